What follows belongs to an exercise in optimizing a design on an open flow for small area, a short achievable clock period and few clock cycles; a production flow would make more cautious choices. RTL that was checked went through simulation tests only; none was proved equivalent to the original. Runs are listed by start time; runs that overlapped did not see each other's results, and the first one shown may already differ from the original design. Not every run is shown, and edits may drop behaviour that the tests do not exercise. For runs 2, 5 to 7, 10, 11, 13, 14 and 16, only the layout was checked, not whether the RTL still works.

$ cat design/flow/run.sh
#!/bin/bash
# synth_recipe.tcl (not shown) runs the flow's synth.tcl, then flattens the netlist and writes it again
# the make line also repeats each setting of config.mk as NAME=value (left out here)
make -C /OpenROAD-flow-scripts/flow DESIGN_CONFIG=/design/flow/config.mk WORK_HOME=/design/flow/orfs CLKGATE_MAP_FILE= SYNTH_SCRIPT=/design/flow/synth_recipe.tcl finish
$ cat design/flow/config.mk
export PLATFORM = sky130hd
export DESIGN_NAME = str_loop
export DESIGN_NICKNAME = str_loop
export VERILOG_FILES = /design/flow/design.v
export SDC_FILE = /design/flow/constraint.sdc
export NUM_CORES = 4
export LEC_CHECK = 0
export CAP_MARGIN = 20
export CORE_MARGIN = 2
export CORE_UTILIZATION = 40
export SLEW_MARGIN = 20
$ cat design/flow/constraint.sdc
create_clock -name core_clock -period 13.0 [get_ports {clk}]
set_input_delay 2.6000 -clock core_clock [delete_from_list [all_inputs] [get_ports {clk}]]
set_output_delay 2.6000 -clock core_clock [all_outputs]
set_load 0.01 [all_outputs]
$ cat design/flow/design.v
module str_loop (
    input  wire               clk,
    input  wire               rst,
    input  wire               cmd_valid,
    input  wire [1:0]         cmd_op,       
    output wire               busy,
    input  wire [7:0]         nsps,
    input  wire [1:0]         ted_sel,
    input  wire               idx_sel,
    input  wire signed [23:0] k1,
    input  wire signed [23:0] k2,
    input  wire [15:0]        nrx,
    input  wire [15:0]        nmf,
    input  wire [15:0]        out_cap,
    output reg                mf_rd_en,
    output reg  [15:0]        mf_addr,
    input  wire [31:0]        mf_rdata,
    output reg                out_valid,
    output reg  [31:0]        out_sym,
    output reg  signed [33:0] out_err,
    output reg  signed [9:0]  out_tau,
    output reg                init_ok,
    output reg                stop,
    output reg  [1:0]         stop_cause,
    output reg                err_flag,
    output reg  [2:0]         err_code,
    output reg  signed [41:0] p2,
    output reg  signed [9:0]  tau,
    output reg  [15:0]        nout,
    output reg  [15:0]        clamp_tot,
    output reg  [15:0]        clamp_con
);
    localparam OP_INIT = 2'd0, OP_STEP = 2'd1, OP_RUN = 2'd2, OP_NOP = 2'd3;
    localparam ERR_NSPS = 3'd1, ERR_TED = 3'd3, ERR_SEQ = 3'd5;
    localparam CAUSE_END = 2'd1, CAUSE_LOW = 2'd2, CAUSE_FULL = 2'd3;
    localparam S_IDLE  = 4'd0,
               S_CHECK = 4'd1,
               S_RD_S  = 4'd2,
               S_RD_M  = 4'd3,
               S_RD_E  = 4'd4,
               S_GET_M = 4'd5,
               S_GET_E = 4'd6,
               S_TED   = 4'd7,
               S_LF    = 4'd8,
               S_EMIT  = 4'd9;
    localparam signed [59:0] ONE     = 60'sd1 << 40;
    localparam signed [59:0] MIN_ONE = -(60'sd1 << 40);
    reg [3:0] state;
    reg       run_mode;
    reg [7:0]         cfg_n;
    reg [1:0]         cfg_ted;
    reg               cfg_idx;
    reg signed [23:0] cfg_k1;
    reg signed [23:0] cfg_k2;
    reg [15:0]        idx_s, idx_m, idx_e;
    reg signed [15:0] s_i, s_q, m_i, m_q, e_i, e_q;
    reg signed [33:0] err_r;
    assign busy = (state != S_IDLE);
    wire [23:0]        base_i = nout * cfg_n;
    wire signed [25:0] s_idx  = $signed({2'b00, base_i}) + tau;
    wire signed [25:0] m_idx  = s_idx + $signed({18'd0, cfg_n[7:1]});
    wire signed [25:0] e_idx  = s_idx + $signed({18'd0, cfg_n});
    wire stop_short = ({1'b0, nrx} < {cfg_n, 1'b0});
    wire stop_low   = (s_idx < 0);
    wire stop_end   = (e_idx >= $signed({10'd0, nmf}));
    wire stop_full  = (nout == out_cap);
    wire signed [16:0] d_i = e_i - s_i;
    wire signed [16:0] d_q = e_q - s_q;
    wire signed [33:0] ga  = d_i * m_i + d_q * m_q;
    function signed [17:0] sgn_mul;    
        input signed [15:0] a;
        input signed [15:0] b;
        begin
            if (b > 0)
                sgn_mul = a;
            else if (b < 0)
                sgn_mul = -a;
            else
                sgn_mul = 18'sd0;
        end
    endfunction
    wire signed [18:0] zc_a = sgn_mul(s_i, e_i) - sgn_mul(e_i, s_i);
    wire signed [18:0] zc_b = sgn_mul(s_q, e_q) - sgn_mul(e_q, s_q);
    wire signed [33:0] zc   = -(zc_a + zc_b);
    reg signed [33:0] ted_err;
    always @(*) begin
        case (cfg_ted)
            2'd0:    ted_err = ga;
            2'd1:    ted_err = -ga;
            default: ted_err = zc;
        endcase
    end
    wire signed [57:0] p1_full = err_r * cfg_k1;
    wire signed [57:0] pk2     = err_r * cfg_k2;
    wire signed [59:0] t_sum   = p2 + (p1_full + pk2);
    wire               t_hi    = (t_sum > ONE);
    wire               t_lo    = (t_sum < MIN_ONE);
    wire signed [50:0] tau_prod  = p2 * $signed({1'b0, cfg_n});
    wire signed [10:0] tau_floor = tau_prod[50:40];
    wire [39:0]        tau_frac  = tau_prod[39:0];
    wire               tau_up    = (tau_frac > 40'h80_0000_0000) ||
                                   ((tau_frac == 40'h80_0000_0000) && tau_floor[0]);
    wire signed [10:0] tau_round = tau_floor + $signed({10'd0, tau_up});
    always @(posedge clk) begin
        if (rst) begin
            state      <= S_IDLE;
            run_mode   <= 1'b0;
            cfg_n      <= 8'd0;
            cfg_ted    <= 2'd0;
            cfg_idx    <= 1'b0;
            cfg_k1     <= 24'sd0;
            cfg_k2     <= 24'sd0;
            idx_s      <= 16'd0;
            idx_m      <= 16'd0;
            idx_e      <= 16'd0;
            s_i        <= 16'sd0;
            s_q        <= 16'sd0;
            m_i        <= 16'sd0;
            m_q        <= 16'sd0;
            e_i        <= 16'sd0;
            e_q        <= 16'sd0;
            err_r      <= 34'sd0;
            mf_rd_en   <= 1'b0;
            mf_addr    <= 16'd0;
            out_valid  <= 1'b0;
            out_sym    <= 32'd0;
            out_err    <= 34'sd0;
            out_tau    <= 10'sd0;
            init_ok    <= 1'b0;
            stop       <= 1'b0;
            stop_cause <= 2'd0;
            err_flag   <= 1'b0;
            err_code   <= 3'd0;
            p2         <= 42'sd0;
            tau        <= 10'sd0;
            nout       <= 16'd0;
            clamp_tot  <= 16'd0;
            clamp_con  <= 16'd0;
        end else begin
            mf_rd_en  <= 1'b0;
            out_valid <= 1'b0;
            case (state)
                S_IDLE: begin
                    if (cmd_valid) begin
                        err_flag <= 1'b0;
                        err_code <= 3'd0;
                        case (cmd_op)
                            OP_INIT: begin
                                if (nsps == 8'd0) begin
                                    init_ok  <= 1'b0;
                                    err_flag <= 1'b1;
                                    err_code <= ERR_NSPS;
                                end else if (ted_sel == 2'd3) begin
                                    init_ok  <= 1'b0;
                                    err_flag <= 1'b1;
                                    err_code <= ERR_TED;
                                end else begin
                                    cfg_n      <= nsps;
                                    cfg_ted    <= ted_sel;
                                    cfg_idx    <= idx_sel;
                                    cfg_k1     <= k1;
                                    cfg_k2     <= k2;
                                    p2         <= 42'sd0;
                                    tau        <= 10'sd0;
                                    nout       <= 16'd0;
                                    clamp_tot  <= 16'd0;
                                    clamp_con  <= 16'd0;
                                    stop       <= 1'b0;
                                    stop_cause <= 2'd0;
                                    init_ok    <= 1'b1;
                                end
                            end
                            OP_STEP, OP_RUN: begin
                                if (!init_ok) begin
                                    err_flag <= 1'b1;
                                    err_code <= ERR_SEQ;
                                end else if (!stop) begin
                                    run_mode <= (cmd_op == OP_RUN);
                                    state    <= S_CHECK;
                                end
                            end
                            default: ;   
                        endcase
                    end
                end
                S_CHECK: begin
                    if (stop_short) begin
                        stop       <= 1'b1;
                        stop_cause <= CAUSE_END;
                        state      <= S_IDLE;
                    end else if (stop_low) begin
                        stop       <= 1'b1;
                        stop_cause <= CAUSE_LOW;
                        state      <= S_IDLE;
                    end else if (stop_end) begin
                        stop       <= 1'b1;
                        stop_cause <= CAUSE_END;
                        state      <= S_IDLE;
                    end else if (stop_full) begin
                        stop       <= 1'b1;
                        stop_cause <= CAUSE_FULL;
                        state      <= S_IDLE;
                    end else begin
                        idx_s <= s_idx[15:0];
                        idx_m <= m_idx[15:0];
                        idx_e <= e_idx[15:0];
                        state <= S_RD_S;
                    end
                end
                S_RD_S: begin
                    mf_rd_en <= 1'b1;
                    mf_addr  <= idx_s;
                    state    <= S_RD_M;
                end
                S_RD_M: begin
                    mf_rd_en <= 1'b1;
                    mf_addr  <= idx_m;
                    state    <= S_RD_E;
                end
                S_RD_E: begin
                    s_i      <= mf_rdata[15:0];
                    s_q      <= mf_rdata[31:16];
                    mf_rd_en <= 1'b1;
                    mf_addr  <= idx_e;
                    state    <= S_GET_M;
                end
                S_GET_M: begin
                    m_i   <= mf_rdata[15:0];
                    m_q   <= mf_rdata[31:16];
                    state <= S_GET_E;
                end
                S_GET_E: begin
                    e_i   <= mf_rdata[15:0];
                    e_q   <= mf_rdata[31:16];
                    state <= S_TED;
                end
                S_TED: begin
                    err_r <= ted_err;
                    state <= S_LF;
                end
                S_LF: begin
                    if (t_hi || t_lo) begin
                        clamp_tot <= clamp_tot + 16'd1;
                        clamp_con <= clamp_con + 16'd1;
                    end else begin
                        clamp_con <= 16'd0;
                    end
                    if (t_hi)
                        p2 <= ONE[41:0];
                    else if (t_lo)
                        p2 <= MIN_ONE[41:0];
                    else
                        p2 <= t_sum[41:0];
                    state <= S_EMIT;
                end
                S_EMIT: begin
                    tau       <= tau_round[9:0];
                    out_valid <= 1'b1;
                    out_sym   <= cfg_idx ? {s_q, s_i} : {m_q, m_i};
                    out_err   <= err_r;
                    out_tau   <= tau_round[9:0];
                    nout      <= nout + 16'd1;
                    state     <= run_mode ? S_CHECK : S_IDLE;
                end
                default: state <= S_IDLE;
            endcase
        end
    end
endmodule
==> results_dict.tcl, run 1 <==
set metrics [dict create \
    status "timing/DRC/antenna clean" \
    cp-start-kind "register" \
    ys_seq_area_frac 0.07283 \
    max_stage_delay_ns 0.57 \
    wl_met3_um 20770 \
    max_clock_freq_mhz 84.05 \
    cts_tree "built" \
    crit_path_end_kind "register" \
    crit_fanout 15 \
    final_util 0.4344 \
    drtAntennaViolNets 0 \
    synth-edff-count 0 \
    ys.flop_type "dfxtp_1" \
    first_pass_iters 6 \
    r2r-start "s_i[1]" \
    drive_gt1_frac 0.03615 \
    drc_errors 0 \
    fin_tns_setup_ns 0 \
    path_class "register to register" \
    syn_nets 17710 \
    yosys.area.top_type "fa_1" \
    post-dp-hpwl_um 299600 \
    cts_buffers 57 \
    top_layer "met5" \
    cts_max_level 2 \
    boundaryPins 347 \
    postSynthAreaPerCell_um2 8.649 \
    layout_min_cycle_time_ns 11.90 \
    cts_resized 0 \
    globalRouteOverflowTotal 0 \
    cts_buffer_depth 3 \
    placedInstanceArea_mm2 0.1295 \
    min-delay-start "out_err[13]" \
    holdWs_ns 0.4532 \
    track_usage 0.2408 \
    synth_area_leaders "fa_1, inv_1, dfxtp_1, nand2_1, ha_1" \
    die_h_um 555.8 \
    design_area_mm2 0.1315 \
    hold_viol_final 0 \
    reg2reg_depth 45 \
    hold_depth 2 \
    grt_pass1_vias 96230 \
    cp-startpoint "s_i[1]" \
    fin_crit_sh 0.9153 \
    clk_latency_ns 0.80 \
    post-synth-top-count-cell "inv_1" \
    cts_hold_buf 0 \
    die_w_um 555.8 \
    vias_per_cell 5.140 \
    syn_inst 14080 \
    nNetsFinal 17610 \
    grt_pass1_wl_um 571700 \
    clk_pin_slew_ns 0.07 \
    tightest_slew_ns 1.208 \
    async_flop_share 0 \
    setup_viol 0 \
    route.met2.wl_um 179300 \
    yosys_warnings 1 \
    fin_skew_ns 0.1263 \
    port_buffers 345 \
    rows 202 \
    synth.top_cell.area_share 0.4620 \
    areaGrowthSynthToFinish_pct 8.016 \
    num_vias 92620 \
    initial_core_util 0.4022 \
    worst_path_max_delay_cell "fa_1" \
    crit_required_ns 13.67 \
    root_buffer "clkbuf_16" \
    drtIter0Drc 5906 \
    netlist_area_mm2 0.1218 \
    drv_cap 0 \
    cts_sinks 443 \
    worstPathArrival_ns 12.57 \
    synth_commonest_cells "inv_1, fa_1, nand2_1, and2_1, clkbuf_1" \
    max_slew_margin 0.1864 \
    drt-wirelength-per-cell_um 20.16 \
    hold_path_class "register to register" \
    fp.coreArea_mm2 0.3028 \
    rsz0062_at_grt "false" \
    grt_start_max_net_pins 82 \
    die-area_mm2 0.3089 \
    wl_met1_um 148600 \
    antenna_found_initial 19 \
    postCtsSetupRepairBufs 0 \
    ys_types 100 \
    place.gp.congestion 0.9393 \
    synth_seq_cells 443 \
    wl_um 363200 \
    slew_violations 0 \
]
## routing by layer
metal	GRT usage	vias to the layer above
li1	-	41730
met1	0.3118	47970
met2	0.4157	2406
met3	0.02949	512
met4	0.08059	10
met5	0	-
## cells by family (layout without fill, tap and decap cells)
family / after synthesis / after routing / synth area share
other: 0 / 16 / 0
buffers and inverters: 3875 / 3821 / 0.1198
muxes: 107 / 107 / 0.008826
DFF: 443 / 443 / 0.07283
xor gates and xnor gates: 309 / 309 / 0.02235
AOI/OAI and AO/OA: 1360 / 1360 / 0.07065
and+or+nand+nor: 4495 / 4495 / 0.1737
adders and majority gates: 3490 / 3490 / 0.5318
## worst paths after layout
path	endpoint	slack (ns)
worst min-delay path	out_err[13]	0.45
worst max register to register	err_r[27]	1.10
worst min register to register	out_err[13]	0.45
worst max-delay path	err_r[27]	1.10
## critical path: cells and delay by family (launching register included)
kind	cells	cell delay [ns]
compound gates	18	4.45
flops	1	0.39
fa+ha+maj	10	4.60
buf+inv	8	0.71
simple gates	7	1.28
xor+xnor	2	0.38
## cells in the final DEF, fill, tap and decap left out, types with 83 or more instances in the layout
cell             count
o21ai_0            247
xnor2_1            214
a211oi_1            91
xor2_1              83
fa_1              2810
nand2b_1           135
buf_4              256
mux2i_1            104
nor2_1             420
a21oi_1            495
and2_1             933
nand3_1            143
inv_1             3108
nand2_1           2291
nor2b_1            131
nor3_1             132
a21o_1             116
clkdlybuf4s50_1    344
dfxtp_1            395
ha_1               680
## area by class of cell
class | count | area (µm²)
antenna | 16 | 40.04
clock buffer | 67 | 1514
clock inverter | 37 | 419.2
fill | 30240 | 171200
inverter | 3109 | 11670
multi-input combinational | 9761 | 98470
sequential | 443 | 8929
tap | 3978 | 4977
timing repair buffer | 608 | 5515
## sequential cells by signal, summed over array words and instances, names as in the netlist, 8 cells and up
register	cells
tau	10
cfg_n	8
m_q	16
out_sym	32
m_i	16
cfg_k2	24
s_q	16
cfg_k1	24
s_i	16
out_err	34
idx_s	16
p2	42
idx_m	16
err_r	34
e_q	16
clamp_tot	16
nout	16
e_i	16
out_tau	10
idx_e	16
clamp_con	16
mf_addr	16
## stage by stage
step	cells	setup slack (ns)
6_report	18020	1.102
4_1_cts	18000	1.085
2_1_floorplan	14080	1.814
5_1_grt	18010	0.1123
3_5_place_dp	17900	1.101
3_3_place_gp	17900	1.217
Testbench counts, summed over its fixed seeds: cycles 61,149.
Power of run 1 is not shown: the default activity estimate is doubtful for this run.
==> run 2: changes to the inputs <==
==> design/flow/design.v (replaced) <==
module str_loop (
    input  wire               clk,
    input  wire               rst,
    input  wire               cmd_valid,
    input  wire [1:0]         cmd_op,       
    output reg                busy,
    input  wire [7:0]         nsps,
    input  wire [1:0]         ted_sel,
    input  wire               idx_sel,
    input  wire signed [23:0] k1,
    input  wire signed [23:0] k2,
    input  wire [15:0]        nrx,
    input  wire [15:0]        nmf,
    input  wire [15:0]        out_cap,
    output reg                mf_rd_en,
    output reg  [15:0]        mf_addr,
    input  wire [31:0]        mf_rdata,
    output reg                out_valid,
    output wire [31:0]        out_sym,
    output wire signed [33:0] out_err,
    output wire signed [9:0]  out_tau,
    output reg                init_ok,
    output reg                stop,
    output reg  [1:0]         stop_cause,
    output reg                err_flag,
    output reg  [2:0]         err_code,
    output reg  signed [41:0] p2,
    output reg  signed [9:0]  tau,
    output reg  [15:0]        nout,
    output reg  [15:0]        clamp_tot,
    output reg  [15:0]        clamp_con
);
    localparam OP_INIT = 2'd0, OP_STEP = 2'd1, OP_RUN = 2'd2;
    localparam ERR_NSPS = 3'd1, ERR_TED = 3'd3, ERR_SEQ = 3'd5;
    localparam CAUSE_END = 2'd1, CAUSE_LOW = 2'd2, CAUSE_FULL = 2'd3;
    localparam T_NONE = 2'd0, T_S = 2'd1, T_E = 2'd2, T_M = 2'd3;
    localparam F_IDLE = 3'd0, F_START = 3'd1, F_E = 3'd2, F_M = 3'd3,
               F_STOP = 3'd4, F_DONE = 3'd5;
    reg [7:0]         cfg_n;
    reg [1:0]         cfg_ted;
    reg               cfg_idx;
    reg signed [24:0] cfg_k;        
    reg [2:0]         fe;
    reg               run_mode;
    reg [1:0]         fe_cause;
    reg signed [17:0] fs;           
    reg [16:0]        fe_e, fe_m;   
    reg [15:0]        fcnt;         
    reg [1:0]         rk1, rk2;     
    reg signed [15:0] s_i, s_q, e_i, e_q, m_i, m_q;
    reg signed [16:0] d_i, d_q;
    reg signed [33:0] acc, err_r, err_b, err_c;
    reg [31:0]        sym1, sym2, sym3, sym4;
    reg signed [46:0] pl;
    reg signed [44:0] prod;
    reg               prod_ovf, prod_neg;
    reg signed [9:0]  tfl;
    reg               trb, tst;
    reg               v1, v2, v3, v4, v5, v6, v7;
    assign out_sym = sym4;
    assign out_err = err_c;
    assign out_tau = tau;
    wire accept = cmd_valid && !busy;
    wire zc_mode = cfg_ted[1];
    function signed [17:0] sgn_mul;    
        input signed [15:0] a;
        input signed [15:0] b;
        begin
            if (b > 0)
                sgn_mul = a;
            else if (b < 0)
                sgn_mul = -a;
            else
                sgn_mul = 18'sd0;
        end
    endfunction
    wire signed [18:0] zc_a = sgn_mul(s_i, e_i) - sgn_mul(e_i, s_i);
    wire signed [18:0] zc_b = sgn_mul(s_q, e_q) - sgn_mul(e_q, s_q);
    wire signed [33:0] zc   = -(zc_a + zc_b);
    wire signed [16:0] mul_a  = v1 ? d_i : (zc_mode ? 17'sd0 : d_q);
    wire signed [15:0] mul_b  = v1 ? m_i : m_q;
    wire signed [33:0] mac_ad = v1 ? 34'sd0 : acc;
    wire signed [33:0] mac    = mac_ad + mul_a * mul_b;
    wire signed [13:0] k_op   = v3 ? $signed({1'b0, cfg_k[12:0]})
                                   : $signed({{2{cfg_k[24]}}, cfg_k[24:13]});
    wire signed [47:0] k_ad   = v3 ? 48'sd0 : {{14{pl[46]}}, pl[46:13]};
    wire signed [47:0] kmac   = k_ad + err_r * k_op;
    wire               k_ovf  = !((&kmac[47:31]) || !(|kmac[47:31]));
    localparam signed [45:0] ONE     = 46'sd1 << 40;
    localparam signed [45:0] MIN_ONE = -(46'sd1 << 40);
    wire signed [45:0] t_sum = p2 + prod;
    wire               t_hi  = prod_ovf ? !prod_neg : (t_sum > ONE);
    wire               t_lo  = prod_ovf ?  prod_neg : (t_sum < MIN_ONE);
    wire signed [50:0] tau_prod = p2 * $signed({1'b0, cfg_n});
    wire               t_up     = trb && (tst || tfl[0]);
    wire signed [9:0]  tau_new  = tfl + $signed({9'd0, t_up});
    wire               mispred  = v7 && (tau_new != tau);
    wire               restart  = mispred && run_mode;
    wire signed [17:0] n18       = $signed({10'd0, cfg_n});
    wire               c_short   = ({1'b0, nrx} < {cfg_n, 1'b0});
    wire               c_end     = (fe_e >= {1'b0, nmf});
    wire               c_full    = (fcnt == out_cap);
    wire               in_flight = (rk1 == T_M) || (rk2 == T_M) ||
                                   v1 || v2 || v3 || v4 || v5 || v6 || v7;
    always @(posedge clk) begin
        if (rst) begin
            busy       <= 1'b0;
            fe         <= F_IDLE;
            run_mode   <= 1'b0;
            fe_cause   <= 2'd0;
            fs         <= 18'sd0;
            rk1        <= T_NONE;
            rk2        <= T_NONE;
            v1         <= 1'b0;
            v2         <= 1'b0;
            v3         <= 1'b0;
            v4         <= 1'b0;
            v5         <= 1'b0;
            v6         <= 1'b0;
            v7         <= 1'b0;
            mf_rd_en   <= 1'b0;
            mf_addr    <= 16'd0;
            out_valid  <= 1'b0;
            init_ok    <= 1'b0;
            stop       <= 1'b0;
            stop_cause <= 2'd0;
            err_flag   <= 1'b0;
            err_code   <= 3'd0;
            p2         <= 42'sd0;
            tau        <= 10'sd0;
            nout       <= 16'd0;
            clamp_tot  <= 16'd0;
            clamp_con  <= 16'd0;
        end else begin
            mf_rd_en  <= 1'b0;
            rk1       <= T_NONE;
            rk2       <= restart ? T_NONE : rk1;
            out_valid <= v7;
            if (accept) begin
                err_flag <= 1'b0;
                err_code <= 3'd0;
                case (cmd_op)
                    OP_INIT: begin
                        if (nsps == 8'd0) begin
                            init_ok  <= 1'b0;
                            err_flag <= 1'b1;
                            err_code <= ERR_NSPS;
                        end else if (ted_sel == 2'd3) begin
                            init_ok  <= 1'b0;
                            err_flag <= 1'b1;
                            err_code <= ERR_TED;
                        end else begin
                            p2         <= 42'sd0;
                            tau        <= 10'sd0;
                            nout       <= 16'd0;
                            clamp_tot  <= 16'd0;
                            clamp_con  <= 16'd0;
                            stop       <= 1'b0;
                            stop_cause <= 2'd0;
                            init_ok    <= 1'b1;
                            fs         <= 18'sd0;
                        end
                    end
                    OP_STEP, OP_RUN: begin
                        if (!init_ok) begin
                            err_flag <= 1'b1;
                            err_code <= ERR_SEQ;
                        end else if (!stop) begin
                            run_mode <= (cmd_op == OP_RUN);
                            busy     <= 1'b1;
                            fe       <= F_START;
                        end
                    end
                    default: ;   
                endcase
            end
            case (fe)
                F_START: begin
                    fcnt <= nout;
                    fe_e <= fs[16:0] + {9'd0, cfg_n};
                    fe_m <= fs[16:0] + {10'd0, cfg_n[7:1]};
                    if (c_short) begin
                        fe       <= F_STOP;
                        fe_cause <= CAUSE_END;
                    end else if (fs < 0) begin
                        fe       <= F_STOP;
                        fe_cause <= CAUSE_LOW;
                    end else begin
                        if (fs[16:0] < {1'b0, nmf}) begin
                            mf_rd_en <= 1'b1;
                            mf_addr  <= fs[15:0];
                            rk1      <= T_S;
                        end
                        fe <= F_E;
                    end
                end
                F_E: begin
                    if (c_end) begin
                        fe       <= F_STOP;
                        fe_cause <= CAUSE_END;
                    end else if (c_full) begin
                        fe       <= F_STOP;
                        fe_cause <= CAUSE_FULL;
                    end else begin
                        mf_rd_en <= 1'b1;
                        mf_addr  <= fe_e[15:0];
                        rk1      <= T_E;
                        fe_e     <= fe_e + {9'd0, cfg_n};
                        fe       <= F_M;
                    end
                end
                F_M: begin
                    mf_rd_en <= 1'b1;
                    mf_addr  <= fe_m[15:0];
                    rk1      <= T_M;
                    fe_m     <= fe_m + {9'd0, cfg_n};
                    fcnt     <= fcnt + 16'd1;
                    fe       <= run_mode ? F_E : F_DONE;
                end
                F_STOP, F_DONE: begin
                    if (!in_flight) begin
                        busy <= 1'b0;
                        fe   <= F_IDLE;
                        if (fe == F_STOP) begin
                            stop       <= 1'b1;
                            stop_cause <= fe_cause;
                        end
                    end
                end
                default: ;
            endcase
            if (restart) begin
                rk1 <= T_NONE;
                fe  <= F_START;
            end
            v1 <= (rk2 == T_M) && !restart;
            v2 <= v1 && !restart;
            v3 <= v2 && !restart;
            v4 <= v3 && !restart;
            v5 <= v4 && !restart;
            v6 <= v5 && !restart;
            v7 <= v6;
            if (v5 && !mispred) begin
                if (t_hi || t_lo) begin
                    clamp_tot <= clamp_tot + 16'd1;
                    clamp_con <= clamp_con + 16'd1;
                end else begin
                    clamp_con <= 16'd0;
                end
                if (t_hi)
                    p2 <= ONE[41:0];
                else if (t_lo)
                    p2 <= MIN_ONE[41:0];
                else
                    p2 <= t_sum[41:0];
            end
            if (v7) begin
                tau  <= tau_new;
                nout <= nout + 16'd1;
                fs   <= fs + n18 + tau_new - tau;
            end
        end
    end
    always @(posedge clk) begin
        case (rk2)
            T_S: begin
                e_i <= mf_rdata[15:0];
                e_q <= mf_rdata[31:16];
            end
            T_E: begin
                s_i <= e_i;
                s_q <= e_q;
                e_i <= mf_rdata[15:0];
                e_q <= mf_rdata[31:16];
            end
            T_M: begin
                m_i <= mf_rdata[15:0];
                m_q <= mf_rdata[31:16];
                if (cfg_ted == 2'd1) begin
                    d_i <= s_i - e_i;
                    d_q <= s_q - e_q;
                end else begin
                    d_i <= e_i - s_i;
                    d_q <= e_q - s_q;
                end
            end
            default: ;
        endcase
        if (v1) begin
            acc  <= zc_mode ? zc : mac;
            sym1 <= cfg_idx ? {s_q, s_i} : {m_q, m_i};
        end
        if (v2)
            err_r <= mac;
        if (v3) begin
            pl   <= kmac[46:0];
            sym2 <= sym1;
        end
        if (v4) begin
            prod     <= {kmac[31:0], pl[12:0]};
            prod_ovf <= k_ovf;
            prod_neg <= kmac[47];
            err_b    <= err_r;
        end
        if (v5)
            sym3 <= sym2;
        if (v6) begin
            tfl   <= tau_prod[49:40];
            trb   <= tau_prod[39];
            tst   <= |tau_prod[38:0];
            err_c <= err_b;
        end
        if (v7)
            sym4 <= sym3;
    end
    always @(posedge clk) begin
        if (accept && cmd_op == OP_INIT && nsps != 8'd0 && ted_sel != 2'd3) begin
            cfg_n   <= nsps;
            cfg_ted <= ted_sel;
            cfg_idx <= idx_sel;
            cfg_k   <= k1 + k2;
        end
    end
endmodule
==> run 2 against run 1 <==
  * Critical path type unchanged
  * Maximum frequency increased by 17%
  * Worst hold slack got worse by 0.063 ns
  * Synthesized area fell by 34%
  * Still clean on timing, DRC and antenna
  * Largest cell class unchanged
  * First-iteration DRC count decreased by 30%
  * Highest routed layer unchanged
  * Global-route usage is 2.1 points lower
  * Synthesized cell count fell by 42%
==> results_dict.tcl, run 2 <==
set metrics [dict create \
    synth_commonest_cells "inv_1, fa_1, nand2_1, edfxtp_1, ha_1" \
    hold_viol_final 0 \
    num_antenna_cells 0 \
    clk_pin_slew_ns 0.07 \
    ys_seq_area_frac 0.2594 \
    fin_tns_setup_ns 0 \
    final_util 0.4499 \
    drv_cap 0 \
    clk_latency_ns 0.77 \
    track_usage 0.2202 \
    syn_inst 8177 \
    die_h_um 451.9 \
    path_class "register to register" \
    cts_resized 0 \
    fill_cells 18930 \
    ys.flop_type "edfxtp_1" \
    hold_depth 0 \
    crit_family "adder cells" \
    first_pass_iters 6 \
    globalRouteOverflowTotal 0 \
    postSynthAreaPerCell_um2 9.812 \
    cts_buffers 91 \
    cts_sinks 747 \
    postCtsSetupRepairBufs 0 \
    num_vias 58520 \
    synth-edff-count 585 \
    crit_required_ns 13.47 \
    die-area_mm2 0.2042 \
    cts_max_level 3 \
    grt_start_max_net_pins 124 \
    rsz0062_at_grt "false" \
    yosys_warnings 1 \
    ys_types 84 \
    reg2reg_depth 28 \
    syn_nets 10010 \
    drtIter0Drc 4159 \
    placedInstanceArea_mm2 0.08648 \
    synth.top_cell.area_share 0.2770 \
    worst_slack_ns 2.817 \
    grt_pass1_vias 60210 \
    drc_errors 0 \
    initial_core_util 0.4023 \
    design_area_mm2 0.08973 \
    crit_path_end_kind "register" \
    wl_um 224000 \
    layout_min_cycle_time_ns 10.18 \
    netlist_area_mm2 0.08023 \
    areaGrowthSynthToFinish_pct 11.84 \
    top_register "pl" \
    most-common-layout-cells "inv_1, fa_1, nand2_1" \
    pre_cts_slack_ns 2.929 \
    port_buffers 345 \
    fin_skew_ns 0.07651 \
    synth_seq_cells 747 \
    regArea_mm2 0.02083 \
    drtAntennaViolNets 0 \
    root_buffer "clkbuf_16" \
    hold_path_class "register to register" \
    top_regs "pl x47, prod x45, p2 x42" \
    max_clock_freq_mhz 98.20 \
    max_stage_delay_ns 0.57 \
    async_flop_share 0 \
    tightest_slew_ns 1.231 \
    drt-wirelength-per-cell_um 20.15 \
    synth_area_leaders "fa_1, edfxtp_1, ha_1, inv_1, nand2_1" \
    max_slew_margin 0.1791 \
    post-dp-hpwl_um 174800 \
    antenna_found_initial 9 \
    rows 164 \
    die_w_um 451.9 \
    multi_input_area_mm2 0.05316 \
    slew_violations 0 \
    crit_buf_inv 5 \
    cp_common_cell "fa_1" \
    cp_num_cells 28 \
    fp.coreArea_mm2 0.1995 \
    yosys.area.top_type "fa_1" \
    place.gp.congestion 0.9430 \
    vias_per_cell 5.263 \
    status "timing/DRC/antenna clean" \
    layout_commonest_cell "inv_1" \
    setup_viol 0 \
    cts_hold_buf 0 \
    grt_pass1_wl_um 350400 \
    boundaryPins 347 \
    cp-start-kind "register" \
    worstPathArrival_ns 10.65 \
    nNetsFinal 10220 \
    worst_path_max_delay_cell "buf_4" \
    post-synth-top-count-cell "inv_1" \
    fin_crit_sh 0.7833 \
    largest_reg_flops 47 \
    cts_tree "built" \
    crit_fanout 45 \
    cts_buffer_depth 3 \
    drive_gt1_frac 0.04242 \
]
-- run 2: final timing paths --
path	startpoint	end	slack, ns
setup / recovery	v3	prod_ovf	2.82
hold / removal	sym1[11]	sym2[11]	0.39
setup reg to reg	v3	prod_ovf	2.82
hold reg to reg	sym1[11]	sym2[11]	0.39
-- run 2: cell families after synthesis --
group           Yosys count  synth area share
xor+xnor                329           0.03591
flops                   747            0.2594
fa+ha+maj              1690            0.3674
simple gates           2407            0.1435
compound gates         1177           0.09494
mux                     150           0.01981
buf+inv                1677           0.07911
-- run 2: area by class of cell --
type	instances	area share
clock buffer	106	0.02705
clock inverter	62	0.008840
inverter	1373	0.05743
multi-input combinational	5753	0.5924
sequential	747	0.2321
tap	2656	0.03703
timing repair buffer	422	0.04515
-- run 2: metrics by stage --
stage / std cells / hold slack [ns]
detailed placement: 10950 / 0.4045
global placement: 10950 / 0.4021
global route: 11120 / 0.3925
CTS: 11120 / 0.3818
floorplan: 8177 / 0.4003
finish: 11120 / 0.3903
-- run 2: per-layer routing --
layer	vias to the layer above	GRT usage	wire length [µm]	part of all wire
li1	26990	-	-	-
met1	29540	0.3002	97710	0.44
met2	1695	0.3644	105700	0.47
met3	292	0.03418	14080	0.063
met4	4	0.05910	6488	0.029
met5	-	0	28	0.00012
Power of run 2 is not shown: the default activity estimate is doubtful for this run.
==> run 3: changes to the inputs <==
--- a/design/flow/design.v
+++ b/design/flow/design.v
@@ -51,12 +51,12 @@
     reg signed [16:0] d_i, d_q;
     reg signed [33:0] acc, err_r, err_b, err_c;
-    reg [31:0]        sym1, sym2, sym3, sym4;
+    reg [31:0]        sym1, sym2, sym3;
     reg signed [46:0] pl;
     reg signed [44:0] prod;
     reg               prod_ovf, prod_neg;
-    reg signed [9:0]  tfl;
-    reg               trb, tst;
-    reg               v1, v2, v3, v4, v5, v6, v7;
-    assign out_sym = sym4;
+    reg signed [13:0] k_op;
+    reg               mp_r;
+    reg               v1, v2, v3, v4, v5, v6;
+    assign out_sym = sym3;
     assign out_err = err_c;
     assign out_tau = tau;
@@ -82,6 +82,4 @@
     wire signed [33:0] mac_ad = v1 ? 34'sd0 : acc;
     wire signed [33:0] mac    = mac_ad + mul_a * mul_b;
-    wire signed [13:0] k_op   = v3 ? $signed({1'b0, cfg_k[12:0]})
-                                   : $signed({{2{cfg_k[24]}}, cfg_k[24:13]});
     wire signed [47:0] k_ad   = v3 ? 48'sd0 : {{14{pl[46]}}, pl[46:13]};
     wire signed [47:0] kmac   = k_ad + err_r * k_op;
@@ -93,14 +91,20 @@
     wire               t_lo  = prod_ovf ?  prod_neg : (t_sum < MIN_ONE);
     wire signed [50:0] tau_prod = p2 * $signed({1'b0, cfg_n});
-    wire               t_up     = trb && (tst || tfl[0]);
+    wire signed [9:0]  tfl      = tau_prod[49:40];
+    wire               t_up     = tau_prod[39] && ((|tau_prod[38:0]) || tfl[0]);
     wire signed [9:0]  tau_new  = tfl + $signed({9'd0, t_up});
-    wire               mispred  = v7 && (tau_new != tau);
-    wire               restart  = mispred && run_mode;
+    wire               mispred  = v6 && (tau_new != tau);
+    wire               restart  = mp_r && run_mode;
     wire signed [17:0] n18       = $signed({10'd0, cfg_n});
     wire               c_short   = ({1'b0, nrx} < {cfg_n, 1'b0});
     wire               c_end     = (fe_e >= {1'b0, nmf});
     wire               c_full    = (fcnt == out_cap);
-    wire               in_flight = (rk1 == T_M) || (rk2 == T_M) ||
-                                   v1 || v2 || v3 || v4 || v5 || v6 || v7;
+    wire               younger   = (rk1 == T_M) || (rk2 == T_M) ||
+                                   v1 || v2 || v3 || v4 || v5;
+    wire               fe_end    = (fe == F_STOP) || (fe == F_DONE);
+    wire               finish    = fe_end && !younger && !restart &&
+                                   !(mispred && run_mode);
+    wire               start_ok  = accept && (cmd_op == OP_STEP || cmd_op == OP_RUN) &&
+                                   init_ok && !stop;
     always @(posedge clk) begin
         if (rst) begin
@@ -118,5 +122,5 @@
             v5         <= 1'b0;
             v6         <= 1'b0;
-            v7         <= 1'b0;
+            mp_r       <= 1'b0;
             mf_rd_en   <= 1'b0;
             mf_addr    <= 16'd0;
@@ -136,5 +140,6 @@
             rk1       <= T_NONE;
             rk2       <= restart ? T_NONE : rk1;
-            out_valid <= v7;
+            out_valid <= v6;
+            mp_r      <= mispred;
             if (accept) begin
                 err_flag <= 1'b0;
@@ -169,5 +174,5 @@
                             run_mode <= (cmd_op == OP_RUN);
                             busy     <= 1'b1;
-                            fe       <= F_START;
+                            fe       <= F_E;
                         end
                     end
@@ -177,7 +182,7 @@
             case (fe)
                 F_START: begin
-                    fcnt <= nout;
-                    fe_e <= fs[16:0] + {9'd0, cfg_n};
-                    fe_m <= fs[16:0] + {10'd0, cfg_n[7:1]};
+                    fe <= F_E;
+                end
+                F_E: begin
                     if (c_short) begin
                         fe       <= F_STOP;
@@ -186,15 +191,5 @@
                         fe       <= F_STOP;
                         fe_cause <= CAUSE_LOW;
-                    end else begin
-                        if (fs[16:0] < {1'b0, nmf}) begin
-                            mf_rd_en <= 1'b1;
-                            mf_addr  <= fs[15:0];
-                            rk1      <= T_S;
-                        end
-                        fe <= F_E;
-                    end
-                end
-                F_E: begin
-                    if (c_end) begin
+                    end else if (c_end) begin
                         fe       <= F_STOP;
                         fe_cause <= CAUSE_END;
@@ -219,5 +214,5 @@
                 end
                 F_STOP, F_DONE: begin
-                    if (!in_flight) begin
+                    if (finish) begin
                         busy <= 1'b0;
                         fe   <= F_IDLE;
@@ -230,8 +225,18 @@
                 default: ;
             endcase
-            if (restart) begin
-                rk1 <= T_NONE;
-                fe  <= F_START;
+            if (start_ok || restart) begin
+                fcnt <= nout;
+                fe_e <= fs[16:0] + {9'd0, cfg_n};
+                fe_m <= fs[16:0] + {10'd0, cfg_n[7:1]};
+                if (fs >= 0 && fs[16:0] < {1'b0, nmf}) begin
+                    mf_rd_en <= 1'b1;
+                    mf_addr  <= fs[15:0];
+                    rk1      <= T_S;
+                end else begin
+                    rk1      <= T_NONE;
+                end
             end
+            if (restart)
+                fe <= F_E;
             v1 <= (rk2 == T_M) && !restart;
             v2 <= v1 && !restart;
@@ -240,6 +245,5 @@
             v5 <= v4 && !restart;
             v6 <= v5 && !restart;
-            v7 <= v6;
-            if (v5 && !mispred) begin
+            if (v5 && !mp_r) begin
                 if (t_hi || t_lo) begin
                     clamp_tot <= clamp_tot + 16'd1;
@@ -255,5 +259,5 @@
                     p2 <= t_sum[41:0];
             end
-            if (v7) begin
+            if (v6) begin
                 tau  <= tau_new;
                 nout <= nout + 16'd1;
@@ -293,4 +297,6 @@
         if (v2)
             err_r <= mac;
+        k_op <= v2 ? $signed({1'b0, cfg_k[12:0]})
+                   : $signed({{2{cfg_k[24]}}, cfg_k[24:13]});
         if (v3) begin
             pl   <= kmac[46:0];
@@ -305,12 +311,6 @@
         if (v5)
             sym3 <= sym2;
-        if (v6) begin
-            tfl   <= tau_prod[49:40];
-            trb   <= tau_prod[39];
-            tst   <= |tau_prod[38:0];
+        if (v6)
             err_c <= err_b;
-        end
-        if (v7)
-            sym4 <= sym3;
     end
     always @(posedge clk) begin
==> run 3 against run 2 <==
  * Non-clock buffer count is 10 lower
  * Critical endpoint is now fs[17]
  * Critical path depth rose by 6
  * Synthesized area fell by 1.3%
  * Sequential share of layout area fell by 0.81 points
  * First-iteration DRC count decreased by 9.6%
  * Die area shrank 1.3%
  * Wire length down 1.0%
  * Still clean on timing, DRC and antenna
  * Via count is 0.41% higher
==> results_dict.tcl, run 3 <==
set metrics [dict create \
    crit_path_end_kind "register" \
    cts_resized 0 \
    synth_mux_area_frac 0.01915 \
    crit_buf_inv 6 \
    cp_num_cells 34 \
    post-synth-top-count-cell "inv_1" \
    synth_comb_area_leader "adder cells" \
    yosys_warnings 1 \
    port_buffers 345 \
    cts_hold_buf 0 \
    ys_types 91 \
    synth_seq_cells 717 \
    setup_viol 0 \
    synth-simple-area-share 0.1475 \
    grt_pass1_vias 61720 \
    ys.flop_type "edfxtp_1" \
    synth_compound_area_frac 0.1040 \
    status "timing/DRC/antenna clean" \
    wl_um 221700 \
    clk_latency_ns 0.73 \
    reg2reg_depth 34 \
    r2r-start "cfg_n[0]" \
    antenna_found_initial 4 \
    postCtsSetupRepairBufs 0 \
    syn_inst 8093 \
    cts_tree "built" \
    async_flop_share 0 \
    crit_required_ns 13.62 \
    hold_path_class "register to register" \
    top_regs "pl x47, prod x45, p2 x42" \
    drtIter0Drc 3758 \
    final_util 0.4486 \
    crit_fanout 45 \
    die_w_um 448.9 \
    wl_met3_um 10280 \
    hold_viol_final 0 \
    largest_reg_flops 47 \
    most-common-layout-cells "inv_1, fa_1, nand2_1" \
    r2r-end "fs[17]" \
    die-area_mm2 0.2016 \
    syn_nets 9927 \
    synth_commonest_cells "inv_1, fa_1, nand2_1, ha_1, edfxtp_1" \
    worstSetupEndpoint "fs[17]" \
    die_h_um 448.9 \
    fin_skew_ns 0.04099 \
    num_vias 58760 \
    synth_xor_area_frac 0.03474 \
    slew_violations 0 \
    fin_crit_sh 0.7892 \
    clk_pin_slew_ns 0.06 \
    root_buffer "clkbuf_16" \
    top_register "pl" \
    grt_start_max_net_pins 75 \
    layout_min_cycle_time_ns 10.26 \
    worst_path_max_delay_cell "nor4_1" \
    cts_sinks 717 \
    postSynthAreaPerCell_um2 9.785 \
    rows 163 \
    fin_tns_setup_ns 0 \
    post-dp-hpwl_um 174300 \
    route.met2.wl_um 112200 \
    ys_seq_area_frac 0.2496 \
    place.gp.congestion 0.9416 \
    first_pass_iters 6 \
    areaGrowthSynthToFinish_pct 11.59 \
    regToRegSetupSlack_ns 2.74 \
    cts_buffers 89 \
    cts_buffer_depth 3 \
    wl_met1_um 91540 \
    drt-wirelength-per-cell_um 20.18 \
    drv_cap 0 \
    rsz0062_at_grt "false" \
    synth_fa_ha_area_frac 0.3722 \
    max_clock_freq_mhz 97.48 \
    nNetsFinal 10100 \
    synth.top_cell.area_share 0.2806 \
    drtAntennaViolNets 0 \
    top_layer "met4" \
    cts_max_level 3 \
    yosys.area.top_type "fa_1" \
    path_class "register to register" \
    synth-edff-count 541 \
    worstPathArrival_ns 10.88 \
    drc_errors 0 \
    layout_commonest_cell "inv_1" \
    netlist_area_mm2 0.07919 \
    synth_area_leaders "fa_1, edfxtp_1, ha_1, inv_1, nand2_1" \
    boundaryPins 347 \
    tightest_slew_ns 1.242 \
    initial_core_util 0.4020 \
    grt_pass1_wl_um 352900 \
    vias_per_cell 5.349 \
    globalRouteOverflowTotal 0 \
    cp-start-kind "register" \
    max_stage_delay_ns 0.75 \
    track_usage 0.2218 \
    max_slew_margin 0.1723 \
    cp-startpoint "cfg_n[0]" \
    drive_gt1_frac 0.04244 \
    fp.coreArea_mm2 0.1970 \
    crit_family "adder cells" \
]
==> run 3: cell types whose count changed after synthesis, moves of 34 or more <==
cell / previous run / this run
a21oi_1: 307 / 341
a22oi_1: 29 / 79
and2_1: 427 / 369
edfxtp_1: 585 / 541
inv_1: 1370 / 1186
nand2_1: 896 / 962
xor2_1: 109 / 75
==> run 3: worst min path at each step <==
stage / start / end / slack (ns) / depth (start not counted)
3_5_place_dp: pl[5] / prod[5] / 0.40 / 0
3_3_place_gp: sym2[16] / sym3[16] / 0.40 / 0
2_1_floorplan: err_b[0] / err_c[0] / 0.40 / 0
6_report: sym2[0] / sym3[0] / 0.40 / 0
4_1_cts: sym2[20] / sym3[20] / 0.39 / 0
5_1_grt: err_b[3] / err_c[3] / 0.40 / 0
==> run 3: metrics by stage <==
stage / hold WS [ns] / setup WS (ns) / cell area [µm²] / instances
finish: 0.3990 / 2.741 / 88370 / 10990
global route: 0.3990 / 2.099 / 88370 / 10990
CTS: 0.3936 / 2.755 / 88350 / 10980
detailed placement: 0.4045 / 2.797 / 85240 / 10820
global placement: 0.4016 / 2.892 / 85230 / 10810
floorplan: 0.4003 / 3.795 / 79190 / 8093
==> run 3: metal layers <==
layer / track usage / up-vias
met4: 0.07934 / 0
met2: 0.3947 / 1600
li1: - / 26930
met3: 0.02503 / 389
met5: 0 / -
met1: 0.2770 / 29840
==> run 3: worst register-to-register path, delay by kind of cell (launching register included) <==
kind	cells	cell delay (ns)
flip-flops	1	0.32
XOR/XNOR	4	0.78
adder cells (fa/ha/maj)	8	3.59
AND/OR/NAND/NOR	6	1.75
buffers and inverters	6	0.97
AO/OA/AOI/OAI	10	2.75
==> run 3: area by class of cell <==
class / instances / area [µm²]
inverters: 1187 / 4456
well taps: 2640 / 3303
fillers: 18830 / 108600
multi-input cells: 5859 / 53740
clock inverters: 57 / 688.2
diodes: 4 / 10.01
clock buffers: 109 / 2426
flip-flops and latches: 717 / 19790
repair buffers: 412 / 3954
==> run 3: kinds of logic after synthesis <==
logic type,count (synthesis)
AND/OR/NAND/NOR,2446
adder cells (fa/ha/maj),1690
buffers and inverters,1517
AO/OA/AOI/OAI,1270
flip-flops,717
XOR/XNOR,311
multiplexers,142
Testbench counts for the RTL of run 3, summed over its fixed seeds: cycles 15,886.
Power of run 3 is not shown: the default activity estimate is doubtful for this run.
==> run 4: changes to the inputs <==
--- a/design/flow/config.mk
+++ b/design/flow/config.mk
@@ -9,3 +9,4 @@
 export CORE_MARGIN = 2
 export CORE_UTILIZATION = 40
+export SETUP_SLACK_MARGIN = 5
 export SLEW_MARGIN = 20
==> run 4 against run 3 <==
  * Still clean on timing, DRC and antenna
  * Register-to-register slack improved by 1.7 ns
  * Cell area grew 4.2%
  * Maximum frequency is 20% higher
  * Worst hold slack got worse by 0.0014 ns
  * Cell count up 1.8%
  * Critical path depth grew 3
  * Setup slack improved by 1.7 ns
  * Sequential share of layout area is 0.86 points lower
==> results_dict.tcl, run 4 <==
set metrics [dict create \
    clk_latency_ns 0.76 \
    layout_min_cycle_time_ns 8.524 \
    syn_nets 9927 \
    fill_cells 18510 \
    rsz0062_at_grt "true" \
    max_slew_margin 0.1938 \
    slew_violations 0 \
    most-common-layout-cells "inv_1, fa_1, nand2_1" \
    top_layer "met5" \
    holdWs_ns 0.3977 \
    synth_commonest_cells "inv_1, fa_1, nand2_1, ha_1, edfxtp_1" \
    grt_start_max_net_pins 78 \
    crit_required_ns 13.61 \
    top_register "pl" \
    synth_area_leaders "fa_1, edfxtp_1, ha_1, inv_1, nand2_1" \
    drt-wirelength-per-cell_um 20.80 \
    hold_path_class "register to register" \
    nNetsFinal 10300 \
    path_class "register to register" \
    drc_errors 0 \
    setup_viol 0 \
    crit_path_end_kind "register" \
    port_buffers 345 \
    drive_gt1_frac 0.09512 \
    postSynthAreaPerCell_um2 9.785 \
    top_regs "pl x47, prod x45, p2 x42" \
    design_area_mm2 0.09211 \
    ys.flop_type "edfxtp_1" \
    worstPathArrival_ns 9.14 \
    syn_inst 8093 \
    wl_met1_um 96280 \
    fp.coreArea_mm2 0.1970 \
    post-synth-top-count-cell "inv_1" \
    num_vias 59710 \
    status "timing/DRC/antenna clean" \
    clk_pin_slew_ns 0.06 \
    synth-edff-count 541 \
    first_pass_iters 6 \
    fin_skew_ns 0.06479 \
    synth_seq_cells 717 \
    root_buffer "clkbuf_16" \
    crit_fanout 11 \
    track_usage 0.2271 \
    drv_cap 0 \
    place.gp.congestion 0.9256 \
    hold_viol_final 0 \
    cts_sinks 717 \
    drtIter0Drc 3778 \
    fin_crit_sh 0.6557 \
    placedInstanceArea_mm2 0.08546 \
    max_clock_freq_mhz 117.3 \
    cts_buffer_depth 3 \
    fin_tns_setup_ns 0 \
    cts_buffers 87 \
    initial_core_util 0.4020 \
    wl_met3_um 11660 \
    route.met2.wl_um 116200 \
    vias_per_cell 5.342 \
    synth.top_cell.area_share 0.2806 \
    netlist_area_mm2 0.07919 \
    die_h_um 448.9 \
    max_stage_delay_ns 0.58 \
    yosys.area.top_type "fa_1" \
    layout_commonest_cell "inv_1" \
    die-area_mm2 0.2016 \
    grt_pass1_vias 62550 \
    cts_hold_buf 0 \
    ys_types 91 \
    multi_input_area_mm2 0.05545 \
    boundaryPins 347 \
    regArea_mm2 0.01983 \
    die_w_um 448.9 \
    tightest_slew_ns 1.198 \
    areaGrowthSynthToFinish_pct 16.31 \
    cts_max_level 3 \
    globalRouteOverflowTotal 0 \
    largest_reg_flops 47 \
    grt_pass1_wl_um 360000 \
    drtAntennaViolNets 0 \
    worst_path_max_delay_cell "fa_1" \
    yosys_warnings 1 \
    async_flop_share 0 \
    rows 163 \
    post-dp-hpwl_um 175200 \
    ys_seq_area_frac 0.2496 \
    cts_tree "built" \
    cp-start-kind "register" \
    wl_um 232500 \
    antenna_found_initial 5 \
]
[run 4: cell counts after synthesis]
Identical to the previous run, type by type.
[run 4: area by class of cell]
type / count / share of cell area
multi-input combinational: 5861 / 0.6020
sequential: 717 / 0.2153
inverter: 1187 / 0.04841
clock buffer: 110 / 0.02555
timing repair buffer: 610 / 0.06675
clock inverter: 52 / 0.006086
tap: 2640 / 0.03586
antenna: 1 / 0.00002717
[run 4: logic make-up after synthesis]
group,synth area share
and+or+nand+nor,0.1475
adders and majority gates,0.3722
buffers and inverters,0.07277
AOI/OAI and AO/OA,0.1040
DFF,0.2496
xor gates and xnor gates,0.03474
muxes,0.01915
[run 4: routing by layer]
metal	global-route usage	vias up
met2	0.4008	1646
met1	0.2858	30340
met5	0	-
met3	0.02820	382
li1	-	27340
met4	0.07839	4
[run 4: repair_timing]
action / CTS / global route
cloned: 4 / 12
setup buffers: 95 / 84
pin swaps: 57 / 69
endpoints found under the setup margin: 53 / 40
hold endpoints to repair: 0 / 0
gates resized for setup: 279 / 139
[run 4: through the flow]
step                      worst slack [ns]  instances  utilization
after floorplan                      5.000       8093            -
after global placement               3.862      10820       0.4338
after detailed placement             3.738      10820       0.4338
after CTS                            4.598      11080       0.4595
after global routing                 4.137      11180       0.4675
final                                4.476      11180       0.4675
[run 4: final timing paths]
| kind | start | endpoint | slack, ns | cells past startpoint |
|---|---|---|---|---|
| setup reg to reg | cfg_n[3] | fs[17] | 4.48 | 37 |
| setup / recovery | cfg_n[3] | fs[17] | 4.48 | 37 |
| hold / removal | pl[5] | prod[5] | 0.40 | 0 |
| hold reg to reg | pl[5] | prod[5] | 0.40 | 0 |
[run 4: critical path: cells and delay by family (launching register included)]
family                     cells  cell delay (ns)
xor gates and xnor gates       2             0.28
adders and majority gates      9             3.37
DFF                            1             0.41
AOI/OAI and AO/OA             14             2.18
buffers and inverters          5             0.74
and+or+nand+nor                7             1.39
Power of run 4 is not shown: the default activity estimate is doubtful for this run.
==> run 5: changes to the inputs <==
--- a/design/flow/design.v
+++ b/design/flow/design.v
@@ -81,7 +81,11 @@
     wire signed [15:0] mul_b  = v1 ? m_i : m_q;
     wire signed [33:0] mac_ad = v1 ? 34'sd0 : acc;
-    wire signed [33:0] mac    = mac_ad + mul_a * mul_b;
+    wire signed [33:0] mac;
+    booth_mac #(.NA(17), .NB(16), .W(34)) u_emac (
+        .a(mul_a), .b(mul_b), .c(mac_ad), .y(mac));
     wire signed [47:0] k_ad   = v3 ? 48'sd0 : {{14{pl[46]}}, pl[46:13]};
-    wire signed [47:0] kmac   = k_ad + err_r * k_op;
+    wire signed [47:0] kmac;
+    booth_mac #(.NA(34), .NB(14), .W(48)) u_kmac (
+        .a(err_r), .b(k_op), .c(k_ad), .y(kmac));
     wire               k_ovf  = !((&kmac[47:31]) || !(|kmac[47:31]));
     localparam signed [45:0] ONE     = 46'sd1 << 40;
@@ -90,5 +94,7 @@
     wire               t_hi  = prod_ovf ? !prod_neg : (t_sum > ONE);
     wire               t_lo  = prod_ovf ?  prod_neg : (t_sum < MIN_ONE);
-    wire signed [50:0] tau_prod = p2 * $signed({1'b0, cfg_n});
+    wire signed [50:0] tau_prod;
+    booth_mac #(.NA(42), .NB(10), .W(51)) u_tmul (
+        .a(p2), .b({2'b00, cfg_n}), .c(51'd0), .y(tau_prod));
     wire signed [9:0]  tfl      = tau_prod[49:40];
     wire               t_up     = tau_prod[39] && ((|tau_prod[38:0]) || tfl[0]);
@@ -323,2 +329,64 @@
     end
 endmodule
+module booth_mac #(
+    parameter NA = 16,
+    parameter NB = 16,       
+    parameter W  = 32
+) (
+    input  wire signed [NA-1:0] a,
+    input  wire signed [NB-1:0] b,
+    input  wire        [W-1:0]  c,
+    output wire        [W-1:0]  y
+);
+    localparam R = NB / 2;
+    function [W-1:0] k_const;
+        input integer dummy;
+        integer i;
+        reg [W-1:0] k;
+        begin
+            k = {W{1'b0}};
+            for (i = 0; i < R; i = i + 1)
+                if (NA + 2 * i < W)
+                    k = k - ({{(W-1){1'b0}}, 1'b1} << (NA + 2 * i));
+            k_const = k;
+        end
+    endfunction
+    localparam [W-1:0] KC = k_const(0);
+    wire [NB:0]   bx = {b, 1'b0};
+    wire [W-1:0]  rows [0:R];
+    wire [R-1:0]  neg;
+    genvar i;
+    generate
+        for (i = 0; i < R; i = i + 1) begin : g_row
+            wire b0 = bx[2*i];
+            wire b1 = bx[2*i+1];
+            wire b2 = bx[2*i+2];
+            wire one = b1 ^ b0;
+            wire two = (b2 & ~b1 & ~b0) | (~b2 & b1 & b0);
+            assign neg[i] = b2;
+            wire [NA:0] mag = ({(NA+1){one}} & {a[NA-1], a}) |
+                              ({(NA+1){two}} & {a, 1'b0});
+            wire [NA:0] x   = mag ^ {(NA+1){b2}};
+            wire [NA:0] xu  = {~x[NA], x[NA-1:0]};
+            wire [W+NA+2*R:0] sh = {{(W+2*R){1'b0}}, xu} << (2 * i);
+            if (i == 0) begin : g_first
+                assign rows[i] = sh[W-1:0];
+            end else begin : g_next
+                wire [W+2*R:0] nb = {{(W+2*R){1'b0}}, neg[i-1]} << (2 * i - 2);
+                assign rows[i] = sh[W-1:0] | nb[W-1:0];
+            end
+        end
+        if (1) begin : g_last
+            wire [W+2*R:0] nb = {{(W+2*R){1'b0}}, neg[R-1]} << (2 * R - 2);
+            assign rows[R] = nb[W-1:0];
+        end
+    endgenerate
+    reg [W-1:0] sum;
+    integer j;
+    always @(*) begin
+        sum = c + KC;
+        for (j = 0; j <= R; j = j + 1)
+            sum = sum + rows[j];
+    end
+    assign y = sum;
+endmodule
==> run 5 against run 4 <==
  * Via count increased by 22%
  * Wire length increased by 22%
  * Critical path depth stayed put
  * First-iteration DRC count increased by 110%
  * Die area shrank 1.1%
  * Clock-buffer cell count decreased by 6
  * Still clean on timing, DRC and antenna
  * Core utilization rose by 0.15 points
  * Worst hold slack improved by 0.0079 ns
  * Largest cell class unchanged
  * Cell count increased by 7.3%
  * Highest routed layer unchanged
  * Clock skew rose by 0.0055 ns
  * Register-to-register slack got worse by 0.28 ns
  * Synthesized cell count is 15% higher
==> results_dict.tcl, run 5 <==
set metrics [dict create \
    hold_path_class "register to register" \
    rsz0062_at_grt "true" \
    top_regs "pl x47, prod x45, p2 x42" \
    synth_area_leaders "edfxtp_1, fa_1, ha_1, dfxtp_1, a21oi_1" \
    drtIter0Drc 7781 \
    placedInstanceArea_mm2 0.08386 \
    crit_fanout 19 \
    die-area_mm2 0.1993 \
    wl_met1_um 114300 \
    post-dp-hpwl_um 196200 \
    syn_nets 10490 \
    place.gp.congestion 0.9413 \
    drv_cap 0 \
    hold_viol_final 0 \
    fin_tns_setup_ns 0 \
    yosys_warnings 4 \
    fin_crit_sh 0.6770 \
    track_usage 0.2727 \
    layout_min_cycle_time_ns 8.801 \
    cts_tree "built" \
    cts_buffers 86 \
    ys_types 107 \
    route.met2.wl_um 129600 \
    ys.flop_type "edfxtp_1" \
    grt_pass1_wl_um 421800 \
    path_class "register to register" \
    areaGrowthSynthToFinish_pct 16.70 \
    grt_pass1_vias 68640 \
    synth_seq_cells 717 \
    port_buffers 345 \
    tightest_slew_ns 1.158 \
    crit_path_end_kind "register" \
    die_w_um 446.4 \
    fp.coreArea_mm2 0.1948 \
    most-common-layout-cells "nand2_1, nor2_1, o21ai_0" \
    nNetsFinal 10510 \
    postSynthAreaPerCell_um2 8.448 \
    layout_commonest_cell "nand2_1" \
    clk_latency_ns 0.76 \
    globalRouteOverflowTotal 0 \
    status "timing/DRC/antenna clean" \
    cts_max_level 3 \
    synth-edff-count 541 \
    ys_seq_area_frac 0.2525 \
    max_clock_freq_mhz 113.6 \
    setup_viol 0 \
    die_h_um 446.4 \
    slew_violations 0 \
    synth_commonest_cells "nand2_1, nor2_1, clkbuf_1, a21oi_1, o21ai_0" \
    post-synth-top-count-cell "nand2_1" \
    drtAntennaViolNets 0 \
    root_buffer "clkbuf_16" \
    design_area_mm2 0.09137 \
    netlist_area_mm2 0.07829 \
    antenna_found_initial 25 \
    crit_required_ns 13.64 \
    top_layer "met5" \
    cts_sinks 717 \
    num_vias 72820 \
    yosys.area.top_type "edfxtp_1" \
    max_stage_delay_ns 0.59 \
    vias_per_cell 6.070 \
    grt_start_max_net_pins 140 \
    cts_hold_buf 0 \
    drc_errors 0 \
    clk_pin_slew_ns 0.06 \
    worstPathArrival_ns 9.45 \
    max_slew_margin 0.2198 \
    synth.top_cell.area_share 0.2075 \
    boundaryPins 347 \
    first_pass_iters 9 \
    cp_common_cell "fa_1" \
    initial_core_util 0.4019 \
    async_flop_share 0 \
    cp-start-kind "register" \
    syn_inst 9268 \
    worst_path_max_delay_cell "fa_1" \
    cts_buffer_depth 3 \
    largest_reg_flops 47 \
    wl_um 283700 \
    top_register "pl" \
    drive_gt1_frac 0.1035 \
    drt-wirelength-per-cell_um 23.65 \
    wl_met3_um 21560 \
    rows 162 \
    fin_skew_ns 0.07026 \
]
## run 5: cell count changes after synthesis, sizes merged, moves of 76 or more
cell / delta
clkbuf: +448
o22ai: +260
a31oi: +76
a221oi: +137
and2: -290
fa: -610
nand2: -135
o21ai: +426
inv: -515
nor2: +346
a21oi: +355
a22oi: +173
maj3: +95
## run 5: metrics by stage
step / std cells / worst slack, ns / hold WS [ns] / utilization
floorplan: 9268 / 4.812 / 0.4003 / -
global placement: 11600 / 2.792 / 0.4012 / 0.4305
detailed placement: 11600 / 2.755 / 0.4045 / 0.4305
CTS: 11920 / 4.240 / 0.4113 / 0.4604
global route: 11990 / 3.904 / 0.4214 / 0.4690
finish: 12000 / 4.199 / 0.4056 / 0.4691
## run 5: what timing repair did
action	4_1_cts	5_1_grt
gates resized for setup	233	193
setup buffers	129	46
pin swaps	75	65
endpoints found under the setup margin	77	38
cloned	22	14
## run 5: final cells by class
type,instances,area [µm²]
fill,18480,103400
multi-input combinational,7078,54840
sequential,717,19830
timing repair buffer,722,7711
tap,2624,3283
inverter,676,2574
clock buffer,104,2271
clock inverter,57,818.3
antenna,19,47.55
## run 5: kinds of logic (layout without fill, tap and decap cells)
kind of cell	after synthesis	count (layout)	synth area share
AOI/OAI and AO/OA	2912	2912	0.2379
xor gates and xnor gates	330	330	0.03733
muxes	164	164	0.02217
other	0	19	0
and+or+nand+nor	2489	2495	0.1450
buffers and inverters	1479	1559	0.07215
DFF	717	717	0.2525
adders and majority gates	1177	1177	0.2330
## run 5: routing by layer
layer / vias to the layer above / global-route usage
li1: 33290 / -
met4: 4 / 0.1564
met2: 3411 / 0.4358
met5: - / 0
met1: 35420 / 0.3532
met3: 694 / 0.03765
## run 5: critical path: cells and delay by family (launching register included)
| kind | cells | cell delay [ns] |
|---|---|---|
| buffers and inverters | 4 | 0.65 |
| adders and majority gates | 7 | 2.86 |
| AOI/OAI and AO/OA | 17 | 3.25 |
| DFF | 1 | 0.46 |
| xor gates and xnor gates | 4 | 0.61 |
| and+or+nand+nor | 5 | 0.83 |
## run 5: worst paths after layout
check	to	slack, ns	start	cells past startpoint
min reg2reg	sym3[16]	0.41	sym2[16]	0
min	sym3[16]	0.41	sym2[16]	0
max	fs[17]	4.20	cfg_n[5]	37
max reg2reg	fs[17]	4.20	cfg_n[5]	37
Power of run 5 is not shown: the default activity estimate is doubtful for this run.
==> run 6: changes to the inputs <==
--- a/design/flow/design.v
+++ b/design/flow/design.v
@@ -44,10 +44,11 @@
     reg               run_mode;
     reg [1:0]         fe_cause;
-    reg signed [17:0] fs;           
-    reg [16:0]        fe_e, fe_m;   
+    reg [16:0]        sb;           
+    reg [16:0]        fe_e;         
     reg [15:0]        fcnt;         
     reg [1:0]         rk1, rk2;     
     reg signed [15:0] s_i, s_q, e_i, e_q, m_i, m_q;
     reg signed [16:0] d_i, d_q;
+    reg signed [1:0]  zs_i, zs_q;
     reg signed [33:0] acc, err_r, err_b, err_c;
     reg [31:0]        sym1, sym2, sym3;
@@ -57,4 +58,7 @@
     reg signed [13:0] k_op;
     reg               mp_r;
+    reg               amb_r;        
+    reg signed [9:0]  tfl_r;
+    reg [8:0]         dl_r;
     reg               v1, v2, v3, v4, v5, v6;
     assign out_sym = sym3;
@@ -62,30 +66,54 @@
     assign out_tau = tau;
     wire accept = cmd_valid && !busy;
+    function [15:0] inc16;
+        input [15:0] a;
+        integer i;
+        reg c;
+        begin
+            c = 1'b1;
+            for (i = 0; i < 16; i = i + 1) begin
+                inc16[i] = a[i] ^ c;
+                c        = a[i] & c;
+            end
+        end
+    endfunction
+    function [16:0] add17;
+        input [16:0] a;
+        input [16:0] b;
+        input        ci;
+        integer i;
+        reg c;
+        begin
+            c = ci;
+            for (i = 0; i < 17; i = i + 1) begin
+                add17[i] = a[i] ^ b[i] ^ c;
+                c        = (a[i] & b[i]) | (a[i] & c) | (b[i] & c);
+            end
+        end
+    endfunction
     wire zc_mode = cfg_ted[1];
-    function signed [17:0] sgn_mul;    
+    wire               mac_neg = (cfg_ted != 2'd1);
+    wire signed [15:0] zx_i    = {{14{zs_i[1]}}, zs_i};
+    wire signed [15:0] zx_q    = {{14{zs_q[1]}}, zs_q};
+    wire signed [16:0] mul_a   = v1 ? d_i : d_q;
+    wire signed [15:0] mul_b   = zc_mode ? (v1 ? zx_i : zx_q) : (v1 ? m_i : m_q);
+    wire signed [33:0] mac_ad  = v1 ? 34'sd0 : acc;
+    function zc_opp;
         input signed [15:0] a;
         input signed [15:0] b;
-        begin
-            if (b > 0)
-                sgn_mul = a;
-            else if (b < 0)
-                sgn_mul = -a;
-            else
-                sgn_mul = 18'sd0;
-        end
+        zc_opp = zc_mode && (a[15] != b[15]) && (a != 16'sd0) && (b != 16'sd0);
+    endfunction
+    function [1:0] zc_sgn;
+        input signed [15:0] a;
+        input signed [15:0] b;
+        zc_sgn = (a == 16'sd0 || b == 16'sd0) ? 2'b00 : (b[15] ? 2'b11 : 2'b01);
     endfunction
-    wire signed [18:0] zc_a = sgn_mul(s_i, e_i) - sgn_mul(e_i, s_i);
-    wire signed [18:0] zc_b = sgn_mul(s_q, e_q) - sgn_mul(e_q, s_q);
-    wire signed [33:0] zc   = -(zc_a + zc_b);
-    wire signed [16:0] mul_a  = v1 ? d_i : (zc_mode ? 17'sd0 : d_q);
-    wire signed [15:0] mul_b  = v1 ? m_i : m_q;
-    wire signed [33:0] mac_ad = v1 ? 34'sd0 : acc;
     wire signed [33:0] mac;
     booth_mac #(.NA(17), .NB(16), .W(34)) u_emac (
-        .a(mul_a), .b(mul_b), .c(mac_ad), .y(mac));
+        .a(mul_a), .b(mul_b), .negb(mac_neg), .c(mac_ad), .y(mac));
     wire signed [47:0] k_ad   = v3 ? 48'sd0 : {{14{pl[46]}}, pl[46:13]};
     wire signed [47:0] kmac;
     booth_mac #(.NA(34), .NB(14), .W(48)) u_kmac (
-        .a(err_r), .b(k_op), .c(k_ad), .y(kmac));
+        .a(err_r), .b(k_op), .negb(1'b0), .c(k_ad), .y(kmac));
     wire               k_ovf  = !((&kmac[47:31]) || !(|kmac[47:31]));
     localparam signed [45:0] ONE     = 46'sd1 << 40;
@@ -94,13 +122,24 @@
     wire               t_hi  = prod_ovf ? !prod_neg : (t_sum > ONE);
     wire               t_lo  = prod_ovf ?  prod_neg : (t_sum < MIN_ONE);
-    wire signed [50:0] tau_prod;
-    booth_mac #(.NA(42), .NB(10), .W(51)) u_tmul (
-        .a(p2), .b({2'b00, cfg_n}), .c(51'd0), .y(tau_prod));
-    wire signed [9:0]  tfl      = tau_prod[49:40];
-    wire               t_up     = tau_prod[39] && ((|tau_prod[38:0]) || tfl[0]);
-    wire signed [9:0]  tau_new  = tfl + $signed({9'd0, t_up});
-    wire               mispred  = v6 && (tau_new != tau);
-    wire               restart  = mp_r && run_mode;
-    wire signed [17:0] n18       = $signed({10'd0, cfg_n});
+    wire signed [21:0] tm_a   = amb_r ? $signed({2'b00, p2[19:0]}) : p2[41:20];
+    wire signed [29:0] tm_y;
+    booth_mac #(.NA(22), .NB(10), .W(30)) u_tmul (
+        .a(tm_a), .b({2'b00, cfg_n}), .negb(1'b0), .c(30'd0), .y(tm_y));
+    wire signed [9:0]  tfl    = tm_y[29:20];
+    wire [19:0]        tfr    = tm_y[19:0];
+    wire               amb    = v6 && (tfr >= 20'h7ff00) && (tfr <= 20'h80000);
+    wire [19:0]        tdl    = 20'h80000 - tfr;
+    wire               up_f   = (tfr > 20'h80000);
+    wire [8:0]         l_hi   = {1'b0, tm_y[27:20]};
+    wire               up_s   = (l_hi > dl_r) ||
+                                ((l_hi == dl_r) && ((|tm_y[19:0]) || tfl_r[0]));
+    wire               commit  = (v6 && !amb) || amb_r;
+    wire signed [9:0]  tau_new = amb_r ? tfl_r + $signed({9'd0, up_s})
+                                       : tfl + $signed({9'd0, up_f});
+    wire               mispred = commit && (amb_r || tau_new != tau);
+    wire               restart = mp_r && run_mode;
+    wire               kill    = restart || amb_r;
+    wire signed [17:0] fs        = $signed({1'b0, sb}) + tau;    
+    wire [7:0]         n_up      = {1'b0, cfg_n[7:1]} + {7'd0, cfg_n[0]};   
     wire               c_short   = ({1'b0, nrx} < {cfg_n, 1'b0});
     wire               c_end     = (fe_e >= {1'b0, nmf});
@@ -109,5 +148,5 @@
                                    v1 || v2 || v3 || v4 || v5;
     wire               fe_end    = (fe == F_STOP) || (fe == F_DONE);
-    wire               finish    = fe_end && !younger && !restart &&
+    wire               finish    = fe_end && !younger && !restart && !amb &&
                                    !(mispred && run_mode);
     wire               start_ok  = accept && (cmd_op == OP_STEP || cmd_op == OP_RUN) &&
@@ -119,5 +158,5 @@
             run_mode   <= 1'b0;
             fe_cause   <= 2'd0;
-            fs         <= 18'sd0;
+            sb         <= 17'd0;
             rk1        <= T_NONE;
             rk2        <= T_NONE;
@@ -129,4 +168,5 @@
             v6         <= 1'b0;
             mp_r       <= 1'b0;
+            amb_r      <= 1'b0;
             mf_rd_en   <= 1'b0;
             mf_addr    <= 16'd0;
@@ -145,7 +185,8 @@
             mf_rd_en  <= 1'b0;
             rk1       <= T_NONE;
-            rk2       <= restart ? T_NONE : rk1;
-            out_valid <= v6;
+            rk2       <= kill ? T_NONE : rk1;
+            out_valid <= commit;
             mp_r      <= mispred;
+            amb_r     <= amb;
             if (accept) begin
                 err_flag <= 1'b0;
@@ -170,5 +211,5 @@
                             stop_cause <= 2'd0;
                             init_ok    <= 1'b1;
-                            fs         <= 18'sd0;
+                            sb         <= 17'd0;
                         end
                     end
@@ -207,5 +248,4 @@
                         mf_addr  <= fe_e[15:0];
                         rk1      <= T_E;
-                        fe_e     <= fe_e + {9'd0, cfg_n};
                         fe       <= F_M;
                     end
@@ -213,8 +253,8 @@
                 F_M: begin
                     mf_rd_en <= 1'b1;
-                    mf_addr  <= fe_m[15:0];
+                    mf_addr  <= add17(fe_e, ~{9'd0, n_up}, 1'b1);
                     rk1      <= T_M;
-                    fe_m     <= fe_m + {9'd0, cfg_n};
-                    fcnt     <= fcnt + 16'd1;
+                    fe_e     <= add17(fe_e, {9'd0, cfg_n}, 1'b0);
+                    fcnt     <= inc16(fcnt);
                     fe       <= run_mode ? F_E : F_DONE;
                 end
@@ -234,5 +274,4 @@
                 fcnt <= nout;
                 fe_e <= fs[16:0] + {9'd0, cfg_n};
-                fe_m <= fs[16:0] + {10'd0, cfg_n[7:1]};
                 if (fs >= 0 && fs[16:0] < {1'b0, nmf}) begin
                     mf_rd_en <= 1'b1;
@@ -245,14 +284,16 @@
             if (restart)
                 fe <= F_E;
-            v1 <= (rk2 == T_M) && !restart;
-            v2 <= v1 && !restart;
-            v3 <= v2 && !restart;
-            v4 <= v3 && !restart;
-            v5 <= v4 && !restart;
-            v6 <= v5 && !restart;
-            if (v5 && !mp_r) begin
+            else if (amb_r)
+                rk1 <= T_NONE;
+            v1 <= (rk2 == T_M) && !kill;
+            v2 <= v1 && !kill;
+            v3 <= v2 && !kill;
+            v4 <= v3 && !kill;
+            v5 <= v4 && !kill;
+            v6 <= v5 && !kill;
+            if (v5 && !mp_r && !amb_r) begin
                 if (t_hi || t_lo) begin
-                    clamp_tot <= clamp_tot + 16'd1;
-                    clamp_con <= clamp_con + 16'd1;
+                    clamp_tot <= inc16(clamp_tot);
+                    clamp_con <= inc16(clamp_con);
                 end else begin
                     clamp_con <= 16'd0;
@@ -265,8 +306,8 @@
                     p2 <= t_sum[41:0];
             end
-            if (v6) begin
+            if (commit) begin
                 tau  <= tau_new;
-                nout <= nout + 16'd1;
-                fs   <= fs + n18 + tau_new - tau;
+                nout <= inc16(nout);
+                sb   <= add17(sb, {9'd0, cfg_n}, 1'b0);
             end
         end
@@ -285,18 +326,15 @@
             end
             T_M: begin
-                m_i <= mf_rdata[15:0];
-                m_q <= mf_rdata[31:16];
-                if (cfg_ted == 2'd1) begin
-                    d_i <= s_i - e_i;
-                    d_q <= s_q - e_q;
-                end else begin
-                    d_i <= e_i - s_i;
-                    d_q <= e_q - s_q;
-                end
+                m_i  <= mf_rdata[15:0];
+                m_q  <= mf_rdata[31:16];
+                d_i  <= zc_opp(s_i, e_i) ? s_i + e_i : s_i - e_i;
+                d_q  <= zc_opp(s_q, e_q) ? s_q + e_q : s_q - e_q;
+                zs_i <= zc_sgn(s_i, e_i);
+                zs_q <= zc_sgn(s_q, e_q);
             end
             default: ;
         endcase
         if (v1) begin
-            acc  <= zc_mode ? zc : mac;
+            acc  <= mac;
             sym1 <= cfg_idx ? {s_q, s_i} : {m_q, m_i};
         end
@@ -315,8 +353,12 @@
             err_b    <= err_r;
         end
-        if (v5)
+        if (v5 && !amb_r)
             sym3 <= sym2;
         if (v6)
             err_c <= err_b;
+        if (amb) begin
+            tfl_r <= tfl;
+            dl_r  <= tdl[8:0];
+        end
     end
     always @(posedge clk) begin
@@ -336,4 +378,5 @@
     input  wire signed [NA-1:0] a,
     input  wire signed [NB-1:0] b,
+    input  wire                 negb,    
     input  wire        [W-1:0]  c,
     output wire        [W-1:0]  y
@@ -364,8 +407,8 @@
             wire one = b1 ^ b0;
             wire two = (b2 & ~b1 & ~b0) | (~b2 & b1 & b0);
-            assign neg[i] = b2;
+            assign neg[i] = b2 ^ negb;
             wire [NA:0] mag = ({(NA+1){one}} & {a[NA-1], a}) |
                               ({(NA+1){two}} & {a, 1'b0});
-            wire [NA:0] x   = mag ^ {(NA+1){b2}};
+            wire [NA:0] x   = mag ^ {(NA+1){neg[i]}};
             wire [NA:0] xu  = {~x[NA], x[NA-1:0]};
             wire [W+NA+2*R:0] sh = {{(W+2*R){1'b0}}, xu} << (2 * i);
==> run 6 against run 5 <==
  * First-iteration DRC count is 29% lower
  * Die area is 15% lower
  * Setup slack better by 0.32 ns
  * Clock-buffer cell count is 4 lower
  * Critical path type unchanged
  * Cell area is 15% lower
  * Maximum frequency is 3.8% higher
  * Wire length is 24% lower
  * Global-route usage is 2.5 points lower
  * Synthesized area is 15% lower
  * Critical path depth is 2 higher
  * Largest cell class unchanged
  * Synthesized cell count is 24% lower
==> results_dict.tcl, run 6 <==
set metrics [dict create \
    boundaryPins 347 \
    reg2reg_depth 39 \
    most-common-layout-cells "edfxtp_1, ha_1, inv_1" \
    top_regs "pl x47, prod x45, p2 x42" \
    clk_latency_ns 0.74 \
    top_register "pl" \
    cp_common_cell "fa_1" \
    synth_mux_area_frac 0.02306 \
    die-area_mm2 0.1690 \
    die_h_um 411.1 \
    crit_path_end_kind "register" \
    yosys.area.top_type "edfxtp_1" \
    areaGrowthSynthToFinish_pct 17.28 \
    hold_viol_final 0 \
    status "timing/DRC/antenna clean" \
    tightest_slew_ns 1.107 \
    path_class "register to register" \
    largest_reg_flops 47 \
    cts_tree "built" \
    fin_tns_setup_ns 0 \
    initial_core_util 0.4023 \
    drtAntennaViolNets 0 \
    setup_viol 0 \
    r2r-start "amb_r" \
    max_stage_delay_ns 0.59 \
    ys_seq_area_frac 0.3014 \
    synth-simple-area-share 0.1178 \
    worst_path_max_delay_cell "or4b_4" \
    globalRouteOverflowTotal 0 \
    drv_cap 0 \
    port_buffers 345 \
    fp.coreArea_mm2 0.1648 \
    postSynthAreaPerCell_um2 9.374 \
    clk_pin_slew_ns 0.06 \
    post-dp-hpwl_um 150200 \
    synth_xor_area_frac 0.07247 \
    grt_pass1_vias 53710 \
    cts_buffers 86 \
    worstPathArrival_ns 9.08 \
    place.gp.congestion 0.9159 \
    wl_um 215600 \
    cts_hold_buf 0 \
    syn_inst 7072 \
    layout_min_cycle_time_ns 8.483 \
    first_pass_iters 6 \
    crit_required_ns 13.60 \
    async_flop_share 0 \
    synth-edff-count 548 \
    synth_area_leaders "edfxtp_1, fa_1, ha_1, dfxtp_1, xnor2_1" \
    holdPathEnd "err_c[1]" \
    drive_gt1_frac 0.1000 \
    grt_start_max_net_pins 115 \
    synth.top_cell.area_share 0.2482 \
    ys.flop_type "edfxtp_1" \
    layout_commonest_cell "edfxtp_1" \
    min-delay-start "err_b[1]" \
    grt_pass1_wl_um 326800 \
    fin_skew_ns 0.06260 \
    cts_buffer_depth 3 \
    drt-wirelength-per-cell_um 22.71 \
    cp-start-kind "register" \
    max_slew_margin 0.2477 \
    vias_per_cell 5.891 \
    max_clock_freq_mhz 117.9 \
    num_vias 55920 \
    root_buffer "clkbuf_16" \
    yosys_warnings 4 \
    rows 149 \
    synth_commonest_cells "ha_1, edfxtp_1, a21oi_1, inv_1, nand2_1" \
    drc_errors 0 \
    synth_fa_ha_area_frac 0.2365 \
    ys_types 98 \
    post-synth-top-count-cell "ha_1" \
    fin_crit_sh 0.6526 \
    rsz0062_at_grt "true" \
    track_usage 0.2474 \
    synth_comb_area_leader "adder cells" \
    drtIter0Drc 5521 \
    hold_depth 0 \
    synth_seq_cells 724 \
    cts_max_level 3 \
    nNetsFinal 8322 \
    slew_violations 0 \
    cts_sinks 724 \
    hold_path_class "register to register" \
    die_w_um 411.1 \
    syn_nets 8167 \
    crit_fanout 8 \
    regToRegSetupSlack_ns 4.52 \
    r2r-end "stop_cause[1]" \
    synth_compound_area_frac 0.1879 \
    antenna_found_initial 19 \
    netlist_area_mm2 0.06629 \
]
run 6: cell count changes after synthesis, sizes merged, moves of 84 or more:
cell,before,now
inv,671,506
a221oi,143,59
clkbuf,710,462
xnor2,213,371
o21ai,697,365
a21oi,698,506
nor3,158,57
fa,500,397
nor2,766,466
a31oi,110,23
nand2,827,476
run 6: kinds of logic after synthesis:
| family | count (synthesis) |
|---|---|
| AND/OR/NAND/NOR | 1632 |
| buffers and inverters | 1057 |
| XOR/XNOR | 547 |
| flip-flops | 724 |
| adder cells (fa/ha/maj) | 1031 |
| AO/OA/AOI/OAI | 1939 |
| multiplexers | 142 |
run 6: through the flow:
stage | hold WS (ns) | area (µm²) | setup WS, ns | utilization | cells
6_report | 0.3812 | 77750 | 4.517 | 0.4718 | 9493
3_5_place_dp | 0.4045 | 71740 | 3.340 | 0.4353 | 9198
4_1_cts | 0.3848 | 76690 | 4.556 | 0.4653 | 9444
5_1_grt | 0.3959 | 77750 | 4.122 | 0.4718 | 9492
2_1_floorplan | 0.4003 | 66610 | 4.887 | - | 7072
3_3_place_gp | 0.4034 | 71740 | 3.386 | 0.4353 | 9198
run 6: how the worst max path moves through the flow:
stage                     startpoint            end  slack [ns]  depth (start not counted)
after detailed placement    cfg_n[5]  stop_cause[0]        3.34                         40
after global placement      cfg_n[5]  stop_cause[0]        3.39                         40
final                          amb_r  stop_cause[1]        4.52                         39
after global routing        cfg_n[4]  stop_cause[1]        4.12                         40
after CTS                      amb_r  stop_cause[0]        4.56                         42
after floorplan                amb_r  stop_cause[1]        4.89                         45
run 6: timing repair:
item / CTS / global route
resized for setup: 185 / 117
setup buffers: 71 / 37
pin swaps: 23 / 49
endpoints found under the hold margin: 0 / 0
cloned: 15 / 6
endpoints found under the setup margin: 74 / 25
run 6: per-layer routing:
layer,share of wire,vias to the layer above,GRT usage
met2,0.45,2394,0.3937
met4,0.039,12,0.08728
met1,0.43,27390,0.3413
li1,-,25700,-
met3,0.081,432,0.03785
met5,0.00032,-,0
run 6: critical path, delay by kind of cell (launching register included):
kind | cells | cell delay (ns)
adders and majority gates | 7 | 2.46
AOI/OAI and AO/OA | 11 | 2.22
and+or+nand+nor | 10 | 1.41
muxes | 3 | 0.90
buffers and inverters | 5 | 0.55
xor gates and xnor gates | 3 | 0.45
DFF | 1 | 0.36
run 6: layout make-up:
class,count,area [µm²]
clock buffer,100,2246
timing repair buffer,613,6427
antenna,5,12.51
tap,2189,2739
fill,15360,87050
sequential,724,20030
clock inverter,60,769.5
multi-input combinational,5294,43610
inverter,508,1921
Power of run 6 is not shown: the default activity estimate is doubtful for this run.
==> run 7: changes to the inputs <==
--- a/design/flow/config.mk
+++ b/design/flow/config.mk
@@ -8,5 +8,5 @@
 export CAP_MARGIN = 20
 export CORE_MARGIN = 2
-export CORE_UTILIZATION = 40
+export CORE_UTILIZATION = 55
 export SETUP_SLACK_MARGIN = 5
 export SLEW_MARGIN = 20
==> run 7 against run 6 <==
  * Non-clock buffer count rose by 18
  * Critical path depth fell by 6
  * Synthesized area did not move
  * Largest cell class unchanged
  * Critical path type unchanged
==> results_dict.tcl, run 7 <==
set metrics [dict create \
    layout_commonest_cell "edfxtp_1" \
    initial_core_util 0.5533 \
    synth_fa_ha_area_frac 0.2365 \
    cp_common_cell "fa_1" \
    place.gp.congestion 0.9375 \
    rows 127 \
    synth_area_leaders "edfxtp_1, fa_1, ha_1, dfxtp_1, xnor2_1" \
    cts_tree "built" \
    largest_reg_flops 47 \
    crit_path_end_kind "register" \
    grt.met2_usage 0.5147 \
    synth_commonest_cells "ha_1, edfxtp_1, a21oi_1, inv_1, nand2_1" \
    max_clock_freq_mhz 116.9 \
    grt_start_max_net_pins 116 \
    r2r-end "stop_cause[0]" \
    crit_required_ns 13.61 \
    drt-wirelength-per-cell_um 22.77 \
    min-delay-start "err_b[33]" \
    crit_fanout 8 \
    synth_comb_area_leader "adder cells" \
    setup_viol 0 \
    boundaryPins 347 \
    drtIter0Drc 4929 \
    hold_path_class "register to register" \
    top_regs "pl x47, prod x45, p2 x42" \
    ys_types 98 \
    clk_pin_slew_ns 0.06 \
    track_usage 0.3227 \
    rsz0062_at_grt "true" \
    netlist_area_mm2 0.06629 \
    use_met3 0.05087 \
    areaGrowthSynthToFinish_pct 16.19 \
    tightest_slew_ns 1.029 \
    r2r-start "cfg_n[3]" \
    cts_buffers 84 \
    cts_buffer_depth 3 \
    ys.flop_type "edfxtp_1" \
    grt_pass1_wl_um 309900 \
    hold_viol_final 0 \
    worst_path_max_delay_cell "or4b_4" \
    synth.top_cell.area_share 0.2482 \
    cts_sinks 724 \
    max_slew_margin 0.3138 \
    grt_use_met1 0.4399 \
    async_flop_share 0 \
    fin_crit_sh 0.6579 \
    globalRouteOverflowTotal 0 \
    holdPathEnd "err_c[33]" \
    most-common-layout-cells "edfxtp_1, ha_1, inv_1" \
    status "timing/DRC/antenna clean" \
    layout_min_cycle_time_ns 8.553 \
    drc_errors 0 \
    drtAntennaViolNets 0 \
    synth_mux_area_frac 0.02306 \
    die_w_um 351.2 \
    slew_violations 0 \
    drv_cap 0 \
    worstPathArrival_ns 9.16 \
    fin_skew_ns 0.06995 \
    postSynthAreaPerCell_um2 9.374 \
    cp-start-kind "register" \
    syn_nets 8167 \
    cts_hold_buf 0 \
    root_buffer "clkbuf_16" \
    reg2reg_depth 33 \
    die-area_mm2 0.1233 \
    clk_latency_ns 0.75 \
    syn_inst 7072 \
    ys_seq_area_frac 0.3014 \
    first_pass_iters 6 \
    num_vias 55370 \
    yosys.area.top_type "edfxtp_1" \
    max_stage_delay_ns 0.58 \
    path_class "register to register" \
    nNetsFinal 8338 \
    fp.coreArea_mm2 0.1198 \
    synth-simple-area-share 0.1178 \
    post-dp-hpwl_um 142000 \
    drive_gt1_frac 0.09979 \
    post-synth-top-count-cell "ha_1" \
    hold_depth 0 \
    die_h_um 351.2 \
    wl_um 203300 \
    port_buffers 345 \
    regToRegSetupSlack_ns 4.45 \
    synth_xor_area_frac 0.07247 \
    top_usage_layer "met2" \
    synth-edff-count 548 \
    vias_per_cell 6.201 \
    top_register "pl" \
    yosys_warnings 4 \
    synth_compound_area_frac 0.1879 \
    cts_max_level 3 \
    synth_seq_cells 724 \
    antenna_found_initial 10 \
    fin_tns_setup_ns 0 \
    grt_pass1_vias 52750 \
]
[run 7: timing repair]
action | in CTS | in global routing
cloned | 14 | 5
gates resized for setup | 196 | 89
pin swaps | 39 | 16
endpoints found under the setup margin | 69 | 21
setup buffers | 78 | 52
[run 7: final cells by class]
| class | count | area, µm² |
|---|---|---|
| Fill cell | 10050 | 42790 |
| Clock inverter | 57 | 798.3 |
| Multi-Input combinational cell | 5294 | 43500 |
| Inverter | 508 | 1924 |
| Tap cell | 1612 | 2017 |
| Antenna cell | 2 | 5.005 |
| Clock buffer | 101 | 2206 |
| Timing Repair Buffer | 631 | 6548 |
| Sequential cell | 724 | 20030 |
[run 7: how the worst max path moves through the flow]
stage | slack, ns | cells after the start | start | endpoint
finish | 4.45 | 33 | cfg_n[3] | stop_cause[0]
global route | 4.09 | 43 | cfg_n[3] | stop_cause[0]
CTS | 4.58 | 39 | amb_r | stop_cause[0]
detailed placement | 2.92 | 41 | cfg_n[3] | stop_cause[0]
global placement | 3.03 | 41 | cfg_n[3] | stop_cause[1]
floorplan | 4.89 | 45 | amb_r | stop_cause[1]
[run 7: worst max-delay path: cells and delay by family, from the launching register on]
| family | cells | cell delay (ns) |
|---|---|---|
| fa+ha+maj | 7 | 2.54 |
| compound gates | 8 | 2.03 |
| simple gates | 8 | 1.65 |
| buf+inv | 6 | 0.86 |
| xor+xnor | 3 | 0.67 |
| flops | 1 | 0.50 |
| mux | 1 | 0.17 |
[run 7: logic make-up (layout without fill, tap and decap cells)]
| kind of cell | Yosys count | after routing |
|---|---|---|
| other | 0 | 2 |
| adders and majority gates | 1031 | 1031 |
| xor gates and xnor gates | 547 | 547 |
| buffers and inverters | 1057 | 1297 |
| muxes | 142 | 143 |
| and+or+nand+nor | 1632 | 1634 |
| DFF | 724 | 724 |
| AOI/OAI and AO/OA | 1939 | 1939 |
[run 7: metal layers]
metal | vias to the layer above | part of all wire
met2 | 2165 | 0.46
met1 | 27060 | 0.43
li1 | 25720 | -
met4 | 10 | 0.041
met3 | 422 | 0.074
met5 | - | 0.00038
[run 7: stage by stage]
step / instances / hold WS (ns) / utilization / area (µm²) / setup WS, ns
after floorplan: 7072 / 0.4003 / - / 66610 / 4.887
after global placement: 8616 / 0.4013 / 0.5924 / 70970 / 3.033
after detailed placement: 8617 / 0.4045 / 0.5926 / 71000 / 2.919
after CTS: 8867 / 0.3494 / 0.6343 / 76000 / 4.583
after global routing: 8928 / 0.3720 / 0.6429 / 77020 / 4.086
final: 8929 / 0.3525 / 0.6429 / 77030 / 4.447
Power of run 7 is not shown: the default activity estimate is doubtful for this run.
==> run 8: changes to the inputs <==
--- a/design/flow/design.v
+++ b/design/flow/design.v
@@ -148,6 +148,6 @@
                                    v1 || v2 || v3 || v4 || v5;
     wire               fe_end    = (fe == F_STOP) || (fe == F_DONE);
-    wire               finish    = fe_end && !younger && !restart && !amb &&
-                                   !(mispred && run_mode);
+    wire               finish    = fe_end && !younger && !v6 && !restart &&
+                                   !(amb_r && run_mode);
     wire               start_ok  = accept && (cmd_op == OP_STEP || cmd_op == OP_RUN) &&
                                    init_ok && !stop;
--- a/design/flow/config.mk
+++ b/design/flow/config.mk
@@ -8,5 +8,5 @@
 export CAP_MARGIN = 20
 export CORE_MARGIN = 2
-export CORE_UTILIZATION = 55
+export CORE_UTILIZATION = 40
 export SETUP_SLACK_MARGIN = 5
 export SLEW_MARGIN = 20
==> run 8 against run 7 <==
  * Still clean
  * Synthesized area is 0.49% lower
  * Critical path depth rose by 6
  * Die area increased by 36%
  * Setup slack gained 0.68 ns
  * Register-to-register slack improved by 0.68 ns
  * Critical path type unchanged
==> results_dict.tcl, run 8 <==
set metrics [dict create \
    drtIter0Drc 5157 \
    netlist_area_mm2 0.06597 \
    antenna_found_initial 17 \
    track_usage 0.2392 \
    die-area_mm2 0.1682 \
    placedInstanceArea_mm2 0.07132 \
    initial_core_util 0.4012 \
    ys_types 95 \
    cts_tree "built" \
    areaGrowthSynthToFinish_pct 14.92 \
    syn_inst 6997 \
    worst_slack_ns 5.127 \
    cts_hold_buf 0 \
    hold_depth 0 \
    boundaryPins 347 \
    ys.flop_type "edfxtp_1" \
    grt_pass1_wl_um 316000 \
    drtAntennaViolNets 0 \
    cts_sinks 724 \
    rows 149 \
    cp-start-kind "register" \
    hold_path_class "register to register" \
    crit_path_end_kind "register" \
    top_regs "pl x47, prod x45, p2 x42" \
    most-common-layout-cells "ha_1, edfxtp_1, a21oi_1" \
    synth-edff-count 548 \
    slew_violations 0 \
    max_slew_margin 0.2955 \
    port_buffers 345 \
    status "timing/DRC/antenna clean" \
    post-synth-top-count-cell "ha_1" \
    nNetsFinal 8200 \
    syn_nets 8092 \
    drc_errors 0 \
    tightest_slew_ns 1.057 \
    die_h_um 410.1 \
    cts_buffer_depth 3 \
    worstPathArrival_ns 8.43 \
    path_class "register to register" \
    layout_min_cycle_time_ns 7.873 \
    clk_latency_ns 0.73 \
    globalRouteOverflowTotal 0 \
    cts_buffers 86 \
    grt_pass1_vias 52450 \
    vias_per_cell 5.831 \
    max_stage_delay_ns 0.52 \
    top_register "pl" \
    async_flop_share 0 \
    max_clock_freq_mhz 127.0 \
    drive_gt1_frac 0.08206 \
    first_pass_iters 8 \
    setup_viol 0 \
    crit_required_ns 13.56 \
    crit_fanout 22 \
    root_buffer "clkbuf_16" \
    hold_viol_final 0 \
    reg2reg_depth 39 \
    drv_cap 0 \
    design_area_mm2 0.07581 \
    clk_pin_slew_ns 0.08 \
    rsz0062_at_grt "true" \
    postSynthAreaPerCell_um2 9.428 \
    fin_skew_ns 0.05058 \
    synth_seq_cells 724 \
    fp.coreArea_mm2 0.1644 \
    grt_start_max_net_pins 92 \
    synth_area_leaders "edfxtp_1, fa_1, ha_1, dfxtp_1, xnor2_1" \
    fin_tns_setup_ns 0 \
    post-dp-hpwl_um 148900 \
    drt-wirelength-per-cell_um 22.60 \
    synth.top_cell.area_share 0.2495 \
    wl_um 211700 \
    pre_cts_slack_ns 3.867 \
    yosys_warnings 4 \
    ys_seq_area_frac 0.3029 \
    largest_reg_flops 47 \
    yosys.area.top_type "edfxtp_1" \
    worst_path_max_delay_cell "edfxtp_1" \
    num_vias 54630 \
    cts_max_level 3 \
    die_w_um 410.1 \
    synth_commonest_cells "ha_1, edfxtp_1, a21oi_1, inv_1, nand2_1" \
    fin_crit_sh 0.6056 \
    place.gp.congestion 0.9446 \
]
-- run 8: cell types whose count changed in the layout (fill, tap and decap cells not counted), sizes merged, moves of 14 or more --
cell,before,now
a32oi,22,1
nor3,57,86
and3,52,28
buf,273,196
inv,512,498
a22o,24,55
nor2,467,449
o21ai,365,340
-- run 8: logic make-up (layout without fill, tap and decap cells) --
kind of cell	Yosys count	after routing	synth area share
fa+ha+maj	1031	1031	0.2377
xor+xnor	550	550	0.07302
compound gates	1925	1925	0.1887
buf+inv	1032	1207	0.05999
mux	147	148	0.02399
other cells	0	2	0
simple gates	1588	1593	0.1138
flops	724	724	0.3029
-- run 8: worst paths after layout --
path | start | to | slack, ns
worst max-delay path | cfg_n[4] | mp_r | 5.13
worst min-delay path | pl[11] | prod[11] | 0.37
worst max register to register | cfg_n[4] | mp_r | 5.13
worst min register to register | pl[11] | prod[11] | 0.37
-- run 8: final cells by class --
type / instances / area, µm²
inverters: 497 / 1884
repair buffers: 549 / 5507
clock inverters: 60 / 723.2
multi-input cells: 5247 / 42630
flip-flops and latches: 724 / 20030
clock buffers: 101 / 2291
fillers: 15550 / 88620
well taps: 2189 / 2739
diodes: 2 / 5.005
-- run 8: repair_timing --
item,4_1_cts,5_1_grt
setup buffers,13,38
endpoints found under the setup margin,59,47
gates cloned,1,16
pin swaps,3,18
gates resized for setup,62,105
hold endpoints to repair,0,0
-- run 8: routing by layer --
metal	vias up	track usage	routed length, µm
met1	26880	0.3389	94200
met2	2112	0.3790	94710
met3	351	0.03778	16680
met5	-	0	11
li1	25290	-	-
met4	2	0.06326	6143
-- run 8: stage by stage --
stage	cells	utilization	hold WS [ns]
CTS	9313	0.4545	0.3856
global placement	9138	0.4337	0.4005
finish	9369	0.4610	0.3749
global route	9368	0.4610	0.3931
detailed placement	9138	0.4338	0.4045
floorplan	6997	-	0.4003
-- run 8: worst max-delay path, delay by kind of cell (launching register included) --
kind | cells | cell delay [ns]
adder cells (fa/ha/maj) | 7 | 2.64
AO/OA/AOI/OAI | 13 | 2.16
AND/OR/NAND/NOR | 10 | 0.92
XOR/XNOR | 3 | 0.72
buffers and inverters | 5 | 0.62
flip-flops | 1 | 0.52
multiplexers | 1 | 0.13
Testbench counts for the RTL of run 8, summed over its fixed seeds: cycles 16,075.
Power of run 8 is not shown: the default activity estimate is doubtful for this run.
==> run 9: changes to the inputs <==
--- a/design/flow/config.mk
+++ b/design/flow/config.mk
@@ -6,7 +6,7 @@
 export NUM_CORES = 4
 export LEC_CHECK = 0
-export CAP_MARGIN = 20
+export CAP_MARGIN = 5
 export CORE_MARGIN = 2
 export CORE_UTILIZATION = 40
 export SETUP_SLACK_MARGIN = 5
-export SLEW_MARGIN = 20
+export SLEW_MARGIN = 5
==> run 9 against run 8 <==
  * Via count up 0.62%
  * Critical endpoint unchanged
  * Synthesized cell count did not move
  * First-iteration DRC count is 5.4% higher
  * Cell area about the same
==> results_dict.tcl, run 9 <==
set metrics [dict create \
    netlist_area_mm2 0.06597 \
    cts_buffer_depth 3 \
    hold_path_class "register to register" \
    max_slew_margin 0.2079 \
    top_regs "pl x47, prod x45, p2 x42" \
    track_usage 0.2396 \
    setup_viol 0 \
    initial_core_util 0.4012 \
    layout_commonest_cell "edfxtp_1" \
    max_stage_delay_ns 0.56 \
    yosys.area.top_type "edfxtp_1" \
    drive_gt1_frac 0.08398 \
    most-common-layout-cells "edfxtp_1, ha_1, a21oi_1" \
    drtAntennaViolNets 0 \
    first_pass_iters 8 \
    synth_area_leaders "edfxtp_1, fa_1, ha_1, dfxtp_1, xnor2_1" \
    cp-start-kind "register" \
    fin_tns_setup_ns 0 \
    slew_violations 0 \
    fin_skew_ns 0.05584 \
    worst_path_max_delay_cell "fa_1" \
    post-dp-hpwl_um 148800 \
    tightest_slew_ns 1.184 \
    boundaryPins 347 \
    die-area_mm2 0.1682 \
    clk_pin_slew_ns 0.06 \
    worstPathArrival_ns 8.38 \
    cts_sinks 724 \
    crit_required_ns 13.57 \
    wl_um 212100 \
    root_buffer "clkbuf_16" \
    largest_reg_flops 47 \
    crit_fanout 10 \
    yosys_warnings 4 \
    crit_path_end_kind "register" \
    fp.coreArea_mm2 0.1644 \
    layout_min_cycle_time_ns 7.818 \
    rsz0062_at_grt "true" \
    drc_errors 0 \
    hold_viol_final 0 \
    cts_hold_buf 0 \
    drt-wirelength-per-cell_um 22.60 \
    path_class "register to register" \
    areaGrowthSynthToFinish_pct 15.03 \
    ys_types 95 \
    cts_tree "built" \
    die_h_um 410.1 \
    grt_pass1_wl_um 316100 \
    grt_start_max_net_pins 92 \
    port_buffers 345 \
    rows 149 \
    clk_latency_ns 0.73 \
    ys_seq_area_frac 0.3029 \
    syn_nets 8092 \
    synth.top_cell.area_share 0.2495 \
    cts_max_level 3 \
    max_clock_freq_mhz 127.9 \
    synth_commonest_cells "ha_1, edfxtp_1, a21oi_1, inv_1, nand2_1" \
    synth_seq_cells 724 \
    antenna_found_initial 19 \
    drv_cap 0 \
    cts_buffers 86 \
    nNetsFinal 8213 \
    post-synth-top-count-cell "ha_1" \
    globalRouteOverflowTotal 0 \
    drtIter0Drc 5437 \
    async_flop_share 0 \
    postSynthAreaPerCell_um2 9.428 \
    syn_inst 6997 \
    num_vias 54970 \
    ys.flop_type "edfxtp_1" \
    status "timing/DRC/antenna clean" \
    grt_pass1_vias 52330 \
    synth-edff-count 548 \
    place.gp.congestion 0.9446 \
    top_register "pl" \
    fin_crit_sh 0.6014 \
    vias_per_cell 5.859 \
    die_w_um 410.1 \
]
[run 9: changes by cell type in the layout (fill, tap and decap cells not counted), sizes merged, moves of 2 or more]
cell / before / now
clkinv: 39 / 37
bufinv: 9 / 5
clkbuf: 110 / 115
clkinvlp: 11 / 15
buf: 196 / 206
[run 9: cells by family (layout without fill, tap and decap cells)]
logic type / count (synthesis) / after routing / share of synthesized area
compound gates: 1925 / 1925 / 0.1887
simple gates: 1588 / 1593 / 0.1138
buf+inv: 1032 / 1221 / 0.05999
fa+ha+maj: 1031 / 1031 / 0.2377
flops: 724 / 724 / 0.3029
xor+xnor: 550 / 550 / 0.07302
mux: 147 / 148 / 0.02399
other cells: 0 / 2 / 0
[run 9: area by class of cell]
class | instances | area, µm²
Inverter | 497 | 1881
Clock buffer | 103 | 2257
Sequential cell | 724 | 20030
Tap cell | 2189 | 2739
Multi-Input combinational cell | 5247 | 42640
Clock inverter | 59 | 641.9
Timing Repair Buffer | 562 | 5683
Antenna cell | 2 | 5.005
Fill cell | 15480 | 88550
[run 9: through the flow]
stage	std cells	util	setup slack [ns]	cell area, µm²	hold slack (ns)
after floorplan	6997	-	5.032	65970	0.4003
after global placement	9138	0.4337	3.980	71320	0.4005
after detailed placement	9138	0.4337	3.882	71320	0.4045
after CTS	9320	0.4544	4.963	74720	0.4057
after global routing	9381	0.4615	4.909	75880	0.4218
final	9383	0.4615	5.182	75880	0.4091
[run 9: timing repair]
action                                 CTS  global route
gates cloned                             4            16
setup buffers                           16            45
resized for setup                       66           115
pin swaps                                4            18
endpoints found under the hold margin    0             0
setup endpoints to repair               60            48
[run 9: routing by layer]
| metal | track usage | part of all wire | vias to the layer above |
|---|---|---|---|
| met3 | 0.04000 | 0.081 | 327 |
| li1 | - | - | 25330 |
| met1 | 0.3408 | 0.44 | 27060 |
| met4 | 0.05901 | 0.024 | 4 |
| met2 | 0.3782 | 0.45 | 2246 |
| met5 | 0 | 0.00090 | - |
[run 9: path summary, 6_finish.rpt]
kind	start	to	slack (ns)	depth (start not counted)
worst min register to register	pl[7]	prod[7]	0.41	0
worst max register to register	amb_r	mp_r	5.18	39
worst max-delay path	amb_r	mp_r	5.18	39
worst min-delay path	pl[7]	prod[7]	0.41	0
[run 9: worst max-delay path: cells and delay by family, from the launching register on]
| family | cells | cell delay [ns] |
|---|---|---|
| adder cells (fa/ha/maj) | 7 | 2.71 |
| AO/OA/AOI/OAI | 16 | 2.62 |
| AND/OR/NAND/NOR | 8 | 0.67 |
| multiplexers | 2 | 0.48 |
| XOR/XNOR | 2 | 0.46 |
| flip-flops | 1 | 0.37 |
| buffers and inverters | 4 | 0.36 |
Power of run 9 is not shown: the default activity estimate is doubtful for this run.
==> run 10: changes to the inputs <==
--- a/design/flow/design.v
+++ b/design/flow/design.v
@@ -46,5 +46,5 @@
     reg [16:0]        sb;           
     reg [16:0]        fe_e;         
-    reg [15:0]        fcnt;         
+    reg [2:0]         pend;         
     reg [1:0]         rk1, rk2;     
     reg signed [15:0] s_i, s_q, e_i, e_q, m_i, m_q;
@@ -104,4 +104,11 @@
         zc_opp = zc_mode && (a[15] != b[15]) && (a != 16'sd0) && (b != 16'sd0);
     endfunction
+    function signed [16:0] addsub17;
+        input signed [15:0] a;
+        input signed [15:0] b;
+        input               sub;
+        addsub17 = $signed({a[15], a}) + $signed({b[15], b} ^ {17{sub}}) +
+                   $signed({16'd0, sub});
+    endfunction
     function [1:0] zc_sgn;
         input signed [15:0] a;
@@ -120,6 +127,9 @@
     localparam signed [45:0] MIN_ONE = -(46'sd1 << 40);
     wire signed [45:0] t_sum = p2 + prod;
-    wire               t_hi  = prod_ovf ? !prod_neg : (t_sum > ONE);
-    wire               t_lo  = prod_ovf ?  prod_neg : (t_sum < MIN_ONE);
+    wire               t_gt  = !t_sum[45] && ((|t_sum[44:41]) ||
+                                              (t_sum[40] && (|t_sum[39:0])));
+    wire               t_lt  = t_sum[45] && !(&t_sum[44:40]);
+    wire               t_hi  = prod_ovf ? !prod_neg : t_gt;
+    wire               t_lo  = prod_ovf ?  prod_neg : t_lt;
     wire signed [21:0] tm_a   = amb_r ? $signed({2'b00, p2[19:0]}) : p2[41:20];
     wire signed [29:0] tm_y;
@@ -144,5 +154,6 @@
     wire               c_short   = ({1'b0, nrx} < {cfg_n, 1'b0});
     wire               c_end     = (fe_e >= {1'b0, nmf});
-    wire               c_full    = (fcnt == out_cap);
+    wire [15:0]        f_nout    = nout + {13'd0, pend};    
+    wire               c_full    = (f_nout == out_cap);
     wire               younger   = (rk1 == T_M) || (rk2 == T_M) ||
                                    v1 || v2 || v3 || v4 || v5;
@@ -256,5 +267,4 @@
                     rk1      <= T_M;
                     fe_e     <= add17(fe_e, {9'd0, cfg_n}, 1'b0);
-                    fcnt     <= inc16(fcnt);
                     fe       <= run_mode ? F_E : F_DONE;
                 end
@@ -271,6 +281,7 @@
                 default: ;
             endcase
+            pend <= pend + {2'd0, fe == F_M} - {2'd0, commit};
             if (start_ok || restart) begin
-                fcnt <= nout;
+                pend <= 3'd0;
                 fe_e <= fs[16:0] + {9'd0, cfg_n};
                 if (fs >= 0 && fs[16:0] < {1'b0, nmf}) begin
@@ -328,6 +339,6 @@
                 m_i  <= mf_rdata[15:0];
                 m_q  <= mf_rdata[31:16];
-                d_i  <= zc_opp(s_i, e_i) ? s_i + e_i : s_i - e_i;
-                d_q  <= zc_opp(s_q, e_q) ? s_q + e_q : s_q - e_q;
+                d_i  <= addsub17(s_i, e_i, !zc_opp(s_i, e_i));
+                d_q  <= addsub17(s_q, e_q, !zc_opp(s_q, e_q));
                 zs_i <= zc_sgn(s_i, e_i);
                 zs_q <= zc_sgn(s_q, e_q);
==> run 10 against run 9 <==
  * Still clean on timing, DRC and antenna
  * Wire length is 2.5% lower
  * Cell count is 0.84% lower
  * Flip-flop and latch count is 13 lower
  * Clock-buffer cell count is 6 higher
  * Largest cell class unchanged
  * Highest routed layer is now met4
==> results_dict.tcl, run 10 <==
set metrics [dict create \
    status "timing/DRC/antenna clean" \
    boundaryPins 347 \
    globalRouteOverflowTotal 0 \
    fin_crit_sh 0.6196 \
    drt-wirelength-per-cell_um 22.23 \
    cts_buffer_depth 3 \
    holdWs_ns 0.4114 \
    post-dp-hpwl_um 144400 \
    crit_required_ns 13.57 \
    port_buffers 345 \
    drtAntennaViolNets 0 \
    grt_pass1_wl_um 313700 \
    place.gp.congestion 0.9268 \
    top_regs "pl x47, prod x45, p2 x42" \
    post-synth-top-count-cell "ha_1" \
    synth-edff-count 535 \
    slew_violations 0 \
    drc_errors 0 \
    synth.top_cell.area_share 0.2469 \
    areaGrowthSynthToFinish_pct 15.91 \
    wl_um 206900 \
    worst_path_max_delay_cell "or4b_4" \
    die-area_mm2 0.1659 \
    nNetsFinal 8145 \
    hold_path_class "register to register" \
    path_class "register to register" \
    clk_pin_slew_ns 0.07 \
    hold_viol_final 0 \
    cts_hold_buf 0 \
    layout_commonest_cell "edfxtp_1" \
    netlist_area_mm2 0.06506 \
    cts_buffers 82 \
    yosys_warnings 4 \
    die_w_um 407.3 \
    vias_per_cell 5.812 \
    yosys.area.top_type "edfxtp_1" \
    num_vias 54080 \
    cts_max_level 3 \
    cts_sinks 711 \
    fp.coreArea_mm2 0.1622 \
    fin_tns_setup_ns 0 \
    die_h_um 407.3 \
    num_antenna_cells 0 \
    crit_fanout 11 \
    max_clock_freq_mhz 124.1 \
    ys_seq_area_frac 0.3011 \
    tightest_slew_ns 1.264 \
    root_buffer "clkbuf_16" \
    syn_inst 6900 \
    postSynthAreaPerCell_um2 9.429 \
    top_register "pl" \
    layout_min_cycle_time_ns 8.055 \
    synth_commonest_cells "ha_1, edfxtp_1, inv_1, a21oi_1, nor2_1" \
    rows 148 \
    cts_tree "built" \
    fin_skew_ns 0.03831 \
    drive_gt1_frac 0.08851 \
    initial_core_util 0.4011 \
    largest_reg_flops 47 \
    first_pass_iters 6 \
    drtIter0Drc 5195 \
    drv_cap 0 \
    cp-start-kind "register" \
    ys_types 100 \
    grt_start_max_net_pins 113 \
    setup_viol 0 \
    most-common-layout-cells "edfxtp_1, ha_1, inv_1" \
    grt_pass1_vias 51950 \
    synth_area_leaders "edfxtp_1, fa_1, ha_1, dfxtp_1, xnor2_1" \
    antenna_found_initial 12 \
    syn_nets 7984 \
    max_slew_margin 0.1567 \
    ys.flop_type "edfxtp_1" \
    worstPathArrival_ns 8.62 \
    rsz0062_at_grt "true" \
    async_flop_share 0 \
    synth_seq_cells 711 \
    max_stage_delay_ns 0.60 \
    track_usage 0.2392 \
    clk_latency_ns 0.70 \
    crit_path_end_kind "register" \
]
## run 10: stage by stage
step,area [µm²],worst slack (ns),instances,util
5_1_grt,75410,4.744,9304,0.4649
3_3_place_gp,70380,3.737,9042,0.4338
2_1_floorplan,65070,5.007,6900,-
3_5_place_dp,70380,3.730,9042,0.4338
4_1_cts,74200,4.941,9236,0.4574
6_report,75410,4.945,9304,0.4649
## run 10: routing by layer
| metal | GRT usage | vias to the layer above | part of all wire |
|---|---|---|---|
| met1 | 0.3374 | 26430 | 0.44 |
| met3 | 0.04332 | 361 | 0.082 |
| met2 | 0.3746 | 2256 | 0.45 |
| met5 | 0 | - | 0 |
| li1 | - | 25030 | - |
| met4 | 0.06807 | 0 | 0.029 |
## run 10: kinds of logic after synthesis
group	after synthesis	share of synthesized area
mux	142	0.02348
compound gates	1923	0.1904
xor+xnor	543	0.07310
flops	711	0.3011
simple gates	1540	0.1125
buf+inv	1021	0.06023
fa+ha+maj	1020	0.2391
## run 10: final cells by class
class                           count  area (µm²)
Multi-Input combinational cell   5172       42350
Fill cell                       15250       86800
Timing Repair Buffer              580        5867
Inverter                          514        1941
Sequential cell                   711       19640
Clock buffer                      109        2255
Tap cell                         2175        2721
Clock inverter                     43       636.9
## run 10: worst max-delay path: cells and delay by family (launching register included)
family	cells	cell delay (ns)
fa+ha+maj	7	2.56
compound gates	12	1.94
simple gates	8	1.72
buf+inv	5	0.53
xor+xnor	2	0.41
mux	1	0.38
flops	1	0.35
## run 10: path summary, 6_finish.rpt
path / startpoint / to / slack (ns) / cells after the start
max: amb_r / mp_r / 4.94 / 35
min: err_b[1] / err_c[1] / 0.41 / 0
max reg2reg: amb_r / mp_r / 4.94 / 35
min reg2reg: err_b[1] / err_c[1] / 0.41 / 0
## run 10: repair_timing
item | CTS | global route
pin swaps | 17 | 39
resized for setup | 102 | 108
cloned | 7 | 10
setup buffers | 35 | 58
endpoints found under the setup margin | 51 | 26
endpoints found under the hold margin | 0 | 0
Power of run 10 is not shown: the default activity estimate is doubtful for this run.
==> run 11: changes to the inputs <==
--- a/design/flow/config.mk
+++ b/design/flow/config.mk
@@ -6,4 +6,5 @@
 export NUM_CORES = 4
 export LEC_CHECK = 0
+export ABC_AREA = 1
 export CAP_MARGIN = 5
 export CORE_MARGIN = 2
==> run 11 against run 10 <==
  * Flip-flop and latch count stayed put
  * Critical path depth rose by 12
  * Cell area decreased by 3.5%
==> results_dict.tcl, run 11 <==
set metrics [dict create \
    drt-wirelength-per-cell_um 21.32 \
    status "timing/DRC/antenna clean" \
    largest_reg_flops 47 \
    areaGrowthSynthToFinish_pct 16.45 \
    root_buffer "clkbuf_16" \
    synth_compound_area_frac 0.1103 \
    cts_tree "built" \
    ys_types 68 \
    wl_um 204600 \
    synth_mux_area_frac 0.008489 \
    wl_met3_um 15370 \
    drtIter0Drc 4704 \
    place.gp.congestion 0.9544 \
    synth.top_cell.area_share 0.2571 \
    cts_buffer_depth 3 \
    wl_met1_um 88230 \
    initial_core_util 0.4015 \
    vias_per_cell 5.452 \
    rows 145 \
    synth_xor_area_frac 0.1051 \
    top_register "pl" \
    synth_comb_area_leader "adder cells" \
    worst_path_max_delay_cell "fa_1" \
    die-area_mm2 0.1594 \
    cts_hold_buf 0 \
    boundaryPins 347 \
    fin_skew_ns 0.07679 \
    ys_seq_area_frac 0.3134 \
    top_layer "met4" \
    clk_pin_slew_ns 0.06 \
    hold_path_class "register to register" \
    grt_pass1_wl_um 308000 \
    globalRouteOverflowTotal 0 \
    worstSetupEndpoint "mp_r" \
    die_w_um 399.3 \
    drtAntennaViolNets 0 \
    max_slew_margin 0.2469 \
    synth-simple-area-share 0.1466 \
    layout_commonest_cell "nand2_1" \
    yosys_warnings 4 \
    tightest_slew_ns 1.129 \
    worstPathArrival_ns 8.18 \
    syn_nets 8225 \
    post-synth-top-count-cell "nand2_1" \
    track_usage 0.2515 \
    hold_depth 0 \
    drc_errors 0 \
    reg2reg_depth 47 \
    drv_cap 0 \
    die_h_um 399.3 \
    synth-edff-count 535 \
    synth_commonest_cells "nand2_1, inv_1, xor2_1, ha_1, edfxtp_1" \
    regToRegSetupSlack_ns 5.40 \
    fin_tns_setup_ns 0 \
    layout_min_cycle_time_ns 7.603 \
    postSynthAreaPerCell_um2 8.752 \
    rsz0062_at_grt "true" \
    crit_required_ns 13.58 \
    num_vias 52320 \
    r2r-end "mp_r" \
    placedInstanceArea_mm2 0.06808 \
    hold_viol_final 0 \
    crit_path_end_kind "register" \
    netlist_area_mm2 0.06250 \
    num_antenna_cells 0 \
    nNetsFinal 8551 \
    slew_violations 0 \
    clk_latency_ns 0.75 \
    post-dp-hpwl_um 152600 \
    antenna_found_initial 5 \
    most-common-layout-cells "nand2_1, inv_1, xor2_1" \
    fp.coreArea_mm2 0.1557 \
    async_flop_share 0 \
    synth_area_leaders "edfxtp_1, fa_1, ha_1, xor2_1, nand2_1" \
    cp-startpoint "cfg_n[6]" \
    first_pass_iters 6 \
    grt_pass1_vias 51420 \
    synth_seq_cells 711 \
    port_buffers 345 \
    fin_crit_sh 0.5848 \
    route.met2.wl_um 94470 \
    yosys.area.top_type "edfxtp_1" \
    setup_viol 0 \
    r2r-start "cfg_n[6]" \
    syn_inst 7141 \
    max_clock_freq_mhz 131.5 \
    top_regs "pl x47, prod x45, p2 x42" \
    cp-start-kind "register" \
    crit_fanout 11 \
    cts_buffers 84 \
    drive_gt1_frac 0.06885 \
    cp_common_cell "nor2_1" \
    grt_start_max_net_pins 72 \
    synth_fa_ha_area_frac 0.2361 \
    path_class "register to register" \
    ys.flop_type "edfxtp_1" \
    fill_cells 14970 \
    cts_max_level 3 \
    design_area_mm2 0.07278 \
    cts_sinks 711 \
    max_stage_delay_ns 0.50 \
]
[run 11: changes by cell type after synthesis, sizes merged, moves of 116 or more]
cell / previous run / this run
o21ai: 373 / 245
inv: 512 / 1019
nor2b: 122 / 0
nand3: 124 / 240
clkbuf: 423 / 202
a22oi: 183 / 1
xor2: 185 / 657
o22ai: 285 / 437
nand2: 434 / 1275
xnor2: 358 / 88
[run 11: cell families (layout without fill, tap and decap cells)]
| logic type | after synthesis | count (layout) |
|---|---|---|
| buffers and inverters | 1299 | 1691 |
| AND/OR/NAND/NOR | 2193 | 2193 |
| flip-flops | 711 | 711 |
| multiplexers | 51 | 51 |
| AO/OA/AOI/OAI | 1201 | 1206 |
| adder cells (fa/ha/maj) | 940 | 940 |
| XOR/XNOR | 746 | 746 |
[run 11: final cells by class]
type,count,area (µm²),share of cell area
clock buffers,108,2285,0.03139
clock inverters,49,700.7,0.009627
inverters,1029,3938,0.05410
multi-input cells,5136,38820,0.5334
flip-flops and latches,711,19610,0.2694
well taps,2058,2575,0.03538
repair buffers,497,4796,0.06590
repair inverters,8,57.56,0.0007908
[run 11: critical path: cells and delay by family, from the launching register on]
family / cells / cell delay, ns
flops: 1 / 0.41
fa+ha+maj: 6 / 2.33
buf+inv: 9 / 0.94
compound gates: 10 / 1.47
simple gates: 19 / 1.82
xor+xnor: 3 / 0.46
[run 11: timing repair]
action | CTS | global route
cloned | 8 | 7
setup buffers | 20 | 58
pin swaps | 2 | 30
setup endpoints to repair | 44 | 28
gates resized for setup | 100 | 114
hold endpoints to repair | 0 | 0
[run 11: per-stage QoR]
stage | worst slack (ns) | instances | hold slack, ns | utilization
after floorplan | 5.455 | 7141 | 0.4003 | -
after global placement | 4.066 | 9346 | 0.4039 | 0.4374
after detailed placement | 4.002 | 9346 | 0.4045 | 0.4374
after CTS | 5.005 | 9531 | 0.4079 | 0.4609
after global routing | 4.940 | 9596 | 0.4131 | 0.4675
final | 5.397 | 9596 | 0.4065 | 0.4675
[run 11: how the worst min path moves through the flow]
stage / start / to / slack (ns)
global route: err_b[1] / err_c[1] / 0.41
finish: sym2[30] / sym3[30] / 0.41
floorplan: err_b[0] / err_c[0] / 0.40
global placement: err_b[2] / err_c[2] / 0.40
detailed placement: sym1[18] / sym2[18] / 0.40
CTS: err_b[1] / err_c[1] / 0.41
[run 11: routing by layer]
layer / track usage / up-vias
met5: 0 / -
met4: 0.07975 / 0
met3: 0.03987 / 347
met2: 0.4117 / 2019
met1: 0.3402 / 25520
li1: - / 24440
Power of run 11 is not shown: the default activity estimate is doubtful for this run.
==> run 12: changes to the inputs <==
--- a/design/flow/design.v
+++ b/design/flow/design.v
@@ -147,6 +147,8 @@
     wire signed [9:0]  tau_new = amb_r ? tfl_r + $signed({9'd0, up_s})
                                        : tfl + $signed({9'd0, up_f});
-    wire               mispred = commit && (amb_r || tau_new != tau);
-    wire               restart = mp_r && run_mode;
+    wire signed [9:0]  tau_m1  = tau - 10'sd1;
+    wire               mispred = (v6 && (up_f ? (tfl != tau_m1) : (tfl != tau))) ||
+                                 amb_r;
+    wire               restart = mp_r && run_mode && !amb_r;
     wire               kill    = restart || amb_r;
     wire signed [17:0] fs        = $signed({1'b0, sb}) + tau;    
--- a/design/flow/config.mk
+++ b/design/flow/config.mk
@@ -6,5 +6,4 @@
 export NUM_CORES = 4
 export LEC_CHECK = 0
-export ABC_AREA = 1
 export CAP_MARGIN = 5
 export CORE_MARGIN = 2
==> run 12 against run 11 <==
  * Synthesized area rose by 4.1%
  * Non-clock buffer count is 93 higher
  * Global-route usage down 0.94 points
  * Highest routed layer unchanged
  * First-iteration DRC count increased by 17%
  * Flip-flop and latch count did not move
  * Critical path depth down 9
  * Wire length up 2.7%
  * Maximum frequency fell by 5.6%
  * Worst hold slack gained 0.0038 ns
  * Critical path type unchanged
==> results_dict.tcl, run 12 <==
set metrics [dict create \
    status "timing/DRC/antenna clean" \
    first_pass_iters 8 \
    cts_buffers 82 \
    reg2reg_depth 38 \
    root_buffer "clkbuf_16" \
    antenna_found_initial 14 \
    placed_cells 9068 \
    drtIter0Drc 5496 \
    crit_path_end_kind "register" \
    slew_violations 0 \
    top_usage_layer "met2" \
    min-delay-start "sym1[17]" \
    r2r-start "amb_r" \
    netlist_area_mm2 0.06507 \
    synth_area_leaders "edfxtp_1, fa_1, ha_1, dfxtp_1, xnor2_1" \
    top_regs "pl x47, prod x45, p2 x42" \
    clk_pin_slew_ns 0.06 \
    clk_latency_ns 0.71 \
    grt_pass1_vias 52270 \
    cts_hold_buf 0 \
    grt_start_max_net_pins 82 \
    fin_crit_sh 0.6193 \
    initial_core_util 0.4012 \
    max_clock_freq_mhz 124.2 \
    yosys_warnings 4 \
    track_usage 0.2421 \
    yosys.area.top_type "edfxtp_1" \
    hold_path_class "register to register" \
    post-dp-hpwl_um 148200 \
    boundaryPins 347 \
    r2r-end "tau[4]" \
    crit_fanout 5 \
    setup_viol 0 \
    fin_tns_setup_ns 0 \
    syn_nets 8006 \
    most-common-layout-cells "edfxtp_1, ha_1, a21oi_1" \
    areaGrowthSynthToFinish_pct 15.84 \
    worstPathArrival_ns 8.67 \
    worst_path_max_delay_cell "fa_1" \
    nNetsFinal 8178 \
    fp.coreArea_mm2 0.1622 \
    max_stage_delay_ns 0.52 \
    synth_seq_cells 711 \
    hold_viol_final 0 \
    layout_commonest_cell "edfxtp_1" \
    drtAntennaViolNets 0 \
    cts_buffer_depth 3 \
    vias_per_cell 5.861 \
    postSynthAreaPerCell_um2 9.402 \
    regToRegSetupSlack_ns 4.95 \
    synth-edff-count 535 \
    cts_tree "built" \
    fin_skew_ns 0.02658 \
    grt_use_met1 0.3361 \
    largest_reg_flops 47 \
    grt.met2_usage 0.3796 \
    path_class "register to register" \
    drive_gt1_frac 0.09020 \
    max_slew_margin 0.1235 \
    num_vias 54750 \
    hold_depth 0 \
    tightest_slew_ns 1.310 \
    drc_errors 0 \
    worst_slack_ns 4.949 \
    globalRouteOverflowTotal 0 \
    syn_inst 6921 \
    pre_cts_slack_ns 3.274 \
    cts_sinks 711 \
    ys.flop_type "edfxtp_1" \
    rows 148 \
    async_flop_share 0 \
    fill_cells 15350 \
    layout_min_cycle_time_ns 8.051 \
    use_met3 0.04409 \
    final_cells 9342 \
    die_h_um 407.3 \
    grt_pass1_wl_um 315500 \
    ys_seq_area_frac 0.3010 \
    cts_max_level 3 \
    top_register "pl" \
    holdPathEnd "sym2[17]" \
    place.gp.congestion 0.9219 \
    cp-start-kind "register" \
    drt-wirelength-per-cell_um 22.48 \
    synth.top_cell.area_share 0.2469 \
    synth_commonest_cells "a21oi_1, ha_1, edfxtp_1, inv_1, nand2_1" \
    final_util 0.4647 \
    die-area_mm2 0.1659 \
    port_buffers 345 \
    rsz0062_at_grt "true" \
    die_w_um 407.3 \
    wl_um 210000 \
    ys_types 99 \
    crit_required_ns 13.62 \
    drv_cap 0 \
]
-- run 12: cell families (layout without fill, tap and decap cells) --
logic type / Yosys count / in the layout / synth area share
compound gates: 1977 / 1977 / 0.1932
simple gates: 1510 / 1514 / 0.1109
buf+inv: 1023 / 1259 / 0.05984
fa+ha+maj: 1003 / 1003 / 0.2365
flops: 711 / 711 / 0.3010
xor+xnor: 554 / 554 / 0.07489
mux: 143 / 144 / 0.02371
other cells: 0 / 5 / 0
-- run 12: worst max path at each step --
stage | start | end | slack [ns] | cells after the start
final | amb_r | tau[4] | 4.95 | 38
after global routing | amb_r | tau[5] | 4.62 | 37
after CTS | amb_r | tau[5] | 4.95 | 37
after detailed placement | cfg_n[5] | tau[5] | 3.27 | 35
after global placement | cfg_n[5] | tau[5] | 3.41 | 35
after floorplan | v1 | acc[32] | 5.03 | 27
-- run 12: layer usage --
layer  part of all wire  wire (µm)
met1               0.43      90590
met2               0.45      93600
met3              0.088      18510
met4              0.035       7331
met5                  0          0
-- run 12: what timing repair did --
item	in CTS	in global routing
gates resized for setup	86	122
pin swaps	8	43
gates cloned	6	11
setup endpoints to repair	76	48
setup buffers	33	66
-- run 12: per-stage QoR --
step | hold slack, ns | instance area [µm²]
after floorplan | 0.4003 | 65170
after global placement | 0.4035 | 70480
after detailed placement | 0.4045 | 70480
after CTS | 0.4140 | 74040
after global routing | 0.4186 | 75370
final | 0.4102 | 75380
-- run 12: layout make-up --
cell class	count	area [µm²]	area share
inverters	516	1952	0.02589
well taps	2175	2721	0.03610
diodes	5	12.51	0.0001660
multi-input cells	5192	42380	0.5622
repair buffers	590	5923	0.07858
clock buffers	101	2133	0.02830
flip-flops and latches	711	19640	0.2605
clock inverters	52	618.1	0.008200
-- run 12: worst max-delay path: cells and delay by family, from the launching register on --
family	cells	cell delay, ns
AND/OR/NAND/NOR	8	1.16
flip-flops	1	0.36
buffers and inverters	6	0.58
multiplexers	1	0.35
AO/OA/AOI/OAI	15	2.74
XOR/XNOR	1	0.21
adder cells (fa/ha/maj)	7	2.54
Testbench counts for the RTL of run 12, summed over its fixed seeds: cycles 16,075.
Power of run 12 is not shown: the default activity estimate is doubtful for this run.
==> run 13: changes to the inputs <==
--- a/design/flow/design.v
+++ b/design/flow/design.v
@@ -49,11 +49,13 @@
     reg [1:0]         rk1, rk2;     
     reg signed [15:0] s_i, s_q, e_i, e_q, m_i, m_q;
-    reg signed [16:0] d_i, d_q;
-    reg signed [1:0]  zs_i, zs_q;
+    reg signed [16:0] d_q;
+    reg signed [1:0]  zs_q;
+    reg signed [16:0] a_op;         
+    reg signed [15:0] b_op;         
     reg signed [33:0] acc, err_r, err_b, err_c;
     reg [31:0]        sym1, sym2, sym3;
     reg signed [46:0] pl;
     reg signed [44:0] prod;
-    reg               prod_ovf, prod_neg;
+    reg [16:0]        prod_hi;      
     reg signed [13:0] k_op;
     reg               mp_r;
@@ -94,8 +96,9 @@
     wire zc_mode = cfg_ted[1];
     wire               mac_neg = (cfg_ted != 2'd1);
-    wire signed [15:0] zx_i    = {{14{zs_i[1]}}, zs_i};
+    wire signed [1:0]  zs_i_n  = zc_sgn(s_i, e_i);
+    wire signed [15:0] zx_i_n  = {{14{zs_i_n[1]}}, zs_i_n};
     wire signed [15:0] zx_q    = {{14{zs_q[1]}}, zs_q};
-    wire signed [16:0] mul_a   = v1 ? d_i : d_q;
-    wire signed [15:0] mul_b   = zc_mode ? (v1 ? zx_i : zx_q) : (v1 ? m_i : m_q);
+    wire signed [16:0] mul_a   = a_op;
+    wire signed [15:0] mul_b   = b_op;
     wire signed [33:0] mac_ad  = v1 ? 34'sd0 : acc;
     function zc_opp;
@@ -123,5 +126,6 @@
     booth_mac #(.NA(34), .NB(14), .W(48)) u_kmac (
         .a(err_r), .b(k_op), .negb(1'b0), .c(k_ad), .y(kmac));
-    wire               k_ovf  = !((&kmac[47:31]) || !(|kmac[47:31]));
+    wire               prod_ovf = !((&prod_hi) || !(|prod_hi));
+    wire               prod_neg = prod_hi[16];
     localparam signed [45:0] ONE     = 46'sd1 << 40;
     localparam signed [45:0] MIN_ONE = -(46'sd1 << 40);
@@ -341,11 +345,16 @@
                 m_i  <= mf_rdata[15:0];
                 m_q  <= mf_rdata[31:16];
-                d_i  <= addsub17(s_i, e_i, !zc_opp(s_i, e_i));
                 d_q  <= addsub17(s_q, e_q, !zc_opp(s_q, e_q));
-                zs_i <= zc_sgn(s_i, e_i);
                 zs_q <= zc_sgn(s_q, e_q);
             end
             default: ;
         endcase
+        if (rk2 == T_M) begin
+            a_op <= addsub17(s_i, e_i, !zc_opp(s_i, e_i));
+            b_op <= zc_mode ? zx_i_n : $signed(mf_rdata[15:0]);
+        end else if (v1) begin
+            a_op <= d_q;
+            b_op <= zc_mode ? zx_q : m_q;
+        end
         if (v1) begin
             acc  <= mac;
@@ -362,6 +371,5 @@
         if (v4) begin
             prod     <= {kmac[31:0], pl[12:0]};
-            prod_ovf <= k_ovf;
-            prod_neg <= kmac[47];
+            prod_hi  <= kmac[47:31];
             err_b    <= err_r;
         end
--- a/design/flow/config.mk
+++ b/design/flow/config.mk
@@ -6,4 +6,5 @@
 export NUM_CORES = 4
 export LEC_CHECK = 0
+export ABC_AREA = 1
 export CAP_MARGIN = 5
 export CORE_MARGIN = 2
==> run 13 against run 12 <==
  * Still clean
  * Register-to-register slack better by 0.46 ns
  * Maximum frequency grew 6.0%
  * Sequential share of layout area is 1.9 points higher
  * Critical path depth decreased by 16
  * Worst hold slack got worse by 0.016 ns
  * Cell area fell by 3.1%
  * Critical endpoint is now prod[41]
==> results_dict.tcl, run 13 <==
set metrics [dict create \
    grt_pass1_vias 51560 \
    max_clock_freq_mhz 131.7 \
    ys_seq_area_frac 0.3215 \
    fill_cells 15080 \
    crit_fanout 33 \
    synth.top_cell.area_share 0.2660 \
    worstPathArrival_ns 8.00 \
    yosys_warnings 4 \
    fp.coreArea_mm2 0.1580 \
    tightest_slew_ns 1.176 \
    layout_commonest_cell "nand2_1" \
    root_buffer "clkbuf_16" \
    die_h_um 402.6 \
    cp-start-kind "register" \
    ys.flop_type "edfxtp_1" \
    grt_start_max_net_pins 64 \
    track_usage 0.2465 \
    nNetsFinal 8553 \
    cts_sinks 739 \
    max_slew_margin 0.2130 \
    post-synth-top-count-cell "nand2_1" \
    synth_commonest_cells "nand2_1, inv_1, xor2_1, edfxtp_1, ha_1" \
    cts_max_level 3 \
    r2r-start "k_op[9]" \
    antenna_found_initial 7 \
    most-common-layout-cells "nand2_1, inv_1, xor2_1" \
    top_regs "pl x47, prod x44, p2 x42" \
    top_register "pl" \
    boundaryPins 347 \
    crit_path_end_kind "register" \
    max_stage_delay_ns 0.56 \
    die-area_mm2 0.1621 \
    synth_seq_cells 739 \
    r2r-end "prod[41]" \
    clk_pin_slew_ns 0.06 \
    layout_min_cycle_time_ns 7.593 \
    synth_area_leaders "edfxtp_1, fa_1, ha_1, xor2_1, nand2_1" \
    cts_buffer_depth 3 \
    cp_common_cell "fa_1" \
    drt-wirelength-per-cell_um 21.27 \
    netlist_area_mm2 0.06355 \
    crit_required_ns 13.41 \
    grt_pass1_wl_um 308600 \
    fin_tns_setup_ns 0 \
    worst_path_max_delay_cell "fa_1" \
    crit_buf_inv 3 \
    hold_viol_final 0 \
    cp-startpoint "k_op[9]" \
    die_w_um 402.6 \
    yosys.area.top_type "edfxtp_1" \
    hold_path_class "register to register" \
    postSynthAreaPerCell_um2 8.825 \
    initial_core_util 0.4022 \
    drive_gt1_frac 0.05861 \
    place.gp.congestion 0.9659 \
    fin_crit_sh 0.5841 \
    globalRouteOverflowTotal 0 \
    async_flop_share 0 \
    slew_violations 0 \
    cts_buffers 89 \
    wl_um 204600 \
    first_pass_iters 5 \
    rsz0062_at_grt "true" \
    status "timing/DRC/antenna clean" \
    drc_errors 0 \
    vias_per_cell 5.429 \
    synth-edff-count 563 \
    ys_types 70 \
    rows 146 \
    cp_num_cells 22 \
    fin_skew_ns 0.08479 \
    syn_inst 7201 \
    worstSetupEndpoint "prod[41]" \
    crit_chain "inv_1, buf_6, nand2_1, o21ai_4, buf_4, o22ai_1, xor2_1, fa_1, fa_1, fa_1, fa_1, ha_1, a21oi_1, o21ai_0, a21oi_1, o21ai_0, a21oi_1, o21a_1, o21ai_0, nand2_1, nand2_1, xor2_1" \
    cts_tree "built" \
    largest_reg_flops 47 \
    clk_latency_ns 0.74 \
    path_class "register to register" \
    port_buffers 345 \
    reg2reg_depth 22 \
    post-dp-hpwl_um 155100 \
    regToRegSetupSlack_ns 5.41 \
    setup_viol 0 \
    drv_cap 0 \
    drtIter0Drc 4169 \
    syn_nets 8286 \
    areaGrowthSynthToFinish_pct 14.93 \
    drtAntennaViolNets 0 \
    crit_family "adder cells" \
    num_vias 52200 \
]
-- run 13: changes by cell type after synthesis, sizes merged, moves of 112 or more --
cell / previous run / this run
nand2: 439 / 1216
inv: 515 / 1059
xor2: 210 / 618
xnor2: 343 / 98
clkbuf: 411 / 191
a22oi: 193 / 2
nand3: 97 / 287
o21ai: 393 / 214
o22ai: 274 / 441
nor2b: 112 / 0
-- run 13: worst min path at each step --
stage | from | endpoint | slack (ns) | cells past startpoint
3_5_place_dp | err_b[16] | err_c[16] | 0.40 | 0
5_1_grt | pl[0] | prod[0] | 0.42 | 0
6_report | pl[7] | prod[7] | 0.39 | 0
3_3_place_gp | sym1[7] | sym2[7] | 0.40 | 0
2_1_floorplan | err_b[0] | err_c[0] | 0.40 | 0
4_1_cts | pl[7] | prod[7] | 0.40 | 0
-- run 13: metrics by stage --
step | hold WS [ns] | setup WS, ns | cell area [µm²] | util | std cells
floorplan | 0.4003 | 6.059 | 63550 | - | 7201
global placement | 0.4027 | 4.679 | 69060 | 0.4371 | 9415
detailed placement | 0.4045 | 4.608 | 69060 | 0.4371 | 9415
CTS | 0.3974 | 4.929 | 72460 | 0.4586 | 9592
global route | 0.4201 | 4.947 | 73040 | 0.4622 | 9614
finish | 0.3942 | 5.407 | 73040 | 0.4622 | 9616
-- run 13: logic make-up after synthesis --
group           after synthesis  share of synthesized area
simple gates               2193                     0.1450
xor+xnor                    719                     0.1003
mux                          50                   0.008466
flops                       739                     0.3215
buf+inv                    1343                    0.08181
compound gates             1216                     0.1105
fa+ha+maj                   941                     0.2324
-- run 13: repair_timing --
action / CTS / global route
hold buffers: 0 / 0
gates resized for setup: 38 / 79
pin swaps: 0 / 1
cloned: 3 / 5
setup endpoints to repair: 15 / 34
setup buffers: 9 / 17
-- run 13: routing by layer --
metal,part of all wire,GRT usage,up-vias
met5,0,0,-
met4,0.035,0.08145,0
met3,0.071,0.04029,389
met2,0.46,0.4042,2022
met1,0.43,0.3310,25210
li1,-,-,24580
-- run 13: final cells by class --
class                   count  area (µm²)  share of cell area
flip-flops and latches    739       20450              0.2799
clock inverters            62       882.1             0.01208
inverters                1068        4044             0.05537
clock buffers             103        2290             0.03135
diodes                      2       5.005          0.00006852
multi-input cells        5119       38420              0.5260
repair inverters            6       45.04           0.0006167
repair buffers            445        4314             0.05907
well taps                2072        2592             0.03549
Power of run 13 is not shown: the default activity estimate is doubtful for this run.
==> run 14: changes to the inputs <==
--- a/design/flow/design.v
+++ b/design/flow/design.v
@@ -40,5 +40,7 @@
     reg [1:0]         cfg_ted;
     reg               cfg_idx;
-    reg signed [24:0] cfg_k;        
+    reg [12:0]        cfg_kl;
+    reg               cfg_kc;
+    reg signed [10:0] cfg_k1h, cfg_k2h;
     reg [2:0]         fe;
     reg               run_mode;
@@ -122,4 +124,5 @@
     booth_mac #(.NA(17), .NB(16), .W(34)) u_emac (
         .a(mul_a), .b(mul_b), .negb(mac_neg), .c(mac_ad), .y(mac));
+    wire signed [13:0] k_hi   = cfg_k1h + cfg_k2h + $signed({13'd0, cfg_kc});   
     wire signed [47:0] k_ad   = v3 ? 48'sd0 : {{14{pl[46]}}, pl[46:13]};
     wire signed [47:0] kmac;
@@ -149,6 +152,7 @@
                                 ((l_hi == dl_r) && ((|tm_y[19:0]) || tfl_r[0]));
     wire               commit  = (v6 && !amb) || amb_r;
+    wire signed [9:0]  tfl_p1  = tfl + 10'sd1;
     wire signed [9:0]  tau_new = amb_r ? tfl_r + $signed({9'd0, up_s})
-                                       : tfl + $signed({9'd0, up_f});
+                                       : (up_f ? tfl_p1 : tfl);
     wire signed [9:0]  tau_m1  = tau - 10'sd1;
     wire               mispred = (v6 && (up_f ? (tfl != tau_m1) : (tfl != tau))) ||
@@ -363,6 +367,5 @@
         if (v2)
             err_r <= mac;
-        k_op <= v2 ? $signed({1'b0, cfg_k[12:0]})
-                   : $signed({{2{cfg_k[24]}}, cfg_k[24:13]});
+        k_op <= v2 ? $signed({1'b0, cfg_kl}) : k_hi;
         if (v3) begin
             pl   <= kmac[46:0];
@@ -388,5 +391,7 @@
             cfg_ted <= ted_sel;
             cfg_idx <= idx_sel;
-            cfg_k   <= k1 + k2;
+            {cfg_kc, cfg_kl} <= {1'b0, k1[12:0]} + {1'b0, k2[12:0]};
+            cfg_k1h <= k1[23:13];
+            cfg_k2h <= k2[23:13];
         end
     end
==> run 14 against run 13 <==
  * Global-route usage shrank 0.43 points
  * Clock skew shrank 0.0055 ns
  * Clock-buffer cell count grew 4
  * Synthesized area shrank 0.12%
  * Register-to-register slack lost 0.03 ns
  * Synthesized cell count shrank 1.1%
  * Critical endpoint is now prod_hi[9]
  * Largest cell class unchanged
==> results_dict.tcl, run 14 <==
set metrics [dict create \
    nNetsFinal 8479 \
    crit_required_ns 13.43 \
    drtAntennaViolNets 0 \
    fin_crit_sh 0.5862 \
    grt.met2_usage 0.3893 \
    use_met3 0.04558 \
    path_class "register to register" \
    final_cells 9543 \
    yosys_warnings 4 \
    drv_cap 0 \
    tightest_slew_ns 1.315 \
    grt_pass1_vias 50800 \
    drive_gt1_frac 0.05544 \
    syn_nets 8208 \
    wl_um 199700 \
    synth-simple-area-share 0.1419 \
    worst_path_max_delay_cell "fa_1" \
    fin_tns_setup_ns 0 \
    layout_commonest_cell "nand2_1" \
    areaGrowthSynthToFinish_pct 14.42 \
    fill_cells 15130 \
    die_w_um 402.4 \
    die_h_um 402.4 \
    worstPathArrival_ns 8.05 \
    largest_reg_flops 47 \
    grt_start_max_net_pins 73 \
    top_usage_layer "met2" \
    rows 146 \
    antenna_found_initial 11 \
    placedInstanceArea_mm2 0.06896 \
    hold_viol_final 0 \
    globalRouteOverflowTotal 0 \
    top_register "pl" \
    postSynthAreaPerCell_um2 8.911 \
    cts_buffers 87 \
    max_stage_delay_ns 0.57 \
    yosys.area.top_type "edfxtp_1" \
    layout_min_cycle_time_ns 7.620 \
    synth_compound_area_frac 0.1066 \
    fin_skew_ns 0.07931 \
    fp.coreArea_mm2 0.1580 \
    synth_mux_area_frac 0.008476 \
    place.gp.congestion 0.9311 \
    setup_viol 0 \
    final_util 0.4596 \
    ys.flop_type "edfxtp_1" \
    placed_cells 9335 \
    ys_seq_area_frac 0.3271 \
    clk_pin_slew_ns 0.06 \
    synth-edff-count 574 \
    drt-wirelength-per-cell_um 20.92 \
    design_area_mm2 0.07263 \
    vias_per_cell 5.392 \
    cts_max_level 3 \
    synth_comb_area_leader "adder cells" \
    max_clock_freq_mhz 131.2 \
    synth.top_cell.area_share 0.2715 \
    initial_core_util 0.4017 \
    synth_area_leaders "edfxtp_1, fa_1, ha_1, xor2_1, nand2_1" \
    ys_types 67 \
    post-synth-top-count-cell "nand2_1" \
    grt_use_met1 0.3306 \
    netlist_area_mm2 0.06348 \
    drtIter0Drc 4340 \
    crit_path_end_kind "register" \
    clk_latency_ns 0.75 \
    cts_buffer_depth 3 \
    crit_fanout 33 \
    synth_fa_ha_area_frac 0.2329 \
    cts_hold_buf 0 \
    boundaryPins 347 \
    max_slew_margin 0.1232 \
    drc_errors 0 \
    most-common-layout-cells "nand2_1, inv_1, xor2_1" \
    status "timing/DRC/antenna clean" \
    grt_pass1_wl_um 304800 \
    port_buffers 345 \
    top_regs "pl x47, prod x44, p2 x42" \
    synth_commonest_cells "nand2_1, inv_1, xor2_1, edfxtp_1, ha_1" \
    rsz0062_at_grt "true" \
    slew_violations 0 \
    track_usage 0.2421 \
    synth_seq_cells 750 \
    post-dp-hpwl_um 151300 \
    cts_tree "built" \
    cts_sinks 750 \
    cp-start-kind "register" \
    root_buffer "clkbuf_16" \
    num_vias 51450 \
    die-area_mm2 0.1619 \
    async_flop_share 0 \
    syn_inst 7123 \
    hold_path_class "register to register" \
    first_pass_iters 6 \
    synth_xor_area_frac 0.1027 \
]
[run 14: cell types whose count changed in the layout (fill, tap and decap cells not counted), sizes merged, moves of 13 or more]
| cell | change |
|---|---|
| bufinv | -13 |
| nand4 | -21 |
| o21ai | -31 |
| nand3b | +16 |
| a21oi | -49 |
| nand3 | -43 |
| or2 | +23 |
| inv | -22 |
[run 14: final timing paths]
path              cells past startpoint          to  slack [ns]  startpoint
setup / recovery                     26  prod_hi[9]        5.38     k_op[5]
hold / removal                        0    sym3[26]        0.41    sym2[26]
setup reg to reg                     26  prod_hi[9]        5.38     k_op[5]
hold reg to reg                       0    sym3[26]        0.41    sym2[26]
[run 14: timing repair]
action                     CTS  global route
resized for setup           27            73
cloned                       1             7
setup buffers                2            32
setup endpoints to repair   11            18
[run 14: layer usage]
metal | vias up | wire length, µm
met1 | 24970 | 87720
met5 | - | 11
met4 | 2 | 6200
met3 | 315 | 15100
li1 | 24250 | -
met2 | 1917 | 90620
[run 14: logic make-up after synthesis]
logic type	Yosys count
AND/OR/NAND/NOR	2158
multiplexers	50
flip-flops	750
XOR/XNOR	739
AO/OA/AOI/OAI	1164
adder cells (fa/ha/maj)	941
buffers and inverters	1321
[run 14: cell type report]
class / instances / area (µm²) / share of cell area
Antenna cell: 3 / 7.507 / 0.0001034
Clock buffer: 107 / 2325 / 0.03201
Clock inverter: 56 / 550.5 / 0.007580
Timing Repair Buffer: 453 / 4348 / 0.05987
Timing Repair inverter: 7 / 52.55 / 0.0007236
Multi-Input combinational cell: 5052 / 38010 / 0.5234
Tap cell: 2072 / 2592 / 0.03570
Inverter: 1043 / 3965 / 0.05459
Sequential cell: 750 / 20780 / 0.2861
[run 14: critical path: cells and delay by family (launching register included)]
kind                       cells  cell delay (ns)
AOI/OAI and AO/OA              8             1.89
xor gates and xnor gates       2             0.44
DFF                            1             0.29
adders and majority gates      5             2.41
and+or+nand+nor                5             0.65
buffers and inverters          6             1.62
[run 14: through the flow]
| stage | hold slack (ns) | setup WS [ns] |
|---|---|---|
| detailed placement | 0.4045 | 4.615 |
| global placement | 0.4028 | 4.668 |
| global route | 0.4085 | 4.880 |
| CTS | 0.4085 | 5.006 |
| floorplan | 0.4003 | 5.920 |
| finish | 0.4064 | 5.380 |
Power of run 14 is not shown: the default activity estimate is doubtful for this run.
==> run 15: changes to the inputs <==
==> design/flow/design.v: back to that of run 12 <==
==> run 15 against run 14 <==
  * Worst hold slack got worse by 0.036 ns
  * Die area fell by 1.2%
  * Synthesized cell count rose by 0.27%
  * Largest cell class unchanged
  * Cell area fell by 1.0%
==> results_dict.tcl, run 15 <==
set metrics [dict create \
    layout_min_cycle_time_ns 7.571 \
    place.gp.congestion 0.9314 \
    crit_required_ns 13.51 \
    layout_commonest_cell "nand2_1" \
    clk_latency_ns 0.76 \
    slew_violations 0 \
    drtAntennaViolNets 0 \
    largest_reg_flops 47 \
    synth_seq_cells 711 \
    syn_nets 8227 \
    post-dp-hpwl_um 148500 \
    worstPathArrival_ns 8.08 \
    fp.coreArea_mm2 0.1558 \
    postSynthAreaPerCell_um2 8.777 \
    tightest_slew_ns 1.225 \
    ys_seq_area_frac 0.3125 \
    antenna_found_initial 4 \
    netlist_area_mm2 0.06268 \
    drt-wirelength-per-cell_um 20.43 \
    status "timing/DRC/antenna clean" \
    hold_path_class "register to register" \
    ys_types 65 \
    cts_max_level 3 \
    fin_crit_sh 0.5824 \
    wl_um 195000 \
    nNetsFinal 8498 \
    cts_buffers 85 \
    async_flop_share 0 \
    boundaryPins 347 \
    root_buffer "clkbuf_16" \
    regArea_mm2 0.01961 \
    synth_commonest_cells "nand2_1, inv_1, xor2_1, ha_1, edfxtp_1" \
    track_usage 0.2411 \
    setup_viol 0 \
    rows 145 \
    die-area_mm2 0.1599 \
    yosys_warnings 4 \
    cts_tree "built" \
    die_w_um 399.9 \
    cts_sinks 711 \
    grt_pass1_wl_um 298900 \
    clk_pin_slew_ns 0.06 \
    cp-start-kind "register" \
    multi_input_area_mm2 0.03852 \
    grt_pass1_vias 50210 \
    drv_cap 0 \
    fin_skew_ns 0.08306 \
    top_register "pl" \
    max_slew_margin 0.1811 \
    post-synth-top-count-cell "nand2_1" \
    yosys.area.top_type "edfxtp_1" \
    vias_per_cell 5.396 \
    syn_inst 7142 \
    fin_tns_setup_ns 0 \
    first_pass_iters 6 \
    synth-edff-count 535 \
    initial_core_util 0.4022 \
    globalRouteOverflowTotal 0 \
    fill_cells 14910 \
    synth.top_cell.area_share 0.2563 \
    grt_start_max_net_pins 72 \
    ys.flop_type "edfxtp_1" \
    max_clock_freq_mhz 132.1 \
    top_regs "pl x47, prod x45, p2 x42" \
    drc_errors 0 \
    crit_fanout 40 \
    cts_buffer_depth 3 \
    crit_path_end_kind "register" \
    rsz0062_at_grt "true" \
    synth_area_leaders "edfxtp_1, fa_1, ha_1, xor2_1, nand2_1" \
    areaGrowthSynthToFinish_pct 14.66 \
    port_buffers 345 \
    die_h_um 399.9 \
    most-common-layout-cells "nand2_1, inv_1, xor2_1" \
    drive_gt1_frac 0.05653 \
    hold_viol_final 0 \
    path_class "register to register" \
    drtIter0Drc 4455 \
    num_vias 51490 \
]
==> run 15: changes by cell type in the layout (fill, tap and decap cells not counted), sizes merged, moves of 25 or more <==
cell and delta:
nand2 +34, nand3 +29, nor2 -45, xor2 +26
edfxtp -39, inv -35, xnor2 -25, o21ai +51
==> run 15: cell families after synthesis <==
| kind of cell | count (synthesis) | share of synthesized area |
|---|---|---|
| AO/OA/AOI/OAI | 1219 | 0.1117 |
| XOR/XNOR | 740 | 0.1045 |
| flip-flops | 711 | 0.3125 |
| multiplexers | 51 | 0.008443 |
| AND/OR/NAND/NOR | 2194 | 0.1483 |
| buffers and inverters | 1286 | 0.07898 |
| adder cells (fa/ha/maj) | 941 | 0.2356 |
==> run 15: metal layers <==
metal | wire [µm] | global-route usage | part of all wire | vias up
met2 | 90430 | 0.3952 | 0.46 | 1808
met3 | 12830 | 0.03165 | 0.066 | 276
li1 | - | - | - | 24460
met5 | 0 | 0 | 0 | -
met1 | 86590 | 0.3327 | 0.44 | 24950
met4 | 5125 | 0.06854 | 0.026 | 0
==> run 15: what timing repair did <==
action / in CTS / in global routing
resized for setup: 41 / 58
setup buffers: 3 / 23
setup endpoints to repair: 19 / 28
cloned: 1 / 5
pin swaps: 0 / 2
hold buffers: 0 / 0
==> run 15: stage by stage <==
stage	area [µm²]	worst slack (ns)	instances	hold slack [ns]	util
6_report	71880	5.429	9542	0.3702	0.4612
5_1_grt	71870	4.940	9541	0.3826	0.4612
4_1_cts	71400	5.001	9513	0.3656	0.4582
3_5_place_dp	68240	4.280	9352	0.4045	0.4379
3_3_place_gp	68240	4.284	9352	0.4027	0.4379
2_1_floorplan	62690	5.379	7142	0.4003	-
==> run 15: path summary, 6_finish.rpt <==
| kind | cells past startpoint | from | end | slack, ns |
|---|---|---|---|---|
| max | 24 | v1 | acc[31] | 5.43 |
| min | 0 | err_b[22] | err_c[22] | 0.37 |
| max reg2reg | 24 | v1 | acc[31] | 5.43 |
| min reg2reg | 0 | err_b[22] | err_c[22] | 0.37 |
==> run 15: cell type report <==
| class | count | share of cell area |
|---|---|---|
| diodes | 1 | 0.00003482 |
| clock buffers | 111 | 0.03206 |
| clock inverters | 46 | 0.009365 |
| inverters | 1009 | 0.05323 |
| multi-input cells | 5145 | 0.5359 |
| flip-flops and latches | 711 | 0.2728 |
| well taps | 2058 | 0.03582 |
| repair buffers | 455 | 0.06021 |
| repair inverters | 6 | 0.0006267 |
==> run 15: worst max-delay path, stage by stage, from the launching register on <==
cell and delay (ns):
dfxtp_4 0.43, inv_2 0.09, buf_4 0.44, o21ai_0 0.27, nand2_1 0.29, nand2_1 0.14
o22ai_1 0.20, clkinv_2 0.29, o22ai_1 0.25, xor2_1 0.23, fa_1 0.48, fa_1 0.56
fa_1 0.53, fa_1 0.53, fa_1 0.49, ha_1 0.38, a21oi_1 0.20, o21ai_0 0.12
a21oi_2 0.30, o21ai_1 0.15, a21boi_1 0.29, o21ai_1 0.15, a21boi_1 0.25, o21ai_1 0.11
xor2_1 0.16
Testbench counts for the RTL of run 15, summed over its fixed seeds: cycles 16,075.
Power of run 15 is not shown: the default activity estimate is doubtful for this run.
==> run 16: changes to the inputs <==
--- a/design/flow/design.v
+++ b/design/flow/design.v
@@ -40,5 +40,7 @@
     reg [1:0]         cfg_ted;
     reg               cfg_idx;
-    reg signed [24:0] cfg_k;        
+    reg [12:0]        cfg_kl;
+    reg               cfg_kc;
+    reg signed [10:0] cfg_k1h, cfg_k2h;
     reg [2:0]         fe;
     reg               run_mode;
@@ -119,4 +121,5 @@
     booth_mac #(.NA(17), .NB(16), .W(34)) u_emac (
         .a(mul_a), .b(mul_b), .negb(mac_neg), .c(mac_ad), .y(mac));
+    wire signed [13:0] k_hi   = cfg_k1h + cfg_k2h + $signed({13'd0, cfg_kc});   
     wire signed [47:0] k_ad   = v3 ? 48'sd0 : {{14{pl[46]}}, pl[46:13]};
     wire signed [47:0] kmac;
@@ -145,6 +148,7 @@
                                 ((l_hi == dl_r) && ((|tm_y[19:0]) || tfl_r[0]));
     wire               commit  = (v6 && !amb) || amb_r;
+    wire signed [9:0]  tfl_p1  = tfl + 10'sd1;
     wire signed [9:0]  tau_new = amb_r ? tfl_r + $signed({9'd0, up_s})
-                                       : tfl + $signed({9'd0, up_f});
+                                       : (up_f ? tfl_p1 : tfl);
     wire signed [9:0]  tau_m1  = tau - 10'sd1;
     wire               mispred = (v6 && (up_f ? (tfl != tau_m1) : (tfl != tau))) ||
@@ -283,5 +287,5 @@
                 default: ;
             endcase
-            pend <= pend + {2'd0, fe == F_M} - {2'd0, commit};
+            pend <= pend + {2'd0, fe == F_M} - {2'd0, v6};
             if (start_ok || restart) begin
                 pend <= 3'd0;
@@ -319,6 +323,7 @@
                     p2 <= t_sum[41:0];
             end
-            if (commit) begin
+            if (v6 || amb_r)
                 tau  <= tau_new;
+            if (v6) begin
                 nout <= inc16(nout);
                 sb   <= add17(sb, {9'd0, cfg_n}, 1'b0);
@@ -354,6 +359,5 @@
         if (v2)
             err_r <= mac;
-        k_op <= v2 ? $signed({1'b0, cfg_k[12:0]})
-                   : $signed({{2{cfg_k[24]}}, cfg_k[24:13]});
+        k_op <= v2 ? $signed({1'b0, cfg_kl}) : k_hi;
         if (v3) begin
             pl   <= kmac[46:0];
@@ -380,5 +384,7 @@
             cfg_ted <= ted_sel;
             cfg_idx <= idx_sel;
-            cfg_k   <= k1 + k2;
+            {cfg_kc, cfg_kl} <= {1'b0, k1[12:0]} + {1'b0, k2[12:0]};
+            cfg_k1h <= k1[23:13];
+            cfg_k2h <= k2[23:13];
         end
     end
==> run 16 against run 15 <==
  * Core utilization rose by 0.30 points
  * Register-to-register slack is essentially flat
  * Setup slack worse by 0.0064 ns
  * Flip-flop and latch count up 11
  * Clock skew is 0.048 ns lower
  * Cell count up 0.64%
  * Wire length rose by 4.9%
  * Synthesized cell count increased by 0.66%
==> results_dict.tcl, run 16 <==
set metrics [dict create \
    status "timing/DRC/antenna clean" \
    hold_depth 0 \
    ys_types 65 \
    top_regs "pl x47, prod x45, p2 x42" \
    cts_sinks 722 \
    crit_fanout 37 \
    grt_pass1_wl_um 310600 \
    synth_area_leaders "edfxtp_1, fa_1, ha_1, xor2_1, nand2_1" \
    die-area_mm2 0.1606 \
    drv_cap 0 \
    regToRegSetupSlack_ns 5.42 \
    layout_commonest_cell "nand2_1" \
    largest_reg_flops 47 \
    post-synth-top-count-cell "nand2_1" \
    grt_pass1_vias 50940 \
    globalRouteOverflowTotal 0 \
    clk_pin_slew_ns 0.06 \
    rows 145 \
    hold_path_class "register to register" \
    port_buffers 345 \
    crit_required_ns 13.48 \
    fin_crit_sh 0.5829 \
    reg2reg_depth 22 \
    fin_skew_ns 0.03506 \
    cts_buffer_depth 3 \
    cts_hold_buf 0 \
    path_class "register to register" \
    tightest_slew_ns 1.132 \
    crit_path_end_kind "register" \
    worstSetupEndpoint "acc[30]" \
    cts_buffers 86 \
    place.gp.congestion 0.9318 \
    wl_um 204600 \
    holdWs_ns 0.4151 \
    drtAntennaViolNets 0 \
    postSynthAreaPerCell_um2 8.759 \
    r2r-start "v1" \
    netlist_area_mm2 0.06297 \
    synth_commonest_cells "nand2_1, inv_1, xor2_1, edfxtp_1, ha_1" \
    die_w_um 400.8 \
    ys.flop_type "edfxtp_1" \
    max_slew_margin 0.2407 \
    synth.top_cell.area_share 0.2604 \
    fill_cells 14970 \
    most-common-layout-cells "nand2_1, inv_1, xor2_1" \
    drt-wirelength-per-cell_um 21.31 \
    yosys.area.top_type "edfxtp_1" \
    num_vias 52210 \
    cp-start-kind "register" \
    ys_seq_area_frac 0.3164 \
    cts_tree "built" \
    slew_violations 0 \
    grt_start_max_net_pins 73 \
    yosys_warnings 4 \
    worstPathArrival_ns 8.05 \
    initial_core_util 0.4031 \
    top_register "pl" \
    regArea_mm2 0.01994 \
    syn_nets 8274 \
    nNetsFinal 8556 \
    rsz0062_at_grt "true" \
    synth_seq_cells 722 \
    antenna_found_initial 6 \
    r2r-end "acc[30]" \
    cp-startpoint "v1" \
    async_flop_share 0 \
    fp.coreArea_mm2 0.1562 \
    max_clock_freq_mhz 132.0 \
    post-dp-hpwl_um 154800 \
    drc_errors 0 \
    boundaryPins 347 \
    multi_input_area_mm2 0.03851 \
    hold_viol_final 0 \
    clk_latency_ns 0.74 \
    drtIter0Drc 4777 \
    root_buffer "clkbuf_16" \
    vias_per_cell 5.436 \
    drive_gt1_frac 0.06179 \
    fin_tns_setup_ns 0 \
    track_usage 0.2495 \
    cts_max_level 3 \
    first_pass_iters 6 \
    setup_viol 0 \
    syn_inst 7189 \
    die_h_um 400.8 \
    layout_min_cycle_time_ns 7.577 \
    areaGrowthSynthToFinish_pct 15.16 \
    synth-edff-count 546 \
]
run 16: worst max-delay path, cell delays in order, from the launching register on:
cell and delay (ns):
dfxtp_4 0.55, inv_4 0.26, o21ai_4 0.36, nand2_1 0.22
xor2_2 0.47, clkinv_2 0.46, xor2_1 0.30, fa_1 0.57
fa_1 0.46, fa_1 0.50, inv_1 0.05, fa_1 0.49
fa_1 0.41, ha_1 0.36, nand2_1 0.11, o21ai_0 0.12
a21oi_2 0.29, o21ai_1 0.14, a21boi_1 0.30, o21ai_1 0.16
a21boi_0 0.37, o21ai_0 0.16, xor2_1 0.17
run 16: layout make-up:
cell class / count / area share
Antenna cell: 3 / 0.0001035
Sequential cell: 722 / 0.2750
Clock inverter: 49 / 0.008006
Timing Repair inverter: 6 / 0.0006212
Timing Repair Buffer: 461 / 0.06098
Tap cell: 2058 / 0.03551
Multi-Input combinational cell: 5116 / 0.5311
Inverter: 1078 / 0.05661
Clock buffer: 110 / 0.03206
run 16: worst min path at each step:
stage / start / to / slack, ns
after floorplan: err_b[0] / err_c[0] / 0.40
after global placement: pl[12] / prod[12] / 0.40
after detailed placement: err_b[16] / err_c[16] / 0.40
after CTS: err_b[3] / err_c[3] / 0.41
after global routing: err_b[3] / err_c[3] / 0.41
final: sym1[0] / sym2[0] / 0.42
run 16: cells by family after synthesis:
family,after synthesis,synth area share
muxes,50,0.008247
and+or+nand+nor,2155,0.1435
buffers and inverters,1355,0.08268
AOI/OAI and AO/OA,1236,0.1124
xor gates and xnor gates,730,0.1020
DFF,722,0.3163
adders and majority gates,941,0.2348
run 16: per-stage QoR:
step,instance area [µm²],setup slack (ns),cells,util
after floorplan,62970,5.208,7189,-
after global placement,68550,4.012,9392,0.4388
after detailed placement,68550,3.847,9392,0.4388
after CTS,71830,5.003,9564,0.4599
after global routing,72510,4.964,9601,0.4642
final,72510,5.423,9603,0.4642
run 16: timing repair:
action / in CTS / in global routing
gates resized for setup: 69 / 76
setup endpoints to repair: 42 / 38
setup buffers: 8 / 31
pin swaps: 0 / 5
cloned: 5 / 5
run 16: routing by layer:
metal | global-route usage | wire length [µm]
met1 | 0.3482 | 90190
met2 | 0.3922 | 91160
met3 | 0.04993 | 17040
met4 | 0.07011 | 6214
met5 | 0 | 13
Power of run 16 is left out: the tool's default activity adds up to more than one toggle a clock period on the data nets, which glitch-free logic cannot reach.
==> run 17: changes to the inputs <==
--- a/design/flow/design.v
+++ b/design/flow/design.v
@@ -40,7 +40,5 @@
     reg [1:0]         cfg_ted;
     reg               cfg_idx;
-    reg [12:0]        cfg_kl;
-    reg               cfg_kc;
-    reg signed [10:0] cfg_k1h, cfg_k2h;
+    reg signed [24:0] cfg_k;        
     reg [2:0]         fe;
     reg               run_mode;
@@ -121,5 +119,4 @@
     booth_mac #(.NA(17), .NB(16), .W(34)) u_emac (
         .a(mul_a), .b(mul_b), .negb(mac_neg), .c(mac_ad), .y(mac));
-    wire signed [13:0] k_hi   = cfg_k1h + cfg_k2h + $signed({13'd0, cfg_kc});   
     wire signed [47:0] k_ad   = v3 ? 48'sd0 : {{14{pl[46]}}, pl[46:13]};
     wire signed [47:0] kmac;
@@ -148,7 +145,6 @@
                                 ((l_hi == dl_r) && ((|tm_y[19:0]) || tfl_r[0]));
     wire               commit  = (v6 && !amb) || amb_r;
-    wire signed [9:0]  tfl_p1  = tfl + 10'sd1;
     wire signed [9:0]  tau_new = amb_r ? tfl_r + $signed({9'd0, up_s})
-                                       : (up_f ? tfl_p1 : tfl);
+                                       : tfl + $signed({9'd0, up_f});
     wire signed [9:0]  tau_m1  = tau - 10'sd1;
     wire               mispred = (v6 && (up_f ? (tfl != tau_m1) : (tfl != tau))) ||
@@ -287,5 +283,5 @@
                 default: ;
             endcase
-            pend <= pend + {2'd0, fe == F_M} - {2'd0, v6};
+            pend <= pend + {2'd0, fe == F_M} - {2'd0, commit};
             if (start_ok || restart) begin
                 pend <= 3'd0;
@@ -323,7 +319,6 @@
                     p2 <= t_sum[41:0];
             end
-            if (v6 || amb_r)
+            if (commit) begin
                 tau  <= tau_new;
-            if (v6) begin
                 nout <= inc16(nout);
                 sb   <= add17(sb, {9'd0, cfg_n}, 1'b0);
@@ -359,5 +354,6 @@
         if (v2)
             err_r <= mac;
-        k_op <= v2 ? $signed({1'b0, cfg_kl}) : k_hi;
+        k_op <= v2 ? $signed({1'b0, cfg_k[12:0]})
+                   : $signed({{2{cfg_k[24]}}, cfg_k[24:13]});
         if (v3) begin
             pl   <= kmac[46:0];
@@ -384,7 +380,5 @@
             cfg_ted <= ted_sel;
             cfg_idx <= idx_sel;
-            {cfg_kc, cfg_kl} <= {1'b0, k1[12:0]} + {1'b0, k2[12:0]};
-            cfg_k1h <= k1[23:13];
-            cfg_k2h <= k2[23:13];
+            cfg_k   <= k1 + k2;
         end
     end
--- a/design/flow/config.mk
+++ b/design/flow/config.mk
@@ -9,5 +9,6 @@
 export CAP_MARGIN = 5
 export CORE_MARGIN = 2
-export CORE_UTILIZATION = 40
+export CORE_UTILIZATION = 55
+export PLACE_DENSITY = 0.7
 export SETUP_SLACK_MARGIN = 5
 export SLEW_MARGIN = 5
==> run 17 against run 16 <==
  * Clock skew rose by 0.012 ns
  * Die area fell by 27%
  * Still clean
  * Clock-buffer cell count fell by 13
  * Non-clock buffer count fell by 19
  * Synthesized cell count fell by 0.65%
  * Flip-flop and latch count fell by 11
  * Register-to-register slack got worse by 0.09 ns
  * Highest routed layer is now met4
  * Setup slack got worse by 0.091 ns
  * Critical path depth rose by 10
==> results_dict.tcl, run 17 <==
set metrics [dict create \
    status "timing/DRC/antenna clean" \
    ys_seq_area_frac 0.3125 \
    drive_gt1_frac 0.05228 \
    fin_tns_setup_ns 0 \
    crit_fanout 29 \
    ys.flop_type "edfxtp_1" \
    async_flop_share 0 \
    max_stage_delay_ns 0.57 \
    port_buffers 345 \
    largest_reg_flops 47 \
    wl_um 185000 \
    max_slew_margin 0.2604 \
    tightest_slew_ns 1.088 \
    yosys.area.top_type "edfxtp_1" \
    postSynthAreaPerCell_um2 8.777 \
    areaGrowthSynthToFinish_pct 12.98 \
    multi_input_area_mm2 0.03847 \
    regArea_mm2 0.01961 \
    synth_xor_area_frac 0.1045 \
    synth_fa_ha_area_frac 0.2356 \
    syn_nets 8227 \
    top_register "pl" \
    antenna_found_initial 6 \
    vias_per_cell 5.787 \
    hold_path_class "register to register" \
    synth.top_cell.area_share 0.2563 \
    drtAntennaViolNets 0 \
    root_buffer "clkbuf_16" \
    nNetsFinal 8479 \
    clk_latency_ns 0.70 \
    synth_comb_area_leader "adder cells" \
    die-area_mm2 0.1167 \
    drt-wirelength-per-cell_um 20.64 \
    setup_viol 0 \
    rsz0062_at_grt "true" \
    post-dp-hpwl_um 140200 \
    slew_violations 0 \
    grt_start_max_net_pins 82 \
    num_vias 51870 \
    fp.coreArea_mm2 0.1128 \
    worstPathArrival_ns 8.21 \
    drc_errors 0 \
    layout_min_cycle_time_ns 7.668 \
    cp-start-kind "register" \
    fill_cells 9536 \
    synth_area_leaders "edfxtp_1, fa_1, ha_1, xor2_1, nand2_1" \
    grt_pass1_wl_um 286700 \
    drtIter0Drc 4931 \
    globalRouteOverflowTotal 0 \
    die_h_um 341.6 \
    cts_max_level 3 \
    cp_common_cell "ha_1" \
    die_w_um 341.6 \
    initial_core_util 0.5557 \
    fin_skew_ns 0.04724 \
    ys_types 65 \
    crit_family "adder cells" \
    hold_viol_final 0 \
    netlist_area_mm2 0.06268 \
    max_clock_freq_mhz 130.4 \
    first_pass_iters 9 \
    place.gp.congestion 0.9523 \
    syn_inst 7142 \
    synth_seq_cells 711 \
    synth_commonest_cells "nand2_1, inv_1, xor2_1, ha_1, edfxtp_1" \
    cts_hold_buf 0 \
    track_usage 0.3139 \
    pre_cts_slack_ns 4.115 \
    worst_path_max_delay_cell "ha_1" \
    grt_pass1_vias 50460 \
    top_regs "pl x47, prod x45, p2 x42" \
    cts_buffers 80 \
    worst_slack_ns 5.332 \
    synth_mux_area_frac 0.008443 \
    crit_path_end_kind "register" \
    synth-edff-count 535 \
    fin_crit_sh 0.5898 \
    post-synth-top-count-cell "nand2_1" \
    clk_pin_slew_ns 0.06 \
    cts_sinks 711 \
    synth-simple-area-share 0.1483 \
    rows 123 \
    cts_buffer_depth 3 \
    crit_required_ns 13.55 \
    layout_commonest_cell "nand2_1" \
    holdWs_ns 0.4114 \
    most-common-layout-cells "nand2_1, inv_1, xor2_1" \
    boundaryPins 347 \
    drv_cap 0 \
    yosys_warnings 4 \
    synth_compound_area_frac 0.1117 \
    crit_buf_inv 4 \
    path_class "register to register" \
    cts_tree "built" \
]
run 17: layer usage:
metal	GRT usage	vias up	part of all wire	routed length (µm)
met4	0.1078	0	0.036	6733
met2	0.5073	2158	0.46	85400
met5	0	-	0	0
met3	0.04667	390	0.078	14510
li1	-	24390	-	-
met1	0.4323	24930	0.42	78390
run 17: worst register-to-register path: cells and delay by family (launching register included):
kind	cells	cell delay, ns
AOI/OAI and AO/OA	7	0.95
xor gates and xnor gates	2	0.24
adders and majority gates	7	3.10
buffers and inverters	4	0.76
DFF	1	0.39
and+or+nand+nor	12	2.09
run 17: through the flow:
stage	instance area, µm²	instances	utilization
3_5_place_dp	67520	8791	0.5986
3_3_place_gp	67520	8791	0.5986
4_1_cts	70450	8944	0.6245
2_1_floorplan	62690	7142	-
5_1_grt	70820	8962	0.6278
6_report	70820	8963	0.6278
run 17: kinds of logic (layout without fill, tap and decap cells):
group	count (synthesis)	after routing
DFF	711	711
other	0	3
xor gates and xnor gates	740	740
and+or+nand+nor	2194	2194
adders and majority gates	941	941
buffers and inverters	1286	1604
muxes	51	51
AOI/OAI and AO/OA	1219	1219
run 17: final cells by class:
class,instances,area share
timing repair inverter,5,0.0004947
clock inverter,51,0.009664
sequential,711,0.2768
timing repair buffer,442,0.05948
antenna,3,0.0001060
clock buffer,97,0.02975
inverter,1009,0.05404
multi-input combinational,5145,0.5431
tap,1500,0.02650
run 17: final timing paths:
check,startpoint,endpoint,slack [ns],depth (start not counted)
hold reg to reg,err_b[6],err_c[6],0.41,0
setup / recovery,cfg_n[3],tau[9],5.33,32
setup reg to reg,cfg_n[3],tau[9],5.33,32
hold / removal,err_b[6],err_c[6],0.41,0
run 17: repair_timing:
| action | CTS | global route |
|---|---|---|
| endpoints found under the setup margin | 36 | 27 |
| endpoints found under the hold margin | 0 | 0 |
| setup buffers | 5 | 11 |
| resized for setup | 18 | 60 |
| pin swaps | 1 | 2 |
| gates cloned | 0 | 5 |
Testbench counts for the RTL of run 17, summed over its fixed seeds: cycles 16,075.
Power of run 17 is not shown: the default activity estimate is doubtful for this run.

[static timing again, ports no longer ideal]
How much do the figures lean on ideal ports? The routed layouts below were timed once more, with nothing changed but the port constraints. Step 1 assumes that a clkbuf_16 drives the clock port and a buf_2 every other input. Step 2 also shifts input and output timing later by t, the mid clock arrival at the registers, as if the neighbouring blocks saw the same clock. a / b / c = ideal / step 1 / step 2; a / b = the first two.
run | shift t [ns] | setup slack, ns | worst setup path after step 2 | worst data-port slew with drivers (ns) | cell pins on the clock port's net
run 1 | 0.836 | 1.102 / 1.102 / 1.102 | register to register | 0.23 | 1
run 2 | 0.816 | 2.817 / 2.817 / 2.817 | register to register | 0.08 | 1
run 3 | 0.802 | 2.741 / 2.741 / 2.741 | register to register | 0.12 | 1
run 4 | 0.809 | 4.476 / 4.476 / 4.476 | register to register | 0.10 | 1
run 5 | 0.818 | 4.199 / 4.199 / 4.199 | register to register | 0.27 | 1
run 6 | 0.787 | 4.517 / 4.517 / 4.517 | register to register | 0.33 | 1
run 7 | 0.792 | 4.447 / 4.447 / 4.447 | register to register | 0.09 | 1
run 8 | 0.798 | 5.127 / 5.127 / 5.127 | register to register | 0.17 | 1
run 9 | 0.793 | 5.182 / 5.182 / 5.182 | register to register | 0.16 | 1
run 10 | 0.756 | 4.945 / 4.945 / 4.945 | register to register | 0.08 | 1
run 11 | 0.794 | 5.397 / 5.397 / 5.397 | register to register | 0.07 | 1
run 12 | 0.770 | 4.949 / 4.949 / 4.606 | input to register | 0.14 | 1
run 13 | 0.781 | 5.407 / 5.407 / 5.173 | input to register | 0.09 | 1
run 14 | 0.789 | 5.380 / 5.380 / 5.380 | register to register | 0.10 | 1
run 15 | 0.794 | 5.429 / 5.429 / 5.429 | register to register | 0.07 | 1
run 16 | 0.795 | 5.423 / 5.423 / 5.423 | register to register | 0.10 | 1
run 17 | 0.750 | 5.332 / 5.332 / 5.332 | register to register | 0.09 | 1
After both steps setup and hold are still met in every run listed. For run 12, which loses most, drivers alone change the setup slack by 0.000 ns; drivers and shift together by -0.343 ns.
